This is an optimization exercise on Yosys and OpenROAD, whose aim is small area, not a production implementation.
Function was checked by simulation only, so behaviour that the tests miss may differ from the original.
Runs are listed by start time; runs that overlapped did not see each other's results, and the first one shown may already differ from the original design.
The series may have gaps, and a smaller design here may also do less where the tests do not look.
No activity file was given, so power comes from the tool's default toggle rates.

==> design.v <==
module ipt_block (
    input  wire         clk,
    input  wire         rst,
    input  wire         cmd_valid,
    input  wire [63:0]  cmd_word,
    output wire         cmd_ready,
    input  wire         tick,
    output reg          resp_valid,
    output reg  [31:0]  resp_data,
    output reg          invoke_valid,
    output reg  [31:0]  invoke_ref,
    output wire [138:0] irq_en,      
    output wire [416:0] irq_pri,     
    output wire [3:0]   exc_en,      
    output wire [20:0]  exc_pri      
);
    localparam integer NIRQ         = 139;
    localparam integer CNT_W        = 24;
    localparam integer TICKS_PER_MS = 10;
    localparam [7:0] OP_ENIRQ     = 8'h01;
    localparam [7:0] OP_DISIRQ    = 8'h02;
    localparam [7:0] OP_SETIRQPRI = 8'h03;
    localparam [7:0] OP_GETIRQPRI = 8'h04;
    localparam [7:0] OP_ENEXC     = 8'h05;
    localparam [7:0] OP_DISEXC    = 8'h06;
    localparam [7:0] OP_SETEXCPRI = 8'h07;
    localparam [7:0] OP_GETEXCPRI = 8'h08;
    localparam [7:0] OP_TINIT     = 8'h10;
    localparam [7:0] OP_TDEINIT   = 8'h11;
    localparam [7:0] OP_TSTART    = 8'h12;
    localparam [7:0] OP_TSTOP     = 8'h13;
    localparam [7:0] OP_TBUSYWAIT = 8'h14;
    localparam [7:0] OP_SETCB     = 8'h18;
    localparam [7:0] OP_DISPATCH  = 8'h19;
    localparam [7:0] OP_ENXCPT    = 8'h20;
    localparam [7:0] OP_DISXCPT   = 8'h21;
    localparam [7:0] OP_ENFAULT   = 8'h22;
    localparam [7:0] OP_DISFAULT  = 8'h23;
    localparam [7:0] OP_RDREG     = 8'h30;
    reg [NIRQ-1:0]   en;           
    reg [3*NIRQ-1:0] ipri;         
    reg [2:0]        shc;          
    reg [20:0]       xpri;         
    reg              t_enable;     
    reg              t_inten;      
    reg              t_clksrc;     
    reg              t_count;      
    reg [CNT_W-1:0]  t_reload;
    reg [CNT_W-1:0]  t_current;
    reg [31:0]       callback;
    reg              gie;
    reg              gfe;
    reg              st_pend;
    reg              bw_poll;      
    wire [7:0]  op  = cmd_word[63:56];
    wire [7:0]  fa  = cmd_word[55:48];
    wire [7:0]  fb  = cmd_word[47:40];
    wire [7:0]  fz  = cmd_word[39:32];
    wire [31:0] fw  = cmd_word[31:0];
    wire fmt_z0 = (fa == 8'd0) && (fb == 8'd0) && (fz == 8'd0) && (fw == 32'd0);
    wire fmt_a1 = (fb == 8'd0) && (fz == 8'd0) && (fw == 32'd0);
    wire fmt_ab = (fz == 8'd0) && (fw == 32'd0);
    wire fmt_w1 = (fa == 8'd0) && (fb == 8'd0) && (fz == 8'd0);
    assign cmd_ready = !bw_poll;
    wire accept = cmd_valid && cmd_ready;
    wire c_enirq     = accept && (op == OP_ENIRQ)     && fmt_a1;
    wire c_disirq    = accept && (op == OP_DISIRQ)    && fmt_a1;
    wire c_setirqpri = accept && (op == OP_SETIRQPRI) && fmt_ab;
    wire c_getirqpri = accept && (op == OP_GETIRQPRI) && fmt_a1;
    wire c_enexc     = accept && (op == OP_ENEXC)     && fmt_a1;
    wire c_disexc    = accept && (op == OP_DISEXC)    && fmt_a1;
    wire c_setexcpri = accept && (op == OP_SETEXCPRI) && fmt_ab;
    wire c_getexcpri = accept && (op == OP_GETEXCPRI) && fmt_a1;
    wire c_tinit     = accept && (op == OP_TINIT)     && fmt_w1;
    wire c_tdeinit   = accept && (op == OP_TDEINIT)   && fmt_z0;
    wire c_tstart    = accept && (op == OP_TSTART)    && fmt_z0;
    wire c_tstop     = accept && (op == OP_TSTOP)     && fmt_z0;
    wire c_tbusywait = accept && (op == OP_TBUSYWAIT) && fmt_w1;
    wire c_setcb     = accept && (op == OP_SETCB)     && fmt_w1;
    wire c_dispatch  = accept && (op == OP_DISPATCH)  && fmt_z0;
    wire c_enxcpt    = accept && (op == OP_ENXCPT)    && fmt_z0;
    wire c_disxcpt   = accept && (op == OP_DISXCPT)   && fmt_z0;
    wire c_enfault   = accept && (op == OP_ENFAULT)   && fmt_z0;
    wire c_disfault  = accept && (op == OP_DISFAULT)  && fmt_z0;
    wire c_rdreg     = accept && (op == OP_RDREG)     && fmt_a1;
    wire id_ok = (fa <= 8'd138);
    wire [31:0]      reload_full = fw * TICKS_PER_MS - 1;
    wire [CNT_W-1:0] reload_val  = reload_full[CNT_W-1:0];
    wire [31:0] en_word  [0:4];
    wire [31:0] ipr_word [0:34];
    genvar gr, gl;
    generate
        for (gr = 0; gr < 5; gr = gr + 1) begin : g_en_word
            if (32*gr + 31 < NIRQ) begin : g_full
                assign en_word[gr] = en[32*gr +: 32];
            end else begin : g_part
                assign en_word[gr] = {{(32*gr + 32 - NIRQ){1'b0}}, en[NIRQ-1:32*gr]};
            end
        end
        for (gr = 0; gr < 35; gr = gr + 1) begin : g_ipr_word
            for (gl = 0; gl < 4; gl = gl + 1) begin : g_lane
                if (4*gr + gl < NIRQ) begin : g_used
                    assign ipr_word[gr][8*gl +: 8] = {ipri[3*(4*gr + gl) +: 3], 5'b00000};
                end else begin : g_unused
                    assign ipr_word[gr][8*gl +: 8] = 8'h00;
                end
            end
        end
    endgenerate
    wire [2:0] p_mem  = xpri[0  +: 3];    
    wire [2:0] p_bus  = xpri[3  +: 3];    
    wire [2:0] p_usg  = xpri[6  +: 3];    
    wire [2:0] p_svc  = xpri[9  +: 3];    
    wire [2:0] p_dbg  = xpri[12 +: 3];    
    wire [2:0] p_psv  = xpri[15 +: 3];    
    wire [2:0] p_tick = xpri[18 +: 3];    
    wire [31:0] shc_word   = {13'd0, shc, 16'd0};
    wire [31:0] pri1_word  = {8'd0, p_usg, 5'd0, p_bus, 5'd0, p_mem, 5'd0};
    wire [31:0] pri2_word  = {p_svc, 29'd0};
    wire [31:0] pri3_word  = {p_tick, 5'd0, p_psv, 13'd0, p_dbg, 5'd0};
    wire [31:0] tctrl_word = {15'd0, t_count, 13'd0, t_clksrc, t_inten, t_enable};
    wire [31:0] stat_word  = {29'd0, st_pend & ~gie, gfe, gie};
    wire [7:0] ipr_sel = fa - 8'h10;
    wire [5:0] ipr_idx = ipr_sel[5:0];
    reg [31:0] rd_word;
    always @(*) begin
        rd_word = 32'd0;
        if (fa <= 8'h04)
            rd_word = en_word[fa[2:0]];
        else if (fa >= 8'h08 && fa <= 8'h0C)
            rd_word = en_word[fa[2:0]];
        else if (fa >= 8'h10 && fa <= 8'h32)
            rd_word = ipr_word[ipr_idx];
        else begin
            case (fa)
                8'h40: rd_word = shc_word;
                8'h41: rd_word = pri1_word;
                8'h42: rd_word = pri2_word;
                8'h43: rd_word = pri3_word;
                8'h50: rd_word = tctrl_word;
                8'h51: rd_word = {{(32-CNT_W){1'b0}}, t_reload};
                8'h52: rd_word = {{(32-CNT_W){1'b0}}, t_current};
                8'h60: rd_word = callback;
                8'h61: rd_word = stat_word;
                default: rd_word = 32'd0;
            endcase
        end
    end
    reg [2:0] irq_pri_rd;
    always @(*) begin
        irq_pri_rd = 3'd0;
        if (id_ok)
            irq_pri_rd = ipri[3*fa +: 3];
    end
    reg [2:0] exc_pri_rd;
    always @(*) begin
        case (fa)
            8'd3:    exc_pri_rd = p_mem;
            8'd4:    exc_pri_rd = p_bus;
            8'd5:    exc_pri_rd = p_usg;
            8'd6:    exc_pri_rd = p_svc;
            8'd7:    exc_pri_rd = p_dbg;
            8'd8:    exc_pri_rd = p_psv;
            8'd9:    exc_pri_rd = p_tick;
            default: exc_pri_rd = 3'd0;
        endcase
    end
    reg [NIRQ-1:0]   n_en;
    reg [3*NIRQ-1:0] n_ipri;
    reg [2:0]        n_shc;
    reg [20:0]       n_xpri;
    reg              n_enable, n_inten, n_clksrc, n_count;
    reg [CNT_W-1:0]  n_reload, n_current;
    reg [31:0]       n_callback;
    reg              n_gie, n_gfe, n_st_pend, n_bw_poll;
    reg              n_resp_valid;
    reg [31:0]       n_resp_data;
    reg              n_invoke_valid;
    reg [31:0]       n_invoke_ref;
    always @(*) begin
        n_en           = en;
        n_ipri         = ipri;
        n_shc          = shc;
        n_xpri         = xpri;
        n_enable       = t_enable;
        n_inten        = t_inten;
        n_clksrc       = t_clksrc;
        n_count        = t_count;
        n_reload       = t_reload;
        n_current      = t_current;
        n_callback     = callback;
        n_gie          = gie;
        n_gfe          = gfe;
        n_st_pend      = st_pend;
        n_bw_poll      = bw_poll;
        n_resp_valid   = 1'b0;
        n_resp_data    = resp_data;
        n_invoke_valid = 1'b0;
        n_invoke_ref   = invoke_ref;
        if (st_pend && gie && !c_dispatch) begin
            n_st_pend = 1'b0;
            if (callback != 32'd0) begin
                n_invoke_valid = 1'b1;
                n_invoke_ref   = callback;
            end
        end
        if (bw_poll) begin
            n_count = 1'b0;                        
            if (t_count) begin                     
                n_enable  = 1'b0;
                n_inten   = 1'b0;
                n_clksrc  = 1'b0;
                n_current = {CNT_W{1'b0}};
                n_reload  = {CNT_W{1'b0}};
                n_bw_poll = 1'b0;
            end
        end else begin
            if (c_enirq && id_ok)
                n_en[fa] = 1'b1;
            if (c_disirq && id_ok)
                n_en[fa] = 1'b0;
            if (c_setirqpri && id_ok)
                n_ipri[3*fa +: 3] = fb[2:0];
            if (c_getirqpri) begin
                n_resp_valid = 1'b1;
                n_resp_data  = {29'd0, irq_pri_rd};
            end
            if (c_enexc || c_disexc) begin
                case (fa)
                    8'd3: n_shc[0] = c_enexc;
                    8'd4: n_shc[1] = c_enexc;
                    8'd5: n_shc[2] = c_enexc;
                    8'd9: begin
                        n_count = 1'b0;
                        n_inten = c_enexc;
                    end
                    default: ;
                endcase
            end
            if (c_setexcpri && fa >= 8'd3 && fa <= 8'd9)
                n_xpri[3*(fa - 8'd3) +: 3] = fb[2:0];
            if (c_getexcpri) begin
                n_resp_valid = 1'b1;
                n_resp_data  = {29'd0, exc_pri_rd};
            end
            if (c_tinit || c_tbusywait) begin
                n_current = {CNT_W{1'b0}};
                n_count   = 1'b0;
                n_reload  = reload_val;
                n_enable  = 1'b1;
                n_inten   = c_tinit;
                n_clksrc  = 1'b1;
                if (c_tinit)
                    n_gie = 1'b1;
                else
                    n_bw_poll = 1'b1;
            end
            if (c_tdeinit) begin
                n_enable  = 1'b0;
                n_inten   = 1'b0;
                n_clksrc  = 1'b0;
                n_count   = 1'b0;
                n_current = {CNT_W{1'b0}};
                n_reload  = {CNT_W{1'b0}};
            end
            if (c_tstart) begin
                n_count  = 1'b0;
                n_enable = 1'b1;
            end
            if (c_tstop) begin
                n_count  = 1'b0;
                n_enable = 1'b0;
            end
            if (c_setcb)
                n_callback = fw;
            if (c_dispatch && callback != 32'd0) begin
                n_invoke_valid = 1'b1;
                n_invoke_ref   = callback;
            end
            if (c_enxcpt)   n_gie = 1'b1;
            if (c_disxcpt)  n_gie = 1'b0;
            if (c_enfault)  n_gfe = 1'b1;
            if (c_disfault) n_gfe = 1'b0;
            if (c_rdreg) begin
                n_resp_valid = 1'b1;
                n_resp_data  = rd_word;
                if (fa == 8'h50)
                    n_count = 1'b0;
            end
        end
        if (tick && n_enable) begin
            if (n_current == {CNT_W{1'b0}}) begin
                n_current = n_reload;
            end else begin
                n_current = n_current - 1'b1;
                if (n_current == {CNT_W{1'b0}}) begin
                    n_count = 1'b1;
                    if (n_inten)
                        n_st_pend = 1'b1;
                end
            end
        end
    end
    always @(posedge clk) begin
        if (rst) begin
            en           <= {NIRQ{1'b0}};
            ipri         <= {(3*NIRQ){1'b0}};
            shc          <= 3'd0;
            xpri         <= 21'd0;
            t_enable     <= 1'b0;
            t_inten      <= 1'b0;
            t_clksrc     <= 1'b0;
            t_count      <= 1'b0;
            t_reload     <= {CNT_W{1'b0}};
            t_current    <= {CNT_W{1'b0}};
            callback     <= 32'd0;
            gie          <= 1'b1;
            gfe          <= 1'b1;
            st_pend      <= 1'b0;
            bw_poll      <= 1'b0;
            resp_valid   <= 1'b0;
            resp_data    <= 32'd0;
            invoke_valid <= 1'b0;
            invoke_ref   <= 32'd0;
        end else begin
            en           <= n_en;
            ipri         <= n_ipri;
            shc          <= n_shc;
            xpri         <= n_xpri;
            t_enable     <= n_enable;
            t_inten      <= n_inten;
            t_clksrc     <= n_clksrc;
            t_count      <= n_count;
            t_reload     <= n_reload;
            t_current    <= n_current;
            callback     <= n_callback;
            gie          <= n_gie;
            gfe          <= n_gfe;
            st_pend      <= n_st_pend;
            bw_poll      <= n_bw_poll;
            resp_valid   <= n_resp_valid;
            resp_data    <= n_resp_data;
            invoke_valid <= n_invoke_valid;
            invoke_ref   <= n_invoke_ref;
        end
    end
    assign irq_en  = en;
    assign irq_pri = ipri;
    assign exc_en  = {t_inten, shc};
    assign exc_pri = xpri;
endmodule
==> run.sh <==
#!/bin/bash
# synth_recipe.tcl (not shown) runs the flow's synth.tcl, then flattens the netlist and writes it again
# the make line also repeats each setting of config.mk as NAME=value (left out here)
make -C /OpenROAD-flow-scripts/flow DESIGN_CONFIG=/design/flow/config.mk WORK_HOME=/design/flow/orfs CLKGATE_MAP_FILE= SYNTH_SCRIPT=/design/flow/synth_recipe.tcl finish
==> config.mk <==
export PLATFORM = sky130hd
export DESIGN_NAME = ipt_block
export DESIGN_NICKNAME = ipt_block
export VERILOG_FILES = /design/flow/design.v
export SDC_FILE = /design/flow/constraint.sdc
export NUM_CORES = 4
export LEC_CHECK = 0
export CAP_MARGIN = 20
export CORE_MARGIN = 2
export CORE_UTILIZATION = 40
export SLEW_MARGIN = 20
==> constraint.sdc <==
create_clock -name core_clock -period 8.0 [get_ports {clk}]
set_input_delay 1.6000 -clock core_clock [delete_from_list [all_inputs] [get_ports {clk}]]
set_output_delay 1.6000 -clock core_clock [all_outputs]
set_load 0.01 [all_outputs]
==> results of run 1 <==
worst paths after layout:
kind | slack (ns) | cells past startpoint | to
min | 0.45 | 2 | resp_data[6]$_SDFFE_PP0P_
min reg2reg | 0.45 | 2 | resp_data[6]$_SDFFE_PP0P_
max | 0.95 | 22 | xpri[1]$_SDFFE_PP0P_
max reg2reg | 2.85 | 16 | t_current[22]$_SDFF_PP0_
routing by layer:
layer	GRT usage	up-vias	wire length, um
li1	-	19600	-
met1	0.611	23408	99200
met2	0.720	4258	110000
met3	0.200	1106	37200
met4	0.377	48	25100
met5	0.00426	-	383
logic make-up after synthesis:
group | Yosys count
compound gates | 1530
xor+xnor | 52
fa+ha+maj | 73
buf+inv | 460
flops | 734
mux | 224
simple gates | 1901
worst min-delay path, cell delays in order (launching register included):
cell     delay, ns
dfxtp_1       0.31
nand2_1       0.05
a21oi_1       0.05
sequential cells by signal, indices dropped and copies added (netlist names):
register,count
t_count,1
invoke_valid,1
ipri,417
t_current,24
t_inten,1
gfe,1
gie,1
bw_poll,1
callback,32
en,139
invoke_ref,32
shc,3
t_reload,24
t_clksrc,1
st_pend,1
t_enable,1
xpri,21
resp_data,32
resp_valid,1
layout by cell type, fill, tap and decap left out, types with 16 or more instances in the layout:
cell,count
dfxtp_1,734
clkdlybuf4s50_1,707
nor2_1,680
a22oi_1,509
nand2_1,501
a21oi_1,388
nor3_1,206
mux2i_1,168
o21ai_0,142
buf_4,127
nand3_1,86
clkbuf_16,83
a211oi_1,77
ha_1,71
a222oi_1,62
nor2b_1,57
nand4_1,54
mux4_2,54
o221ai_1,51
a31oi_1,49
nor4_1,43
diode_2,40
inv_1,37
o22ai_1,37
or3_1,36
and3_1,35
and2_0,34
xnor2_1,32
nand2b_1,23
a221oi_1,23
xor2_1,18
nand3b_1,17
o211ai_1,17
clkbuf_8,17
clkbuf_1,16
cell type report:
| class | count | share of cell area |
|---|---|---|
| sequential | 734 | 0.286 |
| antenna | 40 | 0.00195 |
| inverter | 40 | 0.00292 |
| clock buffer | 116 | 0.0462 |
| tap | 1298 | 0.0316 |
| timing repair buffer | 846 | 0.159 |
| clock inverter | 30 | 0.00902 |
| multi-input combinational | 3780 | 0.463 |
metrics by stage:
stage | area, um2 | total power [mW] | utilization | setup slack [ns] | instances
final | 51300 | 8.64 | 0.514 | 0.946 | 6884
after global routing | 51300 | 8.81 | 0.513 | 0.584 | 6853
after CTS | 51200 | 8.59 | 0.513 | 1.10 | 6843
after detailed placement | 48400 | 4.66 | 0.485 | 0.465 | 6697
after global placement | 48400 | 4.66 | 0.485 | 0.530 | 6697
after floorplan | 40200 | 4.34 | - | 0.353 | 4974
power breakdown:
part	switching, mW	internal, mW	total, mW
clock	1.71	2.31	4.02
combinational	0.682	0.282	0.964
sequential	0.000000000188	3.65	3.65
total	2.39	6.25	8.64
==> reports/results.txt, run 1 <==
cell chain of the critical path: clkdlybuf4s50_1 > nor2_2 > nand2_1 > xnor2_1 > xnor2_1 > ha_1 > o21a_1 > a211o_1 > a21oi_1 > nand2_1 > a21oi_1 > o211ai_1 > or3_1 > inv_1 > ha_1 > or4b_2 > nor4_1 > nand2_1 > nor4_1 > nand4_1 > or3_1 > a31oi_1
top_reg_cell synth: dfxtp_1
CTS tree: done
XOR/XNOR share of the synthesized area: 0.0113
DPL Wire Length: 205,000 um
Distinct cells, synth: 115
vias per cell: 7.03
clock skew: 0.0752 ns
die area: 103,000 um2
crit path from: cmd_word[53]
Mapped Cells: 4,974
Simple-Gate Fraction of Synth Area: 0.218
drt first pass iters: 13
synthesized area: 40,200 um2
#FFs+latches synth: 734
DR iter-0 viols: 9,209
max-cap viol count: 0
crit end category: flip-flop
post-synth top area share: 0.366
Worst setup SP type: input port
I/O pins: 716
status: no timing/DRC/antenna violations
Crit path buffers/inverters: 2
Final Cycle Share: 0.882
register area share after synthesis: 0.366
TritonCTS buffer count: 82
multi-input logic area: 23,800 um2
ys async rst share: 0
Worst-Skew Late Latency: 0.73 ns
vias in the first global route: 43,172
CTS hold repair buffers: 0
Core ar.: 99,900 um2
final-layout fill cell count: 9,607
syn_nets: 5,115
final hold vios: 0
Max H-tree Level: 3
Post-Syn Area per Cell: 8.08 um2
gr ovfl total: 0
Root Buffer: clkbuf_16
top post-synthesis cells by count: dfxtp_1, nor2_1, a22oi_1, nand2_1, a21oi_1
power per cell area: 168 nW/um2
complex-gate fraction of the synthesized area: 0.262
slew margin rel.: 0.0846
WP data arrival: 7.63 ns
Post-Route WL: 272,000 um
most common cell in the netlist: dfxtp_1
Sink Count: 734
Pleak: 16.9 nW
largest net degree at the start of global routing: 223
GRT Util Overall: 0.506
Synth area leaders: dfxtp_1, a22oi_1, nor2_1, a21oi_1, nand2_1
Crit-path slowest cell: or4b_2
largest family of logic cells by synthesized area: compound AO/OA/AOI/OAI gates
crit path kind: input port to flip-flop
mux contribution to synthesized area: 0.0727
Syn-to-layout area delta: 27.8%
slowest stage delay, CP: 0.68 ns
Hold WC Path Type: flip-flop to flip-flop
final slew viol count: 0
Post-synth EDFFs: 0
Initial Utilization: 0.402
CP most frequent cell: nand2_1
YS warnings: 1
post-CTS setup buffer count: 0
final setup vio count: 0
Final Net Count: 5,625
Die Wd: 321 um
drt drc: 0
overall die height: 321 um
Resized Gates After CTS: 0
synthesized-area fraction occupied by adder cells: 0.0231
clk slew on worst S/H paths: 0.06 ns
Yosys top cell by area: dfxtp_1
antenna violations before repair: 51
first-pass GRT wire length: 364,000 um
Tmin final: 7.05 ns
gpl congestion: 1.12
fmax: 142 MHz
Critical Path RT: 8.58 ns
FF-to-FF Start: bw_poll$_SDFF_PP0_
Vias: 48,420
layout cell share with drive strength beyond 1: 0.0779
Port Buffers: 715
Fin Hold WS: 0.449 ns
Final ANT Viol Nets: 0
peak supply drop: 0.166 mV
# rows: 116
unrepaired setup endpoints after global routing: false
crit-path leading delay family: simple AND/OR/NAND/NOR gates
crit-path max FO: 9
setup TNS: 0 ns
hold path start: resp_data[6]$_SDFFE_PP0P_
wire length per cell: 39.6 um
Worst Tran Pin Value: 1.36 ns
Max Buffers Root-to-Sink: 3
FF/Latch Area: 14,700 um2
==> run 2: changes to the inputs <==
==> design.v (replaced) <==
module ipt_block (
    input  wire         clk,
    input  wire         rst,
    input  wire         cmd_valid,
    input  wire [63:0]  cmd_word,
    output wire         cmd_ready,
    input  wire         tick,
    output reg          resp_valid,
    output reg  [31:0]  resp_data,
    output reg          invoke_valid,
    output wire [31:0]  invoke_ref,
    output wire [138:0] irq_en,
    output wire [416:0] irq_pri,
    output wire [3:0]   exc_en,
    output wire [20:0]  exc_pri
);
    localparam integer NIRQ = 139;
    localparam integer NGRP = 35;      
    reg [NIRQ-1:0]   en;
    reg [3*NIRQ-1:0] ipri;
    reg [2:0]        shc;
    reg [20:0]       xpri;
    reg              t_enable, t_inten, t_clksrc, t_count;
    reg [22:0]       rl;           
    reg              rl_v;
    reg [23:0]       cur;          
    reg              cur_v;
    reg [31:0]       cb;           
    reg              cb_v;
    reg              gie, gfe, st_pend, bw_poll;
    reg              inv_alt;      
    wire [7:0]  op = cmd_word[63:56];
    wire [7:0]  fa = cmd_word[55:48];
    wire [7:0]  fb = cmd_word[47:40];
    wire [7:0]  fz = cmd_word[39:32];
    wire [31:0] fw = cmd_word[31:0];
    wire z_a = (fa == 8'd0);
    wire z_b = (fb == 8'd0);
    wire z_z = (fz == 8'd0);
    wire z_w = (fw == 32'd0);
    wire acc    = cmd_valid & ~bw_poll;
    wire acc_ab = acc & z_z & z_w;           
    wire acc_a  = acc_ab & z_b;              
    wire acc_w  = acc & z_z & z_a & z_b;     
    wire acc_0  = acc_w & z_w;               
    wire c_enirq     = acc_a  & (op == 8'h01);
    wire c_disirq    = acc_a  & (op == 8'h02);
    wire c_setirqpri = acc_ab & (op == 8'h03);
    wire c_getirqpri = acc_a  & (op == 8'h04);
    wire c_enexc     = acc_a  & (op == 8'h05);
    wire c_disexc    = acc_a  & (op == 8'h06);
    wire c_setexcpri = acc_ab & (op == 8'h07);
    wire c_getexcpri = acc_a  & (op == 8'h08);
    wire c_tinit     = acc_w  & (op == 8'h10);
    wire c_tdeinit   = acc_0  & (op == 8'h11);
    wire c_tstart    = acc_0  & (op == 8'h12);
    wire c_tstop     = acc_0  & (op == 8'h13);
    wire c_tbusywait = acc_w  & (op == 8'h14);
    wire c_setcb     = acc_w  & (op == 8'h18);
    wire c_dispatch  = acc_0  & (op == 8'h19);
    wire c_enxcpt    = acc_0  & (op == 8'h20);
    wire c_disxcpt   = acc_0  & (op == 8'h21);
    wire c_enfault   = acc_0  & (op == 8'h22);
    wire c_disfault  = acc_0  & (op == 8'h23);
    wire c_rdreg     = acc_a  & (op == 8'h30);
    wire [2:0] d_pri = fb[2:0] & {3{~rst}};
    wire [8:0]  hi_dec;
    wire [15:0] lo_dec;
    genvar gi;
    generate
        for (gi = 0; gi < 9; gi = gi + 1) begin : g_hi
            assign hi_dec[gi] = (fa[7:4] == gi);
        end
        for (gi = 0; gi < 16; gi = gi + 1) begin : g_lo
            assign lo_dec[gi] = (fa[3:0] == gi) | rst;
        end
    endgenerate
    wire [8:0] hi_en  = {9{c_enirq | c_disirq}} & hi_dec | {9{rst}};
    wire [8:0] hi_pri = {9{c_setirqpri}} & hi_dec | {9{rst}};
    wire       d_en   = c_enirq & ~rst;
    generate
        for (gi = 0; gi < NIRQ; gi = gi + 1) begin : g_row
            wire we_en  = hi_en[gi/16]  & lo_dec[gi%16];
            wire we_pri = hi_pri[gi/16] & lo_dec[gi%16];
            always @(posedge clk) begin
                if (we_en)  en[gi]          <= d_en;
                if (we_pri) ipri[3*gi +: 3] <= d_pri;
            end
        end
    endgenerate
    wire c_exc = c_enexc | c_disexc;
    wire k3 = (fa == 8'd3), k4 = (fa == 8'd4), k5 = (fa == 8'd5);
    wire k6 = (fa == 8'd6), k7 = (fa == 8'd7), k8 = (fa == 8'd8);
    wire k9 = (fa == 8'd9);
    wire [6:0] kk = {k9, k8, k7, k6, k5, k4, k3};
    wire       d_exc = c_enexc & ~rst;
    generate
        for (gi = 0; gi < 3; gi = gi + 1) begin : g_shc
            always @(posedge clk)
                if ((c_exc & kk[gi]) | rst)
                    shc[gi] <= d_exc;
        end
        for (gi = 0; gi < 7; gi = gi + 1) begin : g_xpri
            always @(posedge clk)
                if ((c_setexcpri & kk[gi]) | rst)
                    xpri[3*gi +: 3] <= d_pri;
        end
    endgenerate
    wire deliver = st_pend & gie & ~c_dispatch;
    always @(posedge clk) begin
        if (rst) begin
            gie <= 1'b1;
            gfe <= 1'b1;
        end else begin
            if (c_tinit | c_enxcpt) gie <= 1'b1;
            if (c_disxcpt)          gie <= 1'b0;
            if (c_enfault)          gfe <= 1'b1;
            if (c_disfault)         gfe <= 1'b0;
        end
    end
    always @(posedge clk) begin
        if (c_setcb)
            cb <= fw;
        if (rst)
            cb_v <= 1'b0;
        else if (c_setcb)
            cb_v <= 1'b1;
    end
    wire cb_nz = cb_v & (|cb);
    always @(posedge clk) begin
        if (rst)
            invoke_valid <= 1'b0;
        else
            invoke_valid <= cb_nz & ((st_pend & gie) | c_dispatch);
        inv_alt <= c_setcb;
    end
    assign invoke_ref = inv_alt ? resp_data : cb;
    wire [22:0] w5;
    wire [23:0] cq;                
    assign w5[1:0] = fw[1:0];
    assign w5[2]   = fw[2] ^ fw[0];
    assign cq[3]   = fw[2] & fw[0];
    generate
        for (gi = 3; gi < 23; gi = gi + 1) begin : g_add
            wire p = fw[gi] ^ fw[gi-2];
            wire g = fw[gi] & fw[gi-2];
            if (gi % 2 == 1) begin : g_odd
                assign w5[gi] = p ^ cq[gi];
                ipt_a21oi u_c (.a1(p), .a2(cq[gi]), .b1(g), .y(cq[gi+1]));
            end else begin : g_even
                assign w5[gi] = ~(p ^ cq[gi]);
                ipt_o21ai u_c (.a1(~p), .a2(cq[gi]), .b1(~g), .y(cq[gi+1]));
            end
        end
    endgenerate
    wire [23:0] rz;
    wire [22:0] rdec;
    assign rz[0] = 1'b1;
    generate
        for (gi = 0; gi < 23; gi = gi + 1) begin : g_rdec
            assign rz[gi+1] = rz[gi] & ~rl[gi];
            assign rdec[gi] = rl[gi] ^ rz[gi];
        end
    endgenerate
    wire [24:0] cz;                
    wire [23:0] cdec;
    assign cz[0] = 1'b1;
    generate
        for (gi = 0; gi < 24; gi = gi + 1) begin : g_cz
            assign cz[gi+1] = cz[gi] & ~cur[gi];
            assign cdec[gi] = cur[gi] ^ cz[gi];
        end
    endgenerate
    wire hi_zero  = ~(|cur[23:2]);
    wire cur_zero = ~cur_v | (hi_zero & ~cur[1] & cur[0]);      
    wire cur_one  = cur_v & hi_zero & cur[1] & ~cur[0];         
    wire c_load   = c_tinit | c_tbusywait;
    wire poll_end = bw_poll & t_count;
    wire c_clear  = c_tdeinit | poll_end;       
    wire exc9     = c_exc & k9;
    wire en_k   = c_tstart ? 1'b1 : (c_tstop ? 1'b0 : t_enable);
    wire ie_k   = exc9 ? c_enexc : t_inten;
    wire keep   = ~(c_load | c_clear);
    wire tk     = tick & en_k & keep;           
    wire expire = tk & cur_one;
    wire cnt_clr = bw_poll | c_load | c_tdeinit | c_tstart | c_tstop | exc9
                 | (c_rdreg & (fa == 8'h50));
    wire ld_rv  = c_load & tick;                
    wire ld_rl  = tk & cur_zero & rl_v;         
    wire ld_dec = tk & ~cur_zero;               
    always @(posedge clk) begin
        if (c_load)
            rl <= w5;
        if (ld_rv)
            cur <= {w5, 1'b0};
        else if (ld_rl)
            cur <= {rl, 1'b0};
        else if (ld_dec)
            cur <= cdec;
    end
    always @(posedge clk) begin
        if (rst) begin
            t_enable <= 1'b0;
            t_inten  <= 1'b0;
            t_clksrc <= 1'b0;
            t_count  <= 1'b0;
            rl_v     <= 1'b0;
            cur_v    <= 1'b0;
            st_pend  <= 1'b0;
            bw_poll  <= 1'b0;
        end else begin
            t_count <= (t_count & ~cnt_clr) | expire;
            st_pend <= (st_pend & ~deliver) | (expire & ie_k);
            if (c_load) begin
                t_enable <= 1'b1;
                t_inten  <= c_tinit;
                t_clksrc <= 1'b1;
                rl_v     <= 1'b1;
                cur_v    <= tick;
                bw_poll  <= c_tbusywait;
            end else if (c_clear) begin
                t_enable <= 1'b0;
                t_inten  <= 1'b0;
                t_clksrc <= 1'b0;
                rl_v     <= 1'b0;
                cur_v    <= 1'b0;
                bw_poll  <= 1'b0;
            end else begin
                t_enable <= en_k;
                t_inten  <= ie_k;
                if (tk & cur_zero)
                    cur_v <= rl_v;
            end
        end
    end
    wire is_get = op[2];             
    wire is_exc = op[3];             
    wire is_rd  = ~op[2] & ~op[3];   
    wire [NGRP-1:0] gsel;
    generate
        for (gi = 0; gi < NGRP; gi = gi + 1) begin : g_gsel
            assign gsel[gi] = is_get ? (fa[7:2] == gi) : (is_rd & (fa == gi + 16));
        end
    endgenerate
    wire [3:0] gl;
    wire [4:0] esel;
    wire [6:0] kx;
    generate
        for (gi = 0; gi < 4; gi = gi + 1) begin : g_gl
            assign gl[gi] = is_get & (fa[1:0] == gi);
        end
        for (gi = 0; gi < 5; gi = gi + 1) begin : g_esel
            assign esel[gi] = is_rd & (fa[7:4] == 4'd0) & (fa[2:0] == gi);
        end
        for (gi = 0; gi < 7; gi = gi + 1) begin : g_kx
            assign kx[gi] = is_exc & (fa == gi + 3);
        end
    endgenerate
    wire rd_ipr = is_rd;
    wire s40 = is_rd & (fa == 8'h40);
    wire s41 = is_rd & (fa == 8'h41);
    wire s42 = is_rd & (fa == 8'h42);
    wire s43 = is_rd & (fa == 8'h43);
    wire s50 = is_rd & (fa == 8'h50);
    wire s51 = is_rd & (fa == 8'h51) & rl_v;
    wire s52 = is_rd & (fa == 8'h52) & cur_v;
    wire s60 = (is_rd & (fa == 8'h60) & cb_v) | c_setcb;
    wire s61 = is_rd & (fa == 8'h61);
    wire stat_pend = st_pend & ~gie;
    wire [2:0] lane0;
    wire l0_0_0;
    ipt_aoi222 u_l0_0_0 (.a1(gsel[0]), .a2(ipri[0]), .b1(gsel[1]), .b2(ipri[12]), .c1(gsel[2]), .c2(ipri[24]), .y(l0_0_0));
    wire l0_0_1;
    ipt_aoi222 u_l0_0_1 (.a1(gsel[3]), .a2(ipri[36]), .b1(gsel[4]), .b2(ipri[48]), .c1(gsel[5]), .c2(ipri[60]), .y(l0_0_1));
    wire l0_0_2;
    ipt_aoi222 u_l0_0_2 (.a1(gsel[6]), .a2(ipri[72]), .b1(gsel[7]), .b2(ipri[84]), .c1(gsel[8]), .c2(ipri[96]), .y(l0_0_2));
    wire l0_0_3;
    ipt_aoi222 u_l0_0_3 (.a1(gsel[9]), .a2(ipri[108]), .b1(gsel[10]), .b2(ipri[120]), .c1(gsel[11]), .c2(ipri[132]), .y(l0_0_3));
    wire l0_0_4;
    ipt_aoi222 u_l0_0_4 (.a1(gsel[12]), .a2(ipri[144]), .b1(gsel[13]), .b2(ipri[156]), .c1(gsel[14]), .c2(ipri[168]), .y(l0_0_4));
    wire l0_0_5;
    ipt_aoi222 u_l0_0_5 (.a1(gsel[15]), .a2(ipri[180]), .b1(gsel[16]), .b2(ipri[192]), .c1(gsel[17]), .c2(ipri[204]), .y(l0_0_5));
    wire l0_0_6;
    ipt_aoi222 u_l0_0_6 (.a1(gsel[18]), .a2(ipri[216]), .b1(gsel[19]), .b2(ipri[228]), .c1(gsel[20]), .c2(ipri[240]), .y(l0_0_6));
    wire l0_0_7;
    ipt_aoi222 u_l0_0_7 (.a1(gsel[21]), .a2(ipri[252]), .b1(gsel[22]), .b2(ipri[264]), .c1(gsel[23]), .c2(ipri[276]), .y(l0_0_7));
    wire l0_0_8;
    ipt_aoi222 u_l0_0_8 (.a1(gsel[24]), .a2(ipri[288]), .b1(gsel[25]), .b2(ipri[300]), .c1(gsel[26]), .c2(ipri[312]), .y(l0_0_8));
    wire l0_0_9;
    ipt_aoi222 u_l0_0_9 (.a1(gsel[27]), .a2(ipri[324]), .b1(gsel[28]), .b2(ipri[336]), .c1(gsel[29]), .c2(ipri[348]), .y(l0_0_9));
    wire l0_0_10;
    ipt_aoi222 u_l0_0_10 (.a1(gsel[30]), .a2(ipri[360]), .b1(gsel[31]), .b2(ipri[372]), .c1(gsel[32]), .c2(ipri[384]), .y(l0_0_10));
    wire l0_0_11;
    ipt_aoi22 u_l0_0_11 (.a1(gsel[33]), .a2(ipri[396]), .b1(gsel[34]), .b2(ipri[408]), .y(l0_0_11));
    assign lane0[0] = ~(l0_0_0 & l0_0_1 & l0_0_2 & l0_0_3 & l0_0_4 & l0_0_5 & l0_0_6 & l0_0_7 & l0_0_8 & l0_0_9 & l0_0_10 & l0_0_11);
    wire l0_1_0;
    ipt_aoi222 u_l0_1_0 (.a1(gsel[0]), .a2(ipri[1]), .b1(gsel[1]), .b2(ipri[13]), .c1(gsel[2]), .c2(ipri[25]), .y(l0_1_0));
    wire l0_1_1;
    ipt_aoi222 u_l0_1_1 (.a1(gsel[3]), .a2(ipri[37]), .b1(gsel[4]), .b2(ipri[49]), .c1(gsel[5]), .c2(ipri[61]), .y(l0_1_1));
    wire l0_1_2;
    ipt_aoi222 u_l0_1_2 (.a1(gsel[6]), .a2(ipri[73]), .b1(gsel[7]), .b2(ipri[85]), .c1(gsel[8]), .c2(ipri[97]), .y(l0_1_2));
    wire l0_1_3;
    ipt_aoi222 u_l0_1_3 (.a1(gsel[9]), .a2(ipri[109]), .b1(gsel[10]), .b2(ipri[121]), .c1(gsel[11]), .c2(ipri[133]), .y(l0_1_3));
    wire l0_1_4;
    ipt_aoi222 u_l0_1_4 (.a1(gsel[12]), .a2(ipri[145]), .b1(gsel[13]), .b2(ipri[157]), .c1(gsel[14]), .c2(ipri[169]), .y(l0_1_4));
    wire l0_1_5;
    ipt_aoi222 u_l0_1_5 (.a1(gsel[15]), .a2(ipri[181]), .b1(gsel[16]), .b2(ipri[193]), .c1(gsel[17]), .c2(ipri[205]), .y(l0_1_5));
    wire l0_1_6;
    ipt_aoi222 u_l0_1_6 (.a1(gsel[18]), .a2(ipri[217]), .b1(gsel[19]), .b2(ipri[229]), .c1(gsel[20]), .c2(ipri[241]), .y(l0_1_6));
    wire l0_1_7;
    ipt_aoi222 u_l0_1_7 (.a1(gsel[21]), .a2(ipri[253]), .b1(gsel[22]), .b2(ipri[265]), .c1(gsel[23]), .c2(ipri[277]), .y(l0_1_7));
    wire l0_1_8;
    ipt_aoi222 u_l0_1_8 (.a1(gsel[24]), .a2(ipri[289]), .b1(gsel[25]), .b2(ipri[301]), .c1(gsel[26]), .c2(ipri[313]), .y(l0_1_8));
    wire l0_1_9;
    ipt_aoi222 u_l0_1_9 (.a1(gsel[27]), .a2(ipri[325]), .b1(gsel[28]), .b2(ipri[337]), .c1(gsel[29]), .c2(ipri[349]), .y(l0_1_9));
    wire l0_1_10;
    ipt_aoi222 u_l0_1_10 (.a1(gsel[30]), .a2(ipri[361]), .b1(gsel[31]), .b2(ipri[373]), .c1(gsel[32]), .c2(ipri[385]), .y(l0_1_10));
    wire l0_1_11;
    ipt_aoi22 u_l0_1_11 (.a1(gsel[33]), .a2(ipri[397]), .b1(gsel[34]), .b2(ipri[409]), .y(l0_1_11));
    assign lane0[1] = ~(l0_1_0 & l0_1_1 & l0_1_2 & l0_1_3 & l0_1_4 & l0_1_5 & l0_1_6 & l0_1_7 & l0_1_8 & l0_1_9 & l0_1_10 & l0_1_11);
    wire l0_2_0;
    ipt_aoi222 u_l0_2_0 (.a1(gsel[0]), .a2(ipri[2]), .b1(gsel[1]), .b2(ipri[14]), .c1(gsel[2]), .c2(ipri[26]), .y(l0_2_0));
    wire l0_2_1;
    ipt_aoi222 u_l0_2_1 (.a1(gsel[3]), .a2(ipri[38]), .b1(gsel[4]), .b2(ipri[50]), .c1(gsel[5]), .c2(ipri[62]), .y(l0_2_1));
    wire l0_2_2;
    ipt_aoi222 u_l0_2_2 (.a1(gsel[6]), .a2(ipri[74]), .b1(gsel[7]), .b2(ipri[86]), .c1(gsel[8]), .c2(ipri[98]), .y(l0_2_2));
    wire l0_2_3;
    ipt_aoi222 u_l0_2_3 (.a1(gsel[9]), .a2(ipri[110]), .b1(gsel[10]), .b2(ipri[122]), .c1(gsel[11]), .c2(ipri[134]), .y(l0_2_3));
    wire l0_2_4;
    ipt_aoi222 u_l0_2_4 (.a1(gsel[12]), .a2(ipri[146]), .b1(gsel[13]), .b2(ipri[158]), .c1(gsel[14]), .c2(ipri[170]), .y(l0_2_4));
    wire l0_2_5;
    ipt_aoi222 u_l0_2_5 (.a1(gsel[15]), .a2(ipri[182]), .b1(gsel[16]), .b2(ipri[194]), .c1(gsel[17]), .c2(ipri[206]), .y(l0_2_5));
    wire l0_2_6;
    ipt_aoi222 u_l0_2_6 (.a1(gsel[18]), .a2(ipri[218]), .b1(gsel[19]), .b2(ipri[230]), .c1(gsel[20]), .c2(ipri[242]), .y(l0_2_6));
    wire l0_2_7;
    ipt_aoi222 u_l0_2_7 (.a1(gsel[21]), .a2(ipri[254]), .b1(gsel[22]), .b2(ipri[266]), .c1(gsel[23]), .c2(ipri[278]), .y(l0_2_7));
    wire l0_2_8;
    ipt_aoi222 u_l0_2_8 (.a1(gsel[24]), .a2(ipri[290]), .b1(gsel[25]), .b2(ipri[302]), .c1(gsel[26]), .c2(ipri[314]), .y(l0_2_8));
    wire l0_2_9;
    ipt_aoi222 u_l0_2_9 (.a1(gsel[27]), .a2(ipri[326]), .b1(gsel[28]), .b2(ipri[338]), .c1(gsel[29]), .c2(ipri[350]), .y(l0_2_9));
    wire l0_2_10;
    ipt_aoi222 u_l0_2_10 (.a1(gsel[30]), .a2(ipri[362]), .b1(gsel[31]), .b2(ipri[374]), .c1(gsel[32]), .c2(ipri[386]), .y(l0_2_10));
    wire l0_2_11;
    ipt_aoi22 u_l0_2_11 (.a1(gsel[33]), .a2(ipri[398]), .b1(gsel[34]), .b2(ipri[410]), .y(l0_2_11));
    assign lane0[2] = ~(l0_2_0 & l0_2_1 & l0_2_2 & l0_2_3 & l0_2_4 & l0_2_5 & l0_2_6 & l0_2_7 & l0_2_8 & l0_2_9 & l0_2_10 & l0_2_11);
    wire [2:0] lane1;
    wire l1_0_0;
    ipt_aoi222 u_l1_0_0 (.a1(gsel[0]), .a2(ipri[3]), .b1(gsel[1]), .b2(ipri[15]), .c1(gsel[2]), .c2(ipri[27]), .y(l1_0_0));
    wire l1_0_1;
    ipt_aoi222 u_l1_0_1 (.a1(gsel[3]), .a2(ipri[39]), .b1(gsel[4]), .b2(ipri[51]), .c1(gsel[5]), .c2(ipri[63]), .y(l1_0_1));
    wire l1_0_2;
    ipt_aoi222 u_l1_0_2 (.a1(gsel[6]), .a2(ipri[75]), .b1(gsel[7]), .b2(ipri[87]), .c1(gsel[8]), .c2(ipri[99]), .y(l1_0_2));
    wire l1_0_3;
    ipt_aoi222 u_l1_0_3 (.a1(gsel[9]), .a2(ipri[111]), .b1(gsel[10]), .b2(ipri[123]), .c1(gsel[11]), .c2(ipri[135]), .y(l1_0_3));
    wire l1_0_4;
    ipt_aoi222 u_l1_0_4 (.a1(gsel[12]), .a2(ipri[147]), .b1(gsel[13]), .b2(ipri[159]), .c1(gsel[14]), .c2(ipri[171]), .y(l1_0_4));
    wire l1_0_5;
    ipt_aoi222 u_l1_0_5 (.a1(gsel[15]), .a2(ipri[183]), .b1(gsel[16]), .b2(ipri[195]), .c1(gsel[17]), .c2(ipri[207]), .y(l1_0_5));
    wire l1_0_6;
    ipt_aoi222 u_l1_0_6 (.a1(gsel[18]), .a2(ipri[219]), .b1(gsel[19]), .b2(ipri[231]), .c1(gsel[20]), .c2(ipri[243]), .y(l1_0_6));
    wire l1_0_7;
    ipt_aoi222 u_l1_0_7 (.a1(gsel[21]), .a2(ipri[255]), .b1(gsel[22]), .b2(ipri[267]), .c1(gsel[23]), .c2(ipri[279]), .y(l1_0_7));
    wire l1_0_8;
    ipt_aoi222 u_l1_0_8 (.a1(gsel[24]), .a2(ipri[291]), .b1(gsel[25]), .b2(ipri[303]), .c1(gsel[26]), .c2(ipri[315]), .y(l1_0_8));
    wire l1_0_9;
    ipt_aoi222 u_l1_0_9 (.a1(gsel[27]), .a2(ipri[327]), .b1(gsel[28]), .b2(ipri[339]), .c1(gsel[29]), .c2(ipri[351]), .y(l1_0_9));
    wire l1_0_10;
    ipt_aoi222 u_l1_0_10 (.a1(gsel[30]), .a2(ipri[363]), .b1(gsel[31]), .b2(ipri[375]), .c1(gsel[32]), .c2(ipri[387]), .y(l1_0_10));
    wire l1_0_11;
    ipt_aoi22 u_l1_0_11 (.a1(gsel[33]), .a2(ipri[399]), .b1(gsel[34]), .b2(ipri[411]), .y(l1_0_11));
    assign lane1[0] = ~(l1_0_0 & l1_0_1 & l1_0_2 & l1_0_3 & l1_0_4 & l1_0_5 & l1_0_6 & l1_0_7 & l1_0_8 & l1_0_9 & l1_0_10 & l1_0_11);
    wire l1_1_0;
    ipt_aoi222 u_l1_1_0 (.a1(gsel[0]), .a2(ipri[4]), .b1(gsel[1]), .b2(ipri[16]), .c1(gsel[2]), .c2(ipri[28]), .y(l1_1_0));
    wire l1_1_1;
    ipt_aoi222 u_l1_1_1 (.a1(gsel[3]), .a2(ipri[40]), .b1(gsel[4]), .b2(ipri[52]), .c1(gsel[5]), .c2(ipri[64]), .y(l1_1_1));
    wire l1_1_2;
    ipt_aoi222 u_l1_1_2 (.a1(gsel[6]), .a2(ipri[76]), .b1(gsel[7]), .b2(ipri[88]), .c1(gsel[8]), .c2(ipri[100]), .y(l1_1_2));
    wire l1_1_3;
    ipt_aoi222 u_l1_1_3 (.a1(gsel[9]), .a2(ipri[112]), .b1(gsel[10]), .b2(ipri[124]), .c1(gsel[11]), .c2(ipri[136]), .y(l1_1_3));
    wire l1_1_4;
    ipt_aoi222 u_l1_1_4 (.a1(gsel[12]), .a2(ipri[148]), .b1(gsel[13]), .b2(ipri[160]), .c1(gsel[14]), .c2(ipri[172]), .y(l1_1_4));
    wire l1_1_5;
    ipt_aoi222 u_l1_1_5 (.a1(gsel[15]), .a2(ipri[184]), .b1(gsel[16]), .b2(ipri[196]), .c1(gsel[17]), .c2(ipri[208]), .y(l1_1_5));
    wire l1_1_6;
    ipt_aoi222 u_l1_1_6 (.a1(gsel[18]), .a2(ipri[220]), .b1(gsel[19]), .b2(ipri[232]), .c1(gsel[20]), .c2(ipri[244]), .y(l1_1_6));
    wire l1_1_7;
    ipt_aoi222 u_l1_1_7 (.a1(gsel[21]), .a2(ipri[256]), .b1(gsel[22]), .b2(ipri[268]), .c1(gsel[23]), .c2(ipri[280]), .y(l1_1_7));
    wire l1_1_8;
    ipt_aoi222 u_l1_1_8 (.a1(gsel[24]), .a2(ipri[292]), .b1(gsel[25]), .b2(ipri[304]), .c1(gsel[26]), .c2(ipri[316]), .y(l1_1_8));
    wire l1_1_9;
    ipt_aoi222 u_l1_1_9 (.a1(gsel[27]), .a2(ipri[328]), .b1(gsel[28]), .b2(ipri[340]), .c1(gsel[29]), .c2(ipri[352]), .y(l1_1_9));
    wire l1_1_10;
    ipt_aoi222 u_l1_1_10 (.a1(gsel[30]), .a2(ipri[364]), .b1(gsel[31]), .b2(ipri[376]), .c1(gsel[32]), .c2(ipri[388]), .y(l1_1_10));
    wire l1_1_11;
    ipt_aoi22 u_l1_1_11 (.a1(gsel[33]), .a2(ipri[400]), .b1(gsel[34]), .b2(ipri[412]), .y(l1_1_11));
    assign lane1[1] = ~(l1_1_0 & l1_1_1 & l1_1_2 & l1_1_3 & l1_1_4 & l1_1_5 & l1_1_6 & l1_1_7 & l1_1_8 & l1_1_9 & l1_1_10 & l1_1_11);
    wire l1_2_0;
    ipt_aoi222 u_l1_2_0 (.a1(gsel[0]), .a2(ipri[5]), .b1(gsel[1]), .b2(ipri[17]), .c1(gsel[2]), .c2(ipri[29]), .y(l1_2_0));
    wire l1_2_1;
    ipt_aoi222 u_l1_2_1 (.a1(gsel[3]), .a2(ipri[41]), .b1(gsel[4]), .b2(ipri[53]), .c1(gsel[5]), .c2(ipri[65]), .y(l1_2_1));
    wire l1_2_2;
    ipt_aoi222 u_l1_2_2 (.a1(gsel[6]), .a2(ipri[77]), .b1(gsel[7]), .b2(ipri[89]), .c1(gsel[8]), .c2(ipri[101]), .y(l1_2_2));
    wire l1_2_3;
    ipt_aoi222 u_l1_2_3 (.a1(gsel[9]), .a2(ipri[113]), .b1(gsel[10]), .b2(ipri[125]), .c1(gsel[11]), .c2(ipri[137]), .y(l1_2_3));
    wire l1_2_4;
    ipt_aoi222 u_l1_2_4 (.a1(gsel[12]), .a2(ipri[149]), .b1(gsel[13]), .b2(ipri[161]), .c1(gsel[14]), .c2(ipri[173]), .y(l1_2_4));
    wire l1_2_5;
    ipt_aoi222 u_l1_2_5 (.a1(gsel[15]), .a2(ipri[185]), .b1(gsel[16]), .b2(ipri[197]), .c1(gsel[17]), .c2(ipri[209]), .y(l1_2_5));
    wire l1_2_6;
    ipt_aoi222 u_l1_2_6 (.a1(gsel[18]), .a2(ipri[221]), .b1(gsel[19]), .b2(ipri[233]), .c1(gsel[20]), .c2(ipri[245]), .y(l1_2_6));
    wire l1_2_7;
    ipt_aoi222 u_l1_2_7 (.a1(gsel[21]), .a2(ipri[257]), .b1(gsel[22]), .b2(ipri[269]), .c1(gsel[23]), .c2(ipri[281]), .y(l1_2_7));
    wire l1_2_8;
    ipt_aoi222 u_l1_2_8 (.a1(gsel[24]), .a2(ipri[293]), .b1(gsel[25]), .b2(ipri[305]), .c1(gsel[26]), .c2(ipri[317]), .y(l1_2_8));
    wire l1_2_9;
    ipt_aoi222 u_l1_2_9 (.a1(gsel[27]), .a2(ipri[329]), .b1(gsel[28]), .b2(ipri[341]), .c1(gsel[29]), .c2(ipri[353]), .y(l1_2_9));
    wire l1_2_10;
    ipt_aoi222 u_l1_2_10 (.a1(gsel[30]), .a2(ipri[365]), .b1(gsel[31]), .b2(ipri[377]), .c1(gsel[32]), .c2(ipri[389]), .y(l1_2_10));
    wire l1_2_11;
    ipt_aoi22 u_l1_2_11 (.a1(gsel[33]), .a2(ipri[401]), .b1(gsel[34]), .b2(ipri[413]), .y(l1_2_11));
    assign lane1[2] = ~(l1_2_0 & l1_2_1 & l1_2_2 & l1_2_3 & l1_2_4 & l1_2_5 & l1_2_6 & l1_2_7 & l1_2_8 & l1_2_9 & l1_2_10 & l1_2_11);
    wire [2:0] lane2;
    wire l2_0_0;
    ipt_aoi222 u_l2_0_0 (.a1(gsel[0]), .a2(ipri[6]), .b1(gsel[1]), .b2(ipri[18]), .c1(gsel[2]), .c2(ipri[30]), .y(l2_0_0));
    wire l2_0_1;
    ipt_aoi222 u_l2_0_1 (.a1(gsel[3]), .a2(ipri[42]), .b1(gsel[4]), .b2(ipri[54]), .c1(gsel[5]), .c2(ipri[66]), .y(l2_0_1));
    wire l2_0_2;
    ipt_aoi222 u_l2_0_2 (.a1(gsel[6]), .a2(ipri[78]), .b1(gsel[7]), .b2(ipri[90]), .c1(gsel[8]), .c2(ipri[102]), .y(l2_0_2));
    wire l2_0_3;
    ipt_aoi222 u_l2_0_3 (.a1(gsel[9]), .a2(ipri[114]), .b1(gsel[10]), .b2(ipri[126]), .c1(gsel[11]), .c2(ipri[138]), .y(l2_0_3));
    wire l2_0_4;
    ipt_aoi222 u_l2_0_4 (.a1(gsel[12]), .a2(ipri[150]), .b1(gsel[13]), .b2(ipri[162]), .c1(gsel[14]), .c2(ipri[174]), .y(l2_0_4));
    wire l2_0_5;
    ipt_aoi222 u_l2_0_5 (.a1(gsel[15]), .a2(ipri[186]), .b1(gsel[16]), .b2(ipri[198]), .c1(gsel[17]), .c2(ipri[210]), .y(l2_0_5));
    wire l2_0_6;
    ipt_aoi222 u_l2_0_6 (.a1(gsel[18]), .a2(ipri[222]), .b1(gsel[19]), .b2(ipri[234]), .c1(gsel[20]), .c2(ipri[246]), .y(l2_0_6));
    wire l2_0_7;
    ipt_aoi222 u_l2_0_7 (.a1(gsel[21]), .a2(ipri[258]), .b1(gsel[22]), .b2(ipri[270]), .c1(gsel[23]), .c2(ipri[282]), .y(l2_0_7));
    wire l2_0_8;
    ipt_aoi222 u_l2_0_8 (.a1(gsel[24]), .a2(ipri[294]), .b1(gsel[25]), .b2(ipri[306]), .c1(gsel[26]), .c2(ipri[318]), .y(l2_0_8));
    wire l2_0_9;
    ipt_aoi222 u_l2_0_9 (.a1(gsel[27]), .a2(ipri[330]), .b1(gsel[28]), .b2(ipri[342]), .c1(gsel[29]), .c2(ipri[354]), .y(l2_0_9));
    wire l2_0_10;
    ipt_aoi222 u_l2_0_10 (.a1(gsel[30]), .a2(ipri[366]), .b1(gsel[31]), .b2(ipri[378]), .c1(gsel[32]), .c2(ipri[390]), .y(l2_0_10));
    wire l2_0_11;
    ipt_aoi22 u_l2_0_11 (.a1(gsel[33]), .a2(ipri[402]), .b1(gsel[34]), .b2(ipri[414]), .y(l2_0_11));
    assign lane2[0] = ~(l2_0_0 & l2_0_1 & l2_0_2 & l2_0_3 & l2_0_4 & l2_0_5 & l2_0_6 & l2_0_7 & l2_0_8 & l2_0_9 & l2_0_10 & l2_0_11);
    wire l2_1_0;
    ipt_aoi222 u_l2_1_0 (.a1(gsel[0]), .a2(ipri[7]), .b1(gsel[1]), .b2(ipri[19]), .c1(gsel[2]), .c2(ipri[31]), .y(l2_1_0));
    wire l2_1_1;
    ipt_aoi222 u_l2_1_1 (.a1(gsel[3]), .a2(ipri[43]), .b1(gsel[4]), .b2(ipri[55]), .c1(gsel[5]), .c2(ipri[67]), .y(l2_1_1));
    wire l2_1_2;
    ipt_aoi222 u_l2_1_2 (.a1(gsel[6]), .a2(ipri[79]), .b1(gsel[7]), .b2(ipri[91]), .c1(gsel[8]), .c2(ipri[103]), .y(l2_1_2));
    wire l2_1_3;
    ipt_aoi222 u_l2_1_3 (.a1(gsel[9]), .a2(ipri[115]), .b1(gsel[10]), .b2(ipri[127]), .c1(gsel[11]), .c2(ipri[139]), .y(l2_1_3));
    wire l2_1_4;
    ipt_aoi222 u_l2_1_4 (.a1(gsel[12]), .a2(ipri[151]), .b1(gsel[13]), .b2(ipri[163]), .c1(gsel[14]), .c2(ipri[175]), .y(l2_1_4));
    wire l2_1_5;
    ipt_aoi222 u_l2_1_5 (.a1(gsel[15]), .a2(ipri[187]), .b1(gsel[16]), .b2(ipri[199]), .c1(gsel[17]), .c2(ipri[211]), .y(l2_1_5));
    wire l2_1_6;
    ipt_aoi222 u_l2_1_6 (.a1(gsel[18]), .a2(ipri[223]), .b1(gsel[19]), .b2(ipri[235]), .c1(gsel[20]), .c2(ipri[247]), .y(l2_1_6));
    wire l2_1_7;
    ipt_aoi222 u_l2_1_7 (.a1(gsel[21]), .a2(ipri[259]), .b1(gsel[22]), .b2(ipri[271]), .c1(gsel[23]), .c2(ipri[283]), .y(l2_1_7));
    wire l2_1_8;
    ipt_aoi222 u_l2_1_8 (.a1(gsel[24]), .a2(ipri[295]), .b1(gsel[25]), .b2(ipri[307]), .c1(gsel[26]), .c2(ipri[319]), .y(l2_1_8));
    wire l2_1_9;
    ipt_aoi222 u_l2_1_9 (.a1(gsel[27]), .a2(ipri[331]), .b1(gsel[28]), .b2(ipri[343]), .c1(gsel[29]), .c2(ipri[355]), .y(l2_1_9));
    wire l2_1_10;
    ipt_aoi222 u_l2_1_10 (.a1(gsel[30]), .a2(ipri[367]), .b1(gsel[31]), .b2(ipri[379]), .c1(gsel[32]), .c2(ipri[391]), .y(l2_1_10));
    wire l2_1_11;
    ipt_aoi22 u_l2_1_11 (.a1(gsel[33]), .a2(ipri[403]), .b1(gsel[34]), .b2(ipri[415]), .y(l2_1_11));
    assign lane2[1] = ~(l2_1_0 & l2_1_1 & l2_1_2 & l2_1_3 & l2_1_4 & l2_1_5 & l2_1_6 & l2_1_7 & l2_1_8 & l2_1_9 & l2_1_10 & l2_1_11);
    wire l2_2_0;
    ipt_aoi222 u_l2_2_0 (.a1(gsel[0]), .a2(ipri[8]), .b1(gsel[1]), .b2(ipri[20]), .c1(gsel[2]), .c2(ipri[32]), .y(l2_2_0));
    wire l2_2_1;
    ipt_aoi222 u_l2_2_1 (.a1(gsel[3]), .a2(ipri[44]), .b1(gsel[4]), .b2(ipri[56]), .c1(gsel[5]), .c2(ipri[68]), .y(l2_2_1));
    wire l2_2_2;
    ipt_aoi222 u_l2_2_2 (.a1(gsel[6]), .a2(ipri[80]), .b1(gsel[7]), .b2(ipri[92]), .c1(gsel[8]), .c2(ipri[104]), .y(l2_2_2));
    wire l2_2_3;
    ipt_aoi222 u_l2_2_3 (.a1(gsel[9]), .a2(ipri[116]), .b1(gsel[10]), .b2(ipri[128]), .c1(gsel[11]), .c2(ipri[140]), .y(l2_2_3));
    wire l2_2_4;
    ipt_aoi222 u_l2_2_4 (.a1(gsel[12]), .a2(ipri[152]), .b1(gsel[13]), .b2(ipri[164]), .c1(gsel[14]), .c2(ipri[176]), .y(l2_2_4));
    wire l2_2_5;
    ipt_aoi222 u_l2_2_5 (.a1(gsel[15]), .a2(ipri[188]), .b1(gsel[16]), .b2(ipri[200]), .c1(gsel[17]), .c2(ipri[212]), .y(l2_2_5));
    wire l2_2_6;
    ipt_aoi222 u_l2_2_6 (.a1(gsel[18]), .a2(ipri[224]), .b1(gsel[19]), .b2(ipri[236]), .c1(gsel[20]), .c2(ipri[248]), .y(l2_2_6));
    wire l2_2_7;
    ipt_aoi222 u_l2_2_7 (.a1(gsel[21]), .a2(ipri[260]), .b1(gsel[22]), .b2(ipri[272]), .c1(gsel[23]), .c2(ipri[284]), .y(l2_2_7));
    wire l2_2_8;
    ipt_aoi222 u_l2_2_8 (.a1(gsel[24]), .a2(ipri[296]), .b1(gsel[25]), .b2(ipri[308]), .c1(gsel[26]), .c2(ipri[320]), .y(l2_2_8));
    wire l2_2_9;
    ipt_aoi222 u_l2_2_9 (.a1(gsel[27]), .a2(ipri[332]), .b1(gsel[28]), .b2(ipri[344]), .c1(gsel[29]), .c2(ipri[356]), .y(l2_2_9));
    wire l2_2_10;
    ipt_aoi222 u_l2_2_10 (.a1(gsel[30]), .a2(ipri[368]), .b1(gsel[31]), .b2(ipri[380]), .c1(gsel[32]), .c2(ipri[392]), .y(l2_2_10));
    wire l2_2_11;
    ipt_aoi22 u_l2_2_11 (.a1(gsel[33]), .a2(ipri[404]), .b1(gsel[34]), .b2(ipri[416]), .y(l2_2_11));
    assign lane2[2] = ~(l2_2_0 & l2_2_1 & l2_2_2 & l2_2_3 & l2_2_4 & l2_2_5 & l2_2_6 & l2_2_7 & l2_2_8 & l2_2_9 & l2_2_10 & l2_2_11);
    wire [2:0] lane3;
    wire l3_0_0;
    ipt_aoi222 u_l3_0_0 (.a1(gsel[0]), .a2(ipri[9]), .b1(gsel[1]), .b2(ipri[21]), .c1(gsel[2]), .c2(ipri[33]), .y(l3_0_0));
    wire l3_0_1;
    ipt_aoi222 u_l3_0_1 (.a1(gsel[3]), .a2(ipri[45]), .b1(gsel[4]), .b2(ipri[57]), .c1(gsel[5]), .c2(ipri[69]), .y(l3_0_1));
    wire l3_0_2;
    ipt_aoi222 u_l3_0_2 (.a1(gsel[6]), .a2(ipri[81]), .b1(gsel[7]), .b2(ipri[93]), .c1(gsel[8]), .c2(ipri[105]), .y(l3_0_2));
    wire l3_0_3;
    ipt_aoi222 u_l3_0_3 (.a1(gsel[9]), .a2(ipri[117]), .b1(gsel[10]), .b2(ipri[129]), .c1(gsel[11]), .c2(ipri[141]), .y(l3_0_3));
    wire l3_0_4;
    ipt_aoi222 u_l3_0_4 (.a1(gsel[12]), .a2(ipri[153]), .b1(gsel[13]), .b2(ipri[165]), .c1(gsel[14]), .c2(ipri[177]), .y(l3_0_4));
    wire l3_0_5;
    ipt_aoi222 u_l3_0_5 (.a1(gsel[15]), .a2(ipri[189]), .b1(gsel[16]), .b2(ipri[201]), .c1(gsel[17]), .c2(ipri[213]), .y(l3_0_5));
    wire l3_0_6;
    ipt_aoi222 u_l3_0_6 (.a1(gsel[18]), .a2(ipri[225]), .b1(gsel[19]), .b2(ipri[237]), .c1(gsel[20]), .c2(ipri[249]), .y(l3_0_6));
    wire l3_0_7;
    ipt_aoi222 u_l3_0_7 (.a1(gsel[21]), .a2(ipri[261]), .b1(gsel[22]), .b2(ipri[273]), .c1(gsel[23]), .c2(ipri[285]), .y(l3_0_7));
    wire l3_0_8;
    ipt_aoi222 u_l3_0_8 (.a1(gsel[24]), .a2(ipri[297]), .b1(gsel[25]), .b2(ipri[309]), .c1(gsel[26]), .c2(ipri[321]), .y(l3_0_8));
    wire l3_0_9;
    ipt_aoi222 u_l3_0_9 (.a1(gsel[27]), .a2(ipri[333]), .b1(gsel[28]), .b2(ipri[345]), .c1(gsel[29]), .c2(ipri[357]), .y(l3_0_9));
    wire l3_0_10;
    ipt_aoi222 u_l3_0_10 (.a1(gsel[30]), .a2(ipri[369]), .b1(gsel[31]), .b2(ipri[381]), .c1(gsel[32]), .c2(ipri[393]), .y(l3_0_10));
    wire l3_0_11;
    ipt_nand2 u_l3_0_11 (.a(gsel[33]), .b(ipri[405]), .y(l3_0_11));
    assign lane3[0] = ~(l3_0_0 & l3_0_1 & l3_0_2 & l3_0_3 & l3_0_4 & l3_0_5 & l3_0_6 & l3_0_7 & l3_0_8 & l3_0_9 & l3_0_10 & l3_0_11);
    wire l3_1_0;
    ipt_aoi222 u_l3_1_0 (.a1(gsel[0]), .a2(ipri[10]), .b1(gsel[1]), .b2(ipri[22]), .c1(gsel[2]), .c2(ipri[34]), .y(l3_1_0));
    wire l3_1_1;
    ipt_aoi222 u_l3_1_1 (.a1(gsel[3]), .a2(ipri[46]), .b1(gsel[4]), .b2(ipri[58]), .c1(gsel[5]), .c2(ipri[70]), .y(l3_1_1));
    wire l3_1_2;
    ipt_aoi222 u_l3_1_2 (.a1(gsel[6]), .a2(ipri[82]), .b1(gsel[7]), .b2(ipri[94]), .c1(gsel[8]), .c2(ipri[106]), .y(l3_1_2));
    wire l3_1_3;
    ipt_aoi222 u_l3_1_3 (.a1(gsel[9]), .a2(ipri[118]), .b1(gsel[10]), .b2(ipri[130]), .c1(gsel[11]), .c2(ipri[142]), .y(l3_1_3));
    wire l3_1_4;
    ipt_aoi222 u_l3_1_4 (.a1(gsel[12]), .a2(ipri[154]), .b1(gsel[13]), .b2(ipri[166]), .c1(gsel[14]), .c2(ipri[178]), .y(l3_1_4));
    wire l3_1_5;
    ipt_aoi222 u_l3_1_5 (.a1(gsel[15]), .a2(ipri[190]), .b1(gsel[16]), .b2(ipri[202]), .c1(gsel[17]), .c2(ipri[214]), .y(l3_1_5));
    wire l3_1_6;
    ipt_aoi222 u_l3_1_6 (.a1(gsel[18]), .a2(ipri[226]), .b1(gsel[19]), .b2(ipri[238]), .c1(gsel[20]), .c2(ipri[250]), .y(l3_1_6));
    wire l3_1_7;
    ipt_aoi222 u_l3_1_7 (.a1(gsel[21]), .a2(ipri[262]), .b1(gsel[22]), .b2(ipri[274]), .c1(gsel[23]), .c2(ipri[286]), .y(l3_1_7));
    wire l3_1_8;
    ipt_aoi222 u_l3_1_8 (.a1(gsel[24]), .a2(ipri[298]), .b1(gsel[25]), .b2(ipri[310]), .c1(gsel[26]), .c2(ipri[322]), .y(l3_1_8));
    wire l3_1_9;
    ipt_aoi222 u_l3_1_9 (.a1(gsel[27]), .a2(ipri[334]), .b1(gsel[28]), .b2(ipri[346]), .c1(gsel[29]), .c2(ipri[358]), .y(l3_1_9));
    wire l3_1_10;
    ipt_aoi222 u_l3_1_10 (.a1(gsel[30]), .a2(ipri[370]), .b1(gsel[31]), .b2(ipri[382]), .c1(gsel[32]), .c2(ipri[394]), .y(l3_1_10));
    wire l3_1_11;
    ipt_nand2 u_l3_1_11 (.a(gsel[33]), .b(ipri[406]), .y(l3_1_11));
    assign lane3[1] = ~(l3_1_0 & l3_1_1 & l3_1_2 & l3_1_3 & l3_1_4 & l3_1_5 & l3_1_6 & l3_1_7 & l3_1_8 & l3_1_9 & l3_1_10 & l3_1_11);
    wire l3_2_0;
    ipt_aoi222 u_l3_2_0 (.a1(gsel[0]), .a2(ipri[11]), .b1(gsel[1]), .b2(ipri[23]), .c1(gsel[2]), .c2(ipri[35]), .y(l3_2_0));
    wire l3_2_1;
    ipt_aoi222 u_l3_2_1 (.a1(gsel[3]), .a2(ipri[47]), .b1(gsel[4]), .b2(ipri[59]), .c1(gsel[5]), .c2(ipri[71]), .y(l3_2_1));
    wire l3_2_2;
    ipt_aoi222 u_l3_2_2 (.a1(gsel[6]), .a2(ipri[83]), .b1(gsel[7]), .b2(ipri[95]), .c1(gsel[8]), .c2(ipri[107]), .y(l3_2_2));
    wire l3_2_3;
    ipt_aoi222 u_l3_2_3 (.a1(gsel[9]), .a2(ipri[119]), .b1(gsel[10]), .b2(ipri[131]), .c1(gsel[11]), .c2(ipri[143]), .y(l3_2_3));
    wire l3_2_4;
    ipt_aoi222 u_l3_2_4 (.a1(gsel[12]), .a2(ipri[155]), .b1(gsel[13]), .b2(ipri[167]), .c1(gsel[14]), .c2(ipri[179]), .y(l3_2_4));
    wire l3_2_5;
    ipt_aoi222 u_l3_2_5 (.a1(gsel[15]), .a2(ipri[191]), .b1(gsel[16]), .b2(ipri[203]), .c1(gsel[17]), .c2(ipri[215]), .y(l3_2_5));
    wire l3_2_6;
    ipt_aoi222 u_l3_2_6 (.a1(gsel[18]), .a2(ipri[227]), .b1(gsel[19]), .b2(ipri[239]), .c1(gsel[20]), .c2(ipri[251]), .y(l3_2_6));
    wire l3_2_7;
    ipt_aoi222 u_l3_2_7 (.a1(gsel[21]), .a2(ipri[263]), .b1(gsel[22]), .b2(ipri[275]), .c1(gsel[23]), .c2(ipri[287]), .y(l3_2_7));
    wire l3_2_8;
    ipt_aoi222 u_l3_2_8 (.a1(gsel[24]), .a2(ipri[299]), .b1(gsel[25]), .b2(ipri[311]), .c1(gsel[26]), .c2(ipri[323]), .y(l3_2_8));
    wire l3_2_9;
    ipt_aoi222 u_l3_2_9 (.a1(gsel[27]), .a2(ipri[335]), .b1(gsel[28]), .b2(ipri[347]), .c1(gsel[29]), .c2(ipri[359]), .y(l3_2_9));
    wire l3_2_10;
    ipt_aoi222 u_l3_2_10 (.a1(gsel[30]), .a2(ipri[371]), .b1(gsel[31]), .b2(ipri[383]), .c1(gsel[32]), .c2(ipri[395]), .y(l3_2_10));
    wire l3_2_11;
    ipt_nand2 u_l3_2_11 (.a(gsel[33]), .b(ipri[407]), .y(l3_2_11));
    assign lane3[2] = ~(l3_2_0 & l3_2_1 & l3_2_2 & l3_2_3 & l3_2_4 & l3_2_5 & l3_2_6 & l3_2_7 & l3_2_8 & l3_2_9 & l3_2_10 & l3_2_11);
    wire [31:0] rd_word;
    wire r0_0;
    ipt_aoi222 u_r0_0 (.a1(esel[0]), .a2(en[0]), .b1(esel[1]), .b2(en[32]), .c1(esel[2]), .c2(en[64]), .y(r0_0));
    wire r0_1;
    ipt_aoi222 u_r0_1 (.a1(esel[3]), .a2(en[96]), .b1(esel[4]), .b2(en[128]), .c1(gl[0]), .c2(lane0[0]), .y(r0_1));
    wire r0_2;
    ipt_aoi222 u_r0_2 (.a1(gl[1]), .a2(lane1[0]), .b1(gl[2]), .b2(lane2[0]), .c1(gl[3]), .c2(lane3[0]), .y(r0_2));
    wire r0_3;
    ipt_aoi222 u_r0_3 (.a1(kx[0]), .a2(xpri[0]), .b1(kx[1]), .b2(xpri[3]), .c1(kx[2]), .c2(xpri[6]), .y(r0_3));
    wire r0_4;
    ipt_aoi222 u_r0_4 (.a1(kx[3]), .a2(xpri[9]), .b1(kx[4]), .b2(xpri[12]), .c1(kx[5]), .c2(xpri[15]), .y(r0_4));
    wire r0_5;
    ipt_aoi222 u_r0_5 (.a1(kx[6]), .a2(xpri[18]), .b1(s50), .b2(t_enable), .c1(s51), .c2(1'b1), .y(r0_5));
    wire r0_6;
    ipt_aoi222 u_r0_6 (.a1(s52), .a2(cdec[0]), .b1(s60), .b2(cb[0]), .c1(s61), .c2(gie), .y(r0_6));
    assign rd_word[0] = ~(r0_0 & r0_1 & r0_2 & r0_3 & r0_4 & r0_5 & r0_6);
    wire r1_0;
    ipt_aoi222 u_r1_0 (.a1(esel[0]), .a2(en[1]), .b1(esel[1]), .b2(en[33]), .c1(esel[2]), .c2(en[65]), .y(r1_0));
    wire r1_1;
    ipt_aoi222 u_r1_1 (.a1(esel[3]), .a2(en[97]), .b1(esel[4]), .b2(en[129]), .c1(gl[0]), .c2(lane0[1]), .y(r1_1));
    wire r1_2;
    ipt_aoi222 u_r1_2 (.a1(gl[1]), .a2(lane1[1]), .b1(gl[2]), .b2(lane2[1]), .c1(gl[3]), .c2(lane3[1]), .y(r1_2));
    wire r1_3;
    ipt_aoi222 u_r1_3 (.a1(kx[0]), .a2(xpri[1]), .b1(kx[1]), .b2(xpri[4]), .c1(kx[2]), .c2(xpri[7]), .y(r1_3));
    wire r1_4;
    ipt_aoi222 u_r1_4 (.a1(kx[3]), .a2(xpri[10]), .b1(kx[4]), .b2(xpri[13]), .c1(kx[5]), .c2(xpri[16]), .y(r1_4));
    wire r1_5;
    ipt_aoi222 u_r1_5 (.a1(kx[6]), .a2(xpri[19]), .b1(s50), .b2(t_inten), .c1(s51), .c2(rdec[0]), .y(r1_5));
    wire r1_6;
    ipt_aoi222 u_r1_6 (.a1(s52), .a2(cdec[1]), .b1(s60), .b2(cb[1]), .c1(s61), .c2(gfe), .y(r1_6));
    assign rd_word[1] = ~(r1_0 & r1_1 & r1_2 & r1_3 & r1_4 & r1_5 & r1_6);
    wire r2_0;
    ipt_aoi222 u_r2_0 (.a1(esel[0]), .a2(en[2]), .b1(esel[1]), .b2(en[34]), .c1(esel[2]), .c2(en[66]), .y(r2_0));
    wire r2_1;
    ipt_aoi222 u_r2_1 (.a1(esel[3]), .a2(en[98]), .b1(esel[4]), .b2(en[130]), .c1(gl[0]), .c2(lane0[2]), .y(r2_1));
    wire r2_2;
    ipt_aoi222 u_r2_2 (.a1(gl[1]), .a2(lane1[2]), .b1(gl[2]), .b2(lane2[2]), .c1(gl[3]), .c2(lane3[2]), .y(r2_2));
    wire r2_3;
    ipt_aoi222 u_r2_3 (.a1(kx[0]), .a2(xpri[2]), .b1(kx[1]), .b2(xpri[5]), .c1(kx[2]), .c2(xpri[8]), .y(r2_3));
    wire r2_4;
    ipt_aoi222 u_r2_4 (.a1(kx[3]), .a2(xpri[11]), .b1(kx[4]), .b2(xpri[14]), .c1(kx[5]), .c2(xpri[17]), .y(r2_4));
    wire r2_5;
    ipt_aoi222 u_r2_5 (.a1(kx[6]), .a2(xpri[20]), .b1(s50), .b2(t_clksrc), .c1(s51), .c2(rdec[1]), .y(r2_5));
    wire r2_6;
    ipt_aoi222 u_r2_6 (.a1(s52), .a2(cdec[2]), .b1(s60), .b2(cb[2]), .c1(s61), .c2(stat_pend), .y(r2_6));
    assign rd_word[2] = ~(r2_0 & r2_1 & r2_2 & r2_3 & r2_4 & r2_5 & r2_6);
    wire r3_0;
    ipt_aoi222 u_r3_0 (.a1(esel[0]), .a2(en[3]), .b1(esel[1]), .b2(en[35]), .c1(esel[2]), .c2(en[67]), .y(r3_0));
    wire r3_1;
    ipt_aoi222 u_r3_1 (.a1(esel[3]), .a2(en[99]), .b1(esel[4]), .b2(en[131]), .c1(s51), .c2(rdec[2]), .y(r3_1));
    wire r3_2;
    ipt_aoi22 u_r3_2 (.a1(s52), .a2(cdec[3]), .b1(s60), .b2(cb[3]), .y(r3_2));
    assign rd_word[3] = ~(r3_0 & r3_1 & r3_2);
    wire r4_0;
    ipt_aoi222 u_r4_0 (.a1(esel[0]), .a2(en[4]), .b1(esel[1]), .b2(en[36]), .c1(esel[2]), .c2(en[68]), .y(r4_0));
    wire r4_1;
    ipt_aoi222 u_r4_1 (.a1(esel[3]), .a2(en[100]), .b1(esel[4]), .b2(en[132]), .c1(s51), .c2(rdec[3]), .y(r4_1));
    wire r4_2;
    ipt_aoi22 u_r4_2 (.a1(s52), .a2(cdec[4]), .b1(s60), .b2(cb[4]), .y(r4_2));
    assign rd_word[4] = ~(r4_0 & r4_1 & r4_2);
    wire r5_0;
    ipt_aoi222 u_r5_0 (.a1(esel[0]), .a2(en[5]), .b1(esel[1]), .b2(en[37]), .c1(esel[2]), .c2(en[69]), .y(r5_0));
    wire r5_1;
    ipt_aoi222 u_r5_1 (.a1(esel[3]), .a2(en[101]), .b1(esel[4]), .b2(en[133]), .c1(rd_ipr), .c2(lane0[0]), .y(r5_1));
    wire r5_2;
    ipt_aoi222 u_r5_2 (.a1(s41), .a2(xpri[0]), .b1(s43), .b2(xpri[12]), .c1(s51), .c2(rdec[4]), .y(r5_2));
    wire r5_3;
    ipt_aoi22 u_r5_3 (.a1(s52), .a2(cdec[5]), .b1(s60), .b2(cb[5]), .y(r5_3));
    assign rd_word[5] = ~(r5_0 & r5_1 & r5_2 & r5_3);
    wire r6_0;
    ipt_aoi222 u_r6_0 (.a1(esel[0]), .a2(en[6]), .b1(esel[1]), .b2(en[38]), .c1(esel[2]), .c2(en[70]), .y(r6_0));
    wire r6_1;
    ipt_aoi222 u_r6_1 (.a1(esel[3]), .a2(en[102]), .b1(esel[4]), .b2(en[134]), .c1(rd_ipr), .c2(lane0[1]), .y(r6_1));
    wire r6_2;
    ipt_aoi222 u_r6_2 (.a1(s41), .a2(xpri[1]), .b1(s43), .b2(xpri[13]), .c1(s51), .c2(rdec[5]), .y(r6_2));
    wire r6_3;
    ipt_aoi22 u_r6_3 (.a1(s52), .a2(cdec[6]), .b1(s60), .b2(cb[6]), .y(r6_3));
    assign rd_word[6] = ~(r6_0 & r6_1 & r6_2 & r6_3);
    wire r7_0;
    ipt_aoi222 u_r7_0 (.a1(esel[0]), .a2(en[7]), .b1(esel[1]), .b2(en[39]), .c1(esel[2]), .c2(en[71]), .y(r7_0));
    wire r7_1;
    ipt_aoi222 u_r7_1 (.a1(esel[3]), .a2(en[103]), .b1(esel[4]), .b2(en[135]), .c1(rd_ipr), .c2(lane0[2]), .y(r7_1));
    wire r7_2;
    ipt_aoi222 u_r7_2 (.a1(s41), .a2(xpri[2]), .b1(s43), .b2(xpri[14]), .c1(s51), .c2(rdec[6]), .y(r7_2));
    wire r7_3;
    ipt_aoi22 u_r7_3 (.a1(s52), .a2(cdec[7]), .b1(s60), .b2(cb[7]), .y(r7_3));
    assign rd_word[7] = ~(r7_0 & r7_1 & r7_2 & r7_3);
    wire r8_0;
    ipt_aoi222 u_r8_0 (.a1(esel[0]), .a2(en[8]), .b1(esel[1]), .b2(en[40]), .c1(esel[2]), .c2(en[72]), .y(r8_0));
    wire r8_1;
    ipt_aoi222 u_r8_1 (.a1(esel[3]), .a2(en[104]), .b1(esel[4]), .b2(en[136]), .c1(s51), .c2(rdec[7]), .y(r8_1));
    wire r8_2;
    ipt_aoi22 u_r8_2 (.a1(s52), .a2(cdec[8]), .b1(s60), .b2(cb[8]), .y(r8_2));
    assign rd_word[8] = ~(r8_0 & r8_1 & r8_2);
    wire r9_0;
    ipt_aoi222 u_r9_0 (.a1(esel[0]), .a2(en[9]), .b1(esel[1]), .b2(en[41]), .c1(esel[2]), .c2(en[73]), .y(r9_0));
    wire r9_1;
    ipt_aoi222 u_r9_1 (.a1(esel[3]), .a2(en[105]), .b1(esel[4]), .b2(en[137]), .c1(s51), .c2(rdec[8]), .y(r9_1));
    wire r9_2;
    ipt_aoi22 u_r9_2 (.a1(s52), .a2(cdec[9]), .b1(s60), .b2(cb[9]), .y(r9_2));
    assign rd_word[9] = ~(r9_0 & r9_1 & r9_2);
    wire r10_0;
    ipt_aoi222 u_r10_0 (.a1(esel[0]), .a2(en[10]), .b1(esel[1]), .b2(en[42]), .c1(esel[2]), .c2(en[74]), .y(r10_0));
    wire r10_1;
    ipt_aoi222 u_r10_1 (.a1(esel[3]), .a2(en[106]), .b1(esel[4]), .b2(en[138]), .c1(s51), .c2(rdec[9]), .y(r10_1));
    wire r10_2;
    ipt_aoi22 u_r10_2 (.a1(s52), .a2(cdec[10]), .b1(s60), .b2(cb[10]), .y(r10_2));
    assign rd_word[10] = ~(r10_0 & r10_1 & r10_2);
    wire r11_0;
    ipt_aoi222 u_r11_0 (.a1(esel[0]), .a2(en[11]), .b1(esel[1]), .b2(en[43]), .c1(esel[2]), .c2(en[75]), .y(r11_0));
    wire r11_1;
    ipt_aoi222 u_r11_1 (.a1(esel[3]), .a2(en[107]), .b1(s51), .b2(rdec[10]), .c1(s52), .c2(cdec[11]), .y(r11_1));
    wire r11_2;
    ipt_nand2 u_r11_2 (.a(s60), .b(cb[11]), .y(r11_2));
    assign rd_word[11] = ~(r11_0 & r11_1 & r11_2);
    wire r12_0;
    ipt_aoi222 u_r12_0 (.a1(esel[0]), .a2(en[12]), .b1(esel[1]), .b2(en[44]), .c1(esel[2]), .c2(en[76]), .y(r12_0));
    wire r12_1;
    ipt_aoi222 u_r12_1 (.a1(esel[3]), .a2(en[108]), .b1(s51), .b2(rdec[11]), .c1(s52), .c2(cdec[12]), .y(r12_1));
    wire r12_2;
    ipt_nand2 u_r12_2 (.a(s60), .b(cb[12]), .y(r12_2));
    assign rd_word[12] = ~(r12_0 & r12_1 & r12_2);
    wire r13_0;
    ipt_aoi222 u_r13_0 (.a1(esel[0]), .a2(en[13]), .b1(esel[1]), .b2(en[45]), .c1(esel[2]), .c2(en[77]), .y(r13_0));
    wire r13_1;
    ipt_aoi222 u_r13_1 (.a1(esel[3]), .a2(en[109]), .b1(rd_ipr), .b2(lane1[0]), .c1(s41), .c2(xpri[3]), .y(r13_1));
    wire r13_2;
    ipt_aoi222 u_r13_2 (.a1(s51), .a2(rdec[12]), .b1(s52), .b2(cdec[13]), .c1(s60), .c2(cb[13]), .y(r13_2));
    assign rd_word[13] = ~(r13_0 & r13_1 & r13_2);
    wire r14_0;
    ipt_aoi222 u_r14_0 (.a1(esel[0]), .a2(en[14]), .b1(esel[1]), .b2(en[46]), .c1(esel[2]), .c2(en[78]), .y(r14_0));
    wire r14_1;
    ipt_aoi222 u_r14_1 (.a1(esel[3]), .a2(en[110]), .b1(rd_ipr), .b2(lane1[1]), .c1(s41), .c2(xpri[4]), .y(r14_1));
    wire r14_2;
    ipt_aoi222 u_r14_2 (.a1(s51), .a2(rdec[13]), .b1(s52), .b2(cdec[14]), .c1(s60), .c2(cb[14]), .y(r14_2));
    assign rd_word[14] = ~(r14_0 & r14_1 & r14_2);
    wire r15_0;
    ipt_aoi222 u_r15_0 (.a1(esel[0]), .a2(en[15]), .b1(esel[1]), .b2(en[47]), .c1(esel[2]), .c2(en[79]), .y(r15_0));
    wire r15_1;
    ipt_aoi222 u_r15_1 (.a1(esel[3]), .a2(en[111]), .b1(rd_ipr), .b2(lane1[2]), .c1(s41), .c2(xpri[5]), .y(r15_1));
    wire r15_2;
    ipt_aoi222 u_r15_2 (.a1(s51), .a2(rdec[14]), .b1(s52), .b2(cdec[15]), .c1(s60), .c2(cb[15]), .y(r15_2));
    assign rd_word[15] = ~(r15_0 & r15_1 & r15_2);
    wire r16_0;
    ipt_aoi222 u_r16_0 (.a1(esel[0]), .a2(en[16]), .b1(esel[1]), .b2(en[48]), .c1(esel[2]), .c2(en[80]), .y(r16_0));
    wire r16_1;
    ipt_aoi222 u_r16_1 (.a1(esel[3]), .a2(en[112]), .b1(s40), .b2(shc[0]), .c1(s50), .c2(t_count), .y(r16_1));
    wire r16_2;
    ipt_aoi222 u_r16_2 (.a1(s51), .a2(rdec[15]), .b1(s52), .b2(cdec[16]), .c1(s60), .c2(cb[16]), .y(r16_2));
    assign rd_word[16] = ~(r16_0 & r16_1 & r16_2);
    wire r17_0;
    ipt_aoi222 u_r17_0 (.a1(esel[0]), .a2(en[17]), .b1(esel[1]), .b2(en[49]), .c1(esel[2]), .c2(en[81]), .y(r17_0));
    wire r17_1;
    ipt_aoi222 u_r17_1 (.a1(esel[3]), .a2(en[113]), .b1(s40), .b2(shc[1]), .c1(s51), .c2(rdec[16]), .y(r17_1));
    wire r17_2;
    ipt_aoi22 u_r17_2 (.a1(s52), .a2(cdec[17]), .b1(s60), .b2(cb[17]), .y(r17_2));
    assign rd_word[17] = ~(r17_0 & r17_1 & r17_2);
    wire r18_0;
    ipt_aoi222 u_r18_0 (.a1(esel[0]), .a2(en[18]), .b1(esel[1]), .b2(en[50]), .c1(esel[2]), .c2(en[82]), .y(r18_0));
    wire r18_1;
    ipt_aoi222 u_r18_1 (.a1(esel[3]), .a2(en[114]), .b1(s40), .b2(shc[2]), .c1(s51), .c2(rdec[17]), .y(r18_1));
    wire r18_2;
    ipt_aoi22 u_r18_2 (.a1(s52), .a2(cdec[18]), .b1(s60), .b2(cb[18]), .y(r18_2));
    assign rd_word[18] = ~(r18_0 & r18_1 & r18_2);
    wire r19_0;
    ipt_aoi222 u_r19_0 (.a1(esel[0]), .a2(en[19]), .b1(esel[1]), .b2(en[51]), .c1(esel[2]), .c2(en[83]), .y(r19_0));
    wire r19_1;
    ipt_aoi222 u_r19_1 (.a1(esel[3]), .a2(en[115]), .b1(s51), .b2(rdec[18]), .c1(s52), .c2(cdec[19]), .y(r19_1));
    wire r19_2;
    ipt_nand2 u_r19_2 (.a(s60), .b(cb[19]), .y(r19_2));
    assign rd_word[19] = ~(r19_0 & r19_1 & r19_2);
    wire r20_0;
    ipt_aoi222 u_r20_0 (.a1(esel[0]), .a2(en[20]), .b1(esel[1]), .b2(en[52]), .c1(esel[2]), .c2(en[84]), .y(r20_0));
    wire r20_1;
    ipt_aoi222 u_r20_1 (.a1(esel[3]), .a2(en[116]), .b1(s51), .b2(rdec[19]), .c1(s52), .c2(cdec[20]), .y(r20_1));
    wire r20_2;
    ipt_nand2 u_r20_2 (.a(s60), .b(cb[20]), .y(r20_2));
    assign rd_word[20] = ~(r20_0 & r20_1 & r20_2);
    wire r21_0;
    ipt_aoi222 u_r21_0 (.a1(esel[0]), .a2(en[21]), .b1(esel[1]), .b2(en[53]), .c1(esel[2]), .c2(en[85]), .y(r21_0));
    wire r21_1;
    ipt_aoi222 u_r21_1 (.a1(esel[3]), .a2(en[117]), .b1(rd_ipr), .b2(lane2[0]), .c1(s41), .c2(xpri[6]), .y(r21_1));
    wire r21_2;
    ipt_aoi222 u_r21_2 (.a1(s43), .a2(xpri[15]), .b1(s51), .b2(rdec[20]), .c1(s52), .c2(cdec[21]), .y(r21_2));
    wire r21_3;
    ipt_nand2 u_r21_3 (.a(s60), .b(cb[21]), .y(r21_3));
    assign rd_word[21] = ~(r21_0 & r21_1 & r21_2 & r21_3);
    wire r22_0;
    ipt_aoi222 u_r22_0 (.a1(esel[0]), .a2(en[22]), .b1(esel[1]), .b2(en[54]), .c1(esel[2]), .c2(en[86]), .y(r22_0));
    wire r22_1;
    ipt_aoi222 u_r22_1 (.a1(esel[3]), .a2(en[118]), .b1(rd_ipr), .b2(lane2[1]), .c1(s41), .c2(xpri[7]), .y(r22_1));
    wire r22_2;
    ipt_aoi222 u_r22_2 (.a1(s43), .a2(xpri[16]), .b1(s51), .b2(rdec[21]), .c1(s52), .c2(cdec[22]), .y(r22_2));
    wire r22_3;
    ipt_nand2 u_r22_3 (.a(s60), .b(cb[22]), .y(r22_3));
    assign rd_word[22] = ~(r22_0 & r22_1 & r22_2 & r22_3);
    wire r23_0;
    ipt_aoi222 u_r23_0 (.a1(esel[0]), .a2(en[23]), .b1(esel[1]), .b2(en[55]), .c1(esel[2]), .c2(en[87]), .y(r23_0));
    wire r23_1;
    ipt_aoi222 u_r23_1 (.a1(esel[3]), .a2(en[119]), .b1(rd_ipr), .b2(lane2[2]), .c1(s41), .c2(xpri[8]), .y(r23_1));
    wire r23_2;
    ipt_aoi222 u_r23_2 (.a1(s43), .a2(xpri[17]), .b1(s51), .b2(rdec[22]), .c1(s52), .c2(cdec[23]), .y(r23_2));
    wire r23_3;
    ipt_nand2 u_r23_3 (.a(s60), .b(cb[23]), .y(r23_3));
    assign rd_word[23] = ~(r23_0 & r23_1 & r23_2 & r23_3);
    wire r24_0;
    ipt_aoi222 u_r24_0 (.a1(esel[0]), .a2(en[24]), .b1(esel[1]), .b2(en[56]), .c1(esel[2]), .c2(en[88]), .y(r24_0));
    wire r24_1;
    ipt_aoi22 u_r24_1 (.a1(esel[3]), .a2(en[120]), .b1(s60), .b2(cb[24]), .y(r24_1));
    assign rd_word[24] = ~(r24_0 & r24_1);
    wire r25_0;
    ipt_aoi222 u_r25_0 (.a1(esel[0]), .a2(en[25]), .b1(esel[1]), .b2(en[57]), .c1(esel[2]), .c2(en[89]), .y(r25_0));
    wire r25_1;
    ipt_aoi22 u_r25_1 (.a1(esel[3]), .a2(en[121]), .b1(s60), .b2(cb[25]), .y(r25_1));
    assign rd_word[25] = ~(r25_0 & r25_1);
    wire r26_0;
    ipt_aoi222 u_r26_0 (.a1(esel[0]), .a2(en[26]), .b1(esel[1]), .b2(en[58]), .c1(esel[2]), .c2(en[90]), .y(r26_0));
    wire r26_1;
    ipt_aoi22 u_r26_1 (.a1(esel[3]), .a2(en[122]), .b1(s60), .b2(cb[26]), .y(r26_1));
    assign rd_word[26] = ~(r26_0 & r26_1);
    wire r27_0;
    ipt_aoi222 u_r27_0 (.a1(esel[0]), .a2(en[27]), .b1(esel[1]), .b2(en[59]), .c1(esel[2]), .c2(en[91]), .y(r27_0));
    wire r27_1;
    ipt_aoi22 u_r27_1 (.a1(esel[3]), .a2(en[123]), .b1(s60), .b2(cb[27]), .y(r27_1));
    assign rd_word[27] = ~(r27_0 & r27_1);
    wire r28_0;
    ipt_aoi222 u_r28_0 (.a1(esel[0]), .a2(en[28]), .b1(esel[1]), .b2(en[60]), .c1(esel[2]), .c2(en[92]), .y(r28_0));
    wire r28_1;
    ipt_aoi22 u_r28_1 (.a1(esel[3]), .a2(en[124]), .b1(s60), .b2(cb[28]), .y(r28_1));
    assign rd_word[28] = ~(r28_0 & r28_1);
    wire r29_0;
    ipt_aoi222 u_r29_0 (.a1(esel[0]), .a2(en[29]), .b1(esel[1]), .b2(en[61]), .c1(esel[2]), .c2(en[93]), .y(r29_0));
    wire r29_1;
    ipt_aoi222 u_r29_1 (.a1(esel[3]), .a2(en[125]), .b1(rd_ipr), .b2(lane3[0]), .c1(s42), .c2(xpri[9]), .y(r29_1));
    wire r29_2;
    ipt_aoi22 u_r29_2 (.a1(s43), .a2(xpri[18]), .b1(s60), .b2(cb[29]), .y(r29_2));
    assign rd_word[29] = ~(r29_0 & r29_1 & r29_2);
    wire r30_0;
    ipt_aoi222 u_r30_0 (.a1(esel[0]), .a2(en[30]), .b1(esel[1]), .b2(en[62]), .c1(esel[2]), .c2(en[94]), .y(r30_0));
    wire r30_1;
    ipt_aoi222 u_r30_1 (.a1(esel[3]), .a2(en[126]), .b1(rd_ipr), .b2(lane3[1]), .c1(s42), .c2(xpri[10]), .y(r30_1));
    wire r30_2;
    ipt_aoi22 u_r30_2 (.a1(s43), .a2(xpri[19]), .b1(s60), .b2(cb[30]), .y(r30_2));
    assign rd_word[30] = ~(r30_0 & r30_1 & r30_2);
    wire r31_0;
    ipt_aoi222 u_r31_0 (.a1(esel[0]), .a2(en[31]), .b1(esel[1]), .b2(en[63]), .c1(esel[2]), .c2(en[95]), .y(r31_0));
    wire r31_1;
    ipt_aoi222 u_r31_1 (.a1(esel[3]), .a2(en[127]), .b1(rd_ipr), .b2(lane3[2]), .c1(s42), .c2(xpri[11]), .y(r31_1));
    wire r31_2;
    ipt_aoi22 u_r31_2 (.a1(s43), .a2(xpri[20]), .b1(s60), .b2(cb[31]), .y(r31_2));
    assign rd_word[31] = ~(r31_0 & r31_1 & r31_2);
    always @(posedge clk) begin
        if (rst)
            resp_valid <= 1'b0;
        else
            resp_valid <= c_getirqpri | c_getexcpri | c_rdreg;
        resp_data <= rd_word;
    end
    assign cmd_ready = ~bw_poll;
    assign irq_en    = en;
    assign irq_pri   = ipri;
    assign exc_en    = {t_inten, shc};
    assign exc_pri   = xpri;
endmodule
module ipt_aoi222 (input wire a1, a2, b1, b2, c1, c2, output wire y);
    assign y = ~((a1 & a2) | (b1 & b2) | (c1 & c2));
endmodule
module ipt_aoi22 (input wire a1, a2, b1, b2, output wire y);
    assign y = ~((a1 & a2) | (b1 & b2));
endmodule
module ipt_nand2 (input wire a, b, output wire y);
    assign y = ~(a & b);
endmodule
module ipt_a21oi (input wire a1, a2, b1, output wire y);
    assign y = ~((a1 & a2) | b1);
endmodule
module ipt_o21ai (input wire a1, a2, b1, output wire y);
    assign y = ~((a1 | a2) & b1);
endmodule
==> flow/run.sh (new file) <==
#!/bin/bash
# Standard ORFS layout (standard.sh) with these changes: ports are
# buffered with the smallest buffer cell, and clock tree synthesis uses
# clkbuf_8 cells in clusters of at most 16 sinks, with no dummy loads.
set -euo pipefail
bash standard.sh synth > synth_make.log 2>&1
bash standard.sh \
  "BUFFER_PORTS_ARGS=-buffer_cell sky130_fd_sc_hd__buf_1" \
  "CTS_ARGS=-sink_clustering_enable -repair_clock_nets -dont_use_dummy_load -buf_list sky130_fd_sc_hd__clkbuf_8 -sink_clustering_size 16 -sink_clustering_max_diameter 60" \
  finish > layout_make.log 2>&1
==> standard.sh (new file) <==
#!/bin/bash
# synth_recipe.tcl (not shown) runs the flow's synth.tcl, then flattens the netlist and writes it again
# the make line also repeats each setting of config.mk as NAME=value (left out here)
make -C /OpenROAD-flow-scripts/flow DESIGN_CONFIG=/design/flow/config.mk WORK_HOME=/design/flow/orfs CLKGATE_MAP_FILE= SYNTH_SCRIPT=/design/flow/synth_recipe.tcl "${@:-finish}"
--- a/config.mk
+++ b/config.mk
@@ -9,3 +9,4 @@
 export CORE_MARGIN = 2
-export CORE_UTILIZATION = 40
+export CORE_UTILIZATION = 45
 export SLEW_MARGIN = 20
+export SYNTH_HIERARCHICAL = 1
removed: run.sh
==> reports/results.txt, run 2 <==
peak supply drop: 0.156 mV (-6.1%)
placed inst area: 33,600 um2 (-30%)
Syn-to-layout area delta: 17.0%
Hold WC Path Type: flip-flop to flip-flop
syn_nets: 2,198 (-57%)
Distinct cells, synth: 61 (-47%)
Tmin final: 5.67 ns (-1.38 ns)
overall die height: 260 um (-19%)
vias per cell: 6.71 (-4.7%)
gr ovfl total: 0 (unchanged)
Die Wd: 260 um (-19%)
Final ANT Viol Nets: 0 (unchanged)
crit end category: flip-flop
DR iter-0 viols: 4,961 (-46%)
Worst setup SP type: flip-flop
TritonCTS buffer count: 57 (-30%)
max-cap viol count: 0 (unchanged)
CTS hold repair buffers: 0 (unchanged)
most common cell in the netlist: edfxtp_1
wire length per cell: 36.9 um (-6.8%)
fmax: 176 MHz (+24%)
CP most frequent cell: ha_1
Max Buffers Root-to-Sink: 3 (unchanged)
Synth area leaders: edfxtp_1, a222oi_1, nor2_1, dfxtp_1, ha_1
Mapped Cells: 2,067 (-58%)
final hold vios: 0 (unchanged)
first-pass GRT wire length: 182,000 um (-50%)
most frequent cells in the layout: buf_1, edfxtp_1, nor2_1
most common cell after layout, fill and taps aside: buf_1
Resized Gates After CTS: 0 (unchanged)
Crit-path slowest cell: xor2_1
top_reg_cell synth: edfxtp_1
final setup vio count: 0 (unchanged)
CTS tree: done
largest registers: ipri: 417 flops, en: 139 flops
WP data arrival: 6.27 ns (-1.36 ns)
crit-path max FO: 4 (-5)
Post-Route WL: 136,000 um (-50%)
Worst-Skew Late Latency: 0.72 ns (about the same)
Root Buffer: clkbuf_8
slew margin rel.: 0.199 (+0.115)
clock skew: 0.0601 ns (-0.0151 ns)
status: no timing/DRC/antenna violations
Sink Count: 704 (-4.1%)
Worst Tran Pin Value: 1.20 ns (-0.164 ns)
post-CTS setup buffer count: 0 (unchanged)
I/O pins: 716 (unchanged)
Layout Cells excl Fill: 3,677 (-47%)
post-synth top area share: 0.670 (+0.305)
drt first pass iters: 13 (unchanged)
Port Buffers: 715 (unchanged)
Pleak: 11.1 nW (-34%)
ys async rst share: 0 (unchanged)
die area: 67,600 um2 (-34%)
final slew viol count: 0 (unchanged)
Crit path buffers/inverters: 1 (-1)
Max H-tree Level: 2 (-1)
register area share after synthesis: 0.702 (+0.336)
drt drc: 0 (unchanged)
DPL Wire Length: 102,000 um (-50%)
top post-synthesis cells by count: edfxtp_1, nor2_1, a222oi_1, inv_1, clkbuf_1
largest net degree at the start of global routing: 98 (-56%)
gpl congestion: 1.02 (-9.6%)
GRT Util Overall: 0.386 (-0.120)
Post-Syn Area per Cell: 14.3 um2 (+77%)
setup TNS: 0 ns (unchanged)
layout cell share with drive strength beyond 1: 0.0880 (+0.0101)
Post-synth EDFFs: 658 (+658)
Yosys top cell by area: edfxtp_1
Initial Utilization: 0.456 (+0.0540)
power per cell area: 205 nW/um2 (+22%)
final instance area: 34,500 um2 (-33%)
slowest stage delay, CP: 0.39 ns (-0.29 ns)
antenna violations before repair: 4 (-92%)
max reg flops: 417 (unchanged)
#FFs+latches synth: 704 (-4.1%)
vias in the first global route: 23,147 (-46%)
# rows: 93 (-20%)
synthesized area: 29,500 um2 (-27%)
YS warnings: 7 (+6)
crit path kind: flip-flop to flip-flop
unrepaired setup endpoints after global routing: false
Final Cycle Share: 0.709 (-0.172)
placed cells: 3,612 (-46%)
clk slew on worst S/H paths: 0.11 ns (+0.05 ns)
Vias: 24,656 (-49%)
Core ar.: 64,600 um2 (-35%)
Final Net Count: 2,950 (-48%)
Critical Path RT: 8.59 ns (about the same)
crit-path leading delay family: adder cells
Largest Register: ipri
Fin Hold WS: 0.512 ns (+0.0627 ns)
## run 2: layer usage
layer / global-route usage / up-vias / wire length (um) / part of all wire
met5: 0 / - / 45 / 0.00033
met4: 0.168 / 6 / 7170 / 0.053
met3: 0.114 / 353 / 17700 / 0.13
met2: 0.646 / 2115 / 64700 / 0.48
met1: 0.464 / 12380 / 46000 / 0.34
li1: - / 9802 / - / -
## run 2: final timing paths
path	startpoint	endpoint	slack, ns	cells past startpoint
max	cur[0]$_SDFFE_PP0P_	cur[23]$_DFFE_PP_	2.33	27
min reg2reg	en[132]$_DFFE_PP_	resp_data[4]$_DFF_P_	0.51	2
min	en[132]$_DFFE_PP_	resp_data[4]$_DFF_P_	0.51	2
max reg2reg	cur[0]$_SDFFE_PP0P_	cur[23]$_DFFE_PP_	2.33	27
## run 2: tightest hold or removal path: stages (launching register included)
cell and delay [ns]:
edfxtp_1 0.36, a222oi_1 0.07, nand3_1 0.07
## run 2: power breakdown
group	internal, mW	switching [mW]	total (mW)
Sequential	4.27	0.229	4.50
Combinational	0.182	0.583	0.765
Clock	0.634	1.16	1.79
## run 2: logic make-up (layout without fill, tap and decap cells)
kind of cell	count (synthesis)	after routing	share of synthesized area
buf+inv	195	945	0.0255
other cells	1	6	0.000127
xor+xnor	25	25	0.00743
compound gates	391	391	0.121
simple gates	652	652	0.103
mux	36	36	0.0136
flops	704	704	0.702
fa+ha+maj	63	63	0.0267
## run 2: modules after synthesis (local to each module, per instance)
| module | cells inside | copies in the design | flops+latches |
|---|---|---|---|
| ipt_block | 1795 | 1 | 704 |
| ipt_aoi22 | 1 | 27 | 0 |
| ipt_aoi222 | 1 | 216 | 0 |
| ipt_a21oi | 1 | 10 | 0 |
| ipt_o21ai | 1 | 9 | 0 |
| ipt_nand2 | 1 | 10 | 0 |
## run 2: through the flow
stage                     power [mW]  worst slack (ns)  utilization
final                           7.06              2.33        0.534
after floorplan                 4.81             0.281            -
after global routing            7.21              2.13        0.534
after CTS                       7.03              2.39        0.533
after detailed placement        5.32              1.89        0.521
after global placement          5.31              2.01        0.520
## run 2: layout make-up
class,count,area [um2]
antenna,5,12.5
sequential,704,20700
multi-input combinational,1168,8340
tap,855,1070
fill,5689,30100
inverter,112,420
timing repair buffer,776,3170
clock buffer,57,785
==> run 3: changes to the inputs <==
==> run.sh (new file) <==
#!/bin/bash
# synth_recipe.tcl (not shown) runs the flow's synth.tcl, then flattens the netlist and writes it again
# the make line also repeats each setting of config.mk as NAME=value (left out here)
make -C /OpenROAD-flow-scripts/flow DESIGN_CONFIG=/design/flow/config.mk WORK_HOME=/design/flow/orfs CLKGATE_MAP_FILE= SYNTH_SCRIPT=/design/flow/synth_recipe.tcl finish
--- a/config.mk
+++ b/config.mk
@@ -10,2 +10,5 @@
 export CORE_UTILIZATION = 45
+export CTS_BUF_LIST = sky130_fd_sc_hd__clkbuf_8
+export CTS_CLUSTER_DIAMETER = 60
+export CTS_CLUSTER_SIZE = 16
 export SLEW_MARGIN = 20
removed: flow/run.sh
removed: standard.sh
==> reports/results.txt, run 3 <==
YS warnings: 7 (unchanged)
fmax: 170 MHz (-3.3%)
WP data arrival: 6.44 ns (+0.17 ns)
CTS hold repair buffers: 0 (unchanged)
Max H-tree Level: 2 (unchanged)
Synth area leaders: edfxtp_1, a222oi_1, nor2_1, dfxtp_1, ha_1
ys async rst share: 0 (unchanged)
final slew viol count: 0 (unchanged)
Worst setup SP type: input port
slew margin rel.: 0.181 (-0.0180)
Yosys top cell by area: edfxtp_1
Distinct cells, synth: 61 (unchanged)
post-CTS setup buffer count: 0 (unchanged)
Reg2Reg Depth: 27 (unchanged)
power per cell area: 194 nW/um2 (-5.1%)
Initial Utilization: 0.456 (unchanged)
synthesized area: 29,500 um2 (unchanged)
crit-path max FO: 20 (+16)
top post-synthesis cells by count: edfxtp_1, nor2_1, a222oi_1, inv_1, clkbuf_1
Final ANT Viol Nets: 0 (unchanged)
Post-synth EDFFs: 658 (unchanged)
Mapped Cells: 2,067 (unchanged)
top_reg_cell synth: edfxtp_1
Hold WC Path Type: flip-flop to flip-flop
DR iter-0 viols: 4,617 (-6.9%)
Critical Path RT: 8.57 ns (-0.02 ns)
gr ovfl total: 0 (unchanged)
TritonCTS buffer count: 57 (unchanged)
gpl congestion: 0.971 (-4.5%)
die area: 67,600 um2 (unchanged)
#FFs+latches synth: 704 (unchanged)
peak supply drop: 0.151 mV (-3.0%)
Core ar.: 64,600 um2 (unchanged)
vias per cell: 6.70 (-0.13%)
register area share after synthesis: 0.702 (unchanged)
register-to-register path setup slack: 2.34 ns (about the same)
most common cell in the netlist: edfxtp_1
antenna violations before repair: 9 (+5)
Port Buffers: 715 (unchanged)
Crit-path slowest cell: or3_1
vias in the first global route: 23,748 (+2.6%)
hold-critical path depth: 2 (unchanged)
drt drc: 0 (unchanged)
Sink Count: 704 (unchanged)
Worst Tran Pin Value: 1.23 ns (+0.0314 ns)
r2r endpoint: cur[23]$_DFFE_PP_
Final Cycle Share: 0.733 (+0.0241)
worst hold endpoint: resp_data[9]$_DFF_P_
FF-to-FF Start: cur[0]$_SDFFE_PP0P_
overall die height: 260 um (unchanged)
Largest Register: ipri
# rows: 93 (unchanged)
Die Wd: 260 um (unchanged)
syn_nets: 2,198 (unchanged)
cell chain of the critical path: clkdlybuf4s50_1 > buf_4 > or2_2 > clkinv_1 > and3_1 > nand2_1 > mux2i_1 > and2_1 > a222oi_1 > nand4_1 > or3_1 > a222oi_1 > nand4_1
final-layout fill cell count: 5,156 (-9.4%)
hold path start: en[137]$_DFFE_PP_
max reg flops: 417 (unchanged)
Vias: 24,804 (+0.60%)
crit path kind: input port to flip-flop
DPL Wire Length: 105,000 um (+3.0%)
multi-input logic area: 8320 um2 (-0.31%)
final hold vios: 0 (unchanged)
clock skew: 0.0372 ns (-0.0229 ns)
Post-Syn Area per Cell: 14.3 um2 (unchanged)
FF/Latch Area: 20,700 um2 (unchanged)
Tmin final: 5.87 ns (+0.193 ns)
setup TNS: 0 ns (unchanged)
CTS tree: done
Pleak: 13.3 nW (+20%)
largest registers: ipri: 417 flops, en: 139 flops
most common cell after layout, fill and taps aside: clkdlybuf4s50_1
drt first pass iters: 13 (unchanged)
slowest stage delay, CP: 0.60 ns (+0.21 ns)
max-cap viol count: 0 (unchanged)
Final Net Count: 2,943 (-0.24%)
first-pass GRT wire length: 188,000 um (+3.7%)
I/O pins: 716 (unchanged)
Syn-to-layout area delta: 32.8%
wire length per cell: 37.5 um (+1.8%)
Post-Route WL: 139,000 um (+2.5%)
Resized Gates After CTS: 0 (unchanged)
layout cell share with drive strength beyond 1: 0.0917 (+0.00364)
Root Buffer: clkbuf_8
crit end category: flip-flop
post-synth top area share: 0.670 (unchanged)
GRT Util Overall: 0.399 (+0.0133)
clk slew on worst S/H paths: 0.11 ns (about the same)
Max Buffers Root-to-Sink: 3 (unchanged)
largest net degree at the start of global routing: 140 (+43%)
most frequent cells in the layout: clkdlybuf4s50_1, edfxtp_1, nor2_1
Final Util: 0.606 (+0.0723)
final setup vio count: 0 (unchanged)
Worst-Skew Late Latency: 0.73 ns (about the same)
status: no timing/DRC/antenna violations
unrepaired setup endpoints after global routing: false
==> run 3: cell counts after synthesis <==
No cell type changed its count.
==> run 3: per-module statistics from Yosys, one instance, submodules excluded <==
module | flops+latches | times used
ipt_block | 704 | 1
ipt_aoi22 | 0 | 27
ipt_aoi222 | 0 | 216
ipt_a21oi | 0 | 10
ipt_o21ai | 0 | 9
ipt_nand2 | 0 | 10
==> run 3: logic make-up (layout without fill, tap and decap cells) <==
kind of cell / after synthesis / count (layout) / share of synthesized area
compound gates: 391 / 391 / 0.121
xor+xnor: 25 / 25 / 0.00743
fa+ha+maj: 63 / 63 / 0.0267
buf+inv: 195 / 975 / 0.0255
flops: 704 / 704 / 0.702
mux: 36 / 36 / 0.0136
other cells: 1 / 3 / 0.000127
simple gates: 652 / 652 / 0.103
==> run 3: layout make-up <==
type                            instances  share of cell area
Sequential cell                       704               0.528
Timing Repair Buffer                  769               0.194
Clock inverter                         34             0.00633
Antenna cell                            2            0.000128
Multi-Input combinational cell       1168               0.212
Inverter                              112              0.0107
Clock buffer                           60              0.0211
Tap cell                              855              0.0273
==> run 3: power by group <==
part	internal, mW	switching (mW)
Sequential	4.27	0.248
Combinational	0.457	0.586
Clock	0.753	1.29
Total	5.48	2.12
==> run 3: stage by stage <==
step                      instance area (um2)  hold WS (ns)  power, mW  std cells  setup WS [ns]
after global placement                  38000         0.490       5.61       3606           1.69
final                                   39100         0.527       7.60       3704           2.13
after detailed placement                38000         0.499       5.61       3607           1.65
after CTS                               39100         0.515       7.58       3701           2.38
after global routing                    39100         0.536       7.77       3702           1.98
after floorplan                         29500         0.454       4.81       2067          0.281
==> run 3: worst max path at each step <==
stage                                       to                start  slack, ns  cells after the start
after global placement    resp_data[1]$_DFF_P_         cmd_word[52]       1.69                     11
after detailed placement  resp_data[1]$_DFF_P_         cmd_word[58]       1.65                     13
after floorplan           resp_data[0]$_DFF_P_         cmd_word[53]       0.28                      9
after CTS                    cur[23]$_DFFE_PP_  cur[0]$_SDFFE_PP0P_       2.38                     27
after global routing         cur[23]$_DFFE_PP_          cmd_word[1]       1.98                     24
final                     resp_data[2]$_DFF_P_         cmd_word[58]       2.13                     13
==> run 3: worst max-delay path: cells and delay by family <==
kind                   cells  cell delay [ns]
buffers and inverters      3             1.26
AND/OR/NAND/NOR            7             2.48
multiplexers               1             0.10
AO/OA/AOI/OAI              2             0.97
==> run 3: layer usage <==
metal  GRT usage  up-vias  share of wire
met5           0        -        0.00061
met4       0.202       14          0.064
met3       0.119      445           0.13
met2       0.652     2229           0.47
met1       0.481    12298           0.33
li1            -     9818              -
==> run 4: changes to the inputs <==
--- a/design.v
+++ b/design.v
@@ -80,6 +80,10 @@
     wire       d_en   = c_enirq & ~rst;
+    wire [8:0]  n_hi_en  = ~hi_en;
+    wire [8:0]  n_hi_pri = ~hi_pri;
+    wire [15:0] n_lo     = ~lo_dec;
     generate
         for (gi = 0; gi < NIRQ; gi = gi + 1) begin : g_row
-            wire we_en  = hi_en[gi/16]  & lo_dec[gi%16];
-            wire we_pri = hi_pri[gi/16] & lo_dec[gi%16];
+            wire we_en, we_pri;
+            ipt_nor2 u_we_en  (.a(n_hi_en[gi/16]),  .b(n_lo[gi%16]), .y(we_en));
+            ipt_nor2 u_we_pri (.a(n_hi_pri[gi/16]), .b(n_lo[gi%16]), .y(we_pri));
             always @(posedge clk) begin
@@ -155,20 +159,6 @@
     endgenerate
-    wire [23:0] rz;
     wire [22:0] rdec;
-    assign rz[0] = 1'b1;
-    generate
-        for (gi = 0; gi < 23; gi = gi + 1) begin : g_rdec
-            assign rz[gi+1] = rz[gi] & ~rl[gi];
-            assign rdec[gi] = rl[gi] ^ rz[gi];
-        end
-    endgenerate
-    wire [24:0] cz;                
     wire [23:0] cdec;
-    assign cz[0] = 1'b1;
-    generate
-        for (gi = 0; gi < 24; gi = gi + 1) begin : g_cz
-            assign cz[gi+1] = cz[gi] & ~cur[gi];
-            assign cdec[gi] = cur[gi] ^ cz[gi];
-        end
-    endgenerate
+    ipt_dec #(.N(23)) u_rdec (.x(rl),  .d(rdec));
+    ipt_dec #(.N(24)) u_cdec (.x(cur), .d(cdec));
     wire hi_zero  = ~(|cur[23:2]);
@@ -293,4 +283,7 @@
     wire l0_0_11;
-    ipt_aoi22 u_l0_0_11 (.a1(gsel[33]), .a2(ipri[396]), .b1(gsel[34]), .b2(ipri[408]), .y(l0_0_11));
-    assign lane0[0] = ~(l0_0_0 & l0_0_1 & l0_0_2 & l0_0_3 & l0_0_4 & l0_0_5 & l0_0_6 & l0_0_7 & l0_0_8 & l0_0_9 & l0_0_10 & l0_0_11);
+    wire l0_0_11_0;
+    ipt_nand2 u_l0_0_11_0 (.a(gsel[33]), .b(ipri[396]), .y(l0_0_11_0));
+    wire l0_0_11_1;
+    ipt_nand2 u_l0_0_11_1 (.a(gsel[34]), .b(ipri[408]), .y(l0_0_11_1));
+    assign lane0[0] = ~(l0_0_0 & l0_0_1 & l0_0_2 & l0_0_3 & l0_0_4 & l0_0_5 & l0_0_6 & l0_0_7 & l0_0_8 & l0_0_9 & l0_0_10 & l0_0_11_0 & l0_0_11_1);
     wire l0_1_0;
@@ -318,4 +311,7 @@
     wire l0_1_11;
-    ipt_aoi22 u_l0_1_11 (.a1(gsel[33]), .a2(ipri[397]), .b1(gsel[34]), .b2(ipri[409]), .y(l0_1_11));
-    assign lane0[1] = ~(l0_1_0 & l0_1_1 & l0_1_2 & l0_1_3 & l0_1_4 & l0_1_5 & l0_1_6 & l0_1_7 & l0_1_8 & l0_1_9 & l0_1_10 & l0_1_11);
+    wire l0_1_11_0;
+    ipt_nand2 u_l0_1_11_0 (.a(gsel[33]), .b(ipri[397]), .y(l0_1_11_0));
+    wire l0_1_11_1;
+    ipt_nand2 u_l0_1_11_1 (.a(gsel[34]), .b(ipri[409]), .y(l0_1_11_1));
+    assign lane0[1] = ~(l0_1_0 & l0_1_1 & l0_1_2 & l0_1_3 & l0_1_4 & l0_1_5 & l0_1_6 & l0_1_7 & l0_1_8 & l0_1_9 & l0_1_10 & l0_1_11_0 & l0_1_11_1);
     wire l0_2_0;
@@ -343,4 +339,7 @@
     wire l0_2_11;
-    ipt_aoi22 u_l0_2_11 (.a1(gsel[33]), .a2(ipri[398]), .b1(gsel[34]), .b2(ipri[410]), .y(l0_2_11));
-    assign lane0[2] = ~(l0_2_0 & l0_2_1 & l0_2_2 & l0_2_3 & l0_2_4 & l0_2_5 & l0_2_6 & l0_2_7 & l0_2_8 & l0_2_9 & l0_2_10 & l0_2_11);
+    wire l0_2_11_0;
+    ipt_nand2 u_l0_2_11_0 (.a(gsel[33]), .b(ipri[398]), .y(l0_2_11_0));
+    wire l0_2_11_1;
+    ipt_nand2 u_l0_2_11_1 (.a(gsel[34]), .b(ipri[410]), .y(l0_2_11_1));
+    assign lane0[2] = ~(l0_2_0 & l0_2_1 & l0_2_2 & l0_2_3 & l0_2_4 & l0_2_5 & l0_2_6 & l0_2_7 & l0_2_8 & l0_2_9 & l0_2_10 & l0_2_11_0 & l0_2_11_1);
     wire [2:0] lane1;
@@ -369,4 +368,7 @@
     wire l1_0_11;
-    ipt_aoi22 u_l1_0_11 (.a1(gsel[33]), .a2(ipri[399]), .b1(gsel[34]), .b2(ipri[411]), .y(l1_0_11));
-    assign lane1[0] = ~(l1_0_0 & l1_0_1 & l1_0_2 & l1_0_3 & l1_0_4 & l1_0_5 & l1_0_6 & l1_0_7 & l1_0_8 & l1_0_9 & l1_0_10 & l1_0_11);
+    wire l1_0_11_0;
+    ipt_nand2 u_l1_0_11_0 (.a(gsel[33]), .b(ipri[399]), .y(l1_0_11_0));
+    wire l1_0_11_1;
+    ipt_nand2 u_l1_0_11_1 (.a(gsel[34]), .b(ipri[411]), .y(l1_0_11_1));
+    assign lane1[0] = ~(l1_0_0 & l1_0_1 & l1_0_2 & l1_0_3 & l1_0_4 & l1_0_5 & l1_0_6 & l1_0_7 & l1_0_8 & l1_0_9 & l1_0_10 & l1_0_11_0 & l1_0_11_1);
     wire l1_1_0;
@@ -394,4 +396,7 @@
     wire l1_1_11;
-    ipt_aoi22 u_l1_1_11 (.a1(gsel[33]), .a2(ipri[400]), .b1(gsel[34]), .b2(ipri[412]), .y(l1_1_11));
-    assign lane1[1] = ~(l1_1_0 & l1_1_1 & l1_1_2 & l1_1_3 & l1_1_4 & l1_1_5 & l1_1_6 & l1_1_7 & l1_1_8 & l1_1_9 & l1_1_10 & l1_1_11);
+    wire l1_1_11_0;
+    ipt_nand2 u_l1_1_11_0 (.a(gsel[33]), .b(ipri[400]), .y(l1_1_11_0));
+    wire l1_1_11_1;
+    ipt_nand2 u_l1_1_11_1 (.a(gsel[34]), .b(ipri[412]), .y(l1_1_11_1));
+    assign lane1[1] = ~(l1_1_0 & l1_1_1 & l1_1_2 & l1_1_3 & l1_1_4 & l1_1_5 & l1_1_6 & l1_1_7 & l1_1_8 & l1_1_9 & l1_1_10 & l1_1_11_0 & l1_1_11_1);
     wire l1_2_0;
@@ -419,4 +424,7 @@
     wire l1_2_11;
-    ipt_aoi22 u_l1_2_11 (.a1(gsel[33]), .a2(ipri[401]), .b1(gsel[34]), .b2(ipri[413]), .y(l1_2_11));
-    assign lane1[2] = ~(l1_2_0 & l1_2_1 & l1_2_2 & l1_2_3 & l1_2_4 & l1_2_5 & l1_2_6 & l1_2_7 & l1_2_8 & l1_2_9 & l1_2_10 & l1_2_11);
+    wire l1_2_11_0;
+    ipt_nand2 u_l1_2_11_0 (.a(gsel[33]), .b(ipri[401]), .y(l1_2_11_0));
+    wire l1_2_11_1;
+    ipt_nand2 u_l1_2_11_1 (.a(gsel[34]), .b(ipri[413]), .y(l1_2_11_1));
+    assign lane1[2] = ~(l1_2_0 & l1_2_1 & l1_2_2 & l1_2_3 & l1_2_4 & l1_2_5 & l1_2_6 & l1_2_7 & l1_2_8 & l1_2_9 & l1_2_10 & l1_2_11_0 & l1_2_11_1);
     wire [2:0] lane2;
@@ -445,4 +453,7 @@
     wire l2_0_11;
-    ipt_aoi22 u_l2_0_11 (.a1(gsel[33]), .a2(ipri[402]), .b1(gsel[34]), .b2(ipri[414]), .y(l2_0_11));
-    assign lane2[0] = ~(l2_0_0 & l2_0_1 & l2_0_2 & l2_0_3 & l2_0_4 & l2_0_5 & l2_0_6 & l2_0_7 & l2_0_8 & l2_0_9 & l2_0_10 & l2_0_11);
+    wire l2_0_11_0;
+    ipt_nand2 u_l2_0_11_0 (.a(gsel[33]), .b(ipri[402]), .y(l2_0_11_0));
+    wire l2_0_11_1;
+    ipt_nand2 u_l2_0_11_1 (.a(gsel[34]), .b(ipri[414]), .y(l2_0_11_1));
+    assign lane2[0] = ~(l2_0_0 & l2_0_1 & l2_0_2 & l2_0_3 & l2_0_4 & l2_0_5 & l2_0_6 & l2_0_7 & l2_0_8 & l2_0_9 & l2_0_10 & l2_0_11_0 & l2_0_11_1);
     wire l2_1_0;
@@ -470,4 +481,7 @@
     wire l2_1_11;
-    ipt_aoi22 u_l2_1_11 (.a1(gsel[33]), .a2(ipri[403]), .b1(gsel[34]), .b2(ipri[415]), .y(l2_1_11));
-    assign lane2[1] = ~(l2_1_0 & l2_1_1 & l2_1_2 & l2_1_3 & l2_1_4 & l2_1_5 & l2_1_6 & l2_1_7 & l2_1_8 & l2_1_9 & l2_1_10 & l2_1_11);
+    wire l2_1_11_0;
+    ipt_nand2 u_l2_1_11_0 (.a(gsel[33]), .b(ipri[403]), .y(l2_1_11_0));
+    wire l2_1_11_1;
+    ipt_nand2 u_l2_1_11_1 (.a(gsel[34]), .b(ipri[415]), .y(l2_1_11_1));
+    assign lane2[1] = ~(l2_1_0 & l2_1_1 & l2_1_2 & l2_1_3 & l2_1_4 & l2_1_5 & l2_1_6 & l2_1_7 & l2_1_8 & l2_1_9 & l2_1_10 & l2_1_11_0 & l2_1_11_1);
     wire l2_2_0;
@@ -495,4 +509,7 @@
     wire l2_2_11;
-    ipt_aoi22 u_l2_2_11 (.a1(gsel[33]), .a2(ipri[404]), .b1(gsel[34]), .b2(ipri[416]), .y(l2_2_11));
-    assign lane2[2] = ~(l2_2_0 & l2_2_1 & l2_2_2 & l2_2_3 & l2_2_4 & l2_2_5 & l2_2_6 & l2_2_7 & l2_2_8 & l2_2_9 & l2_2_10 & l2_2_11);
+    wire l2_2_11_0;
+    ipt_nand2 u_l2_2_11_0 (.a(gsel[33]), .b(ipri[404]), .y(l2_2_11_0));
+    wire l2_2_11_1;
+    ipt_nand2 u_l2_2_11_1 (.a(gsel[34]), .b(ipri[416]), .y(l2_2_11_1));
+    assign lane2[2] = ~(l2_2_0 & l2_2_1 & l2_2_2 & l2_2_3 & l2_2_4 & l2_2_5 & l2_2_6 & l2_2_7 & l2_2_8 & l2_2_9 & l2_2_10 & l2_2_11_0 & l2_2_11_1);
     wire [2:0] lane3;
@@ -585,6 +602,9 @@
     wire r0_5;
-    ipt_aoi222 u_r0_5 (.a1(kx[6]), .a2(xpri[18]), .b1(s50), .b2(t_enable), .c1(s51), .c2(1'b1), .y(r0_5));
+    ipt_aoi222 u_r0_5 (.a1(kx[6]), .a2(xpri[18]), .b1(s50), .b2(t_enable), .c1(s52), .c2(cdec[0]), .y(r0_5));
     wire r0_6;
-    ipt_aoi222 u_r0_6 (.a1(s52), .a2(cdec[0]), .b1(s60), .b2(cb[0]), .c1(s61), .c2(gie), .y(r0_6));
-    assign rd_word[0] = ~(r0_0 & r0_1 & r0_2 & r0_3 & r0_4 & r0_5 & r0_6);
+    wire r0_6_0;
+    ipt_nand2 u_r0_6_0 (.a(s60), .b(cb[0]), .y(r0_6_0));
+    wire r0_6_1;
+    ipt_nand2 u_r0_6_1 (.a(s61), .b(gie), .y(r0_6_1));
+    assign rd_word[0] = ~(~s51 & r0_0 & r0_1 & r0_2 & r0_3 & r0_4 & r0_5 & r0_6_0 & r0_6_1);
     wire r1_0;
@@ -624,4 +644,7 @@
     wire r3_2;
-    ipt_aoi22 u_r3_2 (.a1(s52), .a2(cdec[3]), .b1(s60), .b2(cb[3]), .y(r3_2));
-    assign rd_word[3] = ~(r3_0 & r3_1 & r3_2);
+    wire r3_2_0;
+    ipt_nand2 u_r3_2_0 (.a(s52), .b(cdec[3]), .y(r3_2_0));
+    wire r3_2_1;
+    ipt_nand2 u_r3_2_1 (.a(s60), .b(cb[3]), .y(r3_2_1));
+    assign rd_word[3] = ~(r3_0 & r3_1 & r3_2_0 & r3_2_1);
     wire r4_0;
@@ -631,4 +654,7 @@
     wire r4_2;
-    ipt_aoi22 u_r4_2 (.a1(s52), .a2(cdec[4]), .b1(s60), .b2(cb[4]), .y(r4_2));
-    assign rd_word[4] = ~(r4_0 & r4_1 & r4_2);
+    wire r4_2_0;
+    ipt_nand2 u_r4_2_0 (.a(s52), .b(cdec[4]), .y(r4_2_0));
+    wire r4_2_1;
+    ipt_nand2 u_r4_2_1 (.a(s60), .b(cb[4]), .y(r4_2_1));
+    assign rd_word[4] = ~(r4_0 & r4_1 & r4_2_0 & r4_2_1);
     wire r5_0;
@@ -640,4 +666,7 @@
     wire r5_3;
-    ipt_aoi22 u_r5_3 (.a1(s52), .a2(cdec[5]), .b1(s60), .b2(cb[5]), .y(r5_3));
-    assign rd_word[5] = ~(r5_0 & r5_1 & r5_2 & r5_3);
+    wire r5_3_0;
+    ipt_nand2 u_r5_3_0 (.a(s52), .b(cdec[5]), .y(r5_3_0));
+    wire r5_3_1;
+    ipt_nand2 u_r5_3_1 (.a(s60), .b(cb[5]), .y(r5_3_1));
+    assign rd_word[5] = ~(r5_0 & r5_1 & r5_2 & r5_3_0 & r5_3_1);
     wire r6_0;
@@ -649,4 +678,7 @@
     wire r6_3;
-    ipt_aoi22 u_r6_3 (.a1(s52), .a2(cdec[6]), .b1(s60), .b2(cb[6]), .y(r6_3));
-    assign rd_word[6] = ~(r6_0 & r6_1 & r6_2 & r6_3);
+    wire r6_3_0;
+    ipt_nand2 u_r6_3_0 (.a(s52), .b(cdec[6]), .y(r6_3_0));
+    wire r6_3_1;
+    ipt_nand2 u_r6_3_1 (.a(s60), .b(cb[6]), .y(r6_3_1));
+    assign rd_word[6] = ~(r6_0 & r6_1 & r6_2 & r6_3_0 & r6_3_1);
     wire r7_0;
@@ -658,4 +690,7 @@
     wire r7_3;
-    ipt_aoi22 u_r7_3 (.a1(s52), .a2(cdec[7]), .b1(s60), .b2(cb[7]), .y(r7_3));
-    assign rd_word[7] = ~(r7_0 & r7_1 & r7_2 & r7_3);
+    wire r7_3_0;
+    ipt_nand2 u_r7_3_0 (.a(s52), .b(cdec[7]), .y(r7_3_0));
+    wire r7_3_1;
+    ipt_nand2 u_r7_3_1 (.a(s60), .b(cb[7]), .y(r7_3_1));
+    assign rd_word[7] = ~(r7_0 & r7_1 & r7_2 & r7_3_0 & r7_3_1);
     wire r8_0;
@@ -665,4 +700,7 @@
     wire r8_2;
-    ipt_aoi22 u_r8_2 (.a1(s52), .a2(cdec[8]), .b1(s60), .b2(cb[8]), .y(r8_2));
-    assign rd_word[8] = ~(r8_0 & r8_1 & r8_2);
+    wire r8_2_0;
+    ipt_nand2 u_r8_2_0 (.a(s52), .b(cdec[8]), .y(r8_2_0));
+    wire r8_2_1;
+    ipt_nand2 u_r8_2_1 (.a(s60), .b(cb[8]), .y(r8_2_1));
+    assign rd_word[8] = ~(r8_0 & r8_1 & r8_2_0 & r8_2_1);
     wire r9_0;
@@ -672,4 +710,7 @@
     wire r9_2;
-    ipt_aoi22 u_r9_2 (.a1(s52), .a2(cdec[9]), .b1(s60), .b2(cb[9]), .y(r9_2));
-    assign rd_word[9] = ~(r9_0 & r9_1 & r9_2);
+    wire r9_2_0;
+    ipt_nand2 u_r9_2_0 (.a(s52), .b(cdec[9]), .y(r9_2_0));
+    wire r9_2_1;
+    ipt_nand2 u_r9_2_1 (.a(s60), .b(cb[9]), .y(r9_2_1));
+    assign rd_word[9] = ~(r9_0 & r9_1 & r9_2_0 & r9_2_1);
     wire r10_0;
@@ -679,4 +720,7 @@
     wire r10_2;
-    ipt_aoi22 u_r10_2 (.a1(s52), .a2(cdec[10]), .b1(s60), .b2(cb[10]), .y(r10_2));
-    assign rd_word[10] = ~(r10_0 & r10_1 & r10_2);
+    wire r10_2_0;
+    ipt_nand2 u_r10_2_0 (.a(s52), .b(cdec[10]), .y(r10_2_0));
+    wire r10_2_1;
+    ipt_nand2 u_r10_2_1 (.a(s60), .b(cb[10]), .y(r10_2_1));
+    assign rd_word[10] = ~(r10_0 & r10_1 & r10_2_0 & r10_2_1);
     wire r11_0;
@@ -728,4 +772,7 @@
     wire r17_2;
-    ipt_aoi22 u_r17_2 (.a1(s52), .a2(cdec[17]), .b1(s60), .b2(cb[17]), .y(r17_2));
-    assign rd_word[17] = ~(r17_0 & r17_1 & r17_2);
+    wire r17_2_0;
+    ipt_nand2 u_r17_2_0 (.a(s52), .b(cdec[17]), .y(r17_2_0));
+    wire r17_2_1;
+    ipt_nand2 u_r17_2_1 (.a(s60), .b(cb[17]), .y(r17_2_1));
+    assign rd_word[17] = ~(r17_0 & r17_1 & r17_2_0 & r17_2_1);
     wire r18_0;
@@ -735,4 +782,7 @@
     wire r18_2;
-    ipt_aoi22 u_r18_2 (.a1(s52), .a2(cdec[18]), .b1(s60), .b2(cb[18]), .y(r18_2));
-    assign rd_word[18] = ~(r18_0 & r18_1 & r18_2);
+    wire r18_2_0;
+    ipt_nand2 u_r18_2_0 (.a(s52), .b(cdec[18]), .y(r18_2_0));
+    wire r18_2_1;
+    ipt_nand2 u_r18_2_1 (.a(s60), .b(cb[18]), .y(r18_2_1));
+    assign rd_word[18] = ~(r18_0 & r18_1 & r18_2_0 & r18_2_1);
     wire r19_0;
@@ -781,4 +831,7 @@
     wire r24_1;
-    ipt_aoi22 u_r24_1 (.a1(esel[3]), .a2(en[120]), .b1(s60), .b2(cb[24]), .y(r24_1));
-    assign rd_word[24] = ~(r24_0 & r24_1);
+    wire r24_1_0;
+    ipt_nand2 u_r24_1_0 (.a(esel[3]), .b(en[120]), .y(r24_1_0));
+    wire r24_1_1;
+    ipt_nand2 u_r24_1_1 (.a(s60), .b(cb[24]), .y(r24_1_1));
+    assign rd_word[24] = ~(r24_0 & r24_1_0 & r24_1_1);
     wire r25_0;
@@ -786,4 +839,7 @@
     wire r25_1;
-    ipt_aoi22 u_r25_1 (.a1(esel[3]), .a2(en[121]), .b1(s60), .b2(cb[25]), .y(r25_1));
-    assign rd_word[25] = ~(r25_0 & r25_1);
+    wire r25_1_0;
+    ipt_nand2 u_r25_1_0 (.a(esel[3]), .b(en[121]), .y(r25_1_0));
+    wire r25_1_1;
+    ipt_nand2 u_r25_1_1 (.a(s60), .b(cb[25]), .y(r25_1_1));
+    assign rd_word[25] = ~(r25_0 & r25_1_0 & r25_1_1);
     wire r26_0;
@@ -791,4 +847,7 @@
     wire r26_1;
-    ipt_aoi22 u_r26_1 (.a1(esel[3]), .a2(en[122]), .b1(s60), .b2(cb[26]), .y(r26_1));
-    assign rd_word[26] = ~(r26_0 & r26_1);
+    wire r26_1_0;
+    ipt_nand2 u_r26_1_0 (.a(esel[3]), .b(en[122]), .y(r26_1_0));
+    wire r26_1_1;
+    ipt_nand2 u_r26_1_1 (.a(s60), .b(cb[26]), .y(r26_1_1));
+    assign rd_word[26] = ~(r26_0 & r26_1_0 & r26_1_1);
     wire r27_0;
@@ -796,4 +855,7 @@
     wire r27_1;
-    ipt_aoi22 u_r27_1 (.a1(esel[3]), .a2(en[123]), .b1(s60), .b2(cb[27]), .y(r27_1));
-    assign rd_word[27] = ~(r27_0 & r27_1);
+    wire r27_1_0;
+    ipt_nand2 u_r27_1_0 (.a(esel[3]), .b(en[123]), .y(r27_1_0));
+    wire r27_1_1;
+    ipt_nand2 u_r27_1_1 (.a(s60), .b(cb[27]), .y(r27_1_1));
+    assign rd_word[27] = ~(r27_0 & r27_1_0 & r27_1_1);
     wire r28_0;
@@ -801,4 +863,7 @@
     wire r28_1;
-    ipt_aoi22 u_r28_1 (.a1(esel[3]), .a2(en[124]), .b1(s60), .b2(cb[28]), .y(r28_1));
-    assign rd_word[28] = ~(r28_0 & r28_1);
+    wire r28_1_0;
+    ipt_nand2 u_r28_1_0 (.a(esel[3]), .b(en[124]), .y(r28_1_0));
+    wire r28_1_1;
+    ipt_nand2 u_r28_1_1 (.a(s60), .b(cb[28]), .y(r28_1_1));
+    assign rd_word[28] = ~(r28_0 & r28_1_0 & r28_1_1);
     wire r29_0;
@@ -808,4 +873,7 @@
     wire r29_2;
-    ipt_aoi22 u_r29_2 (.a1(s43), .a2(xpri[18]), .b1(s60), .b2(cb[29]), .y(r29_2));
-    assign rd_word[29] = ~(r29_0 & r29_1 & r29_2);
+    wire r29_2_0;
+    ipt_nand2 u_r29_2_0 (.a(s43), .b(xpri[18]), .y(r29_2_0));
+    wire r29_2_1;
+    ipt_nand2 u_r29_2_1 (.a(s60), .b(cb[29]), .y(r29_2_1));
+    assign rd_word[29] = ~(r29_0 & r29_1 & r29_2_0 & r29_2_1);
     wire r30_0;
@@ -815,4 +883,7 @@
     wire r30_2;
-    ipt_aoi22 u_r30_2 (.a1(s43), .a2(xpri[19]), .b1(s60), .b2(cb[30]), .y(r30_2));
-    assign rd_word[30] = ~(r30_0 & r30_1 & r30_2);
+    wire r30_2_0;
+    ipt_nand2 u_r30_2_0 (.a(s43), .b(xpri[19]), .y(r30_2_0));
+    wire r30_2_1;
+    ipt_nand2 u_r30_2_1 (.a(s60), .b(cb[30]), .y(r30_2_1));
+    assign rd_word[30] = ~(r30_0 & r30_1 & r30_2_0 & r30_2_1);
     wire r31_0;
@@ -822,4 +893,7 @@
     wire r31_2;
-    ipt_aoi22 u_r31_2 (.a1(s43), .a2(xpri[20]), .b1(s60), .b2(cb[31]), .y(r31_2));
-    assign rd_word[31] = ~(r31_0 & r31_1 & r31_2);
+    wire r31_2_0;
+    ipt_nand2 u_r31_2_0 (.a(s43), .b(xpri[20]), .y(r31_2_0));
+    wire r31_2_1;
+    ipt_nand2 u_r31_2_1 (.a(s60), .b(cb[31]), .y(r31_2_1));
+    assign rd_word[31] = ~(r31_0 & r31_1 & r31_2_0 & r31_2_1);
     always @(posedge clk) begin
@@ -840,5 +914,2 @@
 endmodule
-module ipt_aoi22 (input wire a1, a2, b1, b2, output wire y);
-    assign y = ~((a1 & a2) | (b1 & b2));
-endmodule
 module ipt_nand2 (input wire a, b, output wire y);
@@ -852 +923,24 @@
 endmodule
+module ipt_dec #(parameter integer N = 8) (input wire [N-1:0] x, output wire [N-1:0] d);
+    wire [N:0] zq;
+    assign d[0]  = ~x[0];
+    assign zq[1] = x[0];           
+    genvar i;
+    generate
+        for (i = 1; i < N; i = i + 1) begin : g_b
+            if (i % 2 == 1) begin : g_odd
+                assign d[i] = ~(x[i] ^ zq[i]);
+                ipt_nor2 u_z (.a(zq[i]), .b(x[i]), .y(zq[i+1]));
+            end else begin : g_even
+                assign d[i] = x[i] ^ zq[i];
+                ipt_nand2b u_z (.an(x[i]), .b(zq[i]), .y(zq[i+1]));
+            end
+        end
+    endgenerate
+endmodule
+module ipt_nor2 (input wire a, b, output wire y);
+    assign y = ~(a | b);
+endmodule
+module ipt_nand2b (input wire an, b, output wire y);
+    assign y = ~(~an & b);
+endmodule
==> flow/run.sh (new file) <==
#!/bin/bash
# Standard ORFS layout (standard.sh) with these changes: ports are
# buffered with the smallest buffer cell, and clock tree synthesis uses
# clkbuf_8 cells in clusters of at most 14 sinks, with no dummy loads.
set -euo pipefail
bash standard.sh synth > synth_make.log 2>&1
bash standard.sh \
  "BUFFER_PORTS_ARGS=-buffer_cell sky130_fd_sc_hd__buf_1" \
  "CTS_ARGS=-sink_clustering_enable -repair_clock_nets -dont_use_dummy_load -buf_list sky130_fd_sc_hd__clkbuf_8 -sink_clustering_size 14 -sink_clustering_max_diameter 60" \
  finish > layout_make.log 2>&1
==> standard.sh (new file) <==
#!/bin/bash
# synth_recipe.tcl (not shown) runs the flow's synth.tcl, then flattens the netlist and writes it again
# the make line also repeats each setting of config.mk as NAME=value (left out here)
make -C /OpenROAD-flow-scripts/flow DESIGN_CONFIG=/design/flow/config.mk WORK_HOME=/design/flow/orfs CLKGATE_MAP_FILE= SYNTH_SCRIPT=/design/flow/synth_recipe.tcl "${@:-finish}"
--- a/config.mk
+++ b/config.mk
@@ -10,5 +10,2 @@
 export CORE_UTILIZATION = 45
-export CTS_BUF_LIST = sky130_fd_sc_hd__clkbuf_8
-export CTS_CLUSTER_DIAMETER = 60
-export CTS_CLUSTER_SIZE = 16
 export SLEW_MARGIN = 20
removed: run.sh
==> reports/results.txt, run 4 <==
post-CTS setup buffer count: 0 (unchanged)
most frequent cells in the layout: buf_1, edfxtp_1, nor2_1
drt first pass iters: 10 (-3)
largest family of logic cells by synthesized area: simple AND/OR/NAND/NOR gates
Core ar.: 63,200 um2 (-2.1%)
vias per cell: 6.66 (-0.57%)
Die Wd: 257 um (-1.1%)
crit path kind: input port to flip-flop
max-cap viol count: 0 (unchanged)
#FFs+latches synth: 704 (unchanged)
DPL Wire Length: 98,500 um (-5.7%)
top post-synthesis cells by count: edfxtp_1, nor2_1, a222oi_1, nand2_1, a21oi_1
TritonCTS buffer count: 60 (+5.3%)
layout cell share with drive strength beyond 1: 0.0793 (-0.0124)
Post-Route WL: 132,000 um (-4.9%)
Worst Tran Pin Value: 1.18 ns (-0.0487 ns)
Tmin final: 5.51 ns (-0.362 ns)
final slew viol count: 0 (unchanged)
synthesized-area fraction occupied by adder cells: 0.00868 (-0.0181)
crit-path max FO: 24 (+20%)
Clk pwr share: 0.259 (-0.009)
I/O pins: 716 (unchanged)
Critical Path RT: 8.57 ns (about the same)
Simple-Gate Fraction of Synth Area: 0.121 (+0.0177)
final hold vios: 0 (unchanged)
Layout Cells excl Fill: 3,674 (-0.81%)
vias in the first global route: 23,520 (-0.96%)
overall die height: 257 um (-1.1%)
switching pwr: 1.95 mW (-7.8%)
power share of the sequential group: 0.633 (+0.038)
status: no timing/DRC/antenna violations
most common cell after layout, fill and taps aside: buf_1
Comb pwr share: 0.108 (-0.029)
Final Util: 0.537 (-0.0690)
Yosys top cell by area: edfxtp_1
Synth area leaders: edfxtp_1, a222oi_1, nor2_1, dfxtp_1, nand2_1
DR iter-0 viols: 4,908 (+6.3%)
top_reg_cell synth: edfxtp_1
unrepaired setup endpoints after global routing: false
largest registers: ipri: 417 flops, en: 139 flops
fin worst setup slack: 2.49 ns (+0.362 ns)
placed cells: 3,608 (+0.028%)
GRT Util Overall: 0.388 (-0.0116)
clock skew: 0.0778 ns (+0.0406 ns)
Port Buffers: 715 (unchanged)
crit-path leading delay family: simple AND/OR/NAND/NOR gates
Final ANT Viol Nets: 0 (unchanged)
Mapped Cells: 2,031 (-1.7%)
r2r endpoint: resp_data[23]$_DFF_P_
complex-gate fraction of the synthesized area: 0.109 (-0.0125)
CTS tree: done
internal power: 5.12 mW (-6.7%)
wire length per cell: 36.0 um (-4.1%)
die area: 66,100 um2 (-2.1%)
Pleak: 10.5 nW (-21%)
hold-critical path depth: 2 (unchanged)
cell chain of the critical path: buf_1 > or2_2 > inv_1 > nand3_1 > o22ai_1 > buf_4 > a222oi_1 > nand4_1 > or4_1 > a222oi_1 > nand4_1 > or3_1
Sink Count: 704 (unchanged)
WP data arrival: 6.08 ns (-0.36 ns)
final instance area: 33,900 um2 (-13%)
crit end category: flip-flop
FF-to-FF Start: cur[1]$_DFFE_PP_
most common cell in the netlist: edfxtp_1
register area share after synthesis: 0.717 (+0.0156)
Final Net Count: 2,915 (-0.95%)
total chip power: 7.07 mW (-7.0%)
synthesized area: 28,800 um2 (-2.2%)
Max Buffers Root-to-Sink: 3 (unchanged)
slowest stage delay, CP: 0.75 ns (+0.15 ns)
ys async rst share: 0 (unchanged)
Crit path buffers/inverters: 3 (unchanged)
antenna violations before repair: 5 (-4)
first-pass GRT wire length: 182,000 um (-3.3%)
mux contribution to synthesized area: 0.0136 (+0.0000409)
syn_nets: 2,119 (-3.6%)
drt drc: 0 (unchanged)
Root Buffer: clkbuf_8
crit path from: cmd_word[58]
Post-synth EDFFs: 658 (unchanged)
gr ovfl total: 0 (unchanged)
Final Cycle Share: 0.688 (-0.0452)
slew margin rel.: 0.214 (+0.0324)
post-synth top area share: 0.685 (+0.0149)
final setup vio count: 0 (unchanged)
XOR/XNOR share of the synthesized area: 0.0204 (+0.0129)
Worst setup SP type: input port
hold path start: st_pend$_SDFF_PP0_
max reg flops: 417 (unchanged)
gpl congestion: 1.00 (+3.3%)
worst hold endpoint: st_pend$_SDFF_PP0_
CTS hold repair buffers: 0 (unchanged)
Distinct cells, synth: 56 (-8.2%)
setup TNS: 0 ns (unchanged)
Reg2Reg Depth: 25 (-7.4%)
Syn-to-layout area delta: 17.7%
fmax: 182 MHz (+6.6%)
Max H-tree Level: 2 (unchanged)
placed inst area: 33,000 um2 (-13%)
power per cell area: 208 nW/um2 (+7.2%)
clk slew on worst S/H paths: 0.09 ns (-0.02 ns)
Vias: 24,464 (-1.4%)
Worst-Skew Late Latency: 0.72 ns (about the same)
post-placement setup slack: 1.87 ns (+0.219 ns)
Hold WC Path Type: flip-flop to flip-flop
peak supply drop: 0.168 mV (+11%)
register-to-register path setup slack: 3.41 ns (+1.07 ns)
Initial Utilization: 0.456 (about the same)
Post-Syn Area per Cell: 14.2 um2 (-0.44%)
Fin Hold WS: 0.492 ns (-0.0347 ns)
# rows: 92 (-1.1%)
Switching Fraction: 0.276 (-0.00249)
Largest Register: ipri
YS warnings: 7 (unchanged)
largest net degree at the start of global routing: 100 (-29%)
Resized Gates After CTS: 0 (unchanged)
Crit-path slowest cell: or4_1
==> run 4: changes by cell type after synthesis, sizes merged, moves of 24 or more <==
cell / delta
nand2: +86
inv: -83
ha: -43
a22oi: -33
clkbuf: -29
nor3: -26
and3: +24
==> run 4: routing by layer <==
| layer | GRT usage | share of wire | up-vias | wire length (um) |
|---|---|---|---|---|
| met5 | 0 | 0.00013 | - | 17 |
| met4 | 0.195 | 0.060 | 4 | 7890 |
| met3 | 0.101 | 0.13 | 354 | 16700 |
| met2 | 0.639 | 0.48 | 2140 | 63100 |
| met1 | 0.473 | 0.34 | 12194 | 44600 |
| li1 | - | - | 9772 | - |
==> run 4: worst min-delay path: stages (launching register included) <==
cell	delay, ns
dfxtp_1	0.32
o21ai_0	0.07
a21oi_1	0.06
==> run 4: cell families (layout without fill, tap and decap cells) <==
logic type / after synthesis / count (layout)
and+or+nand+nor: 747 / 747
AOI/OAI and AO/OA: 385 / 385
adders and majority gates: 20 / 20
buffers and inverters: 73 / 867
DFF: 704 / 704
other: 0 / 3
muxes: 35 / 35
xor gates and xnor gates: 67 / 67
==> run 4: power by group through the flow <==
| stage | combinational [mW] | sequential [mW] | clock [mW] |
|---|---|---|---|
| finish | 0.763 | 4.48 | 1.83 |
| floorplan | 0.231 | 4.57 | 0 |
| global placement | 0.738 | 4.55 | 0 |
| detailed placement | 0.744 | 4.55 | 0 |
| global route | 0.793 | 4.48 | 1.96 |
| CTS | 0.746 | 4.47 | 1.83 |
==> run 4: worst max-delay path by stage <==
stage | to | slack, ns | cells after the start
floorplan | en[0]$_DFFE_PP_ | 0.97 | 6
global placement | cur[23]$_DFFE_PP_ | 2.01 | 25
detailed placement | cur[23]$_DFFE_PP_ | 1.87 | 25
CTS | cur[23]$_DFFE_PP_ | 2.63 | 25
global route | cur[23]$_DFFE_PP_ | 2.24 | 25
finish | resp_data[0]$_DFF_P_ | 2.49 | 12
==> run 4: Yosys stat by module (local to each module, per instance), excerpt <==
module	times used	area [um2]	flip-flops and latches	cells
ipt_nor2	300	3.75	0	1
ipt_nand2b	21	6.26	0	1
ipt_aoi222	215	10.0	0	1
ipt_a21oi	10	8.76	0	1
ipt_nand2	66	3.75	0	1
ipt_o21ai	9	5.00	0	1
ipt_block	1	24600	704	1363
==> run 4: area by class of cell <==
type	instances	area, um2
fillers	5569	29200
flip-flops and latches	704	20700
multi-input cells	1254	8070
repair buffers	779	3200
well taps	846	1060
clock buffers	60	826
inverters	28	105
diodes	3	7.51
==> run 5: changes to the inputs <==
--- a/config.mk
+++ b/config.mk
@@ -9,3 +9,4 @@
 export CORE_MARGIN = 2
-export CORE_UTILIZATION = 45
+export CORE_UTILIZATION = 55
+export PLACE_DENSITY = 0.72
 export SLEW_MARGIN = 20
==> reports/results.txt, run 5 <==
Max Buffers Root-to-Sink: 3 (unchanged)
antenna violations before repair: 4 (-1)
WP data arrival: 5.88 ns (-0.20 ns)
Tmin final: 5.46 ns (-0.0403 ns)
status: no timing/DRC/antenna violations
max-cap viol count: 0 (unchanged)
vias in the first global route: 23,040 (-2.0%)
Post-Syn Area per Cell: 14.2 um2 (unchanged)
WL met3: 17,300 um (+3.4%)
Yosys top cell by area: edfxtp_1
drt drc: 0 (unchanged)
GRT Util Overall: 0.446 (+0.0577)
most common cell after layout, fill and taps aside: buf_1
fin worst setup slack: 2.54 ns (+0.0403 ns)
Worst Tran Pin Value: 1.30 ns (+0.125 ns)
Final ANT Viol Nets: 0 (unchanged)
Largest Register: ipri
gpl congestion: 1.05 (+4.6%)
syn_nets: 2,119 (unchanged)
Crit-path slowest cell: ha_1
Pleak: 10.5 nW (+0.31%)
Resized Gates After CTS: 0 (unchanged)
power per cell area: 208 nW/um2 (-0.19%)
Syn-to-layout area delta: 17.1%
DR iter-0 viols: 4,939 (+0.63%)
first-pass GRT wire length: 169,000 um (-7.3%)
I/O pins: 716 (unchanged)
die area: 54,300 um2 (-18%)
Max H-tree Level: 2 (unchanged)
Port Buffers: 715 (unchanged)
DPL Wire Length: 92,300 um (-6.3%)
gr ovfl total: 0 (unchanged)
final setup vio count: 0 (unchanged)
setup TNS: 0 ns (unchanged)
largest net degree at the start of global routing: 138 (+38%)
Hold WC Path Type: flip-flop to flip-flop
Core ar.: 51,600 um2 (-18%)
Final Cycle Share: 0.683 (-0.00504)
crit-path max FO: 5 (-79%)
final slew viol count: 0 (unchanged)
Post-synth EDFFs: 658 (unchanged)
Distinct cells, synth: 56 (unchanged)
final hold vios: 0 (unchanged)
Critical Path RT: 8.41 ns (-0.16 ns)
Worst-Skew Late Latency: 0.73 ns (about the same)
TritonCTS buffer count: 59 (-1.7%)
DR top layer: met4
CTS hold repair buffers: 0 (unchanged)
max reg flops: 417 (unchanged)
#FFs+latches synth: 704 (unchanged)
Mapped Cells: 2,031 (unchanged)
CP most frequent cell: a21oi_2
met1 wire length: 39,400 um (-12%)
vias per cell: 6.97 (+4.7%)
Sink Count: 704 (unchanged)
top_reg_cell synth: edfxtp_1
overall die height: 233 um (-9.4%)
post-synth top area share: 0.685 (unchanged)
Final Net Count: 2,923 (+0.27%)
Worst setup SP type: input port
slowest stage delay, CP: 0.35 ns (-0.40 ns)
Root Buffer: clkbuf_8
WL met2: 57,300 um (-9.1%)
Vias: 24,515 (+0.21%)
wire length per cell: 35.2 um (-2.2%)
drt first pass iters: 11 (+1)
fmax: 183 MHz (+0.74%)
crit path kind: input port to flip-flop
Initial Utilization: 0.559 (+0.102)
post-CTS setup buffer count: 0 (unchanged)
slew margin rel.: 0.131 (-0.0832)
layout cell share with drive strength beyond 1: 0.0812 (+0.00189)
crit end category: flip-flop
Die Wd: 233 um (-9.4%)
clk slew on worst S/H paths: 0.08 ns (about the same)
unrepaired setup endpoints after global routing: false
register area share after synthesis: 0.717 (unchanged)
peak supply drop: 0.191 mV (+14%)
CTS tree: done
top post-synthesis cells by count: edfxtp_1, nor2_1, a222oi_1, nand2_1, a21oi_1
most common cell in the netlist: edfxtp_1
synthesized area: 28,800 um2 (unchanged)
post-placement setup slack: 1.90 ns (+0.0295 ns)
clock skew: 0.0657 ns (-0.0121 ns)
Synth area leaders: edfxtp_1, a222oi_1, nor2_1, dfxtp_1, nand2_1
YS warnings: 7 (unchanged)
ys async rst share: 0 (unchanged)
# rows: 83 (-9.8%)
largest registers: ipri: 417 flops, en: 139 flops
most frequent cells in the layout: buf_1, edfxtp_1, nor2_1
Post-Route WL: 124,000 um (-6.3%)
[run 5: cell counts after synthesis]
No cell type changed its count.
[run 5: worst max-delay path: cells and delay by family]
kind | cells | cell delay (ns)
compound gates | 20 | 3.35
fa+ha+maj | 1 | 0.35
xor+xnor | 2 | 0.34
buf+inv | 1 | 0.13
simple gates | 1 | 0.09
[run 5: logic make-up after synthesis]
| logic type | share of synthesized area |
|---|---|
| AO/OA/AOI/OAI | 0.109 |
| XOR/XNOR | 0.0204 |
| adder cells (fa/ha/maj) | 0.00868 |
| buffers and inverters | 0.00994 |
| flip-flops | 0.717 |
| multiplexers | 0.0136 |
| AND/OR/NAND/NOR | 0.121 |
[run 5: layer usage]
metal / vias up / GRT usage
met5: - / 0
met4: 0 / 0.288
met3: 474 / 0.124
met2: 2356 / 0.709
met1: 11886 / 0.536
li1: 9799 / -
[run 5: area by class of cell]
type,instances,area [um2]
antenna,5,12.5
fill,3918,17800
inverter,28,105
sequential,704,20700
tap,680,851
clock buffer,59,812
multi-input combinational,1254,8060
timing repair buffer,788,3250
[run 5: metrics by stage]
| stage | util | area [um2] | power (mW) | std cells | hold slack, ns |
|---|---|---|---|---|---|
| after floorplan | - | 28800 | 4.80 | 2031 | 0.438 |
| after global placement | 0.637 | 32900 | 5.26 | 3452 | 0.464 |
| after detailed placement | 0.638 | 32900 | 5.27 | 3453 | 0.467 |
| after CTS | 0.653 | 33700 | 6.98 | 3512 | 0.488 |
| after global routing | 0.654 | 33800 | 7.16 | 3516 | 0.504 |
| final | 0.654 | 33800 | 7.02 | 3518 | 0.486 |
[run 5: where the power goes]
group          switching (mW)  internal [mW]
combinational           0.577          0.181
sequential              0.194           4.27
clock                    1.14          0.655
[run 5: Yosys stat by module, one instance, submodules excluded, excerpt]
module      area (um2)  flip-flops and latches
ipt_block        24600                     704
ipt_nand2b        6.26                       0
ipt_a21oi         8.76                       0
ipt_nor2          3.75                       0
ipt_o21ai         5.00                       0
ipt_aoi222        10.0                       0
ipt_nand2         3.75                       0
[run 5: path summary, 6_finish.rpt]
path,slack [ns],from,depth (start not counted),end
setup / recovery,2.54,cmd_word[1],25,cur[23]$_DFFE_PP_
hold / removal,0.49,st_pend$_SDFF_PP0_,2,st_pend$_SDFF_PP0_
setup reg to reg,3.28,cur[1]$_DFFE_PP_,25,resp_data[23]$_DFF_P_
hold reg to reg,0.49,st_pend$_SDFF_PP0_,2,st_pend$_SDFF_PP0_
==> run 6: changes to the inputs <==
--- a/design.v
+++ b/design.v
@@ -25,3 +25,3 @@
     reg              rl_v;
-    reg [23:0]       cur;          
+    reg [23:0]       ncur;         
     reg              cur_v;
@@ -140,3 +140,9 @@
     end
-    assign invoke_ref = inv_alt ? resp_data : cb;
+    wire n_inv_alt = ~inv_alt;
+    generate
+        for (gi = 0; gi < 32; gi = gi + 1) begin : g_iref
+            ipt_a22o u_iref (.a1(inv_alt), .a2(resp_data[gi]), .b1(n_inv_alt), .b2(cb[gi]),
+                             .y(invoke_ref[gi]));
+        end
+    endgenerate
     wire [22:0] w5;
@@ -162,6 +168,6 @@
     ipt_dec #(.N(23)) u_rdec (.x(rl),  .d(rdec));
-    ipt_dec #(.N(24)) u_cdec (.x(cur), .d(cdec));
-    wire hi_zero  = ~(|cur[23:2]);
-    wire cur_zero = ~cur_v | (hi_zero & ~cur[1] & cur[0]);      
-    wire cur_one  = cur_v & hi_zero & cur[1] & ~cur[0];         
+    ipt_decn #(.N(24)) u_cdec (.xn(ncur), .d(cdec));
+    wire hi_ones  = &ncur[23:2];
+    wire cur_zero = ~cur_v | (hi_ones & ncur[1] & ~ncur[0]);    
+    wire cur_one  = cur_v & hi_ones & ~ncur[1] & ncur[0];       
     wire c_load   = c_tinit | c_tbusywait;
@@ -180,2 +186,10 @@
     wire ld_dec = tk & ~cur_zero;               
+    wire [23:0] ncur_d;
+    ipt_nand2 u_ncd0 (.a(ld_dec), .b(cdec[0]), .y(ncur_d[0]));
+    generate
+        for (gi = 1; gi < 24; gi = gi + 1) begin : g_ncd
+            ipt_aoi222 u_ncd (.a1(ld_rv), .a2(w5[gi-1]), .b1(ld_rl), .b2(rl[gi-1]),
+                              .c1(ld_dec), .c2(cdec[gi]), .y(ncur_d[gi]));
+        end
+    endgenerate
     always @(posedge clk) begin
@@ -183,8 +197,4 @@
             rl <= w5;
-        if (ld_rv)
-            cur <= {w5, 1'b0};
-        else if (ld_rl)
-            cur <= {rl, 1'b0};
-        else if (ld_dec)
-            cur <= cdec;
+        if (ld_rv | ld_rl | ld_dec)
+            ncur <= ncur_d;
     end
@@ -946 +956,19 @@
 endmodule
+module ipt_decn #(parameter integer N = 8) (input wire [N-1:0] xn, output wire [N-1:0] d);
+    wire [N:0] z;
+    assign d[0] = xn[0];
+    assign z[1] = xn[0];
+    genvar i;
+    generate
+        for (i = 1; i < N; i = i + 1) begin : g_b
+            assign d[i] = ~(xn[i] ^ z[i]);
+            ipt_and2 u_z (.a(z[i]), .b(xn[i]), .y(z[i+1]));
+        end
+    endgenerate
+endmodule
+module ipt_and2 (input wire a, b, output wire y);
+    assign y = a & b;
+endmodule
+module ipt_a22o (input wire a1, a2, b1, b2, output wire y);
+    assign y = (a1 & a2) | (b1 & b2);
+endmodule
--- a/config.mk
+++ b/config.mk
@@ -9,4 +9,3 @@
 export CORE_MARGIN = 2
-export CORE_UTILIZATION = 55
-export PLACE_DENSITY = 0.72
+export CORE_UTILIZATION = 45
 export SLEW_MARGIN = 20
==> reports/results.txt, run 6 <==
Initial Utilization: 0.456 (-0.103)
fmax: 183 MHz (+0.25%)
status: no timing/DRC/antenna violations
gr ovfl total: 0 (unchanged)
register-to-register path setup slack: 2.73 ns (-0.55 ns)
slew margin rel.: 0.169 (+0.0386)
max reg flops: 417 (unchanged)
crit path kind: input port to flip-flop
Post-Syn Area per Cell: 14.5 um2 (+2.2%)
unrepaired setup endpoints after global routing: false
Die Wd: 257 um (+10%)
drt first pass iters: 10 (-1)
wire length per cell: 35.2 um (about the same)
clock skew: 0.0769 ns (+0.0112 ns)
hold path start: en[124]$_DFFE_PP_
die area: 66,000 um2 (+22%)
I/O pins: 716 (unchanged)
Tmin final: 5.45 ns (-0.0139 ns)
setup TNS: 0 ns (unchanged)
WP data arrival: 5.94 ns (+0.06 ns)
Mapped Cells: 1,985 (-2.3%)
post-synth top area share: 0.687 (+0.00197)
top post-synthesis cells by count: edfxtp_1, nor2_1, a222oi_1, nand2_1, nand4_1
DPL Wire Length: 95,300 um (+3.3%)
drt drc: 0 (unchanged)
# rows: 92 (+11%)
final hold vios: 0 (unchanged)
antenna violations before repair: 15 (+11)
Largest Register: ipri
placed inst area: 33,200 um2 (+0.76%)
Syn-to-layout area delta: 18.2%
final slew viol count: 0 (unchanged)
layout cell share with drive strength beyond 1: 0.0757 (-0.00550)
CTS tree: done
crit-path max FO: 5 (unchanged)
synthesized area: 28,800 um2 (-0.13%)
Fin Hold WS: 0.504 ns (+0.0187 ns)
vias per cell: 6.63 (-4.8%)
clk slew on worst S/H paths: 0.10 ns (+0.02 ns)
fin worst setup slack: 2.55 ns (+0.0139 ns)
Hold WC Path Type: flip-flop to flip-flop
Worst-Skew Late Latency: 0.74 ns (about the same)
final instance area: 34,000 um2 (+0.80%)
first-pass GRT wire length: 178,000 um (+5.5%)
crit end category: flip-flop
DR iter-0 viols: 4,599 (-6.9%)
ys async rst share: 0 (unchanged)
vias in the first global route: 23,495 (+2.0%)
Reg2Reg Depth: 25 (unchanged)
Worst Tran Pin Value: 1.23 ns (-0.0693 ns)
final-layout fill cell count: 5,549 (+42%)
Port Buffers: 715 (unchanged)
Critical Path RT: 8.49 ns (+0.08 ns)
hold-critical path depth: 2 (unchanged)
Final ANT Viol Nets: 0 (unchanged)
Final Net Count: 2,891 (-1.1%)
gpl congestion: 0.977 (-6.9%)
Max Buffers Root-to-Sink: 3 (unchanged)
total chip power: 7.08 mW (+0.76%)
max-cap viol count: 0 (unchanged)
Root Buffer: clkbuf_8
Post-Route WL: 129,000 um (+3.9%)
most frequent cells in the layout: buf_1, edfxtp_1, nor2_1
Final Cycle Share: 0.681 (-0.00173)
Vias: 24,257 (-1.1%)
TritonCTS buffer count: 60 (+1.7%)
YS warnings: 7 (unchanged)
Synth area leaders: edfxtp_1, a222oi_1, nor2_1, dfxtp_1, nand2_1
Yosys top cell by area: edfxtp_1
#FFs+latches synth: 704 (unchanged)
CTS hold repair buffers: 0 (unchanged)
largest registers: ipri: 417 flops, en: 139 flops
Sink Count: 704 (unchanged)
most common cell in the netlist: edfxtp_1
register area share after synthesis: 0.719 (+0.00131)
overall die height: 257 um (+10%)
peak supply drop: 0.133 mV (-31%)
Core ar.: 63,200 um2 (+22%)
worst hold endpoint: resp_data[28]$_DFF_P_
Max H-tree Level: 2 (unchanged)
Worst setup SP type: input port
GRT Util Overall: 0.377 (-0.0688)
top_reg_cell synth: edfxtp_1
FF-to-FF Start: ncur[0]$_DFFE_PP_
Resized Gates After CTS: 0 (unchanged)
final setup vio count: 0 (unchanged)
largest net degree at the start of global routing: 96 (-30%)
power per cell area: 208 nW/um2 (about the same)
r2r endpoint: resp_data[23]$_DFF_P_
post-placement setup slack: 1.87 ns (-0.0329 ns)
post-CTS setup buffer count: 0 (unchanged)
Pleak: 10.7 nW (+1.7%)
most common cell after layout, fill and taps aside: buf_1
syn_nets: 2,073 (-2.2%)
Post-synth EDFFs: 659 (+0.15%)
Distinct cells, synth: 60 (+7.1%)
## run 6: changes by cell type after synthesis, moves of 10 or more
cell and delta:
xor2_1 -10, xnor2_1 +10, nand2_1 -23, a21oi_1 -25, and2_1 +25, o22ai_1 -10, nand2b_1 -11, and3_1 -19
o21ai_0 -22, a22o_1 +32, mux2_2 -34, a222oi_1 +23
## run 6: critical path, stage by stage
cell,delay (ns)
buf_1,0.14
ha_1,0.35
a21oi_2,0.08
o21ai_1,0.22
a21oi_2,0.10
o21ai_1,0.24
a21oi_2,0.13
o21ai_1,0.25
a21oi_2,0.11
o21ai_1,0.24
a21oi_2,0.11
o21ai_1,0.25
a21oi_2,0.11
o21ai_1,0.23
a21oi_2,0.10
o21ai_1,0.24
a21oi_2,0.10
o21ai_1,0.25
a21oi_2,0.11
o21ai_1,0.26
a21oi_2,0.09
xor2_1,0.16
xnor2_1,0.14
a222oi_1,0.32
## run 6: cell families (layout without fill, tap and decap cells)
kind of cell    count (synthesis)  after routing  share of synthesized area
simple gates                  737            737                      0.124
flops                         704            704                      0.719
compound gates                393            393                      0.119
xor+xnor                       67             67                     0.0204
buf+inv                        64            880                    0.00869
fa+ha+maj                      20             20                    0.00869
other cells                     0             11                          0
## run 6: worst max path at each step
stage,depth (start not counted),slack [ns],endpoint,from
after floorplan,3,1.51,ipri[0]$_DFFE_PP_,rst
after global placement,24,1.99,ncur[23]$_DFFE_PP_,cmd_word[1]
after detailed placement,24,1.87,ncur[23]$_DFFE_PP_,cmd_word[1]
after CTS,24,2.61,ncur[23]$_DFFE_PP_,cmd_word[1]
after global routing,24,2.24,ncur[23]$_DFFE_PP_,cmd_word[1]
final,24,2.55,ncur[23]$_DFFE_PP_,cmd_word[1]
## run 6: per-module statistics from Yosys (local to each module, per instance), a selection
module	cells inside	area [um2]	copies in the design
ipt_a21oi	1	8.76	10
ipt_aoi222	1	10.0	238
ipt_and2	1	6.26	22
ipt_nor2	1	3.75	289
ipt_block	1261	24100	1
ipt_nand2b	1	6.26	10
ipt_o21ai	1	5.00	9
ipt_a22o	1	8.76	32
ipt_nand2	1	3.75	67
## run 6: cell type report
type / instances / area, um2 / area share
flip-flops and latches: 704 / 20700 / 0.608
multi-input cells: 1217 / 8070 / 0.237
repair buffers: 790 / 3250 / 0.0956
well taps: 846 / 1060 / 0.0311
clock buffers: 60 / 826 / 0.0243
inverters: 30 / 113 / 0.00331
diodes: 11 / 27.5 / 0.000809
## run 6: metal layers
layer	track usage	wire length, um	vias up
met2	0.627	61700	1960
met3	0.107	15400	328
met1	0.460	44900	12169
met5	0	79	-
li1	-	-	9788
met4	0.162	6620	12
## run 6: through the flow
step	instances	utilization
after floorplan	1985	-
after global placement	3584	0.524
after detailed placement	3585	0.525
after CTS	3645	0.538
after global routing	3652	0.538
final	3658	0.539
## run 6: report_power, final
group | switching [mW] | internal, mW
clock network | 1.17 | 0.665
registers | 0.190 | 4.27
logic | 0.598 | 0.183
==> run 7: changes to the inputs <==
--- a/design.v
+++ b/design.v
@@ -65,3 +65,3 @@
     wire c_rdreg     = acc_a  & (op == 8'h30);
-    wire [2:0] d_pri = fb[2:0] & {3{~rst}};
+    wire [2:0] d_xpri = fb[2:0] & {3{~rst}};
     wire [8:0]  hi_dec;
@@ -77,16 +77,19 @@
     endgenerate
-    wire [8:0] hi_en  = {9{c_enirq | c_disirq}} & hi_dec | {9{rst}};
-    wire [8:0] hi_pri = {9{c_setirqpri}} & hi_dec | {9{rst}};
-    wire       d_en   = c_enirq & ~rst;
-    wire [8:0]  n_hi_en  = ~hi_en;
-    wire [8:0]  n_hi_pri = ~hi_pri;
-    wire [15:0] n_lo     = ~lo_dec;
+    wire       c_irqw = c_enirq | c_disirq | c_setirqpri;
+    wire [8:0] hi_w   = {9{c_irqw}} & hi_dec | {9{rst}};
+    wire       en_cur;             
+    wire [2:0] get_pri;            
+    wire       d_en   = ~rst & (c_enirq | (~c_disirq & en_cur));
+    wire [2:0] d_pri  = {3{~rst}} & (c_setirqpri ? fb[2:0] : get_pri);
+    wire [8:0]  n_hi_w = ~hi_w;
+    wire [15:0] n_lo   = ~lo_dec;
     generate
         for (gi = 0; gi < NIRQ; gi = gi + 1) begin : g_row
-            wire we_en, we_pri;
-            ipt_nor2 u_we_en  (.a(n_hi_en[gi/16]),  .b(n_lo[gi%16]), .y(we_en));
-            ipt_nor2 u_we_pri (.a(n_hi_pri[gi/16]), .b(n_lo[gi%16]), .y(we_pri));
+            wire we;
+            ipt_nor2 u_we (.a(n_hi_w[gi/16]), .b(n_lo[gi%16]), .y(we));
             always @(posedge clk) begin
-                if (we_en)  en[gi]          <= d_en;
-                if (we_pri) ipri[3*gi +: 3] <= d_pri;
+                if (we) begin
+                    en[gi]          <= d_en;
+                    ipri[3*gi +: 3] <= d_pri;
+                end
             end
@@ -109,3 +112,3 @@
                 if ((c_setexcpri & kk[gi]) | rst)
-                    xpri[3*gi +: 3] <= d_pri;
+                    xpri[3*gi +: 3] <= d_xpri;
         end
@@ -235,5 +238,6 @@
     end
-    wire is_get = op[2];             
-    wire is_exc = op[3];             
-    wire is_rd  = ~op[2] & ~op[3];   
+    wire is_get = op[2];
+    wire is_exc = op[3];
+    wire is_rd  = op[5];
+    wire is_wr  = ~op[5] & ~op[3] & ~op[2];
     wire [NGRP-1:0] gsel;
@@ -241,3 +245,3 @@
         for (gi = 0; gi < NGRP; gi = gi + 1) begin : g_gsel
-            assign gsel[gi] = is_get ? (fa[7:2] == gi) : (is_rd & (fa == gi + 16));
+            assign gsel[gi] = (is_get | is_wr) ? (fa[7:2] == gi) : (is_rd & (fa == gi + 16));
         end
@@ -252,3 +256,4 @@
         for (gi = 0; gi < 5; gi = gi + 1) begin : g_esel
-            assign esel[gi] = is_rd & (fa[7:4] == 4'd0) & (fa[2:0] == gi);
+            assign esel[gi] = (is_rd & (fa[7:4] == 4'd0) & (fa[2:0] == gi))
+                            | (is_wr & (fa[7:5] == gi));
         end
@@ -269,2 +274,12 @@
     wire stat_pend = st_pend & ~gie;
+    wire [3:0]  lsel;              
+    wire [31:0] bsel;              
+    generate
+        for (gi = 0; gi < 4; gi = gi + 1) begin : g_lsel
+            assign lsel[gi] = (fa[1:0] == gi);
+        end
+        for (gi = 0; gi < 32; gi = gi + 1) begin : g_bsel
+            assign bsel[gi] = (fa[4:0] == gi);
+        end
+    endgenerate
     wire [2:0] lane0;
@@ -908,2 +923,43 @@
     assign rd_word[31] = ~(r31_0 & r31_1 & r31_2_0 & r31_2_1);
+    wire gp0_0;
+    ipt_aoi222 u_gp0_0 (.a1(lsel[0]), .a2(lane0[0]), .b1(lsel[1]), .b2(lane1[0]), .c1(lsel[2]), .c2(lane2[0]), .y(gp0_0));
+    wire gp0_1;
+    ipt_nand2 u_gp0_1 (.a(lsel[3]), .b(lane3[0]), .y(gp0_1));
+    assign get_pri[0] = ~(gp0_0 & gp0_1);
+    wire gp1_0;
+    ipt_aoi222 u_gp1_0 (.a1(lsel[0]), .a2(lane0[1]), .b1(lsel[1]), .b2(lane1[1]), .c1(lsel[2]), .c2(lane2[1]), .y(gp1_0));
+    wire gp1_1;
+    ipt_nand2 u_gp1_1 (.a(lsel[3]), .b(lane3[1]), .y(gp1_1));
+    assign get_pri[1] = ~(gp1_0 & gp1_1);
+    wire gp2_0;
+    ipt_aoi222 u_gp2_0 (.a1(lsel[0]), .a2(lane0[2]), .b1(lsel[1]), .b2(lane1[2]), .c1(lsel[2]), .c2(lane2[2]), .y(gp2_0));
+    wire gp2_1;
+    ipt_nand2 u_gp2_1 (.a(lsel[3]), .b(lane3[2]), .y(gp2_1));
+    assign get_pri[2] = ~(gp2_0 & gp2_1);
+    wire ec_0;
+    ipt_aoi222 u_ec_0 (.a1(bsel[0]), .a2(rd_word[0]), .b1(bsel[1]), .b2(rd_word[1]), .c1(bsel[2]), .c2(rd_word[2]), .y(ec_0));
+    wire ec_1;
+    ipt_aoi222 u_ec_1 (.a1(bsel[3]), .a2(rd_word[3]), .b1(bsel[4]), .b2(rd_word[4]), .c1(bsel[5]), .c2(rd_word[5]), .y(ec_1));
+    wire ec_2;
+    ipt_aoi222 u_ec_2 (.a1(bsel[6]), .a2(rd_word[6]), .b1(bsel[7]), .b2(rd_word[7]), .c1(bsel[8]), .c2(rd_word[8]), .y(ec_2));
+    wire ec_3;
+    ipt_aoi222 u_ec_3 (.a1(bsel[9]), .a2(rd_word[9]), .b1(bsel[10]), .b2(rd_word[10]), .c1(bsel[11]), .c2(rd_word[11]), .y(ec_3));
+    wire ec_4;
+    ipt_aoi222 u_ec_4 (.a1(bsel[12]), .a2(rd_word[12]), .b1(bsel[13]), .b2(rd_word[13]), .c1(bsel[14]), .c2(rd_word[14]), .y(ec_4));
+    wire ec_5;
+    ipt_aoi222 u_ec_5 (.a1(bsel[15]), .a2(rd_word[15]), .b1(bsel[16]), .b2(rd_word[16]), .c1(bsel[17]), .c2(rd_word[17]), .y(ec_5));
+    wire ec_6;
+    ipt_aoi222 u_ec_6 (.a1(bsel[18]), .a2(rd_word[18]), .b1(bsel[19]), .b2(rd_word[19]), .c1(bsel[20]), .c2(rd_word[20]), .y(ec_6));
+    wire ec_7;
+    ipt_aoi222 u_ec_7 (.a1(bsel[21]), .a2(rd_word[21]), .b1(bsel[22]), .b2(rd_word[22]), .c1(bsel[23]), .c2(rd_word[23]), .y(ec_7));
+    wire ec_8;
+    ipt_aoi222 u_ec_8 (.a1(bsel[24]), .a2(rd_word[24]), .b1(bsel[25]), .b2(rd_word[25]), .c1(bsel[26]), .c2(rd_word[26]), .y(ec_8));
+    wire ec_9;
+    ipt_aoi222 u_ec_9 (.a1(bsel[27]), .a2(rd_word[27]), .b1(bsel[28]), .b2(rd_word[28]), .c1(bsel[29]), .c2(rd_word[29]), .y(ec_9));
+    wire ec_10;
+    wire ec_10_0;
+    ipt_nand2 u_ec_10_0 (.a(bsel[30]), .b(rd_word[30]), .y(ec_10_0));
+    wire ec_10_1;
+    ipt_nand2 u_ec_10_1 (.a(bsel[31]), .b(rd_word[31]), .y(ec_10_1));
+    assign en_cur = ~(ec_0 & ec_1 & ec_2 & ec_3 & ec_4 & ec_5 & ec_6 & ec_7 & ec_8 & ec_9 & ec_10_0 & ec_10_1);
     always @(posedge clk) begin
==> flow/run.sh (replaced) <==
#!/bin/bash
# Standard ORFS layout (standard.sh) with these changes: ports are
# buffered with the smallest buffer cell, and clock tree synthesis uses
# clkbuf_4 cells in clusters of at most 8 sinks, with no dummy loads.
set -euo pipefail
bash standard.sh synth > synth_make.log 2>&1
bash standard.sh \
  "BUFFER_PORTS_ARGS=-buffer_cell sky130_fd_sc_hd__buf_1" \
  "CTS_ARGS=-sink_clustering_enable -repair_clock_nets -dont_use_dummy_load -buf_list sky130_fd_sc_hd__clkbuf_4 -sink_clustering_size 8 -sink_clustering_max_diameter 60" \
  finish > layout_make.log 2>&1
--- a/config.mk
+++ b/config.mk
@@ -7,6 +7,6 @@
 export LEC_CHECK = 0
-export CAP_MARGIN = 20
+export CAP_MARGIN = 10
 export CORE_MARGIN = 2
 export CORE_UTILIZATION = 45
-export SLEW_MARGIN = 20
+export SLEW_MARGIN = 10
 export SYNTH_HIERARCHICAL = 1
==> reports/results.txt, run 7 <==
final-layout fill cell count: 5,522 (-0.49%)
vias per cell: 6.97 (+5.2%)
placed cells: 3,513 (-2.0%)
Final Net Count: 2,856 (-1.2%)
DR iter-0 viols: 5,374 (+17%)
YS warnings: 7 (unchanged)
Final Cycle Share: 0.926 (+0.245)
Switching Fraction: 0.284 (+0.00830)
worst hold endpoint: gfe$_SDFFE_PP1P_
placed inst area: 33,100 um2 (-0.33%)
layout cell share with drive strength beyond 1: 0.0944 (+0.0187)
top_reg_cell synth: edfxtp_1
Crit-path slowest cell: edfxtp_1
Initial Utilization: 0.453 (-0.00244)
die area: 65,200 um2 (-1.2%)
Final Util: 0.539 (about the same)
slew margin rel.: 0.118 (-0.0515)
post-placement setup slack: 0.127 ns (-1.74 ns)
peak supply drop: 0.144 mV (+8.3%)
Mapped Cells: 1,889 (-4.8%)
crit path kind: flip-flop to flip-flop
largest registers: ipri: 417 flops, en: 139 flops
switching pwr: 1.99 mW (+1.8%)
CP most frequent cell: and2_1
Layout Cells excl Fill: 3,616 (-1.1%)
FF-to-FF Start: ncur[0]$_DFFE_PP_
final instance area: 33,800 um2 (-0.68%)
register area share after synthesis: 0.728 (+0.00917)
Syn-to-layout area delta: 18.9%
fin worst setup slack: 0.592 ns (-1.96 ns)
largest net degree at the start of global routing: 140 (+46%)
drt first pass iters: 13 (+3)
Worst-Skew Late Latency: 0.92 ns (+0.18 ns)
power share of the sequential group: 0.638 (+0.007)
synthesized area: 28,400 um2 (-1.3%)
Reg2Reg Depth: 31 (+24%)
met1 wire length: 49,200 um (+9.6%)
Critical Path RT: 8.39 ns (-0.10 ns)
hold-critical path depth: 2 (unchanged)
Yosys top cell by area: edfxtp_1
Max H-tree Level: 3 (+1)
Post-synth EDFFs: 659 (unchanged)
Worst Tran Pin Value: 1.32 ns (+0.0887 ns)
Synth area leaders: edfxtp_1, a222oi_1, dfxtp_1, nor2_1, nand2_1
hold path start: gfe$_SDFFE_PP1P_
antenna violations before repair: 10 (-5)
Post-Route WL: 146,000 um (+13%)
DPL Wire Length: 112,000 um (+18%)
status: no timing/DRC/antenna violations
post-synth top area share: 0.696 (+0.00877)
Tmin final: 7.41 ns (+1.96 ns)
Final ANT Viol Nets: 0 (unchanged)
r2r endpoint: en[127]$_DFFE_PP_
WP data arrival: 7.80 ns (+1.86 ns)
Root Buffer: clkbuf_4
#FFs+latches synth: 704 (unchanged)
CTS hold repair buffers: 0 (unchanged)
Comb pwr share: 0.107 (-0.003)
Fin Hold WS: 0.503 ns (-0.00140 ns)
syn_nets: 1,977 (-4.6%)
gpl congestion: 1.02 (+4.4%)
Hold WC Path Type: flip-flop to flip-flop
Die Wd: 255 um (-0.62%)
Clk pwr share: 0.254 (-0.005)
DR top layer: met5
WL met3: 20,200 um (+31%)
slowest stage delay, CP: 0.51 ns (+0.16 ns)
fmax: 135 MHz (-26%)
Resized Gates After CTS: 0 (unchanged)
most common cell after layout, fill and taps aside: buf_1
Pleak: 11.2 nW (+4.1%)
WL met2: 67,600 um (+9.6%)
drt drc: 0 (unchanged)
Post-Syn Area per Cell: 15.1 um2 (+3.8%)
post-CTS setup buffer count: 0 (unchanged)
Worst setup SP type: flip-flop
final setup vio count: 0 (unchanged)
ys async rst share: 0 (unchanged)
internal power: 5.00 mW (-2.3%)
Vias: 25,216 (+4.0%)
CTS tree: done
Distinct cells, synth: 64 (+6.7%)
max reg flops: 417 (unchanged)
final hold vios: 0 (unchanged)
wire length per cell: 40.4 um (+15%)
clock skew: 0.129 ns (+0.0524 ns)
clk slew on worst S/H paths: 0.10 ns (about the same)
most frequent cells in the layout: buf_1, edfxtp_1, a222oi_1
Core ar.: 62,700 um2 (-0.73%)
Largest Register: ipri
Port Buffers: 715 (unchanged)
total chip power: 6.99 mW (-1.2%)
GRT Util Overall: 0.435 (+0.0588)
I/O pins: 716 (unchanged)
# rows: 92 (unchanged)
max-cap viol count: 0 (unchanged)
power per cell area: 207 nW/um2 (-0.50%)
crit-path max FO: 139 (+134)
gr ovfl total: 0 (unchanged)
most common cell in the netlist: edfxtp_1
crit end category: flip-flop
first-pass GRT wire length: 197,000 um (+11%)
overall die height: 255 um (-0.62%)
Max Buffers Root-to-Sink: 3 (unchanged)
top post-synthesis cells by count: edfxtp_1, a222oi_1, nor2_1, nand2_1, nand4_1
unrepaired setup endpoints after global routing: false
final slew viol count: 0 (unchanged)
register-to-register path setup slack: 0.59 ns (-2.14 ns)
setup TNS: 0 ns (unchanged)
Sink Count: 704 (unchanged)
TritonCTS buffer count: 99 (+65%)
vias in the first global route: 23,925 (+1.8%)
## run 7: cells by family (layout without fill, tap and decap cells)
kind of cell	count (synthesis)	count (layout)	share of synthesized area
AO/OA/AOI/OAI	405	405	0.126
XOR/XNOR	67	67	0.0206
other	0	4	0
adder cells (fa/ha/maj)	20	20	0.00880
flip-flops	704	704	0.728
multiplexers	3	3	0.00123
buffers and inverters	68	945	0.00929
AND/OR/NAND/NOR	622	622	0.106
## run 7: how the worst max path moves through the flow
stage	to	from	slack [ns]	cells past startpoint
after floorplan	ipri[0]$_DFFE_PP_	cmd_word[54]	0.20	13
after global placement	en[78]$_DFFE_PP_	cmd_word[51]	0.30	19
after detailed placement	en[85]$_DFFE_PP_	cmd_word[51]	0.13	19
after CTS	en[127]$_DFFE_PP_	ncur[0]$_DFFE_PP_	0.81	31
after global routing	en[127]$_DFFE_PP_	ncur[0]$_DFFE_PP_	0.42	31
final	en[127]$_DFFE_PP_	ncur[0]$_DFFE_PP_	0.59	31
## run 7: Yosys stat by module (local to each module, per instance), excerpt
module	times used	flops+latches
ipt_aoi222	251	0
ipt_nor2	150	0
ipt_nand2b	10	0
ipt_a22o	32	0
ipt_nand2	72	0
ipt_and2	22	0
ipt_o21ai	9	0
## run 7: layer usage
metal	vias to the layer above	global-route usage
met3	434	0.129
li1	9708	-
met1	12614	0.539
met4	8	0.227
met5	-	0
met2	2452	0.693
## run 7: power by group through the flow
stage	registers (mW)	logic [mW]	clock network (mW)
after floorplan	4.52	0.241	0
after global placement	4.53	0.726	0
after detailed placement	4.53	0.730	0
after CTS	4.45	0.734	1.78
after global routing	4.46	0.776	1.92
final	4.46	0.751	1.78
## run 7: area by class of cell
type	count	area [um2]	share of cell area
multi-input combinational	1117	7680	0.227
antenna	4	10.0	0.000296
clock buffer	99	743	0.0220
sequential	704	20700	0.612
inverter	32	120	0.00355
timing repair buffer	814	3500	0.104
tap	846	1060	0.0313
## run 7: worst max-delay path: cells and delay by family, from the launching register on
family / cells / cell delay [ns]
XOR/XNOR: 1 / 0.18
flip-flops: 1 / 0.51
AND/OR/NAND/NOR: 25 / 4.82
buffers and inverters: 1 / 0.21
AO/OA/AOI/OAI: 4 / 0.97
==> run 8: changes to the inputs <==
==> flow/run.sh (replaced) <==
#!/bin/bash
# Standard ORFS layout (standard.sh) with these changes after the
# standard synthesis: ports are buffered with the smallest buffer cell; clock
# tree synthesis uses clkbuf_4 cells in clusters of at most 8 sinks, with no
# dummy loads; and after global routing the resizer downsizes gates on paths
# with positive slack (ORFS's RECOVER_POWER step, all such paths).
set -euo pipefail
bash standard.sh synth > synth_make.log 2>&1
bash standard.sh \
  "RECOVER_POWER=100" \
  "BUFFER_PORTS_ARGS=-buffer_cell sky130_fd_sc_hd__buf_1" \
  "CTS_ARGS=-sink_clustering_enable -repair_clock_nets -dont_use_dummy_load -buf_list sky130_fd_sc_hd__clkbuf_4 -sink_clustering_size 8 -sink_clustering_max_diameter 60" \
  finish > layout_make.log 2>&1
==> reports/results.txt, run 8 <==
vias in the first global route: 23,925 (unchanged)
Largest Register: ipri
crit end category: flip-flop
first-pass GRT wire length: 197,000 um (unchanged)
YS warnings: 7 (unchanged)
Initial Utilization: 0.453 (unchanged)
fmax: 131 MHz (-3.3%)
WP depth: 14 (-55%)
crit-path leading delay family: simple AND/OR/NAND/NOR gates
# rows: 92 (unchanged)
most frequent cells in the layout: buf_1, edfxtp_1, a222oi_1
Post-synth EDFFs: 659 (unchanged)
Switching Fraction: 0.285 (+0.000316)
Syn-to-layout area delta: 17.9%
clock skew: 0.124 ns (-0.00501 ns)
Crit-path slowest cell: clkbuf_2
top post-synthesis cells by count: edfxtp_1, a222oi_1, nor2_1, nand2_1, nand4_1
status: complete, but fails checks
final-layout fill cell count: 5,571 (+0.89%)
drt first pass iters: 10 (-3)
largest net degree at the start of global routing: 140 (unchanged)
Crit path buffers/inverters: 3 (+2)
total chip power: 6.98 mW (about the same)
Synth area leaders: edfxtp_1, a222oi_1, dfxtp_1, nor2_1, nand2_1
synthesized area: 28,400 um2 (unchanged)
register area share after synthesis: 0.728 (unchanged)
most common cell in the netlist: edfxtp_1
#FFs+latches synth: 704 (unchanged)
largest registers: ipri: 417 flops, en: 139 flops
Yosys top cell by area: edfxtp_1
syn_nets: 1,977 (unchanged)
final slew viol count: 647 (+647)
max reg flops: 417 (unchanged)
max-cap viol count: 16 (+16)
power share of the sequential group: 0.640 (+0.002)
overall die height: 255 um (unchanged)
Worst-Skew Late Latency: 0.93 ns (about the same)
GRT Util Overall: 0.435 (unchanged)
TritonCTS buffer count: 99 (unchanged)
DPL Wire Length: 112,000 um (unchanged)
r2r endpoint: en[127]$_DFFE_PP_
Port Buffers: 715 (unchanged)
end of the critical path: ipri[18]$_DFFE_PP_
Tmin final: 7.66 ns (+0.251 ns)
cell chain of the critical path: clkbuf_1 > nor2_1 > nand3_1 > nor3_1 > a21oi_1 > nor2_1 > clkbuf_1 > a222oi_1 > nand4_1 > or4_1 > a222oi_1 > and3_1 > nor3_1 > clkbuf_2
Worst Tran Pin Value: 2.24 ns (+0.916 ns)
Die Wd: 255 um (unchanged)
Vias: 25,370 (+0.61%)
antenna violations before repair: 10 (unchanged)
register-to-register path setup slack: 0.53 ns (-0.06 ns)
Final Net Count: 2,856 (unchanged)
die area: 65,200 um2 (unchanged)
final hold vios: 0 (unchanged)
I/O pins: 716 (unchanged)
crit path kind: input port to flip-flop
Comb pwr share: 0.105 (-0.002)
Critical Path RT: 8.33 ns (-0.06 ns)
Max H-tree Level: 3 (unchanged)
post-CTS setup buffer count: 0 (unchanged)
Post-Route WL: 147,000 um (+0.36%)
internal power: 5.00 mW (-0.14%)
setup TNS: 0 ns (unchanged)
Final Cycle Share: 0.957 (+0.0314)
Distinct cells, synth: 64 (unchanged)
Root Buffer: clkbuf_4
layout cell share with drive strength beyond 1: 0.0785 (-0.0159)
Resized Gates After CTS: 0 (unchanged)
Sink Count: 704 (unchanged)
crit path from: cmd_word[51]
slew margin rel.: -0.493 (-0.611)
most common cell after layout, fill and taps aside: buf_1
slowest stage delay, CP: 1.69 ns (+1.18 ns)
Pleak: 11.0 nW (-1.4%)
peak supply drop: 0.143 mV (-0.32%)
CTS hold repair buffers: 0 (unchanged)
gr ovfl total: 0 (unchanged)
CTS tree: done
post-synth top area share: 0.696 (unchanged)
gpl congestion: 1.02 (unchanged)
Failing Checks: capacitance limit, slew limit
Max Buffers Root-to-Sink: 3 (unchanged)
top_reg_cell synth: edfxtp_1
wire length per cell: 40.5 um (+0.36%)
FF-to-FF Start: ncur[0]$_DFFE_PP_
Clk pwr share: 0.255 (about the same)
Mapped Cells: 1,889 (unchanged)
Hold WC Path Type: flip-flop to flip-flop
DR iter-0 viols: 5,256 (-2.2%)
Worst setup SP type: input port
crit-path max FO: 93 (-33%)
switching pwr: 1.99 mW (about the same)
power per cell area: 208 nW/um2 (+0.73%)
Final ANT Viol Nets: 0 (unchanged)
Reg2Reg Depth: 31 (unchanged)
vias per cell: 7.02 (+0.61%)
unrepaired setup endpoints after global routing: false
Core ar.: 62,700 um2 (unchanged)
Post-Syn Area per Cell: 15.1 um2 (unchanged)
drt drc: 0 (unchanged)
ys async rst share: 0 (unchanged)
clk slew on worst S/H paths: 0.09 ns (about the same)
WP data arrival: 7.99 ns (+0.19 ns)
final setup vio count: 0 (unchanged)
-- run 8: cell counts after synthesis --
No cell type changed its count.
-- run 8: per-layer routing --
metal	share of wire	vias up	global-route usage
li1	-	9721	-
met1	0.34	12651	0.539
met2	0.46	2534	0.693
met3	0.14	456	0.129
met4	0.061	8	0.227
met5	0.00031	-	0
-- run 8: cells by family (layout without fill, tap and decap cells) --
| family | Yosys count | after routing | synth area share |
|---|---|---|---|
| DFF | 704 | 704 | 0.728 |
| and+or+nand+nor | 622 | 622 | 0.106 |
| AOI/OAI and AO/OA | 405 | 405 | 0.126 |
| buffers and inverters | 68 | 945 | 0.00929 |
| xor gates and xnor gates | 67 | 67 | 0.0206 |
| adders and majority gates | 20 | 20 | 0.00880 |
| muxes | 3 | 3 | 0.00123 |
| other | 0 | 4 | 0 |
-- run 8: how the worst min path moves through the flow --
stage / startpoint / end / slack (ns) / depth (start not counted)
6_report: st_pend$_SDFF_PP0_ / invoke_valid$_SDFF_PP0_ / 0.50 / 2
5_1_grt: st_pend$_SDFF_PP0_ / invoke_valid$_SDFF_PP0_ / 0.53 / 2
4_1_cts: gfe$_SDFFE_PP1P_ / gfe$_SDFFE_PP1P_ / 0.50 / 2
3_5_place_dp: gfe$_SDFFE_PP1P_ / gfe$_SDFFE_PP1P_ / 0.48 / 2
3_3_place_gp: gfe$_SDFFE_PP1P_ / gfe$_SDFFE_PP1P_ / 0.46 / 2
2_1_floorplan: st_pend$_SDFF_PP0_ / invoke_valid$_SDFF_PP0_ / 0.44 / 2
-- run 8: through the flow --
stage	area (um2)	worst slack [ns]	hold slack (ns)	instances	utilization
global placement	33100	0.299	0.465	3513	0.527
finish	33500	0.341	0.499	3616	0.534
global route	33500	0.228	0.525	3614	0.534
CTS	33800	0.814	0.504	3612	0.539
floorplan	28500	0.199	0.442	1889	-
detailed placement	33100	0.127	0.479	3513	0.527
-- run 8: cell type report --
cell class	count	area, um2	share of cell area
inverter	32	120	0.00358
timing repair buffer	814	3340	0.0997
tap	846	1060	0.0316
multi-input combinational	1117	7570	0.226
clock buffer	99	743	0.0222
sequential	704	20700	0.617
antenna	4	10.0	0.000299
-- run 8: power groups by stage --
| stage | combinational [mW] | sequential (mW) | clock [mW] |
|---|---|---|---|
| global placement | 0.726 | 4.53 | 0 |
| finish | 0.732 | 4.47 | 1.78 |
| detailed placement | 0.730 | 4.53 | 0 |
| floorplan | 0.241 | 4.52 | 0 |
| CTS | 0.734 | 4.45 | 1.78 |
| global route | 0.756 | 4.47 | 1.92 |
-- run 8: per-module statistics from Yosys (local to each module, per instance), a selection --
module,flip-flops and latches,times used
ipt_a22o,0,32
ipt_nand2,0,72
ipt_aoi222,0,251
ipt_nor2,0,150
ipt_nand2b,0,10
ipt_block,704,1
ipt_a21oi,0,10
ipt_and2,0,22
ipt_o21ai,0,9
-- run 8: worst reg2reg max path: cells and delay by family (launching register included) --
| kind | cells | cell delay (ns) |
|---|---|---|
| buffers and inverters | 1 | 0.30 |
| AND/OR/NAND/NOR | 25 | 4.81 |
| AO/OA/AOI/OAI | 4 | 0.96 |
| flip-flops | 1 | 0.52 |
| XOR/XNOR | 1 | 0.18 |
==> run 9: changes to the inputs <==
==> flow/run.sh (replaced) <==
#!/bin/bash
# Standard ORFS layout (standard.sh) with these changes: ports are
# buffered with the smallest buffer cell, and clock tree synthesis uses
# clkbuf_4 cells in clusters of at most 8 sinks, with no dummy loads.
set -euo pipefail
bash standard.sh synth > synth_make.log 2>&1
bash standard.sh \
  "BUFFER_PORTS_ARGS=-buffer_cell sky130_fd_sc_hd__buf_1" \
  "CTS_ARGS=-sink_clustering_enable -repair_clock_nets -dont_use_dummy_load -buf_list sky130_fd_sc_hd__clkbuf_4 -sink_clustering_size 8 -sink_clustering_max_diameter 60" \
  finish > layout_make.log 2>&1
--- a/config.mk
+++ b/config.mk
@@ -7,6 +7,6 @@
 export LEC_CHECK = 0
-export CAP_MARGIN = 10
+export CAP_MARGIN = 5
 export CORE_MARGIN = 2
 export CORE_UTILIZATION = 45
-export SLEW_MARGIN = 10
+export SLEW_MARGIN = 5
 export SYNTH_HIERARCHICAL = 1
==> reports/results.txt, run 9 <==
status: no timing/DRC/antenna violations
Largest Register: ipri
clk slew on worst S/H paths: 0.10 ns (about the same)
post-synth top area share: 0.696 (unchanged)
Hold WC Path Type: flip-flop to flip-flop
I/O pins: 716 (unchanged)
Worst-Skew Late Latency: 0.92 ns (about the same)
wire length per cell: 40.4 um (-0.36%)
Post-synth EDFFs: 659 (unchanged)
Vias: 25,216 (-0.61%)
Root Buffer: clkbuf_4
crit-path max FO: 139 (+49%)
die area: 65,200 um2 (unchanged)
syn_nets: 1,977 (unchanged)
DR iter-0 viols: 5,374 (+2.2%)
Port Buffers: 715 (unchanged)
CTS hold repair buffers: 0 (unchanged)
peak supply drop: 0.144 mV (+0.32%)
WP data arrival: 7.80 ns (-0.19 ns)
Yosys top cell by area: edfxtp_1
Pleak: 11.2 nW (+1.4%)
layout cell share with drive strength beyond 1: 0.0944 (+0.0159)
Worst Tran Pin Value: 1.32 ns (-0.916 ns)
Initial Utilization: 0.453 (unchanged)
Die Wd: 255 um (unchanged)
largest registers: ipri: 417 flops, en: 139 flops
unrepaired setup endpoints after global routing: false
slew margin rel.: 0.118 (+0.611)
post-placement setup slack: 0.127 ns (unchanged)
Post-Syn Area per Cell: 15.1 um2 (unchanged)
# rows: 92 (unchanged)
Post-Route WL: 146,000 um (-0.36%)
Max Buffers Root-to-Sink: 3 (unchanged)
ys async rst share: 0 (unchanged)
antenna violations before repair: 10 (unchanged)
Critical Path RT: 8.39 ns (+0.06 ns)
slowest stage delay, CP: 0.51 ns (-1.18 ns)
internal power: 5.00 mW (+0.14%)
max-cap viol count: 0 (-16)
largest net degree at the start of global routing: 140 (unchanged)
gpl congestion: 1.02 (unchanged)
Resized Gates After CTS: 0 (unchanged)
crit end category: flip-flop
overall die height: 255 um (unchanged)
DPL Wire Length: 112,000 um (unchanged)
Final Cycle Share: 0.926 (-0.0314)
final slew viol count: 0 (-100%)
setup TNS: 0 ns (unchanged)
crit path kind: flip-flop to flip-flop
Final Net Count: 2,856 (unchanged)
clock skew: 0.129 ns (+0.00501 ns)
Comb pwr share: 0.107 (+0.002)
max reg flops: 417 (unchanged)
synthesized area: 28,400 um2 (unchanged)
CP most frequent cell: and2_1
Syn-to-layout area delta: 18.9%
Synth area leaders: edfxtp_1, a222oi_1, dfxtp_1, nor2_1, nand2_1
most common cell in the netlist: edfxtp_1
Sink Count: 704 (unchanged)
Switching Fraction: 0.284 (-0.000316)
fin worst setup slack: 0.592 ns (+0.251 ns)
top post-synthesis cells by count: edfxtp_1, a222oi_1, nor2_1, nand2_1, nand4_1
Crit path buffers/inverters: 1 (-2)
power per cell area: 207 nW/um2 (-0.72%)
Worst setup SP type: flip-flop
register area share after synthesis: 0.728 (unchanged)
Mapped Cells: 1,889 (unchanged)
most common cell after layout, fill and taps aside: buf_1
first-pass GRT wire length: 197,000 um (unchanged)
Clk pwr share: 0.254 (about the same)
most frequent cells in the layout: buf_1, edfxtp_1, a222oi_1
Core ar.: 62,700 um2 (unchanged)
final hold vios: 0 (unchanged)
YS warnings: 7 (unchanged)
Distinct cells, synth: 64 (unchanged)
#FFs+latches synth: 704 (unchanged)
Tmin final: 7.41 ns (-0.251 ns)
drt drc: 0 (unchanged)
fmax: 135 MHz (+3.4%)
final setup vio count: 0 (unchanged)
Final ANT Viol Nets: 0 (unchanged)
crit-path leading delay family: simple AND/OR/NAND/NOR gates
CTS tree: done
final-layout fill cell count: 5,522 (-0.88%)
vias per cell: 6.97 (-0.61%)
top_reg_cell synth: edfxtp_1
GRT Util Overall: 0.435 (unchanged)
total chip power: 6.99 mW (about the same)
TritonCTS buffer count: 99 (unchanged)
Crit-path slowest cell: edfxtp_1
switching pwr: 1.99 mW (about the same)
post-CTS setup buffer count: 0 (unchanged)
gr ovfl total: 0 (unchanged)
Max H-tree Level: 3 (unchanged)
drt first pass iters: 13 (+3)
power share of the sequential group: 0.638 (-0.002)
vias in the first global route: 23,925 (unchanged)
[run 9: cell counts after synthesis]
Identical to the previous run, type by type.
[run 9: metrics by stage]
step	utilization	std cells	hold slack, ns	area [um2]
floorplan	-	1889	0.442	28500
global placement	0.527	3513	0.465	33100
detailed placement	0.527	3513	0.479	33100
CTS	0.539	3612	0.504	33800
global route	0.539	3614	0.525	33800
finish	0.539	3616	0.503	33800
[run 9: layout make-up]
| type | count | area [um2] | area share |
|---|---|---|---|
| flip-flops and latches | 704 | 20700 | 0.612 |
| clock buffers | 99 | 743 | 0.0220 |
| repair buffers | 814 | 3500 | 0.104 |
| well taps | 846 | 1060 | 0.0313 |
| multi-input cells | 1117 | 7680 | 0.227 |
| diodes | 4 | 10.0 | 0.000296 |
| inverters | 32 | 120 | 0.00355 |
[run 9: per-module statistics from Yosys, one instance, submodules excluded, excerpt]
module | area [um2] | flip-flops and latches | times used
ipt_block | 24100 | 704 | 1
ipt_a21oi | 8.76 | 0 | 10
ipt_o21ai | 5.00 | 0 | 9
ipt_nor2 | 3.75 | 0 | 150
ipt_nand2b | 6.26 | 0 | 10
ipt_a22o | 8.76 | 0 | 32
ipt_aoi222 | 10.0 | 0 | 251
ipt_and2 | 6.26 | 0 | 22
ipt_nand2 | 3.75 | 0 | 72
[run 9: kinds of logic (layout without fill, tap and decap cells)]
| kind of cell | count (synthesis) | in the layout | synth area share |
|---|---|---|---|
| AO/OA/AOI/OAI | 405 | 405 | 0.126 |
| other | 0 | 4 | 0 |
| buffers and inverters | 68 | 945 | 0.00929 |
| flip-flops | 704 | 704 | 0.728 |
| XOR/XNOR | 67 | 67 | 0.0206 |
| AND/OR/NAND/NOR | 622 | 622 | 0.106 |
| adder cells (fa/ha/maj) | 20 | 20 | 0.00880 |
| multiplexers | 3 | 3 | 0.00123 |
[run 9: power groups by stage]
stage	Clock [mW]	Sequential, mW	Combinational (mW)
2_1_floorplan	0	4.52	0.241
3_3_place_gp	0	4.53	0.726
3_5_place_dp	0	4.53	0.730
4_1_cts	1.78	4.45	0.734
5_1_grt	1.92	4.46	0.776
6_report	1.78	4.46	0.751
[run 9: worst paths after layout]
kind,startpoint,slack (ns),end,depth (start not counted)
worst max-delay path,ncur[0]$_DFFE_PP_,0.59,en[127]$_DFFE_PP_,31
worst min register to register,gfe$_SDFFE_PP1P_,0.50,gfe$_SDFFE_PP1P_,2
worst min-delay path,gfe$_SDFFE_PP1P_,0.50,gfe$_SDFFE_PP1P_,2
worst max register to register,ncur[0]$_DFFE_PP_,0.59,en[127]$_DFFE_PP_,31
[run 9: worst register-to-register path: cells and delay by family, from the launching register on]
kind	cells	cell delay, ns
simple gates	25	4.83
xor+xnor	1	0.18
flops	1	0.51
buf+inv	1	0.21
compound gates	4	0.97
[run 9: metal layers]
layer,vias up,share of wire,GRT usage
li1,9708,-,-
met1,12614,0.34,0.539
met2,2452,0.46,0.693
met3,434,0.14,0.129
met4,8,0.061,0.227
met5,-,0.00031,0
==> run 10: changes to the inputs <==
--- a/config.mk
+++ b/config.mk
@@ -7,6 +7,6 @@
 export LEC_CHECK = 0
-export CAP_MARGIN = 5
+export CAP_MARGIN = 10
 export CORE_MARGIN = 2
-export CORE_UTILIZATION = 45
-export SLEW_MARGIN = 5
+export CORE_UTILIZATION = 50
+export SLEW_MARGIN = 10
 export SYNTH_HIERARCHICAL = 1
==> reports/results.txt, run 10 <==
Sink Count: 704 (unchanged)
peak supply drop: 0.126 mV (-13%)
Critical Path RT: 8.53 ns (+0.14 ns)
vias per cell: 7.20 (+3.3%)
crit-path leading delay family: simple AND/OR/NAND/NOR gates
Distinct cells, synth: 64 (unchanged)
crit end category: flip-flop
TritonCTS buffer count: 99 (unchanged)
Max Buffers Root-to-Sink: 3 (unchanged)
Core ar.: 56,300 um2 (-10%)
fmax: 141 MHz (+4.5%)
Syn-to-layout area delta: 18.7%
final-layout fill cell count: 4,652 (-16%)
Initial Utilization: 0.505 (+0.0520)
register area share after synthesis: 0.728 (unchanged)
internal power: 5.00 mW (about the same)
most common cell in the netlist: edfxtp_1
Largest Register: ipri
drt drc: 0 (unchanged)
wire length per cell: 39.9 um (-1.1%)
most common cell after layout, fill and taps aside: buf_1
Post-Route WL: 141,000 um (-3.2%)
overall die height: 242 um (-5.1%)
status: no timing/DRC/antenna violations
XOR/XNOR share of the synthesized area: 0.0206 (unchanged)
Crit-path slowest cell: edfxtp_1
setup TNS: 0 ns (unchanged)
max reg flops: 417 (unchanged)
Switching Fraction: 0.284 (-0.000819)
YS warnings: 7 (unchanged)
die area: 58,800 um2 (-9.8%)
largest net degree at the start of global routing: 140 (unchanged)
final hold vios: 0 (unchanged)
layout cell share with drive strength beyond 1: 0.0951 (+0.000775)
antenna violations before repair: 7 (-3)
post-placement setup slack: 0.520 ns (+0.393 ns)
unrepaired setup endpoints after global routing: false
Max H-tree Level: 3 (unchanged)
Worst Tran Pin Value: 1.29 ns (-0.0313 ns)
synthesized area: 28,400 um2 (unchanged)
complex-gate fraction of the synthesized area: 0.126 (unchanged)
ys async rst share: 0 (unchanged)
power per cell area: 207 nW/um2 (about the same)
# rows: 87 (-5.4%)
DPL Wire Length: 109,000 um (-2.9%)
Hold WC Path Type: flip-flop to flip-flop
WP data arrival: 7.62 ns (-0.18 ns)
Synth area leaders: edfxtp_1, a222oi_1, dfxtp_1, nor2_1, nand2_1
Worst setup SP type: flip-flop
Final Net Count: 2,865 (+0.32%)
final setup vio count: 0 (unchanged)
Root Buffer: clkbuf_4
final slew viol count: 0 (unchanged)
Port Buffers: 715 (unchanged)
synthesized-area fraction occupied by adder cells: 0.00880 (unchanged)
Crit path buffers/inverters: 1 (unchanged)
first-pass GRT wire length: 191,000 um (-3.4%)
largest registers: ipri: 417 flops, en: 139 flops
top_reg_cell synth: edfxtp_1
crit-path max FO: 107 (-23%)
Pleak: 11.2 nW (+0.29%)
gpl congestion: 1.03 (+0.80%)
drt first pass iters: 12 (-1)
Yosys top cell by area: edfxtp_1
Final Cycle Share: 0.886 (-0.0401)
switching pwr: 1.98 mW (-0.41%)
Worst-Skew Late Latency: 0.95 ns (+0.03 ns)
DR iter-0 viols: 5,448 (+1.4%)
top post-synthesis cells by count: edfxtp_1, a222oi_1, nor2_1, nand2_1, nand4_1
post-synth top area share: 0.696 (unchanged)
gr ovfl total: 0 (unchanged)
mux contribution to synthesized area: 0.00123 (unchanged)
Post-synth EDFFs: 659 (unchanged)
Vias: 25,489 (+1.1%)
slew margin rel.: 0.138 (+0.0209)
Simple-Gate Fraction of Synth Area: 0.106 (unchanged)
power share of the sequential group: 0.641 (+0.003)
Die Wd: 242 um (-5.1%)
vias in the first global route: 23,949 (+0.10%)
Post-Syn Area per Cell: 15.1 um2 (unchanged)
#FFs+latches synth: 704 (unchanged)
CTS tree: done
CTS hold repair buffers: 0 (unchanged)
CP most frequent cell: and2_1
crit path kind: flip-flop to flip-flop
Resized Gates After CTS: 0 (unchanged)
max-cap viol count: 0 (unchanged)
Tmin final: 7.09 ns (-0.321 ns)
clk slew on worst S/H paths: 0.10 ns (about the same)
Mapped Cells: 1,889 (unchanged)
Comb pwr share: 0.105 (-0.002)
Clk pwr share: 0.254 (about the same)
FF/Latch Area: 20,700 um2 (unchanged)
clock skew: 0.165 ns (+0.0354 ns)
largest family of logic cells by synthesized area: compound AO/OA/AOI/OAI gates
GRT Util Overall: 0.467 (+0.0315)
slowest stage delay, CP: 0.51 ns (about the same)
syn_nets: 1,977 (unchanged)
post-CTS setup buffer count: 0 (unchanged)
I/O pins: 716 (unchanged)
fin worst setup slack: 0.913 ns (+0.321 ns)
most frequent cells in the layout: buf_1, edfxtp_1, a222oi_1
Final ANT Viol Nets: 0 (unchanged)
multi-input logic area: 7670 um2 (-0.20%)
run 10: changes by cell type in the layout (fill, tap and decap cells not counted), sizes merged:
cell	previous run	this run
buf	813	820
diode	4	9
clkbuf	100	102
run 10: area by class of cell:
type                            count  share of cell area
Multi-Input combinational cell   1117               0.227
Sequential cell                   704               0.613
Tap cell                          756              0.0280
Inverter                           32             0.00356
Antenna cell                        9            0.000668
Clock buffer                       99              0.0220
Timing Repair Buffer              823               0.105
run 10: cell families (layout without fill, tap and decap cells):
group / after synthesis / count (layout)
buffers and inverters: 68 / 954
adder cells (fa/ha/maj): 20 / 20
multiplexers: 3 / 3
flip-flops: 704 / 704
XOR/XNOR: 67 / 67
AND/OR/NAND/NOR: 622 / 622
AO/OA/AOI/OAI: 405 / 405
other: 0 / 9
run 10: tightest hold or removal path, cell delays in order, from the launching register on:
cell and delay [ns]:
dfxtp_1 0.32, nand2_1 0.06, a21oi_1 0.08
run 10: power by group through the flow:
stage | sequential, mW | combinational [mW] | clock [mW]
2_1_floorplan | 4.52 | 0.241 | 0
3_3_place_gp | 4.54 | 0.704 | 0
3_5_place_dp | 4.54 | 0.707 | 0
4_1_cts | 4.45 | 0.712 | 1.76
5_1_grt | 4.47 | 0.757 | 1.90
6_report | 4.48 | 0.734 | 1.77
run 10: path summary, 6_finish.rpt:
kind	start	to	slack, ns	cells past startpoint
setup / recovery	ncur[0]$_DFFE_PP_	en[9]$_DFFE_PP_	0.91	31
setup reg to reg	ncur[0]$_DFFE_PP_	en[9]$_DFFE_PP_	0.91	31
hold / removal	st_pend$_SDFF_PP0_	invoke_valid$_SDFF_PP0_	0.48	2
hold reg to reg	st_pend$_SDFF_PP0_	invoke_valid$_SDFF_PP0_	0.48	2
run 10: through the flow:
stage	utilization	hold WS [ns]	std cells	total power, mW	instance area (um2)
after floorplan	-	0.442	1889	4.76	28500
after global placement	0.585	0.459	3430	5.24	32900
after detailed placement	0.585	0.491	3430	5.24	32900
after CTS	0.599	0.470	3529	6.93	33700
after global routing	0.599	0.519	3534	7.12	33700
final	0.599	0.477	3540	6.98	33700
run 10: Yosys stat by module (local to each module, per instance), excerpt:
module / copies in the design / cells
ipt_block: 1 / 1286
ipt_aoi222: 251 / 1
ipt_a21oi: 10 / 1
ipt_a22o: 32 / 1
ipt_and2: 22 / 1
ipt_nand2b: 10 / 1
ipt_o21ai: 9 / 1
ipt_nand2: 72 / 1
ipt_nor2: 150 / 1
run 10: routing by layer:
layer	GRT usage	wire (um)	up-vias
li1	-	-	9739
met1	0.579	46200	12526
met2	0.722	63800	2739
met3	0.151	21100	479
met4	0.272	10200	6
met5	0	34	-

==> what the ideal ports hide <==
The flow's constraints put no driver on any port. The routed layouts listed below were extracted and timed again, unchanged, in two steps. Step 1, drivers: a clkbuf_16 drives clk and a buf_2 each remaining input, both assumed. Step 2, shift: input delay + t, output delay - t, t = (earliest + latest rising clock arrival at the registers) / 2. This alone moves slack from input paths to output paths. Three values: ideal ports, drivers, drivers and shift; two values: the first two.
| run | t (ns) | setup WS [ns] | clock arrival spread, ns |
|---|---|---|---|
| run 1 | 0.772 | 0.946 / 0.917 / 0.145 | 0.076 / 0.076 |
| run 2 | 0.757 | 2.326 / 2.326 / 1.663 | 0.075 / 0.076 |
| run 3 | 0.774 | 2.133 / 2.164 / 1.389 | 0.039 / 0.039 |
| run 4 | 0.742 | 2.495 / 2.476 / 1.734 | 0.090 / 0.090 |
| run 5 | 0.761 | 2.535 / 2.573 / 1.812 | 0.074 / 0.074 |
| run 6 | 0.764 | 2.549 / 2.501 / 1.737 | 0.091 / 0.091 |
| run 7 | 0.923 | 0.592 / 0.592 / -0.280 | 0.129 / 0.130 |
| run 8 | 0.927 | 0.341 / 0.371 / -0.556 | 0.124 / 0.124 |
| run 9 | 0.923 | 0.592 / 0.592 / -0.280 | 0.129 / 0.130 |
| run 10 | 0.923 | 0.913 / 0.913 / 0.145 | 0.165 / 0.165 |
The setup slack of run 8, which loses most, moves by +0.030 ns with the drivers and by -0.897 ns with both steps.
